This is an optimization exercise on Yosys and OpenROAD, whose aim is small area, a short achievable clock period and few clock cycles per item, not a production implementation. At most, simulation tests tie the RTL to the original design; equivalence was not proved. The runs stand in the order in which they began. Some may have run side by side, so a run need not build on the results above it, and the first need not be the original design. Some runs may be left out. An edit can pass the tests and still lose a function that they never use. Function not checked in runs 3, 6, 7, 9, 10 and 14: the RTL went through the layout flow alone.

==> flow/design.v <==
module canfc_tx (
    input  wire        clk,
    input  wire        rst,           
    input  wire        in_valid,
    output wire        in_ready,
    input  wire        in_mode,       
    input  wire [28:0] in_id,
    input  wire        in_ext,
    input  wire        in_rtr,
    input  wire [3:0]  in_len,
    input  wire [63:0] in_data,       
    input  wire        in_ts_valid,
    input  wire [31:0] in_ts,
    output wire        out_valid,
    input  wire        out_ready,
    output reg  [7:0]  out_byte
);
    localparam [3:0] T_IDLE  = 4'd0,
                     T_TAG   = 4'd1,    
                     T_TSD   = 4'd2,    
                     T_COLON = 4'd3,
                     T_TSSP  = 4'd4,    
                     T_ID    = 4'd5,    
                     T_IDSP  = 4'd6,    
                     T_LEN   = 4'd7,    
                     T_SP    = 4'd8,    
                     T_R1    = 4'd9,
                     T_T     = 4'd10,
                     T_R2    = 4'd11,
                     T_HI    = 4'd12,   
                     T_LO    = 4'd13,   
                     T_DELIM = 4'd14;
    reg [3:0]  st;
    reg [3:0]  idx;         
    reg        m;
    reg [31:0] id;
    reg        ext, rtr;
    reg [3:0]  len;
    reg [63:0] data;
    reg        tsv;
    reg [39:0] bcd;         
    reg [3:0]  ndig;        
    wire accept = in_valid && in_ready;
    wire fire   = out_valid && out_ready;
    assign in_ready  = (st == T_IDLE) && !rst;
    assign out_valid = (st != T_IDLE);
    reg [71:0] dd;
    integer i, j;
    always @(*) begin
        dd = {40'd0, in_ts};
        for (i = 0; i < 32; i = i + 1) begin
            for (j = 0; j < 10; j = j + 1)
                if (dd[32 + 4*j +: 4] >= 4'd5)
                    dd[32 + 4*j +: 4] = dd[32 + 4*j +: 4] + 4'd3;
            dd = dd << 1;
        end
    end
    wire [39:0] in_bcd = dd[71:32];
    reg [3:0] in_ndig;
    integer k;
    always @(*) begin
        in_ndig = 4'd1;
        for (k = 1; k < 10; k = k + 1)
            if (in_bcd[4*k +: 4] != 4'd0)
                in_ndig = k + 1;
    end
    reg [3:0] nib;
    always @(*) begin
        case (st)
            T_TSD:   nib = bcd[{idx, 2'b00} +: 4];
            T_ID:    nib = id[{idx[2:0], 2'b00} +: 4];
            T_LEN:   nib = len;
            T_HI:    nib = data[{idx[2:0], 3'b100} +: 4];
            T_LO:    nib = data[{idx[2:0], 3'b000} +: 4];
            default: nib = 4'd0;
        endcase
    end
    wire [7:0] hexch = (nib < 4'd10) ? (8'h30 + {4'd0, nib}) : (8'h37 + {4'd0, nib});
    always @(*) begin
        case (st)
            T_TAG:   out_byte = ext ? (rtr ? 8'h52 : 8'h54) : (rtr ? 8'h72 : 8'h74);
            T_COLON: out_byte = 8'h3A;
            T_TSSP,
            T_IDSP,
            T_SP:    out_byte = 8'h20;
            T_R1,
            T_R2:    out_byte = 8'h72;
            T_T:     out_byte = 8'h74;
            T_DELIM: out_byte = m ? 8'h0A : 8'h0D;
            default: out_byte = hexch;
        endcase
    end
    wire [3:0] nid = ext ? 4'd8 : 4'd3;
    always @(posedge clk) begin
        if (rst) begin
            st <= T_IDLE;
        end else if (st == T_IDLE) begin
            if (accept && in_len <= 4'd8 && (in_ext || in_id[28:11] == 18'd0)) begin
                m    <= in_mode;
                id   <= {3'd0, in_id};
                ext  <= in_ext;
                rtr  <= in_rtr;
                len  <= in_len;
                data <= in_data;
                tsv  <= in_ts_valid;
                bcd  <= in_bcd;
                ndig <= in_ndig;
                if (!in_mode) begin
                    st <= T_TAG;
                end else if (in_ts_valid) begin
                    st  <= T_TSD;
                    idx <= in_ndig - 4'd1;
                end else begin
                    st  <= T_ID;
                    idx <= in_ext ? 4'd7 : 4'd2;
                end
            end
        end else if (fire) begin
            case (st)
                T_TAG: begin
                    st  <= T_ID;
                    idx <= nid - 4'd1;
                end
                T_TSD: begin
                    if (idx == 4'd0) st <= T_COLON;
                    else             idx <= idx - 4'd1;
                end
                T_COLON: st <= T_TSSP;
                T_TSSP: begin
                    st  <= T_ID;
                    idx <= nid - 4'd1;
                end
                T_ID: begin
                    if (idx == 4'd0) st <= m ? T_IDSP : T_LEN;
                    else             idx <= idx - 4'd1;
                end
                T_IDSP: st <= T_LEN;
                T_LEN: begin
                    idx <= 4'd0;
                    if (!m)
                        st <= (rtr || len == 4'd0) ? T_DELIM : T_HI;
                    else
                        st <= (rtr || len != 4'd0) ? T_SP : T_DELIM;
                end
                T_SP: st <= rtr ? T_R1 : T_HI;
                T_R1: st <= T_T;
                T_T:  st <= T_R2;
                T_R2: st <= T_DELIM;
                T_HI: st <= T_LO;
                T_LO: begin
                    if (idx + 4'd1 == len) st <= T_DELIM;
                    else begin
                        idx <= idx + 4'd1;
                        st  <= m ? T_SP : T_HI;
                    end
                end
                default: st <= T_IDLE;     
            endcase
        end
    end
endmodule
==> flow/run.sh <==
#!/bin/bash
# synth_recipe.tcl (not shown) runs the flow's synth.tcl, then flattens the netlist and writes it again
# the make line also repeats each setting of config.mk as NAME=value (left out here)
make -C /OpenROAD-flow-scripts/flow DESIGN_CONFIG=/design/flow/config.mk WORK_HOME=/design/flow/orfs CLKGATE_MAP_FILE= SYNTH_SCRIPT=/design/flow/synth_recipe.tcl finish
==> flow/config.mk <==
export PLATFORM = sky130hd
export DESIGN_NAME = canfc_tx
export DESIGN_NICKNAME = canfc_tx
export VERILOG_FILES = /design/flow/design.v
export SDC_FILE = /design/flow/constraint.sdc
export NUM_CORES = 4
export LEC_CHECK = 0
export CAP_MARGIN = 20
export CORE_MARGIN = 2
export CORE_UTILIZATION = 40
export SLEW_MARGIN = 20
==> flow/constraint.sdc <==
create_clock -name core_clock -period 40.0 [get_ports {clk}]
set_input_delay 8.0000 -clock core_clock [delete_from_list [all_inputs] [get_ports {clk}]]
set_output_delay 8.0000 -clock core_clock [all_outputs]
set_load 0.01 [all_outputs]
==> impl_metrics.json, run 1 <==
{
  "status": "finished clean",
  "numCtsBuffers": 17,
  "muxShareOfSynthArea": 0.0956,
  "reg2reg_to": "idx[3]$_DFFE_PP_",
  "path_class": "in -> reg",
  "finalClockSkew_ps": 15.3,
  "cpMaxStageDelayCell": "or4_4",
  "final_antenna_net_count": 0,
  "place_inst": 5138,
  "synth_ff_type": "edfxtp_1",
  "cts_sinks": 148,
  "finalWirelength_um": 80200,
  "ioPinCount": 147,
  "drive_gt1_frac": 0.168,
  "hold_depth": 2,
  "dieArea_mm2": 0.0798,
  "synthCells": 3997,
  "synth_xor_area_frac": 0.0396,
  "synth_comb_area_leader": "compound AO/OA/AOI/OAI gates",
  "hold_path.class": "reg -> reg",
  "worst_slack_ps": 2070,
  "core-area_mm2": 0.0771,
  "htree_levels": 4,
  "clock_latency_ps": 430,
  "cts_max_path_buffers": 2,
  "reg2regPathDepth": 7,
  "synth_warnings": 1,
  "grt_pass1_wl_um": 133000,
  "rows": 102,
  "initial_core_util": 0.403,
  "grt_max_degree": 80,
  "yosysSeqAreaShare": 0.142,
  "route.detailed.drc": 0,
  "register_area_mm2": 0.00440,
  "cp-end-kind": "flip-flop",
  "drt_pre_antenna_iters": 7,
  "ys_ff_latch": 148,
  "final_area_mm2": 0.0358,
  "worstSetupStartpointType": "primary input",
  "max_stage_delay_ps": 580,
  "synth_compound_area_frac": 0.351,
  "cp.arrival_ps": 38100,
  "drt_iter0_markers": 1905,
  "multi_input_comb_area_mm2": 0.0257,
  "fillCellCount": 7669,
  "min_period_over_period": 0.948,
  "place.gp.congestion": 0.843,
  "syn_area_mm2": 0.0310,
  "slew_headroom": 0.274,
  "dr_wl_met3_um": 1790,
  "layoutNonFillerInstCount": 5222,
  "clk_pin_slew_ps": 70,
  "io_buffers": 145,
  "synth_fa_ha_area_frac": 0.0881,
  "drt-wirelength-per-cell_um": 15.4,
  "critical_path_required_ps": 40160,
  "synth-edff-count": 144,
  "cts-root-buf": "clkbuf_16",
  "synthSimpleGateAreaFrac": 0.226,
  "maxSlewViolCount": 0,
  "antenna_found_initial": 1,
  "area_growth_pct": 15.4,
  "place_area_mm2": 0.0340,
  "rrSetupSlack_ps": 36300,
  "hpwl_um": 61000,
  "via_count": 30900,
  "grt_usage": 0.190,
  "worstSetupEndpoint": "idx[2]$_DFFE_PP_",
  "fp.dieH_um": 283,
  "wl_met2_um": 39500,
  "grt-ovfl-total": 0,
  "vias_per_cell": 5.92,
  "final_util": 0.465,
  "cts_tree": "done",
  "hold_violations": 0,
  "dp_slack_ps": -802,
  "async_reset_ff_frac": 0,
  "maxCapViolCount": 0,
  "highest_layer": "met4",
  "cpMostUsedCell": "ha_1",
  "grt_pass1_vias": 28100,
  "rr_startpoint": "st[3]$_SDFFE_PP0P_",
  "min_period_ps": 37930,
  "nNetsFinal": 4520,
  "fp.dieW_um": 283,
  "yosys.cell_types.count": 154,
  "worst_slew_pin_slew_ps": 1060,
  "syn_nets": 4350,
  "setup_violations": 0,
  "met1_length_um": 38500,
  "synth.avg_cell_area_um2": 7.77,
  "fmax_mhz": 26.4,
  "worst-path-max-fanout": 8,
  "startpoint": "in_ts[30]"
}
-- cells by family after synthesis --
group / count (synthesis)
buffers and inverters: 452
other: 1
muxes: 238
and+or+nand+nor: 1385
adders and majority gates: 219
AOI/OAI and AO/OA: 1436
DFF: 148
xor gates and xnor gates: 118
-- metrics by stage --
stage / TNS, ps / hold WS (ps)
2_1_floorplan: 0 / 586
3_3_place_gp: 0 / 733
3_5_place_dp: -2050 / 746
4_1_cts: 0 / 758
5_1_grt: -336 / 831
6_report: 0 / 757
-- sequential cells by signal (all words and copies together), names as in the netlist --
name  count
m         1
st        4
rtr       1
idx       4
bcd      40
id       29
len       4
data     64
ext       1
-- layout make-up --
cell class | instances | area share
well taps | 1040 | 0.0363
diodes | 2 | 0.000140
clock buffers | 17 | 0.0119
multi-input cells | 3397 | 0.718
flip-flops and latches | 148 | 0.123
clock inverters | 15 | 0.00573
inverters | 303 | 0.0319
repair buffers | 300 | 0.0731
-- timing repair --
action,CTS,global route
endpoints found under the setup margin,3,31
gates resized for setup,12,169
setup buffers,0,50
pin swaps,1,48
hold buffers,0,0
cloned,0,0
-- per-layer routing --
layer	vias to the layer above	global-route usage
met3	55	0.00966
met5	-	0
met4	0	0.0225
met1	14600	0.260
met2	460	0.336
li1	15800	-
-- placed cells by master, fill, tap and decap left out, types with 34 or more instances in the layout --
master	count
o31ai_1	36
edfxtp_1	144
mux2_2	66
a31oi_1	56
nand2b_1	76
o211ai_1	76
nor4_1	36
nor3_1	128
nor2_1	336
a21oi_1	217
a21o_1	42
clkdlybuf4s50_1	144
or3_1	36
a211oi_1	70
and2_1	54
xnor2_1	52
and3_1	49
or2_2	34
a211o_1	39
o21a_1	48
nand3_1	117
buf_4	155
ha_1	197
o21ai_0	177
o22ai_1	37
mux2i_1	112
inv_1	259
nor2b_1	45
nand2_1	291
o21ai_1	54
-- worst max-delay path, delay by kind of cell --
family	cells	cell delay (ps)
multiplexers	4	980
AO/OA/AOI/OAI	42	7680
XOR/XNOR	16	3690
adder cells (fa/ha/maj)	29	6080
AND/OR/NAND/NOR	52	9020
buffers and inverters	24	2580
-- synth_stat cells, types with 29 or more instances --
library cell	number	share of area
nor2_1	343	0.041
nand2_1	293	0.035
inv_1	262	0.032
a21oi_1	225	0.036
ha_1	216	0.087
o21ai_0	187	0.030
edfxtp_1	144	0.14
nor3_1	136	0.022
nand3_1	120	0.019
mux2i_1	117	0.038
clkbuf_1	101	0.012
nand2b_1	77	0.016
o211ai_1	76	0.018
xnor2_1	74	0.021
a211oi_1	72	0.017
mux2_2	66	0.024
a31oi_1	59	0.012
o21ai_1	57	0.0092
and2_1	54	0.011
nor2b_1	51	0.010
and3_1	50	0.010
o21a_1	49	0.012
a21o_1	42	0.010
a211o_1	39	0.011
nor4_1	38	0.0077
o31ai_1	38	0.0092
or3_1	38	0.0077
o22ai_1	37	0.0075
or2_2	34	0.0069
mux4_2	33	0.024
buf_2	30	0.0048
inv_2	29	0.0035
-- worst min path at each step --
stage,start,end,slack (ps)
floorplan,st[3]$_SDFFE_PP0P_,st[3]$_SDFFE_PP0P_,590
global placement,st[1]$_SDFFE_PP0P_,st[1]$_SDFFE_PP0P_,730
detailed placement,st[1]$_SDFFE_PP0P_,st[1]$_SDFFE_PP0P_,750
CTS,st[1]$_SDFFE_PP0P_,st[1]$_SDFFE_PP0P_,760
global route,st[1]$_SDFFE_PP0P_,st[1]$_SDFFE_PP0P_,830
finish,st[1]$_SDFFE_PP0P_,st[1]$_SDFFE_PP0P_,760
Testbench counts, summed over its fixed seeds: cycles 25,953, frames 1,200.
Power of run 1 is left out: the tool's default activity adds up to more than one toggle a clock period on the data nets, which glitch-free logic cannot reach.
==> run 2, diff against run 1 <==
==> flow/design.v (replaced) <==
module canfc_tx (
    input  wire        clk,
    input  wire        rst,           
    input  wire        in_valid,
    output reg         in_ready,
    input  wire        in_mode,       
    input  wire [28:0] in_id,
    input  wire        in_ext,
    input  wire        in_rtr,
    input  wire [3:0]  in_len,
    input  wire [63:0] in_data,       
    input  wire        in_ts_valid,
    input  wire [31:0] in_ts,
    output reg         out_valid,
    input  wire        out_ready,
    output reg  [7:0]  out_byte
);
    localparam [3:0] S_IDLE  = 4'd0,    
                     S_TAG   = 4'd1,    
                     S_TSD   = 4'd2,    
                     S_COLON = 4'd3,
                     S_TSSP  = 4'd4,    
                     S_ID    = 4'd5,    
                     S_IDSP  = 4'd6,    
                     S_LEN   = 4'd7,    
                     S_SP    = 4'd8,    
                     S_R1    = 4'd9,
                     S_T     = 4'd10,
                     S_R2    = 4'd11,
                     S_HI    = 4'd12,   
                     S_LO    = 4'd13;   
    localparam integer K  = 3;                  
    localparam integer NS = (32 + K - 1) / K;   
    localparam [3:0]   CDONE = NS + 1;
    reg        m, ext, rtr;
    reg [3:0]  len;
    reg [28:0] id;
    reg [63:0] data;
    always @(posedge clk) begin
        if (in_ready) begin
            m    <= in_mode;
            ext  <= in_ext;
            rtr  <= in_rtr;
            len  <= in_len;
            id   <= in_id;
            data <= in_data;
        end
    end
    wire wf = (len <= 4'd8) && (ext || id[28:11] == 18'd0);
    reg [3:0]  st;          
    reg [3:0]  idx;
    reg        dpend;       
    reg        dm;          
    reg        bcd_hold;    
    wire take = in_valid && in_ready && !rst;
    wire adv  = !out_valid || out_ready;
    reg [38:0] bcd;         
    reg [3:0]  cs;          
    reg [K-1:0] sr;         
    wire [NS*K-1:0] tsx = {{(NS*K-32){1'b0}}, in_ts};
    reg  [K-1:0] slice;
    integer s;
    always @(*) begin
        slice = {K{1'b0}};
        for (s = 0; s < NS; s = s + 1)
            if (cs == s)
                slice = slice | tsx[NS*K-1 - K*s -: K];
    end
    function [3:0] add3(input [3:0] d);
        begin
            add3[3] = d[3] | (d[2] & (d[1] | d[0]));
            add3[2] = (d[2] & ~d[1] & ~d[0]) | (d[3] & d[0]);
            add3[1] = (d[1] & (~d[2] | d[0])) | (d[3] & ~d[0]);
            add3[0] = (~d[3] & ~d[2] & d[0]) | (d[2] & d[1] & ~d[0]) | (d[3] & ~d[0]);
        end
    endfunction
    reg [39:0] dd;
    integer i, j;
    always @(*) begin
        dd = (cs == 4'd1) ? 40'd0 : {1'b0, bcd};
        for (i = K - 1; i >= 0; i = i - 1) begin
            for (j = 0; j < 9; j = j + 1)
                dd[4*j +: 4] = add3(dd[4*j +: 4]);
            dd = {dd[38:0], sr[i]};
        end
    end
    always @(posedge clk) begin
        if (rst || !in_valid || take) begin
            cs <= 4'd0;
        end else if (cs == 4'd0) begin
            sr <= slice;
            cs <= 4'd1;
        end else if (!bcd_hold && cs != CDONE) begin
            bcd <= dd[38:0];
            sr  <= slice;
            cs  <= cs + 4'd1;
        end
    end
    reg [3:0] ntop;
    integer k;
    always @(*) begin
        ntop = 4'd0;
        for (k = 1; k < 10; k = k + 1)
            if (bcd[4*k +: 3] != 3'd0 || (k < 9 && bcd[4*k + 3]))
                ntop = k;
    end
    wire [3:0] nid = ext ? 4'd7 : 4'd2;      
    reg [3:0] dig;
    always @(*) begin
        case (idx)
            4'd0: dig = bcd[3:0];
            4'd1: dig = bcd[7:4];
            4'd2: dig = bcd[11:8];
            4'd3: dig = bcd[15:12];
            4'd4: dig = bcd[19:16];
            4'd5: dig = bcd[23:20];
            4'd6: dig = bcd[27:24];
            4'd7: dig = bcd[31:28];
            4'd8: dig = bcd[35:32];
            default: dig = {1'b0, bcd[38:36]};
        endcase
    end
    reg [3:0] nib;
    always @(*) begin
        case (st)
            S_TSD:   nib = dig;
            S_ID:    nib = {3'd0, id} >> {idx[2:0], 2'b00};
            S_LEN:   nib = len;
            S_HI:    nib = data[{idx[2:0], 3'b100} +: 4];
            S_LO:    nib = data[{idx[2:0], 3'b000} +: 4];
            default: nib = 4'd0;
        endcase
    end
    reg [7:0] hexch;
    always @(*) begin
        case (nib)
            4'hA:    hexch = 8'h41;
            4'hB:    hexch = 8'h42;
            4'hC:    hexch = 8'h43;
            4'hD:    hexch = 8'h44;
            4'hE:    hexch = 8'h45;
            4'hF:    hexch = 8'h46;
            default: hexch = {4'h3, nib};
        endcase
    end
    reg [7:0] ch;
    always @(*) begin
        if (dpend)
            ch = dm ? 8'h0A : 8'h0D;
        else
            case (st)
                S_TAG:   ch = ext ? (rtr ? 8'h52 : 8'h54) : (rtr ? 8'h72 : 8'h74);
                S_COLON: ch = 8'h3A;
                S_TSSP,
                S_IDSP,
                S_SP:    ch = 8'h20;
                S_R1,
                S_R2:    ch = 8'h72;
                S_T:     ch = 8'h74;
                default: ch = hexch;
            endcase
    end
    reg [3:0] ns, ni;
    reg       last;         
    always @(*) begin
        ns = st; ni = idx; last = 1'b0;
        case (st)
            S_TAG: begin
                ns = S_ID;
                ni = nid;
            end
            S_TSD: begin
                if (idx == 4'd0) ns = S_COLON;
                else             ni = idx - 4'd1;
            end
            S_COLON: ns = S_TSSP;
            S_TSSP: begin
                ns = S_ID;
                ni = nid;
            end
            S_ID: begin
                if (idx == 4'd0) ns = m ? S_IDSP : S_LEN;
                else             ni = idx - 4'd1;
            end
            S_IDSP: ns = S_LEN;
            S_LEN: begin
                ni = 4'd0;
                if (!m) last = rtr || len == 4'd0;
                else    last = !rtr && len == 4'd0;
                ns = last ? S_IDLE : (!m ? S_HI : S_SP);
            end
            S_SP: ns = rtr ? S_R1 : S_HI;
            S_R1: ns = S_T;
            S_T:  ns = S_R2;
            S_R2: begin
                ns = S_IDLE; last = 1'b1;
            end
            S_HI: ns = S_LO;
            S_LO: begin
                if (idx + 4'd1 == len) begin
                    ns = S_IDLE; last = 1'b1;
                end else begin
                    ni = idx + 4'd1;
                    ns = m ? S_SP : S_HI;
                end
            end
            default: ns = S_IDLE;
        endcase
    end
    wire busy = (st != S_IDLE);
    wire kill = busy && !wf;           
    wire gen  = adv && !dpend && busy;
    always @(posedge clk) begin
        if (rst) begin
            st        <= S_IDLE;
            dpend     <= 1'b0;
            bcd_hold  <= 1'b0;
            out_valid <= 1'b0;
        end else begin
            if (adv) begin
                out_byte  <= ch;
                out_valid <= dpend || (busy && wf);
                if (dpend)
                    dpend <= 1'b0;
            end
            if (take) begin
                bcd_hold <= in_mode && in_ts_valid;
                if (!in_mode) begin
                    st <= S_TAG;
                end else if (in_ts_valid) begin
                    st  <= S_TSD;
                    idx <= ntop;
                end else begin
                    st  <= S_ID;
                    idx <= in_ext ? 4'd7 : 4'd2;
                end
            end else if (gen) begin
                if (kill) begin
                    st       <= S_IDLE;
                    bcd_hold <= 1'b0;
                end else begin
                    st  <= ns;
                    idx <= ni;
                    if (last) begin
                        dpend <= 1'b1;
                        dm    <= m;
                    end
                    if (st == S_TSD && idx == 4'd0)
                        bcd_hold <= 1'b0;
                end
            end
        end
    end
    wire busy_n = take || (busy && !(gen && (kill || last)));
    wire conv_n = (cs == CDONE) || (cs == NS && !bcd_hold);
    always @(posedge clk) begin
        if (rst)
            in_ready <= 1'b0;
        else
            in_ready <= in_valid && !busy_n && (!(in_mode && in_ts_valid) || conv_n);
    end
endmodule
==> run 2 against run 1 <==
Effect of this change: count of clock-buffer cells in the layout is 1 higher; maximum frequency grew to 3.9 times the previous value; critical endpoint is now idx[3]$_DFFE_PP_; largest cell class is now registers; synthesized cell count decreased by 76%.
==> impl_metrics.json, run 2 <==
{
  "yosysSeqAreaShare": 0.497,
  "cts_sinks": 166,
  "cts-root-buf": "clkbuf_16",
  "drive_gt1_frac": 0.0704,
  "tns_ps": 0,
  "synth.avg_cell_area_um2": 10.0,
  "setup_violations": 0,
  "grt_pass1_vias": 7658,
  "clock_latency_ps": 440,
  "clk_pin_slew_ps": 70,
  "antenna_found_initial": 0,
  "syn_nets": 1121,
  "grt_pass1_wl_um": 40900,
  "layout_common_cells": "154 x edfxtp_1, 145 x clkdlybuf4s50_1, 113 x nand2_1",
  "reg2reg_to": "out_byte[2]$_DFFE_PP_",
  "cts_tree": "done",
  "largest_reg_flops": 64,
  "reg2regPathDepth": 8,
  "synth_warnings": 2,
  "muxShareOfSynthArea": 0.0433,
  "vias_per_cell": 5.72,
  "synth_fa_ha_area_frac": 0.0112,
  "worst_slew_pin_slew_ps": 892,
  "hpwl_um": 18300,
  "place.gp.congestion": 0.808,
  "yosys.cell_types.count": 90,
  "worstSetupStartpointType": "primary input",
  "rows": 57,
  "numCtsBuffers": 17,
  "critPathBufInv": 2,
  "rrSetupSlack_ps": 36090,
  "max_stage_delay_ps": 680,
  "initial_core_util": 0.405,
  "synthCells": 976,
  "final_antenna_net_count": 0,
  "via_count": 8198,
  "ys_top_cells_by_count": "154 x edfxtp_1, 113 x nand2_1, 94 x nor2_1",
  "synth-edff-count": 154,
  "cpMaxStageDelayCell": "clkdlybuf4s50_1",
  "drt-wirelength-per-cell_um": 18.0,
  "ys_ff_latch": 166,
  "yosysMostFrequentCell": "edfxtp_1",
  "nNetsFinal": 1240,
  "regMostFlops": "data",
  "slew_headroom": 0.405,
  "async_reset_ff_frac": 0,
  "cp_top_family": "simple AND/OR/NAND/NOR gates",
  "min_period_ps": 9820,
  "hold_violations": 0,
  "dieArea_mm2": 0.0257,
  "worst_hold_path.endpoint": "bcd[0]$_DFFE_PP_",
  "route.detailed.drc": 0,
  "status": "finished clean",
  "cts_setup_buffers": 0,
  "syn_area_mm2": 0.00979,
  "io_buffers": 145,
  "finalWirelength_um": 25800,
  "fp.dieW_um": 160,
  "hold_path.class": "reg -> reg",
  "synth_compound_area_frac": 0.236,
  "final_common_cell": "edfxtp_1",
  "hold_buffers": 0,
  "yosysTopAreaCellShare": 0.472,
  "core-area_mm2": 0.0242,
  "ioPinCount": 147,
  "critical_path_required_ps": 40140,
  "hold_depth": 0,
  "synth_area_leader_cell": "edfxtp_1",
  "cp.arrival_ps": 9960,
  "path_class": "in -> reg",
  "reg_top3": "data (64), bcd (39), id (29)",
  "finalClockSkew_ps": 9.42,
  "synth.area.top_cells": "edfxtp_1 47%, a21oi_1 4.6%, nand2_1 4.3%, nor2_1 3.6%, mux4_2 2.5%",
  "worst-path-max-fanout": 9,
  "rsz0062_at_grt": "no",
  "synth_xor_area_frac": 0.00805,
  "cts_max_path_buffers": 2,
  "cp-end-kind": "flip-flop",
  "grt_usage": 0.200,
  "htree_levels": 4,
  "drt_iter0_markers": 684,
  "synth_comb_area_leader": "compound AO/OA/AOI/OAI gates",
  "drt_pre_antenna_iters": 5,
  "min_from": "sr[0]$_DFFE_PP_",
  "cts_resized": 0,
  "grt-ovfl-total": 0,
  "synth_ff_type": "edfxtp_1",
  "worstPathCellList": "clkdlybuf4s50_1, inv_2, and3_1, a21o_1, nor4_1, o21ai_1, nand2_1",
  "maxSlewViolCount": 0,
  "fp.dieH_um": 160,
  "grt_max_degree": 70,
  "rr_startpoint": "st[2]$_SDFFE_PP0P_",
  "diodes": 0,
  "min_period_over_period": 0.245,
  "maxCapViolCount": 0,
  "fmax_mhz": 102,
  "area_growth_pct": 22.7,
  "synthSimpleGateAreaFrac": 0.166
}
==> run 2: per-stage QoR <==
stage          hold slack (ps)  cell area, um2  instances  setup WS, ps  utilization
6_report                   421           12000       1432         30180        0.497
5_1_grt                    440           12000       1432         30010        0.497
4_1_cts                    425           12000       1431         29860        0.496
3_5_place_dp               409           11400       1399         29410        0.473
3_3_place_gp               402           11400       1399         29470        0.473
2_1_floorplan              400            9790        976         29340            -
==> run 2: logic make-up (layout without fill, tap and decap cells) <==
| family | Yosys count | after routing |
|---|---|---|
| fa+ha+maj | 9 | 9 |
| flops | 166 | 166 |
| mux | 28 | 28 |
| xor+xnor | 9 | 9 |
| other cells | 1 | 1 |
| buf+inv | 80 | 212 |
| compound gates | 343 | 343 |
| simple gates | 340 | 340 |
==> run 2: cell type report <==
class	count	area, um2
inverters	28	105
fillers	2208	12200
repair buffers	152	1520
flip-flops and latches	166	4870
clock inverters	14	131
clock buffers	18	429
multi-input cells	730	4560
well taps	324	405
==> run 2: worst max path at each step <==
stage,start,endpoint,cells past startpoint
finish,rst,idx[3]$_DFFE_PP_,7
global route,rst,idx[3]$_DFFE_PP_,7
CTS,rst,bcd[17]$_DFFE_PP_,5
detailed placement,rst,bcd[18]$_DFFE_PP_,5
global placement,rst,bcd[18]$_DFFE_PP_,5
floorplan,rst,bcd[0]$_DFFE_PP_,5
==> run 2: routing by layer <==
metal | global-route usage | part of all wire | wire (um)
met5 | 0 | 0 | 0
met4 | 0.0557 | 0.013 | 337
met3 | 0.0279 | 0.046 | 1190
met2 | 0.323 | 0.47 | 12200
met1 | 0.283 | 0.47 | 12100
Testbench counts for the RTL of run 2, summed over its fixed seeds: cycles 25,213, frames 1,200.
Power of run 2 is not shown: the default activity estimate is doubtful for this run.
==> run 3, diff against run 2 <==
--- a/flow/design.v
+++ b/flow/design.v
@@ -36,8 +36,9 @@
     reg [3:0]  len;
     reg [28:0] id;
     reg [63:0] data;
-    always @(posedge clk) begin
-        if (in_ready) begin
+    reg        ffree;       
+    always @(posedge clk) begin
+        if (ffree) begin
             m    <= in_mode;
             ext  <= in_ext;
             rtr  <= in_rtr;
@@ -52,7 +53,7 @@
     reg        dpend;       
     reg        dm;          
     reg        bcd_hold;    
-    wire take = in_valid && in_ready && !rst;
+    wire take = in_valid && in_ready;    
     wire adv  = !out_valid || out_ready;
     reg [38:0] bcd;         
     reg [3:0]  cs;          
@@ -85,7 +86,7 @@
         end
     end
     always @(posedge clk) begin
-        if (rst || !in_valid || take) begin
+        if (!in_valid || take) begin         
             cs <= 4'd0;
         end else if (cs == 4'd0) begin
             sr <= slice;
@@ -254,9 +255,12 @@
     wire busy_n = take || (busy && !(gen && (kill || last)));
     wire conv_n = (cs == CDONE) || (cs == NS && !bcd_hold);
     always @(posedge clk) begin
-        if (rst)
+        if (rst) begin
             in_ready <= 1'b0;
-        else
+            ffree    <= 1'b1;
+        end else begin
             in_ready <= in_valid && !busy_n && (!(in_mode && in_ts_valid) || conv_n);
+            ffree    <= !busy_n;
+        end
     end
 endmodule
==> flow/flow/run.sh (new file) <==
#!/bin/bash
# Layout flow: the standard ORFS flow (standard.sh), with a plain buf_1 on
# each input port and a buf_4 on each output port instead of the delay
# buffers the default port buffering picks. Everything else is standard.
set -euo pipefail
HERE=$(pwd)
export BUFFER_PORTS_ARGS="-inputs -buffer_cell sky130_fd_sc_hd__buf_1"
export PRE_RESIZE_TCL="$HERE/flow/pre_resize.tcl"
bash standard.sh > "$HERE/standard.log" 2>&1
==> flow/flow/pre_resize.tcl (new file) <==
# Buffer the output ports (the inputs were buffered before global placement).
buffer_ports -outputs -buffer_cell sky130_fd_sc_hd__buf_4
==> flow/standard.sh (new file) <==
#!/bin/bash
# synth_recipe.tcl (not shown) runs the flow's synth.tcl, then flattens the netlist and writes it again
# the make line also repeats each setting of config.mk as NAME=value (left out here)
make -C /OpenROAD-flow-scripts/flow DESIGN_CONFIG=/design/flow/config.mk WORK_HOME=/design/flow/orfs CLKGATE_MAP_FILE= SYNTH_SCRIPT=/design/flow/synth_recipe.tcl "${@:-finish}"
removed: flow/run.sh
==> run 3 against run 2 <==
Effect of this change: non-clock buffer count is 1 higher; worst setup slack better by 740 ps; wire length down 4.3%; count of clock-buffer cells in the layout down 1; via count decreased by 0.37%; die area grew 0.37%.
==> impl_metrics.json, run 3 <==
{
  "cts_resized": 0,
  "tns_ps": 0,
  "hold_buffers": 0,
  "place_inst": 1398,
  "synth_ff_type": "edfxtp_1",
  "finalClockSkew_ps": 10.8,
  "synth_area_leader_cell": "edfxtp_1",
  "register_area_mm2": 0.00489,
  "hold_violations": 0,
  "ys_ff_latch": 167,
  "initial_core_util": 0.405,
  "min_from": "sr[0]$_DFFE_PP_",
  "drive_gt1_frac": 0.0858,
  "fp.dieW_um": 161,
  "setup_violations": 0,
  "hold_ws_ps": 444,
  "dp_slack_ps": 30170,
  "slew_headroom": 0.431,
  "nNetsFinal": 1239,
  "drt_iter0_markers": 631,
  "largest_reg_flops": 64,
  "async_reset_ff_frac": 0,
  "final_antenna_net_count": 0,
  "grt_pass1_wl_um": 39300,
  "drt-wirelength-per-cell_um": 17.2,
  "ioPinCount": 147,
  "synth-edff-count": 154,
  "synthCells": 972,
  "yosysTopAreaCellShare": 0.471,
  "final_common_cell": "edfxtp_1",
  "worst-path-max-fanout": 24,
  "synth_warnings": 2,
  "status": "finished clean",
  "syn_nets": 1117,
  "layoutNonFillerInstCount": 1431,
  "reg_top3": "data (64), bcd (39), id (29)",
  "diodes": 0,
  "clock_latency_ps": 440,
  "hpwl_um": 17500,
  "numCtsBuffers": 17,
  "hold_path.class": "reg -> reg",
  "startpoint": "in_valid",
  "synth.avg_cell_area_um2": 10.1,
  "min_period_ps": 9080,
  "worstSetupStartpointType": "primary input",
  "cts_tree": "done",
  "area_growth_pct": 15.2,
  "rows": 57,
  "place.gp.congestion": 0.868,
  "htree_levels": 4,
  "finalWirelength_um": 24700,
  "fillCellCount": 2273,
  "io_buffers": 136,
  "cp.arrival_ps": 9230,
  "layout_common_cells": "154 x edfxtp_1, 136 x buf_1, 111 x nand2_1",
  "worst_slack_ps": 30920,
  "vias_per_cell": 5.71,
  "route.detailed.drc": 0,
  "cts_sinks": 167,
  "antenna_found_initial": 0,
  "dieArea_mm2": 0.0258,
  "cts_max_path_buffers": 2,
  "drt_pre_antenna_iters": 5,
  "regMostFlops": "data",
  "fmax_mhz": 110,
  "worst_slew_pin_slew_ps": 854,
  "critical_path_required_ps": 40150,
  "min_period_over_period": 0.227,
  "maxCapViolCount": 0,
  "core-area_mm2": 0.0242,
  "maxSlewViolCount": 0,
  "cts-root-buf": "clkbuf_16",
  "rsz0062_at_grt": "no",
  "grt_max_degree": 90,
  "grt-ovfl-total": 0,
  "yosysMostFrequentCell": "edfxtp_1",
  "path_class": "in -> reg",
  "cp-end-kind": "flip-flop",
  "fp.dieH_um": 161,
  "cts_setup_buffers": 0,
  "ys_top_cells_by_count": "154 x edfxtp_1, 111 x nand2_1, 84 x a21oi_1, 84 x nor2_1, 70 x o21ai_0",
  "synth.area.top_cells": "edfxtp_1 47%, a21oi_1 4.3%, nand2_1 4.2%, o21ai_0 3.6%, nor2_1 3.2%",
  "via_count": 8168,
  "clk_pin_slew_ps": 70,
  "yosys.cell_types.count": 83,
  "grt_usage": 0.190,
  "rr_startpoint": "idx[1]$_DFFE_PP_",
  "grt_pass1_vias": 7595,
  "syn_area_mm2": 0.00983,
  "multi_input_comb_area_mm2": 0.00461,
  "yosysSeqAreaShare": 0.497
}
[run 3: logic make-up after synthesis]
kind of cell    count (synthesis)  synth area share
compound gates                346             0.235
simple gates                  320             0.160
flops                         167             0.497
buf+inv                        81            0.0353
mux                            41            0.0551
fa+ha+maj                       8            0.0102
xor+xnor                        8           0.00713
other cells                     1          0.000382
[run 3: layout make-up]
| class | instances | area share |
|---|---|---|
| clock buffers | 17 | 0.0376 |
| clock inverters | 15 | 0.0191 |
| inverters | 31 | 0.0103 |
| multi-input cells | 724 | 0.407 |
| flip-flops and latches | 167 | 0.432 |
| well taps | 324 | 0.0358 |
| repair buffers | 153 | 0.0585 |
[run 3: metal layers]
layer | part of all wire | track usage | routed length, um
met5 | 0 | 0 | 0
met4 | 0.016 | 0.0552 | 402
met3 | 0.065 | 0.0444 | 1600
met2 | 0.45 | 0.296 | 11100
met1 | 0.47 | 0.266 | 11500
[run 3: path summary, 6_finish.rpt]
kind | depth (start not counted) | to | slack, ps
setup / recovery | 5 | bcd[24]$_DFFE_PP_ | 30920
hold / removal | 0 | bcd[0]$_DFFE_PP_ | 440
setup reg to reg | 9 | out_byte[0]$_DFFE_PP_ | 36250
hold reg to reg | 0 | bcd[0]$_DFFE_PP_ | 440
[run 3: metrics by stage]
stage / util / area [um2]
2_1_floorplan: - / 9830
3_3_place_gp: 0.436 / 10600
3_5_place_dp: 0.439 / 10600
4_1_cts: 0.466 / 11300
5_1_grt: 0.467 / 11300
6_report: 0.467 / 11300
[run 3: critical path, cell delays in order]
cell and delay (ps):
buf_1 140, nand2b_1 140, nand2b_1 230, nor2_4 450, buf_16 240
Power of run 3 is not shown: the default activity estimate is doubtful for this run.
==> run 4, diff against run 3 <==
--- a/flow/design.v
+++ b/flow/design.v
@@ -67,35 +67,34 @@
             if (cs == s)
                 slice = slice | tsx[NS*K-1 - K*s -: K];
     end
-    function [3:0] add3(input [3:0] d);
+    function [3:0] dbl(input [3:0] d);
         begin
-            add3[3] = d[3] | (d[2] & (d[1] | d[0]));
-            add3[2] = (d[2] & ~d[1] & ~d[0]) | (d[3] & d[0]);
-            add3[1] = (d[1] & (~d[2] | d[0])) | (d[3] & ~d[0]);
-            add3[0] = (~d[3] & ~d[2] & d[0]) | (d[2] & d[1] & ~d[0]) | (d[3] & ~d[0]);
+            dbl[0] = (d[0] & d[2]) | (d[1] & ~d[2] & d[3]) | (d[2] & ~d[3]);
+            dbl[1] = ~((~d[0] & ~d[1] & ~d[3]) | (d[1] & d[3]) | d[2]);
+            dbl[2] = (d[0] & d[3]) | (d[1] & ~d[3]);
+            dbl[3] = d[0] | (d[2] & d[3]);
         end
     endfunction
-    reg [39:0] dd;
+    reg [39:0] dd, dn;
     integer i, j;
     always @(*) begin
         dd = (cs == 4'd1) ? 40'd0 : {1'b0, bcd};
         for (i = K - 1; i >= 0; i = i - 1) begin
-            for (j = 0; j < 9; j = j + 1)
-                dd[4*j +: 4] = add3(dd[4*j +: 4]);
-            dd = {dd[38:0], sr[i]};
-        end
-    end
-    always @(posedge clk) begin
-        if (!in_valid || take) begin         
+            for (j = 0; j < 10; j = j + 1)
+                dn[4*j +: 4] = dbl({(j == 0) ? sr[i] : dd[4*j - 1], dd[4*j +: 3]});
+            dd = dn;
+        end
+    end
+    wire cstep = !bcd_hold && cs != 4'd0 && cs != CDONE;
+    always @(posedge clk) begin
+        if (cs == 4'd0 || cstep)
+            sr <= slice;
+        if (cstep)
+            bcd <= dd[38:0];
+        if (rst || !in_valid || take)
             cs <= 4'd0;
-        end else if (cs == 4'd0) begin
-            sr <= slice;
-            cs <= 4'd1;
-        end else if (!bcd_hold && cs != CDONE) begin
-            bcd <= dd[38:0];
-            sr  <= slice;
-            cs  <= cs + 4'd1;
-        end
+        else if (cs == 4'd0 || cstep)
+            cs <= cs + 4'd1;
     end
     reg [3:0] ntop;
     integer k;
@@ -106,19 +105,31 @@
                 ntop = k;
     end
     wire [3:0] nid = ext ? 4'd7 : 4'd2;      
-    reg [3:0] dig;
+    reg [3:0] bq, dig;
     always @(*) begin
         case (idx)
-            4'd0: dig = bcd[3:0];
-            4'd1: dig = bcd[7:4];
-            4'd2: dig = bcd[11:8];
-            4'd3: dig = bcd[15:12];
-            4'd4: dig = bcd[19:16];
-            4'd5: dig = bcd[23:20];
-            4'd6: dig = bcd[27:24];
-            4'd7: dig = bcd[31:28];
-            4'd8: dig = bcd[35:32];
-            default: dig = {1'b0, bcd[38:36]};
+            4'd0: bq = bcd[3:0];
+            4'd1: bq = bcd[7:4];
+            4'd2: bq = bcd[11:8];
+            4'd3: bq = bcd[15:12];
+            4'd4: bq = bcd[19:16];
+            4'd5: bq = bcd[23:20];
+            4'd6: bq = bcd[27:24];
+            4'd7: bq = bcd[31:28];
+            4'd8: bq = bcd[35:32];
+            default: bq = {1'b0, bcd[38:36]};
+        endcase
+        case (bq)
+            4'b0010: dig = 4'd1;
+            4'b0110: dig = 4'd2;
+            4'b0001: dig = 4'd3;
+            4'b0101: dig = 4'd4;
+            4'b1000: dig = 4'd5;
+            4'b1010: dig = 4'd6;
+            4'b1110: dig = 4'd7;
+            4'b1001: dig = 4'd8;
+            4'b1101: dig = 4'd9;
+            default: dig = 4'd0;
         endcase
     end
     reg [3:0] nib;
==> flow/flow/run.sh (replaced) <==
#!/bin/bash
# Layout flow: the standard ORFS flow (standard.sh) with two changes.
#  1. Synthesis is synth_recipe.tcl unchanged except that Yosys's abc pass
#     runs flow/abc_area.script (an area-oriented mapping) in place of
#     ORFS's abc_speed.script. Registers are mapped before abc, so they are
#     the standard synthesis's registers.
#  2. Each input port gets a buf_1 and each output port a buf_4, in place of
#     the delay buffers the default port buffering picks.
set -euo pipefail
HERE=$(pwd)
ABC_SCRIPT="$HERE/flow/abc_area.script"
{
  head -n 1 synth_recipe.tcl
  echo "proc abc {args} { set i [lsearch -exact \$args -script]; if {\$i >= 0} { lset args [expr {\$i + 1}] $ABC_SCRIPT }; yosys abc {*}\$args }"
  tail -n +2 synth_recipe.tcl
} > my_synth.tcl
sed "s#SYNTH_SCRIPT=[^ ]*#SYNTH_SCRIPT=$HERE/my_synth.tcl#" standard.sh > my_standard.sh
grep -q "SYNTH_SCRIPT=$HERE/my_synth.tcl" my_standard.sh
export BUFFER_PORTS_ARGS="-inputs -buffer_cell sky130_fd_sc_hd__buf_1"
export PRE_RESIZE_TCL="$HERE/flow/pre_resize.tcl"
bash my_standard.sh > "$HERE/standard.log" 2>&1
==> flow/flow/abc_area.script (new file) <==
strash
&get -n
&fraig -x
&put
scorr
dc2
strash
&get -n
&dch -f
&nf -R 1000
&put
==> run 4 against run 3 <==
Effect of this change: global-route usage grew 0.087 points; highest routed layer unchanged; still clean; clock skew grew 6.1 ps; count of clock-buffer cells in the layout is the same; sequential cell count is the same; critical endpoint is now idx[2]$_DFFE_PP_.
==> impl_metrics.json, run 4 <==
{
  "diodes": 0,
  "initial_core_util": 0.410,
  "cts_resized": 0,
  "final_util": 0.486,
  "synth.avg_cell_area_um2": 10.6,
  "cts_tree": "done",
  "finalWirelength_um": 21400,
  "synth.area.top_cells": "edfxtp_1 53%, a21oi_1 4.7%, nand2_1 4.2%, nor2_1 3.6%, dfxtp_1 3.0%",
  "area_growth_pct": 18.4,
  "min_period_over_period": 0.226,
  "synthCells": 814,
  "yosysMostFrequentCell": "edfxtp_1",
  "drt-wirelength-per-cell_um": 16.8,
  "syn_area_mm2": 0.00865,
  "async_reset_ff_frac": 0,
  "setup_violations": 0,
  "fmax_mhz": 111,
  "drive_gt1_frac": 0.0533,
  "grt_pass1_wl_um": 33800,
  "route.detailed.drc": 0,
  "syn_nets": 963,
  "final_common_cell": "edfxtp_1",
  "clock_latency_ps": 440,
  "startpoint": "in_valid",
  "worst_slew_pin_slew_ps": 1020,
  "slew_headroom": 0.320,
  "drt_iter0_markers": 546,
  "min_from": "cs[1]$_SDFFE_PP0P_",
  "hold_depth": 2,
  "finalClockSkew_ps": 16.9,
  "synth_warnings": 2,
  "nNetsFinal": 1131,
  "layout_common_cells": "154 x edfxtp_1, 136 x buf_1, 97 x nand2_1",
  "maxSlewViolCount": 0,
  "via_count": 7102,
  "place.gp.congestion": 0.819,
  "cp-end-kind": "flip-flop",
  "hpwl_um": 15600,
  "rows": 53,
  "htree_levels": 4,
  "ys_top_cells_by_count": "154 x edfxtp_1, 97 x nand2_1, 83 x nor2_1",
  "drt_pre_antenna_iters": 5,
  "reg2regPathDepth": 16,
  "worst-path-max-fanout": 7,
  "vias_per_cell": 5.59,
  "synth_area_leader_cell": "edfxtp_1",
  "hold_buffers": 0,
  "yosysTopAreaCellShare": 0.535,
  "io_buffers": 136,
  "critical_path_required_ps": 40080,
  "numCtsBuffers": 17,
  "yosysSeqAreaShare": 0.565,
  "worstSetupStartpointType": "primary input",
  "fp.dieH_um": 151,
  "synth_ff_type": "edfxtp_1",
  "rsz0062_at_grt": "no",
  "regMostFlops": "data",
  "rr_startpoint": "idx[0]$_DFFE_PP_",
  "antenna_found_initial": 0,
  "tns_ps": 0,
  "dieArea_mm2": 0.0228,
  "grt_pass1_vias": 6688,
  "fp.dieW_um": 151,
  "grt_max_degree": 84,
  "cts_setup_buffers": 0,
  "cp.arrival_ps": 9110,
  "cts_max_path_buffers": 2,
  "min_period_ps": 9030,
  "maxCapViolCount": 0,
  "final_antenna_net_count": 0,
  "yosys.cell_types.count": 54,
  "grt_usage": 0.191,
  "clk_pin_slew_ps": 80,
  "synth-edff-count": 154,
  "largest_reg_flops": 64,
  "cts_sinks": 167,
  "status": "finished clean",
  "core-area_mm2": 0.0211,
  "ys_ff_latch": 167,
  "hold_violations": 0,
  "ioPinCount": 147,
  "path_class": "in -> reg",
  "hold_ws_ps": 546,
  "grt-ovfl-total": 0,
  "hold_path.class": "reg -> reg",
  "reg_top3": "data (64), bcd (39), id (29)",
  "cts-root-buf": "clkbuf_16"
}
[run 4: cell type report]
cell class / count / area (um2)
multi-input cells: 619 / 3670
clock inverters: 15 / 198
fillers: 1962 / 10800
inverters: 27 / 101
flip-flops and latches: 167 / 4890
well taps: 275 / 344
clock buffers: 17 / 425
repair buffers: 150 / 616
[run 4: cells by family (layout without fill, tap and decap cells)]
kind of cell	Yosys count	in the layout	share of synthesized area
AOI/OAI and AO/OA	259	259	0.193
and+or+nand+nor	314	314	0.168
buffers and inverters	28	209	0.0126
xor gates and xnor gates	11	11	0.0111
adders and majority gates	12	12	0.0174
muxes	22	22	0.0330
DFF	167	167	0.565
other	1	1	0.000434
[run 4: worst max-delay path, cell delays in order]
cell and delay (ps):
buf_1 140, and2_0 360, a21oi_1 130, nor3_1 470
[run 4: metrics by stage]
stage | area (um2) | instances | worst slack (ps)
floorplan | 8650 | 814 | 30920
global placement | 9550 | 1229 | 30550
detailed placement | 9620 | 1238 | 30550
CTS | 10200 | 1270 | 31010
global route | 10200 | 1270 | 30840
finish | 10200 | 1270 | 30970
[run 4: path summary, 6_finish.rpt]
path	to	slack (ps)
worst min-delay path	cs[1]$_SDFFE_PP0P_	550
worst max-delay path	idx[2]$_DFFE_PP_	30970
worst max register to register	out_byte[2]$_DFFE_PP_	35200
worst min register to register	cs[1]$_SDFFE_PP0P_	550
[run 4: metal layers]
layer	share of wire	vias up	global-route usage	routed length, um
li1	-	3517	-	-
met2	0.47	196	0.314	10100
met3	0.058	19	0.0467	1240
met4	0.010	0	0.0435	217
met5	0	-	0	0
met1	0.46	3370	0.257	9790
Testbench counts for the RTL of run 4, summed over its fixed seeds: cycles 25,213, frames 1,200.
Power of run 4 is not shown: the default activity estimate is doubtful for this run.
==> run 5, diff against run 4 <==
--- a/flow/flow/run.sh
+++ b/flow/flow/run.sh
@@ -17,5 +17,6 @@
 sed "s#SYNTH_SCRIPT=[^ ]*#SYNTH_SCRIPT=$HERE/my_synth.tcl#" standard.sh > my_standard.sh
 grep -q "SYNTH_SCRIPT=$HERE/my_synth.tcl" my_standard.sh
 export BUFFER_PORTS_ARGS="-inputs -buffer_cell sky130_fd_sc_hd__buf_1"
+export CTS_ARGS="-sink_clustering_enable -repair_clock_nets -dont_use_dummy_load -buf_list sky130_fd_sc_hd__clkbuf_8"
 export PRE_RESIZE_TCL="$HERE/flow/pre_resize.tcl"
 bash my_standard.sh > "$HERE/standard.log" 2>&1
==> run 5 against run 4 <==
Effect of this change: still clean; via count down 1.3%; critical endpoint unchanged; sequential cell count unchanged; global-route usage about the same; critical path depth unchanged.
==> impl_metrics.json, run 5 <==
{
  "tns_ps": 0,
  "vias_per_cell": 5.58,
  "final_antenna_net_count": 0,
  "worstSetupStartpointType": "primary input",
  "nNetsFinal": 1132,
  "min_period_ps": 9030,
  "synth.avg_cell_area_um2": 10.6,
  "grt_max_degree": 84,
  "htree_levels": 4,
  "cts_tree": "done",
  "hold_violations": 0,
  "layoutNonFillerInstCount": 1256,
  "rrSetupSlack_ps": 35180,
  "synth_area_leader_cell": "edfxtp_1",
  "area_growth_pct": 14.1,
  "yosys.cell_types.count": 54,
  "hold_ws_ps": 539,
  "dieArea_mm2": 0.0228,
  "synth-edff-count": 154,
  "syn_nets": 963,
  "fmax_mhz": 111,
  "place.gp.congestion": 0.819,
  "synthCells": 814,
  "clk_pin_slew_ps": 80,
  "worst-path-max-fanout": 7,
  "synth.area.top_cells": "edfxtp_1 53%, a21oi_1 4.7%, nand2_1 4.2%, nor2_1 3.6%, dfxtp_1 3.0%",
  "cts-root-buf": "clkbuf_8",
  "final_common_cell": "edfxtp_1",
  "critical_path_required_ps": 40090,
  "yosysTopAreaCellShare": 0.535,
  "slew_headroom": 0.313,
  "layout_common_cells": "154 x edfxtp_1, 136 x buf_1, 97 x nand2_1",
  "grt_pass1_vias": 6675,
  "maxSlewViolCount": 0,
  "fp.dieH_um": 151,
  "antenna_found_initial": 0,
  "io_buffers": 136,
  "route.detailed.drc": 0,
  "maxCapViolCount": 0,
  "min_period_over_period": 0.226,
  "clock_latency_ps": 470,
  "hold_path.class": "reg -> reg",
  "fp.dieW_um": 151,
  "yosysSeqAreaShare": 0.565,
  "numCtsBuffers": 17,
  "ys_top_cells_by_count": "154 x edfxtp_1, 97 x nand2_1, 83 x nor2_1",
  "finalWirelength_um": 21200,
  "largest_reg_flops": 64,
  "fillCellCount": 2003,
  "cp.arrival_ps": 9120,
  "path_class": "in -> reg",
  "status": "finished clean",
  "synth_ff_type": "edfxtp_1",
  "finalClockSkew_ps": 39.1,
  "drt-wirelength-per-cell_um": 16.9,
  "cp-end-kind": "flip-flop",
  "via_count": 7011,
  "worstSetupEndpoint": "idx[2]$_DFFE_PP_",
  "rr_startpoint": "idx[0]$_DFFE_PP_",
  "cpMaxStageDelayCell": "nor3_1",
  "reg_top3": "data (64), bcd (39), id (29)",
  "synth_warnings": 2,
  "worst_slew_pin_slew_ps": 1030,
  "grt_usage": 0.190,
  "reg2regPathDepth": 16,
  "syn_area_mm2": 0.00865,
  "max_stage_delay_ps": 470,
  "worstPathCellList": "buf_1, and2_0, a21oi_1, nor3_1",
  "core-area_mm2": 0.0211,
  "hold_buffers": 0,
  "ioPinCount": 147,
  "setup_violations": 0,
  "grt-ovfl-total": 0,
  "cts_resized": 0,
  "diodes": 0,
  "reg2reg_to": "out_byte[2]$_DFFE_PP_",
  "cts_setup_buffers": 0,
  "regMostFlops": "data",
  "ys_ff_latch": 167,
  "yosysMostFrequentCell": "edfxtp_1",
  "hpwl_um": 15600,
  "place_inst": 1238,
  "async_reset_ff_frac": 0,
  "cts_sinks": 167,
  "grt_pass1_wl_um": 33600,
  "drt_pre_antenna_iters": 5,
  "rsz0062_at_grt": "no",
  "rows": 53,
  "startpoint": "in_valid",
  "initial_core_util": 0.410,
  "cts_max_path_buffers": 2,
  "worst_slack_ps": 30970,
  "drt_iter0_markers": 476,
  "drive_gt1_frac": 0.0398,
  "dp_slack_ps": 30550
}
-- run 5: cell counts after synthesis --
No cell type changed its count.
-- run 5: critical path, delay by kind of cell --
family / cells / cell delay, ps
AND/OR/NAND/NOR: 2 / 830
buffers and inverters: 1 / 140
AO/OA/AOI/OAI: 1 / 140
-- run 5: routing by layer --
layer	up-vias	GRT usage	routed length [um]
met1	3297	0.253	9480
met2	194	0.315	10100
met4	0	0.0505	259
met3	21	0.0443	1340
li1	3499	-	-
met5	-	0	0
-- run 5: stage by stage --
stage	util	cell area (um2)
5_1_grt	0.468	9860
4_1_cts	0.467	9850
2_1_floorplan	-	8650
6_report	0.468	9860
3_5_place_dp	0.456	9620
3_3_place_gp	0.453	9550
-- run 5: cell families (layout without fill, tap and decap cells) --
family                     after synthesis  in the layout  synth area share
AOI/OAI and AO/OA                      259            259             0.193
xor gates and xnor gates                11             11            0.0111
adders and majority gates               12             12            0.0174
buffers and inverters                   28            195            0.0126
DFF                                    167            167             0.565
muxes                                   22             22            0.0330
other                                    1              1          0.000434
and+or+nand+nor                        314            314             0.168
-- run 5: cell type report --
class / instances / area, um2 / area share
clock buffer: 17 / 234 / 0.0237
inverter: 27 / 101 / 0.0103
multi-input combinational: 619 / 3670 / 0.372
sequential: 167 / 4890 / 0.496
tap: 275 / 344 / 0.0349
timing repair buffer: 151 / 631 / 0.0639
-- run 5: worst min path at each step --
| stage | end | cells after the start | from |
|---|---|---|---|
| after CTS | cs[1]$_SDFFE_PP0P_ | 2 | cs[1]$_SDFFE_PP0P_ |
| after detailed placement | cs[1]$_SDFFE_PP0P_ | 2 | cs[1]$_SDFFE_PP0P_ |
| final | cs[1]$_SDFFE_PP0P_ | 2 | cs[1]$_SDFFE_PP0P_ |
| after global placement | cs[1]$_SDFFE_PP0P_ | 2 | cs[1]$_SDFFE_PP0P_ |
| after floorplan | dm$_DFFE_PP_ | 0 | m$_DFFE_PP_ |
| after global routing | cs[1]$_SDFFE_PP0P_ | 2 | cs[1]$_SDFFE_PP0P_ |
Power of run 5 is not shown: the default activity estimate is doubtful for this run.
==> run 6, diff against run 5 <==
--- a/flow/design.v
+++ b/flow/design.v
@@ -30,8 +30,24 @@
                      S_HI    = 4'd12,   
                      S_LO    = 4'd13;   
     localparam integer K  = 3;                  
-    localparam integer NS = (32 + K - 1) / K;   
+    localparam integer NS = 9;                  
     localparam [3:0]   CDONE = NS + 1;
+    function [3:0] inc4(input [3:0] v);
+        begin
+            inc4[0] = ~v[0];
+            inc4[1] = v[1] ^ v[0];
+            inc4[2] = v[2] ^ (v[1] & v[0]);
+            inc4[3] = v[3] ^ (v[2] & v[1] & v[0]);
+        end
+    endfunction
+    function [3:0] dec4(input [3:0] v);
+        begin
+            dec4[0] = ~v[0];
+            dec4[1] = v[1] ^ ~v[0];
+            dec4[2] = v[2] ^ ~(v[1] | v[0]);
+            dec4[3] = v[3] ^ ~(v[2] | v[1] | v[0]);
+        end
+    endfunction
     reg        m, ext, rtr;
     reg [3:0]  len;
     reg [28:0] id;
@@ -56,17 +72,55 @@
     wire take = in_valid && in_ready;    
     wire adv  = !out_valid || out_ready;
     reg [38:0] bcd;         
-    reg [3:0]  cs;          
+    reg [3:0]  cs;
     reg [K-1:0] sr;         
-    wire [NS*K-1:0] tsx = {{(NS*K-32){1'b0}}, in_ts};
-    reg  [K-1:0] slice;
+    reg  [K-1:0] slice;     
     integer s;
     always @(*) begin
         slice = {K{1'b0}};
         for (s = 0; s < NS; s = s + 1)
             if (cs == s)
-                slice = slice | tsx[NS*K-1 - K*s -: K];
+                slice = slice | in_ts[26 - K*s -: K];
     end
+    function [6:0] lut5(input [4:0] v);
+        begin
+            case (v)
+                5'd0: lut5 = 7'b0000000;
+                5'd1: lut5 = 7'b0000010;
+                5'd2: lut5 = 7'b0000110;
+                5'd3: lut5 = 7'b0000001;
+                5'd4: lut5 = 7'b0000101;
+                5'd5: lut5 = 7'b0001000;
+                5'd6: lut5 = 7'b0001010;
+                5'd7: lut5 = 7'b0001110;
+                5'd8: lut5 = 7'b0001001;
+                5'd9: lut5 = 7'b0001101;
+                5'd10: lut5 = 7'b0100000;
+                5'd11: lut5 = 7'b0100010;
+                5'd12: lut5 = 7'b0100110;
+                5'd13: lut5 = 7'b0100001;
+                5'd14: lut5 = 7'b0100101;
+                5'd15: lut5 = 7'b0101000;
+                5'd16: lut5 = 7'b0101010;
+                5'd17: lut5 = 7'b0101110;
+                5'd18: lut5 = 7'b0101001;
+                5'd19: lut5 = 7'b0101101;
+                5'd20: lut5 = 7'b1100000;
+                5'd21: lut5 = 7'b1100010;
+                5'd22: lut5 = 7'b1100110;
+                5'd23: lut5 = 7'b1100001;
+                5'd24: lut5 = 7'b1100101;
+                5'd25: lut5 = 7'b1101000;
+                5'd26: lut5 = 7'b1101010;
+                5'd27: lut5 = 7'b1101110;
+                5'd28: lut5 = 7'b1101001;
+                5'd29: lut5 = 7'b1101101;
+                5'd30: lut5 = 7'b0010000;
+                5'd31: lut5 = 7'b0010010;
+                default: lut5 = 7'b0;
+            endcase
+        end
+    endfunction
     function [3:0] dbl(input [3:0] d);
         begin
             dbl[0] = (d[0] & d[2]) | (d[1] & ~d[2] & d[3]) | (d[2] & ~d[3]);
@@ -78,23 +132,26 @@
     reg [39:0] dd, dn;
     integer i, j;
     always @(*) begin
-        dd = (cs == 4'd1) ? 40'd0 : {1'b0, bcd};
+        dd = {1'b0, bcd};
         for (i = K - 1; i >= 0; i = i - 1) begin
             for (j = 0; j < 10; j = j + 1)
                 dn[4*j +: 4] = dbl({(j == 0) ? sr[i] : dd[4*j - 1], dd[4*j +: 3]});
             dd = dn;
         end
     end
-    wire cstep = !bcd_hold && cs != 4'd0 && cs != CDONE;
+    wire cload = !bcd_hold && cs == 4'd0;
+    wire cstep = cs != 4'd0 && cs != CDONE;
     always @(posedge clk) begin
-        if (cs == 4'd0 || cstep)
+        if (cload || cstep)
             sr <= slice;
-        if (cstep)
+        if (cload)
+            bcd <= {32'd0, lut5(in_ts[31:27])};
+        else if (cstep)
             bcd <= dd[38:0];
         if (rst || !in_valid || take)
             cs <= 4'd0;
-        else if (cs == 4'd0 || cstep)
-            cs <= cs + 4'd1;
+        else if (cload || cstep)
+            cs <= inc4(cs);
     end
     reg [3:0] ntop;
     integer k;
@@ -183,7 +240,7 @@
             end
             S_TSD: begin
                 if (idx == 4'd0) ns = S_COLON;
-                else             ni = idx - 4'd1;
+                else             ni = dec4(idx);
             end
             S_COLON: ns = S_TSSP;
             S_TSSP: begin
@@ -192,7 +249,7 @@
             end
             S_ID: begin
                 if (idx == 4'd0) ns = m ? S_IDSP : S_LEN;
-                else             ni = idx - 4'd1;
+                else             ni = dec4(idx);
             end
             S_IDSP: ns = S_LEN;
             S_LEN: begin
@@ -209,10 +266,10 @@
             end
             S_HI: ns = S_LO;
             S_LO: begin
-                if (idx + 4'd1 == len) begin
+                if (inc4(idx) == len) begin
                     ns = S_IDLE; last = 1'b1;
                 end else begin
-                    ni = idx + 4'd1;
+                    ni = inc4(idx);
                     ns = m ? S_SP : S_HI;
                 end
             end
==> run 6 against run 5 <==
Effect of this change: still clean on timing, DRC and antenna; wire length increased by 6.4%; synthesized cell count increased by 7.4%; core utilization decreased by 0.79 points; synthesized area increased by 1.5%; highest routed layer unchanged.
==> impl_metrics.json, run 6 <==
{
  "status": "finished clean",
  "yosysMostFrequentCell": "edfxtp_1",
  "diodes": 0,
  "grt_pass1_wl_um": 36500,
  "hpwl_um": 16500,
  "tns_ps": 0,
  "maxSlewViolCount": 0,
  "route.detailed.drc": 0,
  "synth.avg_cell_area_um2": 10.0,
  "critical_path_required_ps": 40200,
  "synth_ff_type": "edfxtp_1",
  "cts_max_path_buffers": 2,
  "synth.area.top_cells": "edfxtp_1 42%, dfxtp_1 10%, a21oi_1 5.2%, nand2_1 4.6%, o21ai_0 4.0%",
  "area_growth_pct": 13.6,
  "cts-root-buf": "clkbuf_8",
  "antenna_found_initial": 0,
  "cp-end-kind": "flip-flop",
  "io_buffers": 136,
  "grtUsageMet1": 0.253,
  "top_usage_layer": "met2",
  "synthCells": 874,
  "min_period_ps": 9340,
  "ioPinCount": 147,
  "worst-path-max-fanout": 9,
  "synth_warnings": 2,
  "maxCapViolCount": 0,
  "worst_slew_pin_slew_ps": 939,
  "layout_common_cells": "136 x buf_1, 122 x edfxtp_1, 108 x nand2_1",
  "drt-wirelength-per-cell_um": 17.1,
  "rows": 54,
  "rrSetupSlack_ps": 35220,
  "setup_violations": 0,
  "cp.arrival_ps": 9540,
  "drive_gt1_frac": 0.0366,
  "initial_core_util": 0.405,
  "cts_setup_buffers": 0,
  "synth_area_leader_cell": "edfxtp_1",
  "finalWirelength_um": 22600,
  "async_reset_ff_frac": 0,
  "drt_iter0_markers": 600,
  "hold_violations": 0,
  "yosys.cell_types.count": 57,
  "fp.dieH_um": 152,
  "regMostFlops": "data",
  "core-area_mm2": 0.0217,
  "finalClockSkew_ps": 30.7,
  "min_period_over_period": 0.234,
  "clk_pin_slew_ps": 70,
  "numCtsBuffers": 17,
  "path_class": "in -> reg",
  "rsz0062_at_grt": "no",
  "largest_reg_flops": 64,
  "htree_levels": 4,
  "met3_usage": 0.0441,
  "slew_headroom": 0.372,
  "grt_pass1_vias": 7274,
  "cts_sinks": 167,
  "final_antenna_net_count": 0,
  "grt_max_degree": 62,
  "via_count": 7626,
  "yosysSeqAreaShare": 0.520,
  "cts_tree": "done",
  "fp.dieW_um": 152,
  "grt_usage": 0.194,
  "nNetsFinal": 1193,
  "grt-ovfl-total": 0,
  "final_common_cell": "buf_1",
  "hold_buffers": 0,
  "ys_ff_latch": 167,
  "multi_input_comb_area_mm2": 0.00414,
  "syn_nets": 1026,
  "clock_latency_ps": 470,
  "reg_top3": "data (64), bcd (39), id (29)",
  "vias_per_cell": 5.78,
  "hold_path.class": "reg -> reg",
  "worstSetupStartpointType": "primary input",
  "dieArea_mm2": 0.0231,
  "drt_pre_antenna_iters": 5,
  "syn_area_mm2": 0.00878,
  "ys_top_cells_by_count": "122 x edfxtp_1, 108 x nand2_1, 92 x a21oi_1",
  "cts_resized": 0,
  "met2_usage": 0.327,
  "synth-edff-count": 122,
  "yosysTopAreaCellShare": 0.417,
  "fillCellCount": 2061,
  "register_area_mm2": 0.00457,
  "fmax_mhz": 107,
  "place.gp.congestion": 0.910
}
-- run 6: routing by layer --
metal	routed length, um	share of wire
met3	1320	0.058
met1	10200	0.45
met2	10700	0.47
met5	0	0
met4	352	0.016
-- run 6: logic make-up after synthesis --
group / Yosys count / share of synthesized area
compound gates: 319 / 0.237
simple gates: 319 / 0.168
flops: 167 / 0.520
buf+inv: 20 / 0.00898
mux: 18 / 0.0292
fa+ha+maj: 15 / 0.0214
xor+xnor: 15 / 0.0150
other cells: 1 / 0.000427
-- run 6: layout make-up --
cell class / instances / area share
inverters: 19 / 0.00715
flip-flops and latches: 167 / 0.458
multi-input cells: 687 / 0.415
repair buffers: 149 / 0.0610
clock buffers: 17 / 0.0235
well taps: 280 / 0.0351
-- run 6: worst paths after layout --
check / startpoint / endpoint / cells past startpoint
worst max register to register: idx[0]$_DFFE_PP_ / out_byte[4]$_SDFFCE_PP0P_ / 14
worst max-delay path: in_ts[28] / bcd[2]$_DFFE_PP_ / 8
worst min register to register: bcd_hold$_SDFFE_PP0P_ / bcd_hold$_SDFFE_PP0P_ / 2
worst min-delay path: bcd_hold$_SDFFE_PP0P_ / bcd_hold$_SDFFE_PP0P_ / 2
-- run 6: critical path, stage by stage --
cell and delay (ps):
buf_1 290, clkinv_1 170, ha_1 340, nand2b_1 170, nor2_1 60, a211oi_1 230, a21oi_1 90, a21o_1 190
-- run 6: stage by stage --
stage	hold WS [ps]	worst slack [ps]	util	std cells	instance area, um2
after floorplan	464	30760	-	874	8780
after global placement	508	30260	0.446	1293	9670
after detailed placement	508	30180	0.449	1302	9740
after CTS	518	30660	0.460	1319	9970
after global routing	549	30520	0.460	1319	9970
final	509	30660	0.460	1319	9970
Power of run 6 is not shown: the default activity estimate is doubtful for this run.
==> run 7, diff against run 6 <==
--- a/flow/design.v
+++ b/flow/design.v
@@ -30,7 +30,7 @@
                      S_HI    = 4'd12,   
                      S_LO    = 4'd13;   
     localparam integer K  = 3;                  
-    localparam integer NS = 9;                  
+    localparam integer NS = (32 + K - 1) / K;   
     localparam [3:0]   CDONE = NS + 1;
     function [3:0] inc4(input [3:0] v);
         begin
@@ -72,55 +72,17 @@
     wire take = in_valid && in_ready;    
     wire adv  = !out_valid || out_ready;
     reg [38:0] bcd;         
-    reg [3:0]  cs;
+    reg [3:0]  cs;          
     reg [K-1:0] sr;         
-    reg  [K-1:0] slice;     
+    wire [NS*K-1:0] tsx = {{(NS*K-32){1'b0}}, in_ts};
+    reg  [K-1:0] slice;
     integer s;
     always @(*) begin
         slice = {K{1'b0}};
         for (s = 0; s < NS; s = s + 1)
             if (cs == s)
-                slice = slice | in_ts[26 - K*s -: K];
+                slice = slice | tsx[NS*K-1 - K*s -: K];
     end
-    function [6:0] lut5(input [4:0] v);
-        begin
-            case (v)
-                5'd0: lut5 = 7'b0000000;
-                5'd1: lut5 = 7'b0000010;
-                5'd2: lut5 = 7'b0000110;
-                5'd3: lut5 = 7'b0000001;
-                5'd4: lut5 = 7'b0000101;
-                5'd5: lut5 = 7'b0001000;
-                5'd6: lut5 = 7'b0001010;
-                5'd7: lut5 = 7'b0001110;
-                5'd8: lut5 = 7'b0001001;
-                5'd9: lut5 = 7'b0001101;
-                5'd10: lut5 = 7'b0100000;
-                5'd11: lut5 = 7'b0100010;
-                5'd12: lut5 = 7'b0100110;
-                5'd13: lut5 = 7'b0100001;
-                5'd14: lut5 = 7'b0100101;
-                5'd15: lut5 = 7'b0101000;
-                5'd16: lut5 = 7'b0101010;
-                5'd17: lut5 = 7'b0101110;
-                5'd18: lut5 = 7'b0101001;
-                5'd19: lut5 = 7'b0101101;
-                5'd20: lut5 = 7'b1100000;
-                5'd21: lut5 = 7'b1100010;
-                5'd22: lut5 = 7'b1100110;
-                5'd23: lut5 = 7'b1100001;
-                5'd24: lut5 = 7'b1100101;
-                5'd25: lut5 = 7'b1101000;
-                5'd26: lut5 = 7'b1101010;
-                5'd27: lut5 = 7'b1101110;
-                5'd28: lut5 = 7'b1101001;
-                5'd29: lut5 = 7'b1101101;
-                5'd30: lut5 = 7'b0010000;
-                5'd31: lut5 = 7'b0010010;
-                default: lut5 = 7'b0;
-            endcase
-        end
-    endfunction
     function [3:0] dbl(input [3:0] d);
         begin
             dbl[0] = (d[0] & d[2]) | (d[1] & ~d[2] & d[3]) | (d[2] & ~d[3]);
@@ -132,25 +94,22 @@
     reg [39:0] dd, dn;
     integer i, j;
     always @(*) begin
-        dd = {1'b0, bcd};
+        dd = (cs == 4'd1) ? 40'd0 : {1'b0, bcd};
         for (i = K - 1; i >= 0; i = i - 1) begin
             for (j = 0; j < 10; j = j + 1)
                 dn[4*j +: 4] = dbl({(j == 0) ? sr[i] : dd[4*j - 1], dd[4*j +: 3]});
             dd = dn;
         end
     end
-    wire cload = !bcd_hold && cs == 4'd0;
-    wire cstep = cs != 4'd0 && cs != CDONE;
+    wire cstep = !bcd_hold && cs != 4'd0 && cs != CDONE;
     always @(posedge clk) begin
-        if (cload || cstep)
+        if (cs == 4'd0 || cstep)
             sr <= slice;
-        if (cload)
-            bcd <= {32'd0, lut5(in_ts[31:27])};
-        else if (cstep)
+        if (cstep)
             bcd <= dd[38:0];
         if (rst || !in_valid || take)
             cs <= 4'd0;
-        else if (cload || cstep)
+        else if (cs == 4'd0 || cstep)
             cs <= inc4(cs);
     end
     reg [3:0] ntop;
==> run 7 against run 6 <==
Effect of this change: clock skew grew 5.1 ps; critical path type is now reg -> out; design area shrank 1.0%; count of clock-buffer cells in the layout is the same; register-to-register slack gained 110 ps.
==> impl_metrics.json, run 7 <==
{
  "status": "finished clean",
  "finalWirelength_um": 21800,
  "finalClockSkew_ps": 35.8,
  "cp.depth": 1,
  "layout_common_cells": "154 x edfxtp_1, 136 x buf_1, 105 x nand2_1",
  "hold_depth": 0,
  "synth_compound_area_frac": 0.187,
  "via_count": 7135,
  "multi_input_comb_area_mm2": 0.00368,
  "fp.dieH_um": 151,
  "cp_top_family": "flip-flops",
  "cts_sinks": 167,
  "drt_pre_antenna_iters": 11,
  "antenna_found_initial": 1,
  "cts_max_path_buffers": 2,
  "register_area_mm2": 0.00489,
  "synthCells": 807,
  "yosysTopAreaCellShare": 0.534,
  "route.detailed.drc": 0,
  "hold_violations": 0,
  "synth.avg_cell_area_um2": 10.7,
  "async_reset_ff_frac": 0,
  "worst-path-max-fanout": 4,
  "area_growth_pct": 14.0,
  "ys_ff_latch": 167,
  "fmax_mhz": 110,
  "grt_max_degree": 77,
  "dieArea_mm2": 0.0228,
  "muxShareOfSynthArea": 0.0394,
  "hold_buffers": 0,
  "drive_gt1_frac": 0.0441,
  "grt_usage": 0.202,
  "yosys.cell_types.count": 56,
  "syn_area_mm2": 0.00866,
  "slew_headroom": 0.382,
  "reg2regPathDepth": 14,
  "rsz0062_at_grt": "no",
  "path_class": "reg -> out",
  "vias_per_cell": 5.70,
  "worst_slew_pin_slew_ps": 917,
  "worstSetupStartpointType": "flip-flop",
  "place_inst": 1233,
  "hpwl_um": 15900,
  "min_period_over_period": 0.227,
  "initial_core_util": 0.409,
  "yosysSeqAreaShare": 0.564,
  "final_common_cell": "edfxtp_1",
  "setup_violations": 0,
  "cts_setup_buffers": 0,
  "cts-root-buf": "clkbuf_8",
  "drt-wirelength-per-cell_um": 17.4,
  "synth_area_leader_cell": "edfxtp_1",
  "critical_path_required_ps": 32000,
  "place.gp.congestion": 0.870,
  "synth-edff-count": 154,
  "final_antenna_net_count": 0,
  "regMostFlops": "data",
  "min_period_ps": 9080,
  "grt_pass1_vias": 6932,
  "layoutNonFillerInstCount": 1251,
  "synth_warnings": 2,
  "clk_pin_slew_ps": 80,
  "synth_ff_type": "edfxtp_1",
  "io_buffers": 136,
  "synth_fa_ha_area_frac": 0.0159,
  "synthSimpleGateAreaFrac": 0.171,
  "cts_tree": "done",
  "synth_xor_area_frac": 0.0111,
  "critPathBufInv": 1,
  "hold_path.class": "reg -> reg",
  "max_stage_delay_ps": 470,
  "clock_latency_ps": 470,
  "fp.dieW_um": 151,
  "yosysMostFrequentCell": "edfxtp_1",
  "cp-end-kind": "output pin",
  "drt_iter0_markers": 608,
  "ioPinCount": 147,
  "maxCapViolCount": 0,
  "cts_resized": 0,
  "synth_comb_area_leader": "compound AO/OA/AOI/OAI gates",
  "core-area_mm2": 0.0212,
  "worstPathCellList": "buf_4",
  "maxSlewViolCount": 0,
  "htree_levels": 4,
  "cpMaxStageDelayCell": "dfxtp_1",
  "synth.area.top_cells": "edfxtp_1 53%, nand2_1 4.6%, a21oi_1 4.4%, nor2_1 3.2%, dfxtp_1 3.0%",
  "ys_top_cells_by_count": "154 x edfxtp_1, 105 x nand2_1, 76 x a21oi_1",
  "tns_ps": 0,
  "cp.arrival_ps": 1080,
  "syn_nets": 955,
  "rows": 53,
  "grt_pass1_wl_um": 35600,
  "nNetsFinal": 1125,
  "grt-ovfl-total": 0,
  "fillCellCount": 1978,
  "reg_top3": "data (64), bcd (39), id (29)",
  "numCtsBuffers": 17,
  "largest_reg_flops": 64
}
[run 7: cell count changes in the layout (fill, tap and decap cells not counted), moves of 11 or more]
cell,delta
edfxtp_1,+32
o21ai_0,-19
a21oi_1,-16
dfxtp_1,-32
nor3_1,-13
o22ai_1,-11
nand3_1,+14
a22o_1,-12
[run 7: metal layers]
layer,track usage,share of wire,up-vias
met3,0.0548,0.074,20
met4,0.0505,0.013,0
li1,-,-,3483
met5,0,0,-
met2,0.329,0.47,261
met1,0.268,0.45,3371
[run 7: cell type report]
class | instances | area share
Inverter | 24 | 0.00913
Multi-Input combinational cell | 615 | 0.373
Sequential cell | 167 | 0.495
Tap cell | 275 | 0.0349
Timing Repair Buffer | 152 | 0.0639
Clock buffer | 17 | 0.0237
Antenna cell | 1 | 0.000254
[run 7: final timing paths]
| path | from | slack [ps] | end |
|---|---|---|---|
| setup / recovery | in_ready$_SDFF_PP0_ | 30920 | in_ready |
| setup reg to reg | idx[1]$_DFFE_PP_ | 35330 | out_byte[2]$_DFFE_PP_ |
| hold reg to reg | m$_DFFE_PP_ | 550 | dm$_DFFE_PP_ |
| hold / removal | m$_DFFE_PP_ | 550 | dm$_DFFE_PP_ |
[run 7: kinds of logic (layout without fill, tap and decap cells)]
group,Yosys count,count (layout)
muxes,24,24
adders and majority gates,11,11
and+or+nand+nor,317,317
buffers and inverters,25,193
xor gates and xnor gates,11,11
DFF,167,167
other,1,2
AOI/OAI and AO/OA,251,251
[run 7: stage by stage]
stage,util,hold slack (ps),worst slack (ps),cell area [um2]
global route,0.466,577,30850,9870
floorplan,-,461,30910,8660
CTS,0.466,547,30910,9870
finish,0.467,550,30920,9870
global placement,0.452,547,30540,9570
detailed placement,0.455,528,30500,9630
Power of run 7 is not shown: the default activity estimate is doubtful for this run.
==> run 8, diff against run 7 <==
--- a/flow/design.v
+++ b/flow/design.v
@@ -30,7 +30,7 @@
                      S_HI    = 4'd12,   
                      S_LO    = 4'd13;   
     localparam integer K  = 3;                  
-    localparam integer NS = (32 + K - 1) / K;   
+    localparam integer NS = 10;                 
     localparam [3:0]   CDONE = NS + 1;
     function [3:0] inc4(input [3:0] v);
         begin
@@ -72,17 +72,19 @@
     wire take = in_valid && in_ready;    
     wire adv  = !out_valid || out_ready;
     reg [38:0] bcd;         
-    reg [3:0]  cs;          
+    reg [3:0]  cs;
     reg [K-1:0] sr;         
-    wire [NS*K-1:0] tsx = {{(NS*K-32){1'b0}}, in_ts};
-    reg  [K-1:0] slice;
+    reg  [K-1:0] slice;     
     integer s;
     always @(*) begin
         slice = {K{1'b0}};
         for (s = 0; s < NS; s = s + 1)
             if (cs == s)
-                slice = slice | tsx[NS*K-1 - K*s -: K];
+                slice = slice | in_ts[29 - K*s -: K];
     end
+    function [3:0] lut2(input [1:0] v);
+        lut2 = {1'b0, v == 2'd2, v[1] ^ v[0] ? 1'b1 : 1'b0, v == 2'd3};
+    endfunction
     function [3:0] dbl(input [3:0] d);
         begin
             dbl[0] = (d[0] & d[2]) | (d[1] & ~d[2] & d[3]) | (d[2] & ~d[3]);
@@ -94,32 +96,43 @@
     reg [39:0] dd, dn;
     integer i, j;
     always @(*) begin
-        dd = (cs == 4'd1) ? 40'd0 : {1'b0, bcd};
+        dd = {1'b0, bcd};
         for (i = K - 1; i >= 0; i = i - 1) begin
             for (j = 0; j < 10; j = j + 1)
                 dn[4*j +: 4] = dbl({(j == 0) ? sr[i] : dd[4*j - 1], dd[4*j +: 3]});
             dd = dn;
         end
     end
-    wire cstep = !bcd_hold && cs != 4'd0 && cs != CDONE;
+    wire cload = !bcd_hold && cs == 4'd0;
+    wire cstep = cs != 4'd0 && cs != CDONE;
     always @(posedge clk) begin
-        if (cs == 4'd0 || cstep)
+        if (cload || cstep)
             sr <= slice;
-        if (cstep)
+        if (cload)
+            bcd <= {35'd0, lut2(in_ts[31:30])};
+        else if (cstep)
             bcd <= dd[38:0];
         if (rst || !in_valid || take)
             cs <= 4'd0;
-        else if (cs == 4'd0 || cstep)
+        else if (cload || cstep)
             cs <= inc4(cs);
     end
-    reg [3:0] ntop;
-    integer k;
-    always @(*) begin
-        ntop = 4'd0;
-        for (k = 1; k < 10; k = k + 1)
-            if (bcd[4*k +: 3] != 3'd0 || (k < 9 && bcd[4*k + 3]))
-                ntop = k;
-    end
+    wire [9:1] nz;
+    genvar gk;
+    generate
+        for (gk = 1; gk < 9; gk = gk + 1) begin : g_nz
+            assign nz[gk] = |bcd[4*gk +: 4];
+        end
+    endgenerate
+    assign nz[9] = |bcd[38:36];
+    wire nz98 = nz[9] | nz[8];
+    wire nz74 = nz[7] | nz[6] | nz[5] | nz[4];
+    wire [3:0] ntop;
+    assign ntop[3] = nz98;
+    assign ntop[2] = !nz98 && nz74;
+    assign ntop[1] = !nz98 && (nz[7] || nz[6] || (!(nz[5] || nz[4]) && (nz[3] || nz[2])));
+    assign ntop[0] = nz[9] || (!nz[8] && (nz[7] || (!nz[6] && (nz[5] || (!nz[4] &&
+                     (nz[3] || (!nz[2] && nz[1])))))));
     wire [3:0] nid = ext ? 4'd7 : 4'd2;      
     reg [3:0] bq, dig;
     always @(*) begin
@@ -239,6 +252,12 @@
     wire kill = busy && !wf;           
     wire gen  = adv && !dpend && busy;
     always @(posedge clk) begin
+        if (!busy)
+            idx <= (in_mode && in_ts_valid) ? ntop : (in_ext ? 4'd7 : 4'd2);
+        else if (gen)
+            idx <= ni;
+    end
+    always @(posedge clk) begin
         if (rst) begin
             st        <= S_IDLE;
             dpend     <= 1'b0;
@@ -253,22 +272,18 @@
             end
             if (take) begin
                 bcd_hold <= in_mode && in_ts_valid;
-                if (!in_mode) begin
+                if (!in_mode)
                     st <= S_TAG;
-                end else if (in_ts_valid) begin
-                    st  <= S_TSD;
-                    idx <= ntop;
-                end else begin
-                    st  <= S_ID;
-                    idx <= in_ext ? 4'd7 : 4'd2;
-                end
+                else if (in_ts_valid)
+                    st <= S_TSD;
+                else
+                    st <= S_ID;
             end else if (gen) begin
                 if (kill) begin
                     st       <= S_IDLE;
                     bcd_hold <= 1'b0;
                 end else begin
                     st  <= ns;
-                    idx <= ni;
                     if (last) begin
                         dpend <= 1'b1;
                         dm    <= m;
==> run 8 against run 7 <==
Effect of this change: design area down 1.3%; synthesized cell count up 2.7%; count of clock-buffer cells in the layout unchanged; global-route usage down 0.68 points; largest cell class unchanged; critical path depth up 6; worst setup slack better by 16 ps; sequential cell count unchanged; cell count up 1.8%; register-to-register slack worse by 70 ps.
==> impl_metrics.json, run 8 <==
{
  "status": "finished clean",
  "min_from": "cs[1]$_SDFFE_PP0P_",
  "hold_buffers": 0,
  "synth-edff-count": 118,
  "dr_wl_met3_um": 1230,
  "layoutNonFillerInstCount": 1273,
  "reg_top3": "data (64), bcd (39), id (29)",
  "regMostFlops": "data",
  "fp.dieW_um": 150,
  "drt_iter0_markers": 563,
  "place_inst": 1256,
  "yosysMostFrequentCell": "edfxtp_1",
  "yosys.cell_types.count": 58,
  "worst_hold_path.endpoint": "cs[1]$_SDFFE_PP0P_",
  "fp.dieH_um": 150,
  "route.detailed.drc": 0,
  "ys_ff_latch": 167,
  "grt_pass1_vias": 6894,
  "final_common_cell": "buf_1",
  "cp-end-kind": "flip-flop",
  "vias_per_cell": 5.60,
  "synthCells": 829,
  "rows": 53,
  "clk_pin_slew_ps": 80,
  "slew_headroom": 0.303,
  "reg2reg_to": "out_byte[4]$_SDFFCE_PP0P_",
  "rrSetupSlack_ps": 35260,
  "path_class": "in -> reg",
  "clock_latency_ps": 470,
  "met1_length_um": 9410,
  "worstSetupStartpointType": "primary input",
  "critical_path_required_ps": 40340,
  "final_antenna_net_count": 0,
  "drt-wirelength-per-cell_um": 16.8,
  "htree_levels": 4,
  "hold_path.class": "reg -> reg",
  "min_period_over_period": 0.227,
  "synth_warnings": 1,
  "highest_layer": "met4",
  "grt-ovfl-total": 0,
  "diodes": 0,
  "fmax_mhz": 110,
  "hold_violations": 0,
  "cts_max_path_buffers": 2,
  "setup_violations": 0,
  "wl_met2_um": 10200,
  "grt_usage": 0.195,
  "yosysSeqAreaShare": 0.531,
  "syn_area_mm2": 0.00851,
  "ioPinCount": 147,
  "drive_gt1_frac": 0.0461,
  "initial_core_util": 0.406,
  "largest_reg_flops": 64,
  "cts-root-buf": "clkbuf_8",
  "cts_setup_buffers": 0,
  "synth_area_leader_cell": "edfxtp_1",
  "area_growth_pct": 14.4,
  "grt_pass1_wl_um": 34400,
  "reg2regPathDepth": 17,
  "async_reset_ff_frac": 0,
  "place.gp.congestion": 0.883,
  "worst_slew_pin_slew_ps": 1050,
  "hold_depth": 2,
  "grt_max_degree": 86,
  "finalWirelength_um": 21300,
  "hpwl_um": 15900,
  "cts_resized": 0,
  "cts_tree": "done",
  "numCtsBuffers": 17,
  "min_period_ps": 9060,
  "synth.area.top_cells": "edfxtp_1 42%, dfxtp_1 12%, a21oi_1 4.6%, o21ai_0 4.3%, nand2_1 4.3%",
  "antenna_found_initial": 0,
  "nNetsFinal": 1151,
  "io_buffers": 136,
  "cts_sinks": 167,
  "layout_common_cells": "136 x buf_1, 118 x edfxtp_1, 97 x nand2_1",
  "core-area_mm2": 0.0210,
  "maxSlewViolCount": 0,
  "synth_ff_type": "edfxtp_1",
  "worst-path-max-fanout": 8,
  "rsz0062_at_grt": "no",
  "via_count": 7135,
  "dieArea_mm2": 0.0225,
  "tns_ps": 0,
  "cp.arrival_ps": 9400,
  "syn_nets": 980,
  "synth.avg_cell_area_um2": 10.3,
  "yosysTopAreaCellShare": 0.416,
  "finalClockSkew_ps": 35.8,
  "maxCapViolCount": 0,
  "drt_pre_antenna_iters": 5,
  "ys_top_cells_by_count": "118 x edfxtp_1, 97 x nand2_1, 82 x nor2_1",
  "rr_startpoint": "idx[1]$_DFFE_PP_"
}
[run 8: cell families (layout without fill, tap and decap cells)]
logic type / Yosys count / after routing / share of synthesized area
xor gates and xnor gates: 12 / 12 / 0.0123
and+or+nand+nor: 287 / 287 / 0.154
muxes: 27 / 27 / 0.0436
other: 1 / 1 / 0.000440
AOI/OAI and AO/OA: 302 / 302 / 0.229
adders and majority gates: 14 / 14 / 0.0206
DFF: 167 / 167 / 0.531
buffers and inverters: 19 / 188 / 0.00882
[run 8: cell type report]
| class | count | area [um2] |
|---|---|---|
| repair buffers | 153 | 638 |
| inverters | 18 | 67.6 |
| multi-input cells | 643 | 3930 |
| clock buffers | 17 | 234 |
| fillers | 2045 | 11200 |
| flip-flops and latches | 167 | 4530 |
| well taps | 275 | 344 |
[run 8: metal layers]
layer  track usage  vias to the layer above
li1              -                     3572
met1         0.249                     3329
met5             0                        -
met2         0.324                      200
met4        0.0684                        0
met3        0.0470                       34
[run 8: through the flow]
| stage | utilization | worst slack (ps) | cell area [um2] | hold WS (ps) |
|---|---|---|---|---|
| global placement | 0.450 | 30500 | 9440 | 519 |
| CTS | 0.465 | 30930 | 9740 | 537 |
| finish | 0.465 | 30940 | 9740 | 536 |
| detailed placement | 0.453 | 30490 | 9500 | 527 |
| global route | 0.465 | 30800 | 9740 | 557 |
| floorplan | - | 30830 | 8510 | 464 |
[run 8: how the worst max path moves through the flow]
stage	start	endpoint	slack, ps	depth (start not counted)
2_1_floorplan	out_ready	idx[0]$_DFFE_PP_	30830	4
3_3_place_gp	in_valid	st[0]$_SDFFE_PP0P_	30500	7
3_5_place_dp	in_valid	st[0]$_SDFFE_PP0P_	30490	7
4_1_cts	out_byte[3]$_SDFFCE_PP1P_	out_byte[3]	30930	1
5_1_grt	in_valid	st[0]$_SDFFE_PP0P_	30800	7
6_report	in_valid	st[0]$_SDFFE_PP0P_	30940	7
[run 8: worst max-delay path, cell delays in order]
cell and delay [ps]:
buf_1 120, nand2_1 140, o21ai_0 310, nor3_1 100
nor2_1 360, o221ai_1 200, o211a_1 170
Testbench counts for the RTL of run 8, summed over its fixed seeds: cycles 25,116, frames 1,200.
Power of run 8 is not shown: the default activity estimate is doubtful for this run.
==> run 9, diff against run 8 <==
==> flow/design.v: back to that of run 7 <==
--- a/flow/flow/run.sh
+++ b/flow/flow/run.sh
@@ -17,6 +17,6 @@
 sed "s#SYNTH_SCRIPT=[^ ]*#SYNTH_SCRIPT=$HERE/my_synth.tcl#" standard.sh > my_standard.sh
 grep -q "SYNTH_SCRIPT=$HERE/my_synth.tcl" my_standard.sh
 export BUFFER_PORTS_ARGS="-inputs -buffer_cell sky130_fd_sc_hd__buf_1"
-export CTS_ARGS="-sink_clustering_enable -repair_clock_nets -dont_use_dummy_load -buf_list sky130_fd_sc_hd__clkbuf_8"
+export CTS_ARGS="-sink_clustering_enable -repair_clock_nets -dont_use_dummy_load -buf_list {sky130_fd_sc_hd__clkbuf_4 sky130_fd_sc_hd__clkbuf_8} -sink_clustering_size 25 -sink_clustering_max_diameter 100"
 export PRE_RESIZE_TCL="$HERE/flow/pre_resize.tcl"
 bash my_standard.sh > "$HERE/standard.log" 2>&1
==> run 9 against run 8 <==
Effect of this change: die area increased by 1.7%; critical path depth decreased by 6; clock skew about the same; worst setup slack got worse by 16 ps; global-route usage increased by 0.68 points; core utilization increased by 0.17 points; design area increased by 1.3%; synthesized area increased by 1.7%; register-to-register slack improved by 70 ps; cell count decreased by 1.7%; maximum frequency decreased by 0.17%; count of clock-buffer cells in the layout unchanged.
==> impl_metrics.json, run 9 <==
{
  "status": "finished clean",
  "cts_setup_buffers": 0,
  "core-area_mm2": 0.0212,
  "grt_max_degree": 77,
  "tns_ps": 0,
  "multi_input_comb_area_mm2": 0.00368,
  "hpwl_um": 15900,
  "final_common_cell": "edfxtp_1",
  "yosysSeqAreaShare": 0.564,
  "fillCellCount": 1978,
  "syn_area_mm2": 0.00866,
  "path_class": "reg -> out",
  "rows": 53,
  "critPathBufInv": 1,
  "cts_sinks": 167,
  "cts_max_path_buffers": 2,
  "fp.dieH_um": 151,
  "cts_tree": "done",
  "io_buffers": 136,
  "finalClockSkew_ps": 35.8,
  "reg2regPathDepth": 14,
  "grt_usage": 0.202,
  "layout_common_cells": "154 x edfxtp_1, 136 x buf_1, 105 x nand2_1",
  "final_antenna_net_count": 0,
  "synth_ff_type": "edfxtp_1",
  "cpMaxStageDelayCell": "dfxtp_1",
  "cp.arrival_ps": 1080,
  "hold_ws_ps": 550,
  "synth_area_leader_cell": "edfxtp_1",
  "synth.area.top_cells": "edfxtp_1 53%, nand2_1 4.6%, a21oi_1 4.4%, nor2_1 3.2%, dfxtp_1 3.0%",
  "worst-path-max-fanout": 4,
  "regMostFlops": "data",
  "antenna_found_initial": 1,
  "min_period_over_period": 0.227,
  "place.gp.congestion": 0.870,
  "hold_path.class": "reg -> reg",
  "ys_ff_latch": 167,
  "min_period_ps": 9080,
  "rsz0062_at_grt": "no",
  "ioPinCount": 147,
  "drive_gt1_frac": 0.0441,
  "clock_latency_ps": 470,
  "syn_nets": 955,
  "rrSetupSlack_ps": 35330,
  "min_from": "m$_DFFE_PP_",
  "yosysTopAreaCellShare": 0.534,
  "yosys.cell_types.count": 56,
  "ys_top_cells_by_count": "154 x edfxtp_1, 105 x nand2_1, 76 x a21oi_1",
  "via_count": 7135,
  "drt_pre_antenna_iters": 11,
  "rr_startpoint": "idx[1]$_DFFE_PP_",
  "synth-edff-count": 154,
  "grt_pass1_vias": 6932,
  "route.detailed.drc": 0,
  "fmax_mhz": 110,
  "synth.avg_cell_area_um2": 10.7,
  "slew_headroom": 0.382,
  "drt-wirelength-per-cell_um": 17.4,
  "grt_pass1_wl_um": 35600,
  "maxSlewViolCount": 0,
  "vias_per_cell": 5.70,
  "hold_depth": 0,
  "finalWirelength_um": 21800,
  "grt-ovfl-total": 0,
  "area_growth_pct": 14.0,
  "reg2reg_to": "out_byte[2]$_DFFE_PP_",
  "setup_violations": 0,
  "worstSetupStartpointType": "flip-flop",
  "hold_buffers": 0,
  "max_stage_delay_ps": 470,
  "cp_top_family": "flip-flops",
  "fp.dieW_um": 151,
  "dieArea_mm2": 0.0228,
  "worst_slew_pin_slew_ps": 917,
  "cts_resized": 0,
  "maxCapViolCount": 0,
  "numCtsBuffers": 17,
  "cts-root-buf": "clkbuf_8",
  "synth_warnings": 2,
  "nNetsFinal": 1125,
  "synthCells": 807,
  "async_reset_ff_frac": 0,
  "register_area_mm2": 0.00489,
  "largest_reg_flops": 64,
  "reg_top3": "data (64), bcd (39), id (29)",
  "worstPathCellList": "buf_4",
  "critical_path_required_ps": 32000,
  "yosysMostFrequentCell": "edfxtp_1",
  "drt_iter0_markers": 608,
  "hold_violations": 0,
  "clk_pin_slew_ps": 80,
  "cp-end-kind": "output pin",
  "initial_core_util": 0.409,
  "worst_hold_path.endpoint": "dm$_DFFE_PP_",
  "htree_levels": 4
}
-- run 9: cell count changes after synthesis, sizes merged, moves of 6 or more --
cell / delta
dfxtp: -36
edfxtp: +36
o21ai: -23
nand3: +14
o31ai: -14
and2: +11
a22o: -9
nor2: -9
nand2: +8
a21o: +6
a22oi: +6
clkinv: +6
-- run 9: per-layer routing --
metal / routed length (um) / GRT usage / vias up
met5: 0 / 0 / -
met4: 276 / 0.0505 / 0
met3: 1620 / 0.0548 / 20
met2: 10200 / 0.329 / 261
met1: 9760 / 0.268 / 3371
li1: - / - / 3483
-- run 9: through the flow --
stage / cells / area (um2) / worst slack (ps) / utilization
2_1_floorplan: 807 / 8660 / 30910 / -
3_3_place_gp: 1224 / 9570 / 30540 / 0.452
3_5_place_dp: 1233 / 9630 / 30500 / 0.455
4_1_cts: 1250 / 9870 / 30910 / 0.466
5_1_grt: 1250 / 9870 / 30850 / 0.466
6_report: 1251 / 9870 / 30920 / 0.467
-- run 9: worst max-delay path by stage --
stage / cells past startpoint / start / end
2_1_floorplan: 3 / in_valid / idx[0]$_DFFE_PP_
3_3_place_gp: 4 / in_valid / idx[0]$_DFFE_PP_
3_5_place_dp: 4 / in_valid / idx[0]$_DFFE_PP_
4_1_cts: 1 / in_ready$_SDFF_PP0_ / in_ready
5_1_grt: 7 / in_valid / st[3]$_SDFFE_PP0P_
6_report: 1 / in_ready$_SDFF_PP0_ / in_ready
-- run 9: logic make-up after synthesis --
logic type,count (synthesis),share of synthesized area
AOI/OAI and AO/OA,251,0.187
muxes,24,0.0394
adders and majority gates,11,0.0159
xor gates and xnor gates,11,0.0111
buffers and inverters,25,0.0113
DFF,167,0.564
other,1,0.000433
and+or+nand+nor,317,0.171
-- run 9: area by class of cell --
type | instances | share of cell area
Antenna cell | 1 | 0.000254
Clock buffer | 17 | 0.0237
Inverter | 24 | 0.00913
Multi-Input combinational cell | 615 | 0.373
Sequential cell | 167 | 0.495
Tap cell | 275 | 0.0349
Timing Repair Buffer | 152 | 0.0639
Power of run 9 is not shown: the default activity estimate is doubtful for this run.
==> run 10, diff against run 9 <==
--- a/flow/design.v
+++ b/flow/design.v
@@ -30,7 +30,7 @@
                      S_HI    = 4'd12,   
                      S_LO    = 4'd13;   
     localparam integer K  = 3;                  
-    localparam integer NS = (32 + K - 1) / K;   
+    localparam integer NS = 10;                 
     localparam [3:0]   CDONE = NS + 1;
     function [3:0] inc4(input [3:0] v);
         begin
@@ -72,17 +72,19 @@
     wire take = in_valid && in_ready;    
     wire adv  = !out_valid || out_ready;
     reg [38:0] bcd;         
-    reg [3:0]  cs;          
+    reg [3:0]  cs;
     reg [K-1:0] sr;         
-    wire [NS*K-1:0] tsx = {{(NS*K-32){1'b0}}, in_ts};
-    reg  [K-1:0] slice;
+    reg  [K-1:0] slice;     
     integer s;
     always @(*) begin
         slice = {K{1'b0}};
         for (s = 0; s < NS; s = s + 1)
             if (cs == s)
-                slice = slice | tsx[NS*K-1 - K*s -: K];
+                slice = slice | in_ts[29 - K*s -: K];
     end
+    function [3:0] lut2(input [1:0] v);
+        lut2 = {1'b0, v == 2'd2, v[1] ^ v[0] ? 1'b1 : 1'b0, v == 2'd3};
+    endfunction
     function [3:0] dbl(input [3:0] d);
         begin
             dbl[0] = (d[0] & d[2]) | (d[1] & ~d[2] & d[3]) | (d[2] & ~d[3]);
@@ -94,32 +96,43 @@
     reg [39:0] dd, dn;
     integer i, j;
     always @(*) begin
-        dd = (cs == 4'd1) ? 40'd0 : {1'b0, bcd};
+        dd = {1'b0, bcd};
         for (i = K - 1; i >= 0; i = i - 1) begin
             for (j = 0; j < 10; j = j + 1)
                 dn[4*j +: 4] = dbl({(j == 0) ? sr[i] : dd[4*j - 1], dd[4*j +: 3]});
             dd = dn;
         end
     end
-    wire cstep = !bcd_hold && cs != 4'd0 && cs != CDONE;
+    wire cload = !bcd_hold && cs == 4'd0;
+    wire cstep = cs != 4'd0 && cs != CDONE;
     always @(posedge clk) begin
-        if (cs == 4'd0 || cstep)
+        if (cload || cstep)
             sr <= slice;
-        if (cstep)
+        if (cload)
+            bcd <= {35'd0, lut2(in_ts[31:30])};
+        else if (cstep)
             bcd <= dd[38:0];
         if (rst || !in_valid || take)
             cs <= 4'd0;
-        else if (cs == 4'd0 || cstep)
+        else if (cload || cstep)
             cs <= inc4(cs);
     end
-    reg [3:0] ntop;
-    integer k;
-    always @(*) begin
-        ntop = 4'd0;
-        for (k = 1; k < 10; k = k + 1)
-            if (bcd[4*k +: 3] != 3'd0 || (k < 9 && bcd[4*k + 3]))
-                ntop = k;
-    end
+    wire [9:1] nz;
+    genvar gk;
+    generate
+        for (gk = 1; gk < 9; gk = gk + 1) begin : g_nz
+            assign nz[gk] = |bcd[4*gk +: 4];
+        end
+    endgenerate
+    assign nz[9] = |bcd[38:36];
+    wire nz98 = nz[9] | nz[8];
+    wire nz74 = nz[7] | nz[6] | nz[5] | nz[4];
+    wire [3:0] ntop;
+    assign ntop[3] = nz98;
+    assign ntop[2] = !nz98 && nz74;
+    assign ntop[1] = !nz98 && (nz[7] || nz[6] || (!(nz[5] || nz[4]) && (nz[3] || nz[2])));
+    assign ntop[0] = nz[9] || (!nz[8] && (nz[7] || (!nz[6] && (nz[5] || (!nz[4] &&
+                     (nz[3] || (!nz[2] && nz[1])))))));
     wire [3:0] nid = ext ? 4'd7 : 4'd2;      
     reg [3:0] bq, dig;
     always @(*) begin
@@ -235,12 +248,25 @@
             default: ns = S_IDLE;
         endcase
     end
-    wire busy = (st != S_IDLE);
+    wire busy = !ffree;                
     wire kill = busy && !wf;           
     wire gen  = adv && !dpend && busy;
     always @(posedge clk) begin
+        if (ffree) begin
+            if (!in_mode)
+                st <= S_TAG;
+            else if (in_ts_valid)
+                st <= S_TSD;
+            else
+                st <= S_ID;
+            idx <= (in_mode && in_ts_valid) ? ntop : (in_ext ? 4'd7 : 4'd2);
+        end else if (gen) begin
+            st  <= ns;
+            idx <= ni;
+        end
+    end
+    always @(posedge clk) begin
         if (rst) begin
-            st        <= S_IDLE;
             dpend     <= 1'b0;
             bcd_hold  <= 1'b0;
             out_valid <= 1'b0;
@@ -253,22 +279,10 @@
             end
             if (take) begin
                 bcd_hold <= in_mode && in_ts_valid;
-                if (!in_mode) begin
-                    st <= S_TAG;
-                end else if (in_ts_valid) begin
-                    st  <= S_TSD;
-                    idx <= ntop;
-                end else begin
-                    st  <= S_ID;
-                    idx <= in_ext ? 4'd7 : 4'd2;
-                end
             end else if (gen) begin
                 if (kill) begin
-                    st       <= S_IDLE;
                     bcd_hold <= 1'b0;
                 end else begin
-                    st  <= ns;
-                    idx <= ni;
                     if (last) begin
                         dpend <= 1'b1;
                         dm    <= m;
==> flow/flow/run.sh (replaced) <==
#!/bin/bash
# Layout flow: the standard ORFS flow (standard.sh) with two changes.
#  1. Synthesis is synth_recipe.tcl unchanged except that Yosys's abc pass
#     runs flow/abc_area.script (an area-oriented mapping) in place of
#     ORFS's abc_speed.script. Registers are mapped before abc, so they are
#     the standard synthesis's registers. ADDER_MAP_FILE is left empty, so
#     adders are not mapped to the platform's half/full adder cells but left
#     to abc like the rest of the logic.
#  2. Each input port gets a buf_1 and each output port a buf_4, in place of
#     the delay buffers the default port buffering picks.
set -euo pipefail
HERE=$(pwd)
ABC_SCRIPT="$HERE/flow/abc_area.script"
{
  head -n 1 synth_recipe.tcl
  echo "proc abc {args} { set i [lsearch -exact \$args -script]; if {\$i >= 0} { lset args [expr {\$i + 1}] $ABC_SCRIPT }; yosys abc {*}\$args }"
  tail -n +2 synth_recipe.tcl
} > my_synth.tcl
sed "s#SYNTH_SCRIPT=[^ ]*#SYNTH_SCRIPT=$HERE/my_synth.tcl ADDER_MAP_FILE=#" standard.sh > my_standard.sh
grep -q "SYNTH_SCRIPT=$HERE/my_synth.tcl" my_standard.sh
export BUFFER_PORTS_ARGS="-inputs -buffer_cell sky130_fd_sc_hd__buf_1"
export CTS_ARGS="-sink_clustering_enable -repair_clock_nets -dont_use_dummy_load -buf_list sky130_fd_sc_hd__clkbuf_8"
export PRE_RESIZE_TCL="$HERE/flow/pre_resize.tcl"
bash my_standard.sh > "$HERE/standard.log" 2>&1
==> run 10 against run 9 <==
Effect of this change: register-to-register slack better by 250 ps; core utilization is 0.087 points lower; synthesized cell count is 0.37% higher; design area is 4.5% lower; worst setup slack worse by 20 ps; critical path depth stayed put; wire length is 2.3% lower; synthesized area is 5.0% lower; global-route usage is 0.21 points lower; sequential cell count stayed put; die area is 4.8% lower; cell count is 0.40% lower; critical endpoint unchanged; largest cell class unchanged.
==> impl_metrics.json, run 10 <==
{
  "status": "finished clean",
  "clock_latency_ps": 470,
  "synth.avg_cell_area_um2": 10.2,
  "tns_ps": 0,
  "cp-end-kind": "output pin",
  "drt-wirelength-per-cell_um": 17.1,
  "yosysTopAreaCellShare": 0.445,
  "maxSlewViolCount": 0,
  "ys_ff_latch": 167,
  "yosys.cell_types.count": 54,
  "clk_pin_slew_ps": 80,
  "vias_per_cell": 5.75,
  "fp.dieW_um": 147,
  "cts_setup_buffers": 0,
  "antenna_found_initial": 1,
  "hold_path.class": "reg -> reg",
  "dieArea_mm2": 0.0217,
  "layout_common_cells": "136 x buf_1, 122 x edfxtp_1, 101 x nand2_1",
  "syn_nets": 947,
  "setup_violations": 0,
  "grt_max_degree": 82,
  "yosysMostFrequentCell": "edfxtp_1",
  "synth_ff_type": "edfxtp_1",
  "finalWirelength_um": 21300,
  "slew_headroom": 0.359,
  "cpMaxStageDelayCell": "dfxtp_1",
  "rr_startpoint": "idx[0]$_DFFE_PP_",
  "largest_reg_flops": 64,
  "critPathBufInv": 1,
  "numCtsBuffers": 17,
  "ioPinCount": 147,
  "rrSetupSlack_ps": 35580,
  "initial_core_util": 0.407,
  "synth_area_leader_cell": "edfxtp_1",
  "hold_depth": 2,
  "fmax_mhz": 110,
  "maxCapViolCount": 0,
  "cts-root-buf": "clkbuf_8",
  "fp.dieH_um": 147,
  "hpwl_um": 15200,
  "yosysSeqAreaShare": 0.555,
  "ys_top_cells_by_count": "122 x edfxtp_1, 101 x nand2_1, 89 x nor2_1",
  "async_reset_ff_frac": 0,
  "min_period_over_period": 0.227,
  "final_common_cell": "buf_1",
  "cts_max_path_buffers": 2,
  "synthCells": 810,
  "hold_buffers": 0,
  "cts_sinks": 167,
  "grt_pass1_vias": 6793,
  "nNetsFinal": 1114,
  "grt-ovfl-total": 0,
  "io_buffers": 136,
  "core-area_mm2": 0.0202,
  "final_antenna_net_count": 0,
  "min_period_ps": 9100,
  "route.detailed.drc": 0,
  "cp.arrival_ps": 1100,
  "reg2regPathDepth": 13,
  "place.gp.congestion": 0.849,
  "regMostFlops": "data",
  "worstPathCellList": "buf_4",
  "htree_levels": 4,
  "drive_gt1_frac": 0.0338,
  "cp_top_family": "flip-flops",
  "worst-path-max-fanout": 6,
  "via_count": 7162,
  "area_growth_pct": 14.5,
  "worstSetupStartpointType": "flip-flop",
  "reg_top3": "data (64), bcd (39), id (29)",
  "worst_slew_pin_slew_ps": 962,
  "rsz0062_at_grt": "no",
  "grt_usage": 0.200,
  "cts_tree": "done",
  "reg2reg_to": "out_byte[0]$_DFFE_PP_",
  "max_stage_delay_ps": 470,
  "critical_path_required_ps": 32000,
  "synth_warnings": 1,
  "finalClockSkew_ps": 34.3,
  "min_from": "bcd[18]$_SDFFE_PP0P_",
  "worst_hold_path.endpoint": "bcd[18]$_SDFFE_PP0P_",
  "drt_pre_antenna_iters": 5,
  "synth.area.top_cells": "edfxtp_1 45%, dfxtp_1 11%, nand2_1 4.6%, nor2_1 4.1%, a21oi_1 3.9%",
  "cts_resized": 0,
  "hold_violations": 0,
  "rows": 52,
  "path_class": "reg -> out",
  "grt_pass1_wl_um": 34500,
  "syn_area_mm2": 0.00823,
  "drt_iter0_markers": 577,
  "synth-edff-count": 122
}
[run 10: worst max-delay path by stage]
stage | from | endpoint | slack [ps] | cells past startpoint
finish | in_ready$_SDFF_PP0_ | in_ready | 30900 | 1
global route | in_ready$_SDFF_PP0_ | in_ready | 30840 | 1
CTS | in_ready$_SDFF_PP0_ | in_ready | 30880 | 1
detailed placement | out_ready | idx[1]$_DFFE_PP_ | 30720 | 5
global placement | out_ready | idx[1]$_DFFE_PP_ | 30740 | 5
floorplan | out_ready | idx[0]$_DFFE_PP_ | 30870 | 4
[run 10: cell families (layout without fill, tap and decap cells)]
kind of cell / Yosys count / after routing / share of synthesized area
compound gates: 291 / 291 / 0.237
xor+xnor: 9 / 9 / 0.00958
buf+inv: 7 / 172 / 0.00365
flops: 167 / 167 / 0.555
mux: 10 / 10 / 0.0123
other cells: 1 / 2 / 0.000456
simple gates: 325 / 325 / 0.182
[run 10: worst register-to-register path: stages (launching register included)]
cell	delay [ps]
edfxtp_1	550
nand2b_1	780
nor2_1	220
a22oi_1	250
nand3_1	100
a211oi_1	690
nand2_1	200
mux2i_1	170
a221oi_1	400
nand2_1	170
or2_0	240
nand2b_1	150
xor2_1	150
o21ai_0	90
[run 10: area by class of cell]
class / count / area [um2]
antenna: 1 / 2.50
clock buffer: 17 / 234
fill: 1937 / 10800
inverter: 6 / 22.5
multi-input combinational: 636 / 3650
sequential: 167 / 4570
tap: 270 / 338
timing repair buffer: 149 / 608
[run 10: metal layers]
metal  routed length (um)  GRT usage
met5                    0          0
met4                  367     0.0663
met3                 1590     0.0475
met2                 9560      0.305
met1                 9800      0.281
[run 10: stage by stage]
stage	setup slack (ps)	util	instances	area, um2	hold slack (ps)
global route	30840	0.466	1245	9420	595
floorplan	30870	-	810	8230	476
finish	30900	0.466	1246	9420	556
CTS	30880	0.466	1245	9420	549
global placement	30740	0.451	1219	9120	536
detailed placement	30720	0.454	1228	9190	545
Power of run 10 is not shown: the default activity estimate is doubtful for this run.
==> run 11, diff against run 10 <==
--- a/flow/design.v
+++ b/flow/design.v
@@ -248,25 +248,18 @@
             default: ns = S_IDLE;
         endcase
     end
-    wire busy = !ffree;                
+    wire busy = (st != S_IDLE);
     wire kill = busy && !wf;           
     wire gen  = adv && !dpend && busy;
     always @(posedge clk) begin
-        if (ffree) begin
-            if (!in_mode)
-                st <= S_TAG;
-            else if (in_ts_valid)
-                st <= S_TSD;
-            else
-                st <= S_ID;
+        if (!busy)
             idx <= (in_mode && in_ts_valid) ? ntop : (in_ext ? 4'd7 : 4'd2);
-        end else if (gen) begin
-            st  <= ns;
+        else if (gen)
             idx <= ni;
-        end
     end
     always @(posedge clk) begin
         if (rst) begin
+            st        <= S_IDLE;
             dpend     <= 1'b0;
             bcd_hold  <= 1'b0;
             out_valid <= 1'b0;
@@ -279,10 +272,18 @@
             end
             if (take) begin
                 bcd_hold <= in_mode && in_ts_valid;
+                if (!in_mode)
+                    st <= S_TAG;
+                else if (in_ts_valid)
+                    st <= S_TSD;
+                else
+                    st <= S_ID;
             end else if (gen) begin
                 if (kill) begin
+                    st       <= S_IDLE;
                     bcd_hold <= 1'b0;
                 end else begin
+                    st  <= ns;
                     if (last) begin
                         dpend <= 1'b1;
                         dm    <= m;
==> run 11 against run 10 <==
Effect of this change: still clean on timing, DRC and antenna; clock skew increased by 3.0 ps; synthesized cell count decreased by 0.25%; design area increased by 0.37%; count of clock-buffer cells in the layout unchanged; first-iteration DRC count increased by 37%; cell count unchanged; worst setup slack improved by 8.9 ps; register-to-register slack improved by 100 ps; worst hold slack got worse by 21 ps; non-clock buffer count increased by 3; via count increased by 1.6%.
==> impl_metrics.json, run 11 <==
{
  "dp_slack_ps": 30460,
  "syn_nets": 945,
  "dieArea_mm2": 0.0218,
  "synth_area_leader_cell": "edfxtp_1",
  "min_period_over_period": 0.227,
  "reg2reg_to": "out_byte[2]$_DFFE_PP_",
  "vias_per_cell": 5.84,
  "hold_violations": 0,
  "max_stage_delay_ps": 400,
  "min_period_ps": 9090,
  "syn_area_mm2": 0.00825,
  "cts-root-buf": "clkbuf_8",
  "min_from": "bcd[38]$_SDFFE_PP0P_",
  "rr_startpoint": "idx[0]$_DFFE_PP_",
  "cpMaxStageDelayCell": "nor2_1",
  "yosysSeqAreaShare": 0.549,
  "dr_wl_met3_um": 1520,
  "worst_slack_ps": 30910,
  "hold_buffers": 0,
  "rows": 52,
  "via_count": 7274,
  "fp.dieW_um": 148,
  "finalWirelength_um": 22200,
  "cts_resized": 0,
  "largest_reg_flops": 64,
  "clock_latency_ps": 480,
  "fp.dieH_um": 148,
  "status": "finished clean",
  "drive_gt1_frac": 0.0369,
  "regMostFlops": "data",
  "route.detailed.drc": 0,
  "finalClockSkew_ps": 37.3,
  "yosysTopAreaCellShare": 0.430,
  "place.gp.congestion": 0.882,
  "numCtsBuffers": 17,
  "nNetsFinal": 1115,
  "cts_tree": "done",
  "worst_slew_pin_slew_ps": 1050,
  "async_reset_ff_frac": 0,
  "rsz0062_at_grt": "no",
  "met1_length_um": 10200,
  "ys_ff_latch": 167,
  "worstPathCellList": "buf_1, nand2_1, o21ai_0, nor3_1, nor2_1, o211ai_1, o211a_1",
  "hpwl_um": 16300,
  "final_antenna_net_count": 0,
  "worstSetupStartpointType": "primary input",
  "worst-path-max-fanout": 8,
  "synth-edff-count": 118,
  "drt_pre_antenna_iters": 6,
  "io_buffers": 136,
  "ys_top_cells_by_count": "118 x edfxtp_1, 92 x nor2_1, 91 x nand2_1",
  "reg_top3": "data (64), bcd (39), id (29)",
  "initial_core_util": 0.407,
  "maxCapViolCount": 0,
  "antenna_found_initial": 0,
  "startpoint": "in_valid",
  "cp-end-kind": "flip-flop",
  "path_class": "in -> reg",
  "yosysMostFrequentCell": "edfxtp_1",
  "rrSetupSlack_ps": 35680,
  "synthCells": 808,
  "htree_levels": 4,
  "highest_layer": "met4",
  "slew_headroom": 0.296,
  "hold_path.class": "reg -> reg",
  "ioPinCount": 147,
  "worst_hold_path.endpoint": "bcd[38]$_SDFFE_PP0P_",
  "grt-ovfl-total": 0,
  "cts_setup_buffers": 0,
  "grt_usage": 0.203,
  "hold_depth": 2,
  "cp_top_family": "simple AND/OR/NAND/NOR gates",
  "critical_path_required_ps": 40340,
  "critPathBufInv": 1,
  "final_common_cell": "buf_1",
  "core-area_mm2": 0.0202,
  "area_growth_pct": 14.7,
  "yosys.cell_types.count": 55,
  "cts_max_path_buffers": 2,
  "setup_violations": 0,
  "synth.avg_cell_area_um2": 10.2,
  "fmax_mhz": 110,
  "maxSlewViolCount": 0,
  "layout_common_cells": "136 x buf_1, 118 x edfxtp_1, 91 x nand2_1",
  "tns_ps": 0,
  "drt-wirelength-per-cell_um": 17.9,
  "drt_iter0_markers": 789,
  "grt_max_degree": 80,
  "grt_pass1_wl_um": 34800,
  "reg2regPathDepth": 13,
  "grt_pass1_vias": 6724,
  "cp.arrival_ps": 9430,
  "cts_sinks": 167,
  "clk_pin_slew_ps": 70,
  "synth_warnings": 1,
  "synth_ff_type": "edfxtp_1",
  "wl_met2_um": 10100,
  "diodes": 0,
  "synth.area.top_cells": "edfxtp_1 43%, dfxtp_1 12%, nor2_1 4.2%, nand2_1 4.1%, o21ai_0 3.7%"
}
run 11: cell types whose count changed after synthesis, sizes merged, moves of 5 or more:
cell    delta
nand2     -10
xnor2      +9
or2        -7
a21oi      -6
nand3      +6
nor2b      +6
nor3       -6
nand2b     -5
o21ai      +5
xor2       -5
run 11: kinds of logic after synthesis:
family	Yosys count	share of synthesized area
muxes	14	0.0171
buffers and inverters	8	0.00410
and+or+nand+nor	308	0.170
other	1	0.000455
xor gates and xnor gates	13	0.0138
AOI/OAI and AO/OA	297	0.246
DFF	167	0.549
run 11: final cells by class:
cell class | instances | area [um2]
multi-input cells | 633 | 3700
fillers | 1887 | 10800
flip-flops and latches | 167 | 4530
well taps | 270 | 338
clock buffers | 17 | 234
inverters | 7 | 26.3
repair buffers | 152 | 631
run 11: stage by stage:
step           hold WS [ps]  instance area [um2]  std cells  utilization
5_1_grt                 550                 9460       1246        0.467
3_5_place_dp            517                 9230       1229        0.456
2_1_floorplan           459                 8250        808            -
6_report                535                 9460       1246        0.467
4_1_cts                 528                 9460       1246        0.467
3_3_place_gp            519                 9160       1220        0.453
run 11: how the worst max path moves through the flow:
stage / endpoint / slack (ps) / cells after the start
3_3_place_gp: idx[1]$_DFFE_PP_ / 30560 / 5
6_report: st[2]$_SDFFE_PP0P_ / 30910 / 7
2_1_floorplan: idx[0]$_DFFE_PP_ / 30820 / 4
4_1_cts: in_ready / 30930 / 1
3_5_place_dp: idx[0]$_DFFE_PP_ / 30460 / 5
5_1_grt: st[2]$_SDFFE_PP0P_ / 30750 / 8
run 11: worst register-to-register path, cell delays in order (launching register included):
cell       delay (ps)
edfxtp_1          580
nand2b_1          630
nor3_1            190
a22o_1            280
a221oi_1          220
and3_1            340
or2_0             200
a2bb2oi_1         190
nor2_1             60
a221oi_1          230
o21ai_0           340
or3_1             420
a221oi_1          290
o21ai_0           100
run 11: layer usage:
| layer | vias up | track usage |
|---|---|---|
| met3 | 32 | 0.0500 |
| met1 | 3432 | 0.286 |
| met4 | 0 | 0.0678 |
| li1 | 3539 | - |
| met5 | - | 0 |
| met2 | 271 | 0.310 |
Testbench counts for the RTL of run 11, summed over its fixed seeds: cycles 25,116, frames 1,200.
Power of run 11 is not shown: the default activity estimate is doubtful for this run.
==> run 12, diff against run 11 <==
--- a/flow/design.v
+++ b/flow/design.v
@@ -69,7 +69,8 @@
     reg        dpend;       
     reg        dm;          
     reg        bcd_hold;    
-    wire take = in_valid && in_ready;    
+    reg  cok;
+    wire take = in_valid && ffree && cok;    
     wire adv  = !out_valid || out_ready;
     reg [38:0] bcd;         
     reg [3:0]  cs;
@@ -248,18 +249,25 @@
             default: ns = S_IDLE;
         endcase
     end
-    wire busy = (st != S_IDLE);
+    wire busy = !ffree;                
     wire kill = busy && !wf;           
     wire gen  = adv && !dpend && busy;
     always @(posedge clk) begin
-        if (!busy)
+        if (ffree) begin
+            if (!in_mode)
+                st <= S_TAG;
+            else if (in_ts_valid)
+                st <= S_TSD;
+            else
+                st <= S_ID;
             idx <= (in_mode && in_ts_valid) ? ntop : (in_ext ? 4'd7 : 4'd2);
-        else if (gen)
+        end else if (gen) begin
+            st  <= ns;
             idx <= ni;
+        end
     end
     always @(posedge clk) begin
         if (rst) begin
-            st        <= S_IDLE;
             dpend     <= 1'b0;
             bcd_hold  <= 1'b0;
             out_valid <= 1'b0;
@@ -272,18 +280,10 @@
             end
             if (take) begin
                 bcd_hold <= in_mode && in_ts_valid;
-                if (!in_mode)
-                    st <= S_TAG;
-                else if (in_ts_valid)
-                    st <= S_TSD;
-                else
-                    st <= S_ID;
             end else if (gen) begin
                 if (kill) begin
-                    st       <= S_IDLE;
                     bcd_hold <= 1'b0;
                 end else begin
-                    st  <= ns;
                     if (last) begin
                         dpend <= 1'b1;
                         dm    <= m;
@@ -300,9 +300,11 @@
         if (rst) begin
             in_ready <= 1'b0;
             ffree    <= 1'b1;
+            cok      <= 1'b0;
         end else begin
             in_ready <= in_valid && !busy_n && (!(in_mode && in_ts_valid) || conv_n);
             ffree    <= !busy_n;
+            cok      <= in_valid && (!(in_mode && in_ts_valid) || conv_n);
         end
     end
 endmodule
==> run 12 against run 11 <==
Effect of this change: still clean; register-to-register slack got worse by 100 ps; count of clock-buffer cells in the layout unchanged; synthesized cell count increased by 1.9%; synthesized area about the same; first-iteration DRC count decreased by 1.4%; critical path depth decreased by 6; maximum frequency increased by 1.1%; via count increased by 0.33%; wire length increased by 0.74%; die area about the same; global-route usage increased by 0.51 points; sequential cell count increased by 1; critical path type is now reg -> out.
==> impl_metrics.json, run 12 <==
{
  "final_antenna_net_count": 0,
  "cp.arrival_ps": 990,
  "cp-end-kind": "output pin",
  "synth.avg_cell_area_um2": 10.0,
  "fillCellCount": 1943,
  "status": "finished clean",
  "worst_slew_pin_slew_ps": 1080,
  "yosysSeqAreaShare": 0.556,
  "reg2regPathDepth": 13,
  "reg2reg_to": "out_byte[0]$_DFFE_PP_",
  "fp.dieW_um": 148,
  "route.detailed.drc": 0,
  "setup_violations": 0,
  "io_buffers": 136,
  "hold_violations": 0,
  "maxSlewViolCount": 0,
  "clock_latency_ps": 460,
  "area_growth_pct": 14.5,
  "drive_gt1_frac": 0.0344,
  "synthCells": 823,
  "largest_reg_flops": 64,
  "min_from": "bcd[10]$_SDFFE_PP0P_",
  "ys_top_cells_by_count": "122 x edfxtp_1, 114 x nand2_1, 88 x nor2_1",
  "core-area_mm2": 0.0202,
  "yosysTopAreaCellShare": 0.444,
  "async_reset_ff_frac": 0,
  "grt_usage": 0.209,
  "worst_hold_path.endpoint": "bcd[10]$_SDFFE_PP0P_",
  "hold_buffers": 0,
  "worst-path-max-fanout": 1,
  "ioPinCount": 147,
  "rsz0062_at_grt": "no",
  "syn_nets": 960,
  "min_period_over_period": 0.225,
  "cts-root-buf": "clkbuf_8",
  "syn_area_mm2": 0.00825,
  "path_class": "reg -> out",
  "rrSetupSlack_ps": 35580,
  "grt_pass1_vias": 6713,
  "place_area_mm2": 0.00921,
  "rows": 52,
  "drt-wirelength-per-cell_um": 17.8,
  "clk_pin_slew_ps": 60,
  "grt_pass1_wl_um": 35600,
  "synth_area_leader_cell": "edfxtp_1",
  "drt_iter0_markers": 778,
  "max_stage_delay_ps": 390,
  "finalClockSkew_ps": 44.1,
  "final_common_cell": "buf_1",
  "slew_headroom": 0.282,
  "worstSetupStartpointType": "flip-flop",
  "fp.dieH_um": 148,
  "regMostFlops": "data",
  "cts_max_path_buffers": 2,
  "fmax_mhz": 111,
  "place.gp.congestion": 0.897,
  "numCtsBuffers": 17,
  "vias_per_cell": 5.80,
  "finalWirelength_um": 22400,
  "critPathBufInv": 1,
  "cp_top_family": "flip-flops",
  "htree_levels": 4,
  "final_util": 0.467,
  "synth_ff_type": "edfxtp_1",
  "synth-edff-count": 122,
  "ys_ff_latch": 168,
  "dieArea_mm2": 0.0218,
  "cts_resized": 0,
  "synth.area.top_cells": "edfxtp_1 44%, dfxtp_1 11%, nand2_1 5.2%, nor2_1 4.0%, o21ai_0 4.0%",
  "tns_ps": 0,
  "maxCapViolCount": 0,
  "cts_setup_buffers": 0,
  "yosysMostFrequentCell": "edfxtp_1",
  "yosys.cell_types.count": 52,
  "cts_sinks": 168,
  "reg_top3": "data (64), bcd (39), id (29)",
  "cpMaxStageDelayCell": "edfxtp_1",
  "worstPathCellList": "buf_4",
  "rr_startpoint": "idx[0]$_DFFE_PP_",
  "grt_max_degree": 63,
  "grt-ovfl-total": 0,
  "hold_depth": 2,
  "via_count": 7298,
  "hpwl_um": 16200,
  "layout_common_cells": "136 x buf_1, 122 x edfxtp_1, 114 x nand2_1",
  "final_area_mm2": 0.00945,
  "antenna_found_initial": 0,
  "critical_path_required_ps": 32000,
  "synth_warnings": 1,
  "cts_tree": "done",
  "nNetsFinal": 1128,
  "drt_pre_antenna_iters": 6,
  "initial_core_util": 0.408,
  "min_period_ps": 8990,
  "hold_path.class": "reg -> reg",
  "diodes": 0
}
run 12: changes by cell type after synthesis, sizes merged, moves of 5 or more:
cell    delta
o21ai      +5
xor2       +6
nor2b      -5
nor3       +6
xnor2      -7
a22o       -8
nand2     +23
a221oi     -7
mux2i      -5
clkinv     +5
o22ai     +12
run 12: worst max-delay path by stage:
| stage | from | slack [ps] | depth (start not counted) | endpoint |
|---|---|---|---|---|
| finish | out_byte[4]$_SDFFCE_PP0P_ | 31010 | 1 | out_byte[4] |
| global route | out_byte[4]$_SDFFCE_PP0P_ | 30960 | 1 | out_byte[4] |
| CTS | out_byte[4]$_SDFFCE_PP0P_ | 30970 | 1 | out_byte[4] |
| detailed placement | out_ready | 30730 | 5 | idx[1]$_DFFE_PP_ |
| global placement | out_ready | 30770 | 5 | idx[0]$_DFFE_PP_ |
| floorplan | out_ready | 30880 | 4 | idx[0]$_DFFE_PP_ |
run 12: routing by layer:
metal / global-route usage / part of all wire / wire length [um] / vias to the layer above
li1: - / - / - / 3549
met1: 0.294 / 0.46 / 10200 / 3425
met2: 0.329 / 0.46 / 10200 / 298
met3: 0.0497 / 0.076 / 1700 / 26
met4: 0.0462 / 0.011 / 248 / 0
met5: 0 / 0 / 0 / -
run 12: per-stage QoR:
stage	hold slack, ps	std cells	setup WS, ps
final	530	1259	31010
after global routing	571	1259	30960
after CTS	529	1259	30970
after detailed placement	518	1242	30730
after global placement	513	1233	30770
after floorplan	468	823	30880
run 12: logic make-up after synthesis:
family,synth area share
DFF,0.556
other,0.000455
and+or+nand+nor,0.184
xor gates and xnor gates,0.0127
buffers and inverters,0.00637
muxes,0.0111
AOI/OAI and AO/OA,0.230
run 12: cell type report:
class                           count  area (um2)  share of cell area
Clock buffer                       17         234              0.0248
Sequential cell                   168        4590               0.486
Multi-Input combinational cell    642        3630               0.384
Timing Repair Buffer              150         616              0.0652
Tap cell                          270         338              0.0358
Inverter                           12        45.0             0.00477
Testbench counts for the RTL of run 12, summed over its fixed seeds: cycles 25,116, frames 1,200.
Power of run 12 is not shown: the default activity estimate is doubtful for this run.
==> run 13, diff against run 12 <==
--- a/flow/config.mk
+++ b/flow/config.mk
@@ -7,5 +7,5 @@
 export LEC_CHECK = 0
 export CAP_MARGIN = 20
 export CORE_MARGIN = 2
-export CORE_UTILIZATION = 40
+export CORE_UTILIZATION = 60
 export SLEW_MARGIN = 20
==> run 13 against run 12 <==
Effect of this change: core utilization grew 23 points; die area shrank 33%; sequential cell count unchanged; maximum frequency about the same; synthesized cell count is the same.
==> impl_metrics.json, run 13 <==
{
  "synth_area_leader_cell": "edfxtp_1",
  "cts_max_path_buffers": 2,
  "clock_latency_ps": 460,
  "core-area_mm2": 0.0133,
  "worst_slew_pin_slew_ps": 946,
  "grt-ovfl-total": 0,
  "grt_pass1_vias": 7088,
  "met3_usage": 0.0569,
  "cts_tree": "done",
  "hold_violations": 0,
  "cts-root-buf": "clkbuf_8",
  "async_reset_ff_frac": 0,
  "numCtsBuffers": 17,
  "hpwl_um": 15200,
  "critPathBufInv": 1,
  "grt_max_degree": 94,
  "grt_usage": 0.295,
  "hold_path.class": "reg -> reg",
  "area_growth_pct": 13.2,
  "place.gp.congestion": 1.00,
  "critical_path_required_ps": 32000,
  "diodes": 0,
  "tns_ps": 0,
  "antenna_found_initial": 0,
  "yosysMostFrequentCell": "edfxtp_1",
  "maxSlewViolCount": 0,
  "synth-edff-count": 122,
  "route.detailed.drc": 0,
  "fmax_mhz": 111,
  "rows": 42,
  "cp_top_family": "flip-flops",
  "regMostFlops": "data",
  "status": "finished clean",
  "grtUsageMet1": 0.379,
  "yosysTopAreaCellShare": 0.444,
  "yosys.cell_types.count": 52,
  "drt_pre_antenna_iters": 7,
  "drt-wirelength-per-cell_um": 18.3,
  "cts_sinks": 168,
  "place_area_mm2": 0.00910,
  "rsz0062_at_grt": "no",
  "worstPathCellList": "buf_4",
  "max_stage_delay_ps": 400,
  "io_buffers": 136,
  "final_area_mm2": 0.00934,
  "reg_top3": "data (64), bcd (39), id (29)",
  "final_common_cell": "buf_1",
  "initial_core_util": 0.618,
  "cp.arrival_ps": 990,
  "synthCells": 823,
  "vias_per_cell": 6.43,
  "via_count": 7500,
  "hold_ws_ps": 528,
  "drive_gt1_frac": 0.0363,
  "min_period_over_period": 0.225,
  "min_period_ps": 8990,
  "hold_buffers": 0,
  "final_antenna_net_count": 0,
  "slew_headroom": 0.370,
  "grt_pass1_wl_um": 33900,
  "synth.avg_cell_area_um2": 10.0,
  "layout_common_cells": "136 x buf_1, 122 x edfxtp_1, 114 x nand2_1",
  "cpMaxStageDelayCell": "edfxtp_1",
  "synth_warnings": 1,
  "clk_pin_slew_ps": 60,
  "cts_setup_buffers": 0,
  "synth.area.top_cells": "edfxtp_1 44%, dfxtp_1 11%, nand2_1 5.2%, nor2_1 4.0%, o21ai_0 4.0%",
  "dieArea_mm2": 0.0147,
  "finalClockSkew_ps": 34.0,
  "cts_resized": 0,
  "top_usage_layer": "met2",
  "met2_usage": 0.491,
  "setup_violations": 0,
  "worst-path-max-fanout": 1,
  "maxCapViolCount": 0,
  "fillCellCount": 1073,
  "finalWirelength_um": 21300,
  "ioPinCount": 147,
  "ys_top_cells_by_count": "122 x edfxtp_1, 114 x nand2_1, 88 x nor2_1",
  "syn_nets": 960,
  "yosysSeqAreaShare": 0.556,
  "synth_ff_type": "edfxtp_1",
  "cp-end-kind": "output pin",
  "path_class": "reg -> out",
  "fp.dieH_um": 121,
  "ys_ff_latch": 168,
  "fp.dieW_um": 121,
  "htree_levels": 4,
  "syn_area_mm2": 0.00825,
  "drt_iter0_markers": 824,
  "largest_reg_flops": 64,
  "nNetsFinal": 1130,
  "worstSetupStartpointType": "flip-flop"
}
## run 13: layout make-up
class | count | area [um2] | area share
clock buffers | 17 | 234 | 0.0251
inverters | 12 | 45.0 | 0.00482
multi-input cells | 642 | 3620 | 0.387
flip-flops and latches | 168 | 4590 | 0.491
well taps | 176 | 220 | 0.0236
repair buffers | 152 | 634 | 0.0679
## run 13: logic make-up (layout without fill, tap and decap cells)
logic type | after synthesis | after routing | synth area share
simple gates | 335 | 335 | 0.184
compound gates | 285 | 285 | 0.230
flops | 168 | 168 | 0.556
buf+inv | 13 | 181 | 0.00637
xor+xnor | 12 | 12 | 0.0127
mux | 9 | 9 | 0.0111
other cells | 1 | 1 | 0.000455
## run 13: per-stage QoR
stage,setup WS (ps),std cells,utilization
floorplan,30880,823,-
global placement,30840,1141,0.677
global route,30980,1167,0.700
detailed placement,30800,1150,0.682
finish,31010,1167,0.700
CTS,30990,1167,0.699
## run 13: routing by layer
metal / up-vias / wire length (um)
li1: 3552 / -
met5: - / 0
met3: 59 / 1880
met2: 431 / 10200
met4: 0 / 582
met1: 3458 / 8690
## run 13: final timing paths
| path | startpoint | to | slack, ps | depth (start not counted) |
|---|---|---|---|---|
| hold / removal | bcd[4]$_SDFFE_PP0P_ | bcd[4]$_SDFFE_PP0P_ | 530 | 2 |
| setup / recovery | out_byte[2]$_DFFE_PP_ | out_byte[2] | 31010 | 1 |
| setup reg to reg | idx[0]$_DFFE_PP_ | out_byte[0]$_DFFE_PP_ | 35820 | 15 |
| hold reg to reg | bcd[4]$_SDFFE_PP0P_ | bcd[4]$_SDFFE_PP0P_ | 530 | 2 |
Power of run 13 is not shown: the default activity estimate is doubtful for this run.
==> run 14, diff against run 13 <==
--- a/flow/design.v
+++ b/flow/design.v
@@ -29,9 +29,9 @@
                      S_R2    = 4'd11,
                      S_HI    = 4'd12,   
                      S_LO    = 4'd13;   
-    localparam integer K  = 3;                  
-    localparam integer NS = 10;                 
-    localparam [3:0]   CDONE = NS + 1;
+    localparam integer K  = 2;                  
+    localparam integer NS = 15;                 
+    localparam [4:0]   CDONE = NS + 1;
     function [3:0] inc4(input [3:0] v);
         begin
             inc4[0] = ~v[0];
@@ -73,7 +73,7 @@
     wire take = in_valid && ffree && cok;    
     wire adv  = !out_valid || out_ready;
     reg [38:0] bcd;         
-    reg [3:0]  cs;
+    reg [4:0]  cs;
     reg [K-1:0] sr;         
     reg  [K-1:0] slice;     
     integer s;
@@ -104,8 +104,8 @@
             dd = dn;
         end
     end
-    wire cload = !bcd_hold && cs == 4'd0;
-    wire cstep = cs != 4'd0 && cs != CDONE;
+    wire cload = !bcd_hold && cs == 5'd0;
+    wire cstep = cs != 5'd0 && cs != CDONE;
     always @(posedge clk) begin
         if (cload || cstep)
             sr <= slice;
@@ -114,9 +114,9 @@
         else if (cstep)
             bcd <= dd[38:0];
         if (rst || !in_valid || take)
-            cs <= 4'd0;
+            cs <= 5'd0;
         else if (cload || cstep)
-            cs <= inc4(cs);
+            cs <= cs + 5'd1;
     end
     wire [9:1] nz;
     genvar gk;
--- a/flow/config.mk
+++ b/flow/config.mk
@@ -7,5 +7,5 @@
 export LEC_CHECK = 0
 export CAP_MARGIN = 20
 export CORE_MARGIN = 2
-export CORE_UTILIZATION = 60
+export CORE_UTILIZATION = 40
 export SLEW_MARGIN = 20
==> run 14 against run 13 <==
Effect of this change: still clean; design area fell by 2.3%; worst setup slack worse by 67 ps; sequential cell count unchanged; cell count grew 0.94%; via count decreased by 11%; worst hold slack improved by 4.6 ps; count of clock-buffer cells in the layout unchanged; synthesized cell count down 9.8%; clock skew about the same; wire length down 1.7%; critical path type unchanged; critical endpoint is now in_ready.
==> impl_metrics.json, run 14 <==
{
  "hold_depth": 2,
  "yosysTopAreaCellShare": 0.459,
  "cts_sinks": 168,
  "dieArea_mm2": 0.0209,
  "drt_iter0_markers": 642,
  "rr_startpoint": "idx[0]$_DFFE_PP_",
  "grt_usage": 0.208,
  "critPathBufInv": 1,
  "reg2reg_to": "out_byte[1]$_DFFE_PP_",
  "synth_ff_type": "edfxtp_1",
  "drive_gt1_frac": 0.0406,
  "final_common_cell": "buf_1",
  "maxSlewViolCount": 0,
  "rrSetupSlack_ps": 35880,
  "route.detailed.drc": 0,
  "cts_resized": 0,
  "initial_core_util": 0.407,
  "synth_warnings": 1,
  "grt-ovfl-total": 0,
  "via_count": 6673,
  "min_period_ps": 9060,
  "yosys.cell_types.count": 50,
  "nNetsFinal": 1051,
  "critical_path_required_ps": 32000,
  "syn_area_mm2": 0.00791,
  "layout_common_cells": "136 x buf_1, 121 x edfxtp_1, 76 x nor2_1",
  "reg2regPathDepth": 9,
  "synth.avg_cell_area_um2": 10.7,
  "status": "finished clean",
  "cp.arrival_ps": 1060,
  "fillCellCount": 1858,
  "worstSetupStartpointType": "flip-flop",
  "async_reset_ff_frac": 0,
  "cts_setup_buffers": 0,
  "area_growth_pct": 15.3,
  "numCtsBuffers": 17,
  "cpMaxStageDelayCell": "dfxtp_1",
  "cts_tree": "done",
  "htree_levels": 4,
  "cp.depth": 1,
  "final_antenna_net_count": 0,
  "worst-path-max-fanout": 1,
  "fmax_mhz": 110,
  "cp-end-kind": "output pin",
  "regMostFlops": "data",
  "slew_headroom": 0.366,
  "grt_max_degree": 71,
  "fp.dieW_um": 145,
  "yosysMostFrequentCell": "edfxtp_1",
  "largest_reg_flops": 64,
  "worst_slew_pin_slew_ps": 951,
  "drt-wirelength-per-cell_um": 17.8,
  "grt_pass1_wl_um": 33300,
  "hpwl_um": 15200,
  "synth-edff-count": 121,
  "drt_pre_antenna_iters": 7,
  "hold_buffers": 0,
  "rsz0062_at_grt": "no",
  "place.gp.congestion": 0.954,
  "worstPathCellList": "buf_4",
  "max_stage_delay_ps": 460,
  "hold_violations": 0,
  "vias_per_cell": 5.66,
  "fp.dieH_um": 145,
  "ioPinCount": 147,
  "grt_pass1_vias": 6341,
  "clk_pin_slew_ps": 80,
  "min_from": "bcd[12]$_SDFFE_PP0P_",
  "yosysSeqAreaShare": 0.578,
  "synth.area.top_cells": "edfxtp_1 46%, dfxtp_1 12%, a21oi_1 3.7%, nor2_1 3.7%, nand2_1 3.2%",
  "cts-root-buf": "clkbuf_8",
  "maxCapViolCount": 0,
  "tns_ps": 0,
  "cp_top_family": "flip-flops",
  "rows": 51,
  "antenna_found_initial": 1,
  "worst_hold_path.endpoint": "bcd[12]$_SDFFE_PP0P_",
  "cts_max_path_buffers": 2,
  "reg_top3": "data (64), bcd (39), id (29)",
  "core-area_mm2": 0.0195,
  "io_buffers": 136,
  "ys_ff_latch": 168,
  "synthCells": 742,
  "min_period_over_period": 0.226,
  "finalWirelength_um": 21000,
  "clock_latency_ps": 460,
  "hold_path.class": "reg -> reg",
  "finalClockSkew_ps": 33.8,
  "ys_top_cells_by_count": "121 x edfxtp_1, 77 x nor2_1, 67 x nand2_1",
  "syn_nets": 879,
  "synth_area_leader_cell": "edfxtp_1",
  "setup_violations": 0,
  "path_class": "reg -> out"
}
run 14: cell count changes in the layout (fill, tap and decap cells not counted), sizes merged, moves of 3 or more:
| cell | delta |
|---|---|
| nor2 | -11 |
| o21a | -5 |
| nand2 | -47 |
| o21ai | -18 |
| a22o | +16 |
| o22ai | -13 |
| mux2i | +7 |
| a211oi | +4 |
| o31ai | -3 |
| a221o | -4 |
| a31o | +5 |
| a32o | -13 |
| a221oi | +4 |
run 14: logic make-up after synthesis:
kind of cell / count (synthesis) / share of synthesized area
XOR/XNOR: 10 / 0.0111
flip-flops: 168 / 0.578
other: 1 / 0.000474
multiplexers: 15 / 0.0190
AND/OR/NAND/NOR: 279 / 0.168
AO/OA/AOI/OAI: 257 / 0.217
buffers and inverters: 12 / 0.00617
run 14: worst reg2reg max path, stage by stage, from the launching register on:
cell and delay, ps:
edfxtp_1 580, nand2b_1 630, nor3_1 210, a222oi_1 400, a31oi_1 210, or2_0 310, o31ai_1 590, nand4_1 250
a2111oi_0 520, a21boi_0 150
run 14: final cells by class:
| class | instances | area [um2] | share of cell area |
|---|---|---|---|
| Sequential cell | 168 | 4580 | 0.502 |
| Multi-Input combinational cell | 562 | 3290 | 0.361 |
| Timing Repair Buffer | 154 | 646 | 0.0707 |
| Tap cell | 265 | 332 | 0.0363 |
| Clock buffer | 17 | 234 | 0.0256 |
| Inverter | 11 | 41.3 | 0.00452 |
| Antenna cell | 1 | 2.50 | 0.000274 |
run 14: worst max-delay path by stage:
stage	end	start	slack, ps
2_1_floorplan	idx[0]$_DFFE_PP_	out_ready	30860
5_1_grt	in_ready	in_ready$_SDFF_PP0_	30920
3_3_place_gp	idx[0]$_DFFE_PP_	out_ready	30760
3_5_place_dp	idx[0]$_DFFE_PP_	out_ready	30780
4_1_cts	in_ready	in_ready$_SDFF_PP0_	30930
6_report	in_ready	in_ready$_SDFF_PP0_	30940
run 14: layer usage:
layer	wire length, um	global-route usage
met1	9450	0.288
met2	9910	0.330
met3	1390	0.0480
met4	203	0.0552
met5	0	0
run 14: per-stage QoR:
stage	area (um2)	cells	utilization	worst slack (ps)	hold WS (ps)
after floorplan	7910	742	-	30860	469
after global placement	8820	1151	0.453	30760	510
after detailed placement	8890	1160	0.457	30780	517
after CTS	9120	1177	0.469	30930	528
after global routing	9120	1177	0.469	30920	582
final	9130	1178	0.469	30940	533
Power of run 14 is not shown: the default activity estimate is doubtful for this run.
==> run 15, diff against run 14 <==
--- a/flow/design.v
+++ b/flow/design.v
@@ -29,9 +29,9 @@
                      S_R2    = 4'd11,
                      S_HI    = 4'd12,   
                      S_LO    = 4'd13;   
-    localparam integer K  = 2;                  
-    localparam integer NS = 15;                 
-    localparam [4:0]   CDONE = NS + 1;
+    localparam integer K  = 3;                  
+    localparam integer NS = 10;                 
+    localparam [3:0]   CDONE = NS + 1;
     function [3:0] inc4(input [3:0] v);
         begin
             inc4[0] = ~v[0];
@@ -73,7 +73,7 @@
     wire take = in_valid && ffree && cok;    
     wire adv  = !out_valid || out_ready;
     reg [38:0] bcd;         
-    reg [4:0]  cs;
+    reg [3:0]  cs;
     reg [K-1:0] sr;         
     reg  [K-1:0] slice;     
     integer s;
@@ -104,8 +104,8 @@
             dd = dn;
         end
     end
-    wire cload = !bcd_hold && cs == 5'd0;
-    wire cstep = cs != 5'd0 && cs != CDONE;
+    wire cload = !bcd_hold && cs == 4'd0;
+    wire cstep = cs != 4'd0 && cs != CDONE;
     always @(posedge clk) begin
         if (cload || cstep)
             sr <= slice;
@@ -114,9 +114,9 @@
         else if (cstep)
             bcd <= dd[38:0];
         if (rst || !in_valid || take)
-            cs <= 5'd0;
+            cs <= 4'd0;
         else if (cload || cstep)
-            cs <= cs + 5'd1;
+            cs <= inc4(cs);
     end
     wire [9:1] nz;
     genvar gk;
--- a/flow/flow/run.sh
+++ b/flow/flow/run.sh
@@ -19,6 +19,6 @@
 sed "s#SYNTH_SCRIPT=[^ ]*#SYNTH_SCRIPT=$HERE/my_synth.tcl ADDER_MAP_FILE=#" standard.sh > my_standard.sh
 grep -q "SYNTH_SCRIPT=$HERE/my_synth.tcl" my_standard.sh
 export BUFFER_PORTS_ARGS="-inputs -buffer_cell sky130_fd_sc_hd__buf_1"
-export CTS_ARGS="-sink_clustering_enable -repair_clock_nets -dont_use_dummy_load -buf_list sky130_fd_sc_hd__clkbuf_8"
+export CTS_ARGS="-sink_clustering_enable -repair_clock_nets -dont_use_dummy_load -root_buf sky130_fd_sc_hd__clkbuf_16 -buf_list sky130_fd_sc_hd__clkbuf_8"
 export PRE_RESIZE_TCL="$HERE/flow/pre_resize.tcl"
 bash my_standard.sh > "$HERE/standard.log" 2>&1
==> run 15 against run 14 <==
Effect of this change: sequential share of layout area shrank 1.7 points; sequential cell count did not move; synthesized area grew 4.2%; worst setup slack better by 150 ps.
==> impl_metrics.json, run 15 <==
{
  "syn_area_mm2": 0.00825,
  "grt_pass1_vias": 6711,
  "area_growth_pct": 14.7,
  "cts_resized": 0,
  "dieArea_mm2": 0.0218,
  "hold_buffers": 0,
  "ys_top_cells_by_count": "122 x edfxtp_1, 114 x nand2_1, 88 x nor2_1",
  "ys_ff_latch": 168,
  "vias_per_cell": 5.78,
  "multi_input_comb_area_mm2": 0.00363,
  "slew_headroom": 0.283,
  "synth.avg_cell_area_um2": 10.0,
  "clock_latency_ps": 380,
  "worstSetupStartpointType": "flip-flop",
  "reg_top3": "data (64), bcd (39), id (29)",
  "register_area_mm2": 0.00459,
  "final_common_cell": "buf_1",
  "io_buffers": 136,
  "grt_max_degree": 63,
  "fp.dieW_um": 148,
  "path_class": "reg -> out",
  "maxCapViolCount": 0,
  "synth_ff_type": "edfxtp_1",
  "antenna_found_initial": 0,
  "hold_violations": 0,
  "cts-root-buf": "clkbuf_16",
  "cts_max_path_buffers": 2,
  "maxSlewViolCount": 0,
  "drt-wirelength-per-cell_um": 17.7,
  "hold_path.class": "reg -> reg",
  "yosys.cell_types.count": 52,
  "synth-edff-count": 122,
  "critical_path_required_ps": 32000,
  "worstPathCellList": "buf_4",
  "fmax_mhz": 112,
  "yosysTopAreaCellShare": 0.444,
  "worst-path-max-fanout": 1,
  "largest_reg_flops": 64,
  "via_count": 7282,
  "htree_levels": 4,
  "drive_gt1_frac": 0.0344,
  "yosysMostFrequentCell": "edfxtp_1",
  "cpMaxStageDelayCell": "edfxtp_1",
  "met2_usage": 0.330,
  "min_period_ps": 8910,
  "cp-end-kind": "output pin",
  "fillCellCount": 1940,
  "nNetsFinal": 1128,
  "regMostFlops": "data",
  "numCtsBuffers": 17,
  "cp_top_family": "flip-flops",
  "tns_ps": 0,
  "async_reset_ff_frac": 0,
  "synth.area.top_cells": "edfxtp_1 44%, dfxtp_1 11%, nand2_1 5.2%, nor2_1 4.0%, o21ai_0 4.0%",
  "layout_common_cells": "136 x buf_1, 122 x edfxtp_1, 114 x nand2_1",
  "status": "finished clean",
  "grt_pass1_wl_um": 35500,
  "synthCells": 823,
  "cts_setup_buffers": 0,
  "grtUsageMet1": 0.293,
  "drt_pre_antenna_iters": 7,
  "fp.dieH_um": 148,
  "cp.arrival_ps": 910,
  "clk_pin_slew_ps": 60,
  "place.gp.congestion": 0.897,
  "met3_usage": 0.0475,
  "core-area_mm2": 0.0202,
  "grt_usage": 0.208,
  "max_stage_delay_ps": 390,
  "initial_core_util": 0.408,
  "final_antenna_net_count": 0,
  "top_usage_layer": "met2",
  "finalClockSkew_ps": 43.9,
  "cts_tree": "done",
  "hpwl_um": 16200,
  "critPathBufInv": 1,
  "synth_warnings": 1,
  "worst_slew_pin_slew_ps": 1070,
  "ioPinCount": 147,
  "route.detailed.drc": 0,
  "syn_nets": 960,
  "yosysSeqAreaShare": 0.556,
  "min_period_over_period": 0.223,
  "grt-ovfl-total": 0,
  "rows": 52,
  "diodes": 0,
  "setup_violations": 0,
  "drt_iter0_markers": 849,
  "synth_area_leader_cell": "edfxtp_1",
  "rsz0062_at_grt": "no",
  "hold_ws_ps": 527,
  "finalWirelength_um": 22300,
  "cts_sinks": 168
}
==> run 15: cell types whose count changed after synthesis, moves of 3 or more <==
cell | before | now
a32o_1 | 2 | 15
a221o_1 | 0 | 4
o21a_1 | 1 | 6
nand2_1 | 67 | 114
o31ai_1 | 13 | 16
a22o_1 | 28 | 12
a221oi_1 | 9 | 5
o21ai_0 | 48 | 66
o22ai_1 | 22 | 35
a31o_1 | 6 | 1
mux2i_1 | 15 | 8
nor2_1 | 77 | 88
a211oi_1 | 6 | 2
==> run 15: path summary, 6_finish.rpt <==
check	startpoint	endpoint	slack, ps	cells after the start
setup / recovery	out_byte[4]$_SDFFCE_PP0P_	out_byte[4]	31090	1
hold / removal	bcd[10]$_SDFFE_PP0P_	bcd[10]$_SDFFE_PP0P_	530	2
setup reg to reg	idx[0]$_DFFE_PP_	out_byte[0]$_DFFE_PP_	35590	13
hold reg to reg	bcd[10]$_SDFFE_PP0P_	bcd[10]$_SDFFE_PP0P_	530	2
==> run 15: per-stage QoR <==
step,std cells,instance area [um2],worst slack [ps],utilization
floorplan,823,8250,30880,-
global placement,1233,9150,30770,0.452
detailed placement,1242,9210,30730,0.455
CTS,1259,9460,31060,0.467
global route,1259,9460,31020,0.467
finish,1259,9460,31090,0.467
==> run 15: area by class of cell <==
type	instances	share of cell area
Inverter	12	0.00476
Sequential cell	168	0.485
Clock buffer	17	0.0259
Timing Repair Buffer	150	0.0651
Tap cell	270	0.0357
Multi-Input combinational cell	642	0.383
==> run 15: worst register-to-register path: stages (launching register included) <==
cell      delay (ps)
edfxtp_1         550
nand2b_1         840
nor2_1           250
a222oi_1         410
nand3_1          150
a211oi_1         540
nand2b_1         260
o21ai_0          170
a221o_1          420
clkinv_1          80
nand2_1           60
nand2b_1         170
xor2_1           150
o21ai_0           80
==> run 15: cell families (layout without fill, tap and decap cells) <==
family / after synthesis / count (layout) / share of synthesized area
compound gates: 285 / 285 / 0.230
other cells: 1 / 1 / 0.000455
xor+xnor: 12 / 12 / 0.0127
simple gates: 335 / 335 / 0.184
flops: 168 / 168 / 0.556
mux: 9 / 9 / 0.0111
buf+inv: 13 / 179 / 0.00637
==> run 15: layer usage <==
layer,vias to the layer above,part of all wire,routed length [um]
li1,3549,-,-
met1,3404,0.44,9910
met2,312,0.46,10300
met3,17,0.083,1860
met4,0,0.0096,215
met5,-,0,0
Testbench counts for the RTL of run 15, summed over its fixed seeds: cycles 25,116, frames 1,200.
Power of run 15 is not shown: the default activity estimate is doubtful for this run.
==> run 16, diff against run 15 <==
--- a/flow/config.mk
+++ b/flow/config.mk
@@ -8,4 +8,4 @@
 export CAP_MARGIN = 20
 export CORE_MARGIN = 2
 export CORE_UTILIZATION = 40
-export SLEW_MARGIN = 20
+export SLEW_MARGIN = 70
==> run 16 against run 15 <==
Effect of this change: register-to-register slack better by 420 ps; sequential share of layout area decreased by 2.2 points; maximum frequency decreased by 0.11%; count of clock-buffer cells in the layout did not move; critical endpoint unchanged; core utilization up 2.2 points; worst hold slack better by 13 ps.
==> impl_metrics.json, run 16 <==
{
  "cts_max_path_buffers": 2,
  "drt-wirelength-per-cell_um": 17.7,
  "worst-path-max-fanout": 1,
  "drt_iter0_markers": 697,
  "fp.dieW_um": 148,
  "clk_pin_slew_ps": 70,
  "synthCells": 823,
  "synth.avg_cell_area_um2": 10.0,
  "drive_gt1_frac": 0.0950,
  "ys_top_cells_by_count": "122 x edfxtp_1, 114 x nand2_1, 88 x nor2_1",
  "fillCellCount": 1954,
  "synth-edff-count": 122,
  "synth.area.top_cells": "edfxtp_1 44%, dfxtp_1 11%, nand2_1 5.2%, nor2_1 4.0%, o21ai_0 4.0%",
  "largest_reg_flops": 64,
  "fp.dieH_um": 148,
  "hold_violations": 0,
  "regMostFlops": "data",
  "hold_depth": 2,
  "register_area_mm2": 0.00459,
  "ys_ff_latch": 168,
  "yosysTopAreaCellShare": 0.444,
  "cts_tree": "done",
  "grt_pass1_vias": 6996,
  "syn_area_mm2": 0.00825,
  "setup_violations": 0,
  "grt_pass1_wl_um": 36500,
  "path_class": "reg -> out",
  "dieArea_mm2": 0.0218,
  "syn_nets": 960,
  "grt_usage": 0.212,
  "place.gp.congestion": 0.897,
  "min_period_ps": 8920,
  "cts_sinks": 168,
  "hpwl_um": 17000,
  "diodes": 0,
  "final_antenna_net_count": 0,
  "yosysMostFrequentCell": "edfxtp_1",
  "nNetsFinal": 1150,
  "grt_max_degree": 61,
  "worstSetupStartpointType": "flip-flop",
  "critical_path_required_ps": 32000,
  "numCtsBuffers": 17,
  "maxCapViolCount": 0,
  "vias_per_cell": 5.78,
  "yosysSeqAreaShare": 0.556,
  "synth_area_leader_cell": "edfxtp_1",
  "finalClockSkew_ps": 39.7,
  "worstPathCellList": "buf_4",
  "io_buffers": 136,
  "initial_core_util": 0.408,
  "synth_ff_type": "edfxtp_1",
  "antenna_found_initial": 0,
  "reg2regPathDepth": 17,
  "hold_buffers": 0,
  "critPathBufInv": 1,
  "ioPinCount": 147,
  "startpoint": "out_byte[4]$_SDFFCE_PP0P_",
  "htree_levels": 4,
  "cp.arrival_ps": 920,
  "reg_top3": "data (64), bcd (39), id (29)",
  "cts-root-buf": "clkbuf_16",
  "core-area_mm2": 0.0202,
  "route.detailed.drc": 0,
  "min_period_over_period": 0.223,
  "hold_path.class": "reg -> reg",
  "fmax_mhz": 112,
  "multi_input_comb_area_mm2": 0.00384,
  "drt_pre_antenna_iters": 6,
  "layout_common_cells": "136 x buf_1, 122 x edfxtp_1, 113 x nand2_1",
  "async_reset_ff_frac": 0,
  "max_stage_delay_ps": 400,
  "rr_startpoint": "idx[0]$_DFFE_PP_",
  "yosys.cell_types.count": 52,
  "reg2reg_to": "out_byte[0]$_DFFE_PP_",
  "cts_resized": 0,
  "tns_ps": 0,
  "status": "finished clean",
  "cts_setup_buffers": 0,
  "rows": 52,
  "maxSlewViolCount": 0,
  "cpMaxStageDelayCell": "edfxtp_1",
  "finalWirelength_um": 22700,
  "cp_top_family": "flip-flops",
  "rrSetupSlack_ps": 36010,
  "via_count": 7407,
  "worstSetupEndpoint": "out_byte[4]",
  "synth_warnings": 1,
  "grt-ovfl-total": 0,
  "clock_latency_ps": 390,
  "area_growth_pct": 20.1,
  "rsz0062_at_grt": "no",
  "final_common_cell": "buf_1",
  "cp.depth": 1,
  "cp-end-kind": "output pin"
}
==> run 16: worst min-delay path by stage <==
stage                                end                 start  slack, ps
global placement    bcd[10]$_SDFFE_PP0P_  bcd[10]$_SDFFE_PP0P_        510
finish               bcd[4]$_SDFFE_PP0P_   bcd[4]$_SDFFE_PP0P_        540
CTS                 bcd[10]$_SDFFE_PP0P_  bcd[10]$_SDFFE_PP0P_        530
floorplan           bcd[10]$_SDFFE_PP0P_  bcd[10]$_SDFFE_PP0P_        470
global route         bcd[4]$_SDFFE_PP0P_   bcd[4]$_SDFFE_PP0P_        580
detailed placement  bcd[10]$_SDFFE_PP0P_  bcd[10]$_SDFFE_PP0P_        520
==> run 16: logic make-up (layout without fill, tap and decap cells) <==
group / Yosys count / in the layout / synth area share
other: 1 / 1 / 0.000455
XOR/XNOR: 12 / 12 / 0.0127
AND/OR/NAND/NOR: 335 / 335 / 0.184
flip-flops: 168 / 168 / 0.556
buffers and inverters: 13 / 201 / 0.00637
AO/OA/AOI/OAI: 285 / 285 / 0.230
multiplexers: 9 / 9 / 0.0111
==> run 16: per-stage QoR <==
step | utilization | area (um2) | instances | hold slack, ps | setup WS [ps]
4_1_cts | 0.484 | 9790 | 1278 | 530 | 31060
5_1_grt | 0.490 | 9910 | 1281 | 580 | 31070
3_5_place_dp | 0.472 | 9550 | 1261 | 517 | 30840
2_1_floorplan | - | 8250 | 823 | 468 | 30880
6_report | 0.490 | 9910 | 1281 | 540 | 31080
3_3_place_gp | 0.452 | 9150 | 1233 | 513 | 30770
==> run 16: area by class of cell <==
cell class              instances  share of cell area
inverters                      12             0.00467
repair buffers                172              0.0860
well taps                     270              0.0341
clock buffers                  17              0.0248
flip-flops and latches        168               0.463
multi-input cells             642               0.387
==> run 16: per-layer routing <==
| metal | GRT usage | part of all wire | wire length [um] | up-vias |
|---|---|---|---|---|
| li1 | - | - | - | 3591 |
| met4 | 0.0601 | 0.015 | 348 | 0 |
| met5 | 0 | 0 | 0 | - |
| met2 | 0.334 | 0.46 | 10400 | 292 |
| met1 | 0.299 | 0.46 | 10400 | 3490 |
| met3 | 0.0410 | 0.071 | 1610 | 34 |
Power of run 16 is not shown: the default activity estimate is doubtful for this run.
==> run 17, diff against run 16 <==
--- a/flow/flow/run.sh
+++ b/flow/flow/run.sh
@@ -1,13 +1,18 @@
 #!/bin/bash
-# Layout flow: the standard ORFS flow (standard.sh) with two changes.
+# Layout flow: the standard ORFS flow (standard.sh) with three changes.
 #  1. Synthesis is synth_recipe.tcl unchanged except that Yosys's abc pass
 #     runs flow/abc_area.script (an area-oriented mapping) in place of
 #     ORFS's abc_speed.script. Registers are mapped before abc, so they are
 #     the standard synthesis's registers. ADDER_MAP_FILE is left empty, so
 #     adders are not mapped to the platform's half/full adder cells but left
 #     to abc like the rest of the logic.
-#  2. Each input port gets a buf_1 and each output port a buf_4, in place of
-#     the delay buffers the default port buffering picks.
+#  2. Each input port gets a buf_1 and each output port a buf_4
+#     (flow/pre_resize.tcl), in place of the delay buffers the default port
+#     buffering picks.
+#  3. Clock tree: a clkbuf_16 root and clkbuf_8 buffers below it, without
+#     dummy loads (CTS_ARGS). The tree stays balanced for all registers.
+# The make output goes to standard.log; each ORFS step writes its own log
+# under orfs/logs/.
 set -euo pipefail
 HERE=$(pwd)
 ABC_SCRIPT="$HERE/flow/abc_area.script"
--- a/flow/config.mk
+++ b/flow/config.mk
@@ -8,4 +8,4 @@
 export CAP_MARGIN = 20
 export CORE_MARGIN = 2
 export CORE_UTILIZATION = 40
-export SLEW_MARGIN = 70
+export SLEW_MARGIN = 20
==> run 17 against run 16 <==
Effect of this change: die area did not move; critical path type unchanged; global-route usage down 0.40 points; sequential cell count stayed put; maximum frequency rose by 0.11%; non-clock buffer count is 22 lower; design area shrank 4.5%.
==> impl_metrics.json, run 17 <==
{
  "reg_top3": "data (64), bcd (39), id (29)",
  "synth_area_leader_cell": "edfxtp_1",
  "numCtsBuffers": 17,
  "cts_resized": 0,
  "status": "finished clean",
  "maxCapViolCount": 0,
  "yosysSeqAreaShare": 0.556,
  "hpwl_um": 16200,
  "slew_headroom": 0.283,
  "async_reset_ff_frac": 0,
  "cts-root-buf": "clkbuf_16",
  "hold_buffers": 0,
  "initial_core_util": 0.408,
  "synth.area.top_cells": "edfxtp_1 44%, dfxtp_1 11%, nand2_1 5.2%, nor2_1 4.0%, o21ai_0 4.0%",
  "grt_pass1_wl_um": 35500,
  "syn_nets": 960,
  "drt-wirelength-per-cell_um": 17.7,
  "final_util": 0.467,
  "maxSlewViolCount": 0,
  "cts_tree": "done",
  "syn_area_mm2": 0.00825,
  "dieArea_mm2": 0.0218,
  "area_growth_pct": 14.7,
  "hold_path.class": "reg -> reg",
  "grt_max_degree": 63,
  "synth_ff_type": "edfxtp_1",
  "worstSetupStartpointType": "flip-flop",
  "critical_path_required_ps": 32000,
  "layout_common_cells": "136 x buf_1, 122 x edfxtp_1, 114 x nand2_1",
  "yosysTopAreaCellShare": 0.444,
  "regMostFlops": "data",
  "htree_levels": 4,
  "cp_top_family": "flip-flops",
  "worst-path-max-fanout": 1,
  "min_period_ps": 8910,
  "grt-ovfl-total": 0,
  "io_buffers": 136,
  "max_stage_delay_ps": 390,
  "setup_violations": 0,
  "nNetsFinal": 1128,
  "worst_slew_pin_slew_ps": 1070,
  "critPathBufInv": 1,
  "hold_ws_ps": 527,
  "fp.dieW_um": 148,
  "synth_warnings": 1,
  "ys_top_cells_by_count": "122 x edfxtp_1, 114 x nand2_1, 88 x nor2_1",
  "cpMaxStageDelayCell": "edfxtp_1",
  "worstPathCellList": "buf_4",
  "cp.arrival_ps": 910,
  "largest_reg_flops": 64,
  "rows": 52,
  "cp.depth": 1,
  "tns_ps": 0,
  "final_antenna_net_count": 0,
  "vias_per_cell": 5.78,
  "synth.avg_cell_area_um2": 10.0,
  "hold_depth": 2,
  "reg2regPathDepth": 13,
  "cts_max_path_buffers": 2,
  "grt_pass1_vias": 6711,
  "finalWirelength_um": 22300,
  "path_class": "reg -> out",
  "yosys.cell_types.count": 52,
  "synth-edff-count": 122,
  "core-area_mm2": 0.0202,
  "min_period_over_period": 0.223,
  "diodes": 0,
  "synthCells": 823,
  "hold_violations": 0,
  "drt_pre_antenna_iters": 7,
  "grt_usage": 0.208,
  "finalClockSkew_ps": 43.9,
  "cts_sinks": 168,
  "place.gp.congestion": 0.897,
  "fp.dieH_um": 148,
  "antenna_found_initial": 0,
  "drt_iter0_markers": 849,
  "clock_latency_ps": 380,
  "rsz0062_at_grt": "no",
  "final_common_cell": "buf_1",
  "ys_ff_latch": 168,
  "yosysMostFrequentCell": "edfxtp_1",
  "via_count": 7282,
  "ioPinCount": 147,
  "route.detailed.drc": 0,
  "drive_gt1_frac": 0.0344,
  "cts_setup_buffers": 0,
  "fmax_mhz": 112,
  "clk_pin_slew_ps": 60,
  "cp-end-kind": "output pin"
}
==> run 17: cell count changes in the layout (fill, tap and decap cells not counted), moves of 7 or more <==
cell / previous run / this run
nor3_2: 9 / 0
nor2_2: 7 / 0
nor3_1: 26 / 35
nor2_1: 78 / 86
nor4_1: 12 / 19
==> run 17: per-layer routing <==
metal / track usage / vias to the layer above / part of all wire
li1: - / 3549 / -
met1: 0.293 / 3404 / 0.44
met2: 0.330 / 312 / 0.46
met3: 0.0475 / 17 / 0.083
met4: 0.0452 / 0 / 0.0096
met5: 0 / - / 0
==> run 17: metrics by stage <==
| stage | area [um2] | cells | setup WS (ps) |
|---|---|---|---|
| final | 9460 | 1259 | 31090 |
| after CTS | 9460 | 1259 | 31060 |
| after detailed placement | 9210 | 1242 | 30730 |
| after global placement | 9150 | 1233 | 30770 |
| after global routing | 9460 | 1259 | 31020 |
| after floorplan | 8250 | 823 | 30880 |
==> run 17: final timing paths <==
check	startpoint	endpoint	slack, ps
setup / recovery	out_byte[4]$_SDFFCE_PP0P_	out_byte[4]	31090
hold / removal	bcd[10]$_SDFFE_PP0P_	bcd[10]$_SDFFE_PP0P_	530
setup reg to reg	idx[0]$_DFFE_PP_	out_byte[0]$_DFFE_PP_	35590
hold reg to reg	bcd[10]$_SDFFE_PP0P_	bcd[10]$_SDFFE_PP0P_	530
==> run 17: final cells by class <==
| type | instances | area (um2) |
|---|---|---|
| fill | 1940 | 10800 |
| sequential | 168 | 4590 |
| multi-input combinational | 642 | 3630 |
| timing repair buffer | 150 | 616 |
| tap | 270 | 338 |
| clock buffer | 17 | 245 |
| inverter | 12 | 45.0 |
==> run 17: cell families after synthesis <==
| group | count (synthesis) | synth area share |
|---|---|---|
| and+or+nand+nor | 335 | 0.184 |
| xor gates and xnor gates | 12 | 0.0127 |
| buffers and inverters | 13 | 0.00637 |
| DFF | 168 | 0.556 |
| AOI/OAI and AO/OA | 285 | 0.230 |
| muxes | 9 | 0.0111 |
| other | 1 | 0.000455 |
==> run 17: worst register-to-register path: stages (launching register included) <==
cell      delay (ps)
edfxtp_1         550
nand2b_1         840
nor2_1           250
a222oi_1         410
nand3_1          150
a211oi_1         540
nand2b_1         260
o21ai_0          170
a221o_1          420
clkinv_1          80
nand2_1           60
nand2b_1         170
xor2_1           150
o21ai_0           80
Power of run 17 is not shown: the default activity estimate is doubtful for this run.
==> run 18, diff against run 17 <==
--- a/flow/flow/run.sh
+++ b/flow/flow/run.sh
@@ -6,7 +6,7 @@
 #     the standard synthesis's registers. ADDER_MAP_FILE is left empty, so
 #     adders are not mapped to the platform's half/full adder cells but left
 #     to abc like the rest of the logic.
-#  2. Each input port gets a buf_1 and each output port a buf_4
+#  2. Each input port gets a buf_1 and each output port a buf_2
 #     (flow/pre_resize.tcl), in place of the delay buffers the default port
 #     buffering picks.
 #  3. Clock tree: a clkbuf_16 root and clkbuf_8 buffers below it, without
==> flow/flow/pre_resize.tcl (replaced) <==
# Buffer the output ports (the inputs were buffered before global placement).
buffer_ports -outputs -buffer_cell sky130_fd_sc_hd__buf_2
==> run 18 against run 17 <==
Effect of this change: still clean on timing, DRC and antenna; global-route usage shrank 0.14 points; worst hold slack gained 5.1 ps; maximum frequency grew 0.12%; synthesized cell count is the same; design area shrank 0.24%; sequential cell count is the same; first-iteration DRC count shrank 11%; sequential share of layout area grew 0.12 points; clock skew shrank 2.3 ps; synthesized area is the same; non-clock buffer count is the same; wire length shrank 0.24%; critical endpoint unchanged.
==> impl_metrics.json, run 18 <==
{
  "status": "finished clean",
  "route.detailed.drc": 0,
  "fillCellCount": 1962,
  "nNetsFinal": 1128,
  "vias_per_cell": 5.80,
  "cp-end-kind": "output pin",
  "cts_sinks": 168,
  "layout_common_cells": "136 x buf_1, 122 x edfxtp_1, 114 x nand2_1",
  "grt_max_degree": 63,
  "drt_pre_antenna_iters": 6,
  "finalClockSkew_ps": 41.6,
  "yosysMostFrequentCell": "edfxtp_1",
  "reg_top3": "data (64), bcd (39), id (29)",
  "critical_path_required_ps": 32000,
  "synth.area.top_cells": "edfxtp_1 44%, dfxtp_1 11%, nand2_1 5.2%, nor2_1 4.0%, o21ai_0 4.0%",
  "drt_iter0_markers": 757,
  "htree_levels": 4,
  "syn_area_mm2": 0.00825,
  "clk_pin_slew_ps": 80,
  "cts_resized": 0,
  "hold_buffers": 0,
  "hold_path.class": "reg -> reg",
  "place.gp.congestion": 0.897,
  "cpMaxStageDelayCell": "edfxtp_1",
  "ys_ff_latch": 168,
  "ys_top_cells_by_count": "122 x edfxtp_1, 114 x nand2_1, 88 x nor2_1",
  "initial_core_util": 0.408,
  "worst-path-max-fanout": 1,
  "area_growth_pct": 14.4,
  "cts_tree": "done",
  "numCtsBuffers": 17,
  "worstPathCellList": "buf_2",
  "via_count": 7304,
  "yosysTopAreaCellShare": 0.444,
  "clock_latency_ps": 400,
  "maxSlewViolCount": 0,
  "min_period_ps": 8900,
  "ioPinCount": 147,
  "regMostFlops": "data",
  "tns_ps": 0,
  "fp.dieW_um": 148,
  "cts-root-buf": "clkbuf_16",
  "synth-edff-count": 122,
  "min_period_over_period": 0.222,
  "critPathBufInv": 1,
  "yosys.cell_types.count": 52,
  "worstSetupStartpointType": "flip-flop",
  "syn_nets": 960,
  "rsz0062_at_grt": "no",
  "finalWirelength_um": 22300,
  "setup_violations": 0,
  "cp_top_family": "flip-flops",
  "largest_reg_flops": 64,
  "synth.avg_cell_area_um2": 10.0,
  "rows": 52,
  "cts_max_path_buffers": 2,
  "synth_area_leader_cell": "edfxtp_1",
  "cts_setup_buffers": 0,
  "io_buffers": 136,
  "diodes": 0,
  "grt_pass1_wl_um": 35300,
  "grt-ovfl-total": 0,
  "cp.arrival_ps": 900,
  "final_common_cell": "buf_1",
  "maxCapViolCount": 0,
  "hpwl_um": 16200,
  "grt_usage": 0.207,
  "core-area_mm2": 0.0202,
  "drive_gt1_frac": 0.0344,
  "worst_slew_pin_slew_ps": 1090,
  "fp.dieH_um": 148,
  "synth_warnings": 1,
  "synthCells": 823,
  "yosysSeqAreaShare": 0.556,
  "final_antenna_net_count": 0,
  "hold_violations": 0,
  "dieArea_mm2": 0.0218,
  "synth_ff_type": "edfxtp_1",
  "async_reset_ff_frac": 0,
  "max_stage_delay_ps": 390,
  "path_class": "reg -> out",
  "grt_pass1_vias": 6604,
  "slew_headroom": 0.272,
  "drt-wirelength-per-cell_um": 17.7,
  "fmax_mhz": 112,
  "antenna_found_initial": 0
}
## run 18: cell types whose count changed in the layout (fill, tap and decap cells not counted)
cell / before / now
buf_2: 0 / 9
buf_4: 14 / 5
## run 18: metal layers
metal	up-vias	GRT usage	wire length (um)
met5	-	0	0
met4	0	0.0668	423
met3	35	0.0494	1570
met2	272	0.316	9950
met1	3442	0.291	10300
li1	3555	-	-
## run 18: final cells by class
| type | count | area (um2) | area share |
|---|---|---|---|
| inverters | 12 | 45.0 | 0.00477 |
| clock buffers | 17 | 245 | 0.0260 |
| well taps | 270 | 338 | 0.0358 |
| repair buffers | 150 | 593 | 0.0629 |
| flip-flops and latches | 168 | 4590 | 0.486 |
| multi-input cells | 642 | 3630 | 0.384 |
## run 18: cell families (layout without fill, tap and decap cells)
kind of cell    Yosys count  in the layout  synth area share
compound gates          285            285             0.230
xor+xnor                 12             12            0.0127
buf+inv                  13            179           0.00637
flops                   168            168             0.556
mux                       9              9            0.0111
other cells               1              1          0.000455
simple gates            335            335             0.184
## run 18: worst paths after layout
check	from	to	slack [ps]	cells past startpoint
setup / recovery	out_byte[4]$_SDFFCE_PP0P_	out_byte[4]	31100	1
hold / removal	bcd[10]$_SDFFE_PP0P_	bcd[10]$_SDFFE_PP0P_	530	2
setup reg to reg	idx[0]$_DFFE_PP_	out_byte[0]$_DFFE_PP_	35650	13
hold reg to reg	bcd[10]$_SDFFE_PP0P_	bcd[10]$_SDFFE_PP0P_	530	2
## run 18: stage by stage
| stage | cell area [um2] | util | setup WS [ps] | cells | hold slack (ps) |
|---|---|---|---|---|---|
| 4_1_cts | 9440 | 0.466 | 31070 | 1259 | 530 |
| 5_1_grt | 9440 | 0.466 | 31020 | 1259 | 571 |
| 3_5_place_dp | 9190 | 0.454 | 30750 | 1242 | 513 |
| 2_1_floorplan | 8250 | - | 30880 | 823 | 468 |
| 3_3_place_gp | 9150 | 0.452 | 30770 | 1233 | 513 |
| 6_report | 9440 | 0.466 | 31100 | 1259 | 532 |
Power of run 18 is not shown: the default activity estimate is doubtful for this run.

what the ideal ports hide:
How much do the figures lean on ideal ports? The routed layouts below were timed once more, with nothing changed but the port constraints.
Step 1: set_driving_cell puts a clkbuf_16 on clk and a buf_2 on each other input, an assumption about the parent block.
Step 2 adds t to the input delays and takes it off the output delays; t is the mean of the earliest and latest rising clock arrival at the registers after step 1. Input paths then give back, and output paths get back, about the clock's delay inside the block.
Slacks: no drivers / after step 1 / after step 2; pairs: no drivers / after step 1.
run	shift t [ns]	setup slack, ns	clock arrival spread, ns
run 1	0.462	2.065 / 2.086 / 1.624	0.016 / 0.016
run 2	0.479	30.180 / 30.195 / 29.716	0.012 / 0.012
run 3	0.482	30.917 / 30.933 / 30.451	0.011 / 0.012
run 4	0.476	30.967 / 30.982 / 30.506	0.018 / 0.018
run 5	0.490	30.972 / 30.956 / 30.496	0.050 / 0.050
run 6	0.490	30.657 / 30.676 / 30.186	0.041 / 0.041
run 7	0.485	30.922 / 30.876 / 30.391	0.056 / 0.056
run 8	0.483	30.938 / 30.927 / 30.474	0.060 / 0.061
run 9	0.485	30.922 / 30.876 / 30.391	0.056 / 0.056
run 10	0.490	30.902 / 30.861 / 30.666	0.043 / 0.043
run 11	0.495	30.911 / 30.898 / 30.402	0.045 / 0.045
run 12	0.484	31.014 / 30.971 / 30.732	0.044 / 0.044
run 13	0.484	31.008 / 30.968 / 30.778	0.035 / 0.035
run 14	0.484	30.940 / 30.900 / 30.732	0.034 / 0.034
run 15	0.411	31.094 / 31.045 / 30.721	0.044 / 0.044
run 16	0.416	31.084 / 31.039 / 30.828	0.041 / 0.041
run 17	0.411	31.094 / 31.045 / 30.721	0.044 / 0.044
run 18	0.424	31.105 / 31.055 / 30.717	0.041 / 0.042
After both steps setup and hold are still met in every run listed.
